From an optimization exercise on the open Yosys and OpenROAD flow, aimed at small area, a short achievable clock period and few clock cycles per item; shortcuts taken in it are not production practice. At most, simulation tests tie the RTL to the original design; equivalence was not proved. Runs are listed by start time; runs that overlapped did not see each other's results, and the first one shown may already differ from the original design. Some runs may be left out. An edit can pass the tests and still lose a function that they never use. Function not checked in runs 1 to 6: the RTL went through the layout flow alone.

`flow/config.mk`:
```
export PLATFORM = sky130hd
export DESIGN_NAME = tcp_engine
export DESIGN_NICKNAME = tcp_engine
export VERILOG_FILES = /design/flow/design.v
export SDC_FILE = /design/flow/constraint.sdc
export NUM_CORES = 4
export LEC_CHECK = 0
export CAP_MARGIN = 20
export CORE_MARGIN = 2
export CORE_UTILIZATION = 40
export PLACE_DENSITY = 0.6
export SLEW_MARGIN = 20
```
`flow/constraint.sdc`:
```
create_clock -name core_clock -period 14.0 [get_ports {clk}]
set_input_delay 2.8000 -clock core_clock [delete_from_list [all_inputs] [get_ports {clk}]]
set_output_delay 2.8000 -clock core_clock [all_outputs]
set_load 0.01 [all_outputs]
```
`flow/design.v`:
```
module tcp_engine #(
    parameter N = 8                        
) (
    input  wire        clk,
    input  wire        rst,
    input  wire        cmd_valid,
    output wire        cmd_ready,
    input  wire [1:0]  cmd_op,             
    input  wire [31:0] cmd_local_addr,
    input  wire [31:0] cmd_remote_addr,
    input  wire [15:0] cmd_local_port,
    input  wire [15:0] cmd_remote_port,
    input  wire [3:0]  cmd_flags,          
    input  wire [31:0] cmd_seq,
    input  wire [31:0] cmd_ackno,
    input  wire [31:0] cmd_iss,
    output wire        rsp_valid,
    input  wire        rsp_ready,
    output reg  [3:0]  rsp_status,
    output reg         rsp_created,
    output reg  [3:0]  rsp_state,
    output reg  [31:0] rsp_seq,
    output reg  [31:0] rsp_ackno,
    output wire        tx_valid,
    input  wire        tx_ready,
    output wire [31:0] tx_data,
    output wire        tx_last
);
    localparam IW = (N > 1) ? $clog2(N) : 1;
    localparam OP_GOC = 2'd0, OP_SEG = 2'd1, OP_CLOSE = 2'd2, OP_TIMEOUT = 2'd3;
    localparam ST_OK        = 4'h0, ST_OK_REPLY  = 4'h1, ST_NOMATCH = 4'h2,
               ST_VIOLATION = 4'h3, ST_TABLE_FULL = 4'h7;
    localparam S_CLOSED = 4'd0, S_LISTEN = 4'd1, S_SYNSENT = 4'd2, S_SYNRCVD = 4'd3,
               S_ESTAB = 4'd4, S_FINWAIT1 = 4'd5, S_FINWAIT2 = 4'd6, S_CLOSEWAIT = 4'd7,
               S_CLOSING = 4'd8, S_LASTACK = 4'd9, S_TIMEWAIT = 4'd10;
    localparam [15:0] WINDOW_DEFAULT = 16'h0400;
    localparam [7:0]  TTL_DEFAULT    = 8'd64;
    localparam C_IDLE = 3'd0, C_LOOKUP = 3'd1, C_EXEC = 3'd2, C_RSP = 3'd3, C_TX = 3'd4;
    reg [2:0] cs;
    reg            e_vld [0:N-1];
    reg  [95:0]    e_key [0:N-1];
    reg  [3:0]     e_st  [0:N-1];
    reg  [31:0]    e_seq [0:N-1];
    reg  [31:0]    e_ack [0:N-1];
    reg  [1:0]  c_op;
    reg  [31:0] c_laddr, c_raddr;
    reg  [15:0] c_lport, c_rport;
    reg  [3:0]  c_flags;
    reg  [31:0] c_seq, c_ackno, c_iss;
    wire [95:0] c_key = {c_laddr, c_raddr, c_rport, c_lport};
    reg          l_hit, l_full;
    reg [IW-1:0] l_idx;
    integer i;
    reg          hit_c, free_c;
    reg [IW-1:0] hit_idx_c, free_idx_c;
    always @(*) begin
        hit_c = 1'b0; hit_idx_c = {IW{1'b0}};
        free_c = 1'b0; free_idx_c = {IW{1'b0}};
        for (i = N - 1; i >= 0; i = i - 1) begin
            if (e_vld[i] && e_key[i] == c_key) begin
                hit_c = 1'b1;
                hit_idx_c = i[IW-1:0];
            end
            if (!e_vld[i]) begin
                free_c = 1'b1;
                free_idx_c = i[IW-1:0];
            end
        end
    end
    wire        created = !l_hit;
    wire [3:0]  t_st  = created ? S_LISTEN : e_st[l_idx];
    wire [31:0] t_seq = created ? 32'd0    : e_seq[l_idx];
    wire [31:0] t_ack = created ? 32'd0    : e_ack[l_idx];
    wire f_syn = c_flags[3];
    wire f_ack = c_flags[2];
    wire f_fin = c_flags[1];
    reg  [3:0]  n_status;
    reg  [3:0]  n_st;
    reg  [31:0] n_seq, n_ack;
    reg  [2:0]  n_rflags;                  
    always @(*) begin
        n_status = ST_NOMATCH;
        n_st     = t_st;
        n_seq    = t_seq;
        n_ack    = t_ack;
        n_rflags = 3'b000;
        case (c_op)
            OP_GOC: n_status = ST_OK;
            OP_SEG: begin
                if (f_syn && t_st != S_LISTEN && t_st != S_SYNSENT) begin
                    n_status = ST_VIOLATION;
                end else begin
                    case (t_st)
                        S_LISTEN: if (f_syn && !f_ack) begin                   
                            n_status = ST_OK_REPLY; n_st = S_SYNRCVD;
                            n_seq = c_iss; n_ack = c_seq + 32'd1; n_rflags = 3'b110;
                        end
                        S_SYNSENT: if (f_syn && f_ack) begin                   
                            n_status = ST_OK_REPLY; n_st = S_ESTAB;
                            n_seq = c_ackno; n_ack = c_seq + 32'd1; n_rflags = 3'b010;
                        end
                        S_SYNRCVD: if (f_ack && c_ackno == t_seq + 32'd1) begin  
                            n_status = ST_OK; n_st = S_ESTAB; n_seq = c_ackno;
                        end
                        S_ESTAB: if (f_fin) begin                               
                            n_status = ST_OK_REPLY; n_st = S_CLOSEWAIT;
                            n_ack = c_seq + 32'd1; n_rflags = 3'b010;
                        end
                        S_FINWAIT1: if (f_fin) begin                            
                            n_status = ST_OK_REPLY; n_st = S_CLOSING;
                            n_ack = c_seq + 32'd1; n_rflags = 3'b010;
                        end else if (f_ack) begin                               
                            n_status = ST_OK; n_st = S_FINWAIT2; n_seq = c_ackno;
                        end
                        S_FINWAIT2: if (f_fin) begin                            
                            n_status = ST_OK_REPLY; n_st = S_TIMEWAIT;
                            n_ack = c_seq + 32'd1; n_rflags = 3'b010;
                        end
                        S_CLOSING: if (f_ack) begin                             
                            n_status = ST_OK; n_st = S_TIMEWAIT; n_seq = c_ackno;
                        end
                        S_LASTACK: if (f_ack) begin                             
                            n_status = ST_OK; n_st = S_CLOSED; n_seq = c_ackno;
                        end
                        default: ;
                    endcase
                end
            end
            OP_CLOSE: begin
                if (t_st == S_ESTAB) begin                                      
                    n_status = ST_OK_REPLY; n_st = S_FINWAIT1; n_rflags = 3'b001;
                end else if (t_st == S_CLOSEWAIT) begin                         
                    n_status = ST_OK_REPLY; n_st = S_LASTACK; n_rflags = 3'b001;
                end
            end
            OP_TIMEOUT: begin
                if (t_st == S_TIMEWAIT) begin                                   
                    n_status = ST_OK; n_st = S_CLOSED;
                end
            end
        endcase
        if (n_status == ST_NOMATCH || n_status == ST_VIOLATION) begin
            n_st = t_st; n_seq = t_seq; n_ack = t_ack; n_rflags = 3'b000;
        end
    end
    function [15:0] fold32;
        input [31:0] s;
        reg   [31:0] t;
        begin
            t = {16'd0, s[15:0]} + {16'd0, s[31:16]};
            t = {16'd0, t[15:0]} + {16'd0, t[31:16]};
            fold32 = t[15:0];
        end
    endfunction
    wire [7:0]  tcp_flags = {3'b000, n_rflags[1], 1'b0, 1'b0, n_rflags[2], n_rflags[0]};
    wire [31:0] ip_sum = 32'h4500 + 32'h0028 + {TTL_DEFAULT, 8'h06}
                       + c_laddr[31:16] + c_laddr[15:0] + c_raddr[31:16] + c_raddr[15:0];
    wire [15:0] ip_ck  = ~fold32(ip_sum);
    wire [31:0] tcp_sum = c_laddr[31:16] + c_laddr[15:0] + c_raddr[31:16] + c_raddr[15:0]
                        + 32'h0006 + 32'h0014
                        + c_lport + c_rport
                        + n_seq[31:16] + n_seq[15:0] + n_ack[31:16] + n_ack[15:0]
                        + {8'h50, tcp_flags} + WINDOW_DEFAULT;
    wire [15:0] tcp_ck  = ~fold32(tcp_sum);
    reg [31:0] frame [0:10];
    reg [3:0]  tx_idx;
    always @(posedge clk) begin
        if (rst) begin
            cs <= C_IDLE;
            tx_idx <= 4'd0;
            for (i = 0; i < N; i = i + 1) e_vld[i] <= 1'b0;
        end else begin
            case (cs)
                C_IDLE: if (cmd_valid) begin
                    c_op    <= cmd_op;
                    c_laddr <= cmd_local_addr;
                    c_raddr <= cmd_remote_addr;
                    c_lport <= cmd_local_port;
                    c_rport <= cmd_remote_port;
                    c_flags <= cmd_flags;
                    c_seq   <= cmd_seq;
                    c_ackno <= cmd_ackno;
                    c_iss   <= cmd_iss;
                    cs <= C_LOOKUP;
                end
                C_LOOKUP: begin
                    l_hit  <= hit_c;
                    l_full <= !hit_c && !free_c;
                    l_idx  <= hit_c ? hit_idx_c : free_idx_c;
                    cs <= C_EXEC;
                end
                C_EXEC: begin
                    if (l_full) begin
                        rsp_status  <= ST_TABLE_FULL;
                        rsp_created <= 1'b0;
                        rsp_state   <= 4'd0;
                        rsp_seq     <= 32'd0;
                        rsp_ackno   <= 32'd0;
                    end else begin
                        e_vld[l_idx] <= 1'b1;
                        e_key[l_idx] <= c_key;
                        e_st[l_idx]  <= n_st;
                        e_seq[l_idx] <= n_seq;
                        e_ack[l_idx] <= n_ack;
                        rsp_status  <= n_status;
                        rsp_created <= created;
                        rsp_state   <= n_st;
                        rsp_seq     <= n_seq;
                        rsp_ackno   <= n_ack;
                    end
                    frame[0]  <= 32'h0000_0800;
                    frame[1]  <= 32'h4500_0028;
                    frame[2]  <= 32'h0000_0000;
                    frame[3]  <= {TTL_DEFAULT, 8'h06, ip_ck};
                    frame[4]  <= c_laddr;
                    frame[5]  <= c_raddr;
                    frame[6]  <= {c_lport, c_rport};
                    frame[7]  <= n_seq;
                    frame[8]  <= n_ack;
                    frame[9]  <= {8'h50, tcp_flags, WINDOW_DEFAULT};
                    frame[10] <= {tcp_ck, 16'h0000};
                    cs <= C_RSP;
                end
                C_RSP: if (rsp_ready) begin
                    tx_idx <= 4'd0;
                    cs <= (rsp_status == ST_OK_REPLY) ? C_TX : C_IDLE;
                end
                C_TX: if (tx_ready) begin
                    tx_idx <= tx_idx + 4'd1;
                    if (tx_idx == 4'd10) cs <= C_IDLE;
                end
                default: cs <= C_IDLE;
            endcase
        end
    end
    assign cmd_ready = (cs == C_IDLE);
    assign rsp_valid = (cs == C_RSP);
    assign tx_valid  = (cs == C_TX);
    assign tx_data   = frame[tx_idx];
    assign tx_last   = (cs == C_TX) && (tx_idx == 4'd10);
endmodule
```
`flow/run.sh`:
```
#!/bin/bash
# synth_recipe.tcl (not shown) runs the flow's synth.tcl, then flattens the netlist and writes it again
# the make line also repeats each setting of config.mk as NAME=value (left out here)
make -C /OpenROAD-flow-scripts/flow DESIGN_CONFIG=/design/flow/config.mk WORK_HOME=/design/flow/orfs CLKGATE_MAP_FILE= SYNTH_SCRIPT=/design/flow/synth_recipe.tcl finish
```
==> summary.md, run 1 <==
| Metric | Value |
|---|---|
| Synth warn | `2` |
| Vias in the first global route | `~50k` |
| Syn nets | `approximately 5.6k` |
| CTS root buf | `clkbuf_16` |
| Worst-path clk slew | `roughly 0.060 ns` |
| Register Area | `around 0.054 mm2` |
| Critical path depth | `58` |
| Initial core utilization | `0.4024` |
| Clock Sinks | `1799` |
| Ys async rst share | `0` |
| Area growth from synthesis to layout | `18.16%` |
| Antenna violations before repair | `30` |
| Initial DRC Count | `a little over 7k` |
| Critical Path RT | `14.57 ns` |
| Syn Inst Count | `5187` |
| Count of final hold-check violations | `0` |
| Max cap viols | `0` |
| Slew Viols, Final | `0` |
| Wire length per cell | `about 34 um` |
| H-tree lvl count | `4` |
| Total negative slack | `0 ns` |
| Fmax | `around 0.075 GHz` |
| Post-Route WL | `293.9 mm` |
| Measured slew at the worst slew-check pin | `~1.3 ns` |
| Area of the core | `about 0.20 mm2` |
| Yosys reg bits | `1799` |
| Crit. End Element | `register` |
| CTS tree | `built` |
| Arrival time of the worst setup path | `approximately 14 ns` |
| CTS buffer count | `approximately 190` |
| Layout Cells excl Fill | `between 8k and 9k` |
| Area of the multi-input gates | `approximately 0.024 mm2` |
| Global-route wire length before repair | `between 400 and 500 mm` |
| Flop-to-flop setup slack | `between 0.6 and 0.7 ns` |
| Final Critical Period | `about 13 ns` |
| Drt drc | `0` |
| Final ANT Viol Nets | `0` |
| GR Overflow Total | `0` |
| Critical path's top delay family | `adder cells` |
| Yosys cell types | `slightly below 100` |
| Io pins | `~310` |
| Share of layout cells above drive strength 1 | `0.1502` |
| Main synth FF type | `edfxtp_1` |
| Slowest stage delay, CP | `around 0.55 ns` |
| Buffers plus inverters on the worst setup path | `8` |
| Post-synthesis sequential area ratio | `0.6701` |
| Most used cell, CP | `fa_1` |
| PortBufs | `between 300 and 400` |
| Synthesized area per cell | `15.49 um2` |
| Number of synthesized flops with an enable pin | `around 1.8k` |
| Final HPWL DP | `206.5 mm` |
| Vias per inst | `a little under 6` |
| Mapped Area | `between 0.08 and 0.09 mm2` |
| Slowest CP cell | `fa_1` |
| Worst Skew | `approximately 0.028 ns` |
| Die boundary width | `between 400 and 500 um` |
| Net count, final | `6292` |
| GP Congestion | `between 1 and 1.5` |
| Most common cell in the netlist | `edfxtp_1` |
| Dominant cells by area after synthesis | `edfxtp_1, xnor2_1, fa_1, mux4_2, xor2_1` |
| Drt first pass iters | `6` |
| Critical R2R Capture | `frame[10][31]` |
| Later-pin clock latency in the skew report | `~0.85 ns` |
| Pin count of the biggest net entering global routing | `around 150` |
| CP Class | `reg -> reg` |
| Setup crit start kind | `register` |
| Die Y | `about 450 um` |
| Synth cell count leaders | `edfxtp_1, inv_1, xnor2_1` |
| Reg2reg path depth | `58` |
| # setup viols final | `0` |
| Die ar. | `0.2045 mm2` |
| Status | `finished clean` |
| Worst relative slew slack | `0.1430` |
| Number of fillers in the final layout | `approximately 17k` |
| Yosys top cell by area | `edfxtp_1` |
| CP Capture Point | `frame[10][31]` |
| Deepest clock path buffer count | `3` |
| Hold Crit Class | `reg -> reg` |
| Worst-path fanout max | `17` |
| Total Routing Usage GR | `0.2839` |
| Vias | `slightly above 50k` |
| Row cnt | `~160` |
| Top cell type's share of synthesized area | `0.6656` |
| Dpl ws | `around 0.059 ns` |
| Final WS setup | `0.6850 ns` |
| Placed Cells | `just over 8k` |
| Final Cycle Share | `0.9511` |
## layout by cell type, fill, tap and decap left out, drive strengths merged, types with 157 or more instances in the layout
cell / netlist / routed
buf: 54 / 373
clkbuf: 163 / 231
clkdlybuf4s50: 0 / 309
edfxtp: 1781 / 1781
fa: 157 / 157
inv: 422 / 429
nand2: 170 / 170
nor2: 172 / 172
xnor2: 362 / 362
xor2: 264 / 264
## stage by stage
stage,util,area [um2],hold WS (ns)
after floorplan,-,80430,0.4595
after detailed placement,0.4446,88770,0.5269
after global placement,0.4445,88760,0.5239
final,0.4755,94940,0.5558
after global routing,0.4753,94890,0.5697
after CTS,0.4744,94710,0.5411
## layout make-up
class | count | share of cell area
clock inverters | 108 | 0.01020
multi-input cells | 2742 | 0.2553
repair buffers | 682 | 0.06250
inverters | 429 | 0.01696
flip-flops and latches | 1799 | 0.5672
clock buffers | 231 | 0.05237
diodes | 18 | 0.0004744
well taps | 2656 | 0.03500
## routing by layer
layer	up-vias	part of all wire	track usage
li1	21070	-	-
met1	26460	0.38	0.3634
met2	2968	0.46	0.4533
met3	686	0.090	0.05101
met4	12	0.070	0.1673
met5	-	0.00042	0
## kinds of logic (layout without fill, tap and decap cells)
kind of cell	count (synthesis)	count (layout)	synth area share
and+or+nand+nor	893	893	0.05833
DFF	1799	1799	0.6701
muxes	211	211	0.04723
buffers and inverters	646	1450	0.03189
other	1	19	0.00004667
adders and majority gates	249	249	0.05338
xor gates and xnor gates	626	626	0.06847
AOI/OAI and AO/OA	762	762	0.07056
## state kept, by name, summed over array words and instances, names as in the netlist, 8 cells and up, named ones only
| register | count |
|---|---|
| e_vld | 8 |
| c_iss | 32 |
| rsp_ackno | 32 |
| e_ack | 256 |
| e_st | 32 |
| rsp_seq | 32 |
| c_seq | 32 |
| e_seq | 256 |
| c_ackno | 32 |
| c_laddr | 32 |
| e_key | 768 |
| c_lport | 16 |
| c_rport | 16 |
| frame | 195 |
| c_raddr | 32 |
## worst min-delay path by stage
stage | from | endpoint | slack, ns | depth (start not counted)
after CTS | e_vld[2] | e_vld[2] | 0.54 | 1
after floorplan | e_vld[7] | e_vld[7] | 0.46 | 1
after detailed placement | e_vld[2] | e_vld[2] | 0.53 | 1
final | e_vld[2] | e_vld[2] | 0.56 | 1
after global routing | e_vld[2] | e_vld[2] | 0.57 | 1
after global placement | e_vld[2] | e_vld[2] | 0.52 | 1
## worst reg2reg max path, delay by kind of cell, from the launching register on
family | cells | cell delay [ns]
AND/OR/NAND/NOR | 20 | 3.42
buffers and inverters | 8 | 0.86
XOR/XNOR | 3 | 0.46
adder cells (fa/ha/maj) | 11 | 4.13
multiplexers | 2 | 0.88
flip-flops | 1 | 0.40
AO/OA/AOI/OAI | 14 | 2.92
## what timing repair did
action / 4_1_cts / 5_1_grt
resized for setup: 1 / 34
setup buffers: 0 / 6
endpoints found under the hold margin: 0 / 0
setup endpoints to repair: 1 / 16
pin swaps: 0 / 14
hold buffers: 0 / 0
Power of run 1 is not shown: the default activity estimate is doubtful for this run.
==> inputs of run 2 (changes only) <==
==> flow/design.v (replaced) <==
module tcp_engine #(
    parameter N = 8                        
) (
    input  wire        clk,
    input  wire        rst,
    input  wire        cmd_valid,
    output wire        cmd_ready,
    input  wire [1:0]  cmd_op,             
    input  wire [31:0] cmd_local_addr,
    input  wire [31:0] cmd_remote_addr,
    input  wire [15:0] cmd_local_port,
    input  wire [15:0] cmd_remote_port,
    input  wire [3:0]  cmd_flags,          
    input  wire [31:0] cmd_seq,
    input  wire [31:0] cmd_ackno,
    input  wire [31:0] cmd_iss,
    output reg         rsp_valid,
    input  wire        rsp_ready,
    output reg  [3:0]  rsp_status,
    output reg         rsp_created,
    output reg  [3:0]  rsp_state,
    output reg  [31:0] rsp_seq,
    output reg  [31:0] rsp_ackno,
    output reg         tx_valid,
    input  wire        tx_ready,
    output reg  [31:0] tx_data,
    output reg         tx_last
);
    localparam CW = $clog2(N + 1);
    localparam OP_GOC = 2'd0, OP_SEG = 2'd1, OP_CLOSE = 2'd2, OP_TIMEOUT = 2'd3;
    localparam ST_OK        = 4'h0, ST_OK_REPLY  = 4'h1, ST_NOMATCH = 4'h2,
               ST_VIOLATION = 4'h3, ST_TABLE_FULL = 4'h7;
    localparam S_CLOSED = 4'd0, S_LISTEN = 4'd1, S_SYNSENT = 4'd2, S_SYNRCVD = 4'd3,
               S_ESTAB = 4'd4, S_FINWAIT1 = 4'd5, S_FINWAIT2 = 4'd6, S_CLOSEWAIT = 4'd7,
               S_CLOSING = 4'd8, S_LASTACK = 4'd9, S_TIMEWAIT = 4'd10;
    integer i;
    reg  [CW-1:0]  cnt;
    reg  [95:0]    e_key [0:N-1];
    reg  [3:0]     e_st  [0:N-1];
    reg  [31:0]    e_seq [0:N-1];
    reg  [31:0]    e_ack [0:N-1];
    reg         c_full;                    
    reg         c_look;                    
    reg  [1:0]  c_op;
    reg  [31:0] c_laddr, c_raddr;
    reg  [15:0] c_lport, c_rport;
    reg  [3:0]  c_flags;
    reg  [31:0] c_seq, c_ackno, c_iss;
    wire [95:0] c_key = {c_laddr, c_raddr, c_rport, c_lport};
    wire f_syn = c_flags[3];
    wire f_ack = c_flags[2];
    wire f_fin = c_flags[1];
    reg          x_go;                     
    reg  [N-1:0] x_rd;                     
    reg  [N-1:0] x_wr;                     
    reg          x_created, x_full, x_reply;
    assign cmd_ready = !c_full || x_go;
    wire accept = cmd_valid && cmd_ready;
    reg  [N-1:0] hit;
    reg  [3:0]   h_st;
    always @(*) begin
        h_st = 4'd0;
        for (i = 0; i < N; i = i + 1) begin
            hit[i] = (i < cnt) && (e_key[i] == c_key);
            h_st = h_st | ({4{hit[i]}} & e_st[i]);
        end
    end
    wire         l_hit  = |hit;
    wire         l_full = !l_hit && (cnt == N);
    wire [3:0]   l_st   = l_hit ? h_st : S_LISTEN;
    function reply_of;
        input [1:0] op;
        input [3:0] fl;
        input [3:0] st;
        begin
            reply_of = 1'b0;
            case (op)
                OP_SEG: begin
                    if (fl[3]) reply_of = (st == S_LISTEN && !fl[2]) ||
                                          (st == S_SYNSENT && fl[2]);
                    else       reply_of = fl[1] && (st == S_ESTAB || st == S_FINWAIT1 ||
                                                    st == S_FINWAIT2);
                end
                OP_CLOSE: reply_of = (st == S_ESTAB || st == S_CLOSEWAIT);
                default: reply_of = 1'b0;
            endcase
        end
    endfunction
    wire l_reply = !l_full && reply_of(c_op, c_flags, l_st);
    reg [N-1:0] free_oh;
    always @(*) for (i = 0; i < N; i = i + 1) free_oh[i] = (cnt == i);
    reg  [3:0]  t_st;
    reg  [31:0] t_seq, t_ack;
    always @(*) begin
        t_st = {3'd0, x_created}; t_seq = 32'd0; t_ack = 32'd0;
        for (i = 0; i < N; i = i + 1) begin
            t_st  = t_st  | ({4{x_rd[i]}}  & e_st[i]);
            t_seq = t_seq | ({32{x_rd[i]}} & e_seq[i]);
            t_ack = t_ack | ({32{x_rd[i]}} & e_ack[i]);
        end
    end
    wire [31:0] seq_p1   = c_seq + 32'd1;
    wire [31:0] ackno_m1 = c_ackno - 32'd1;
    reg  [3:0]  n_status;
    reg  [3:0]  n_st;
    reg  [31:0] n_seq, n_ack;
    reg  [2:0]  n_rflags;                  
    always @(*) begin
        n_status = ST_NOMATCH;
        n_st     = t_st;
        n_seq    = t_seq;
        n_ack    = t_ack;
        n_rflags = 3'b000;
        case (c_op)
            OP_GOC: n_status = ST_OK;
            OP_SEG: begin
                if (f_syn && t_st != S_LISTEN && t_st != S_SYNSENT) begin
                    n_status = ST_VIOLATION;
                end else begin
                    case (t_st)
                        S_LISTEN: if (f_syn && !f_ack) begin                   
                            n_status = ST_OK_REPLY; n_st = S_SYNRCVD;
                            n_seq = c_iss; n_ack = seq_p1; n_rflags = 3'b110;
                        end
                        S_SYNSENT: if (f_syn && f_ack) begin                   
                            n_status = ST_OK_REPLY; n_st = S_ESTAB;
                            n_seq = c_ackno; n_ack = seq_p1; n_rflags = 3'b010;
                        end
                        S_SYNRCVD: if (f_ack && ackno_m1 == t_seq) begin       
                            n_status = ST_OK; n_st = S_ESTAB; n_seq = c_ackno;
                        end
                        S_ESTAB: if (f_fin) begin                               
                            n_status = ST_OK_REPLY; n_st = S_CLOSEWAIT;
                            n_ack = seq_p1; n_rflags = 3'b010;
                        end
                        S_FINWAIT1: if (f_fin) begin                            
                            n_status = ST_OK_REPLY; n_st = S_CLOSING;
                            n_ack = seq_p1; n_rflags = 3'b010;
                        end else if (f_ack) begin                               
                            n_status = ST_OK; n_st = S_FINWAIT2; n_seq = c_ackno;
                        end
                        S_FINWAIT2: if (f_fin) begin                            
                            n_status = ST_OK_REPLY; n_st = S_TIMEWAIT;
                            n_ack = seq_p1; n_rflags = 3'b010;
                        end
                        S_CLOSING: if (f_ack) begin                             
                            n_status = ST_OK; n_st = S_TIMEWAIT; n_seq = c_ackno;
                        end
                        S_LASTACK: if (f_ack) begin                             
                            n_status = ST_OK; n_st = S_CLOSED; n_seq = c_ackno;
                        end
                        default: ;
                    endcase
                end
            end
            OP_CLOSE: begin
                if (t_st == S_ESTAB) begin                                      
                    n_status = ST_OK_REPLY; n_st = S_FINWAIT1; n_rflags = 3'b001;
                end else if (t_st == S_CLOSEWAIT) begin                         
                    n_status = ST_OK_REPLY; n_st = S_LASTACK; n_rflags = 3'b001;
                end
            end
            OP_TIMEOUT: begin
                if (t_st == S_TIMEWAIT) begin                                   
                    n_status = ST_OK; n_st = S_CLOSED;
                end
            end
        endcase
        if (x_full) n_status = ST_TABLE_FULL;
    end
    reg         f_pend;                    
    reg  [31:0] f_w [0:4];                 
    reg  [2:0]  f_fl;                      
    reg  [3:0]  k;                         
    reg  [2:0]  s_fl;                      
    reg  [19:0] acc;                       
    wire f_busy = f_pend || (tx_valid && k < 4'd8) || (x_go && x_reply);
    function [15:0] fold20;
        input [19:0] s;
        reg   [16:0] t;
        begin
            t = {1'b0, s[15:0]} + {13'd0, s[19:16]};
            t = {1'b0, t[15:0]} + {16'd0, t[16]};
            fold20 = t[15:0];
        end
    endfunction
    function [7:0] flag_byte;
        input [2:0] rf;
        flag_byte = {3'b000, rf[1], 1'b0, 1'b0, rf[2], rf[0]};
    endfunction
    wire        adv   = !tx_valid || tx_ready;
    wire        cont  = tx_valid && (k != 4'd10);    
    wire        start = !cont && f_pend;             
    wire [3:0]  j     = cont ? k + 4'd1 : 4'd0;
    wire [2:0]  j_fl  = start ? f_fl : s_fl;
    reg  [31:0] nw;
    always @(*) begin
        case (j)
            4'd0:    nw = 32'h0000_0800;
            4'd1:    nw = 32'h4500_0028;
            4'd2:    nw = 32'h0000_0000;
            4'd3:    nw = {16'h4006, ~fold20(acc)};
            4'd9:    nw = {8'h50, flag_byte(s_fl), 16'h0400};
            4'd10:   nw = {~fold20(acc), 16'h0000};
            default: nw = f_w[0];
        endcase
    end
    reg  [31:0] a_op;
    always @(*) begin
        case (j)
            4'd2:    a_op = f_w[1];
            4'd3:    a_op = {12'hFCE, 12'h000, flag_byte(s_fl)};
            default: a_op = f_w[0];
        endcase
    end
    wire [19:0] a_add = (j == 4'd3) ? (20'hFCEEC + {12'd0, a_op[7:0]})
                                    : ({4'd0, a_op[31:16]} + {4'd0, a_op[15:0]});
    wire        a_en  = (j == 4'd1) || (j == 4'd2) || (j == 4'd3) ||
                        (j == 4'd6) || (j == 4'd7) || (j == 4'd8);
    wire rsp_hold  = rsp_valid && !rsp_ready;
    wire c_full_n  = accept || (c_full && !x_go);
    wire c_look_n  = accept;
    wire reply_n   = c_look ? l_reply : x_reply;
    wire x_go_n    = c_full_n && !c_look_n && !rsp_hold && !(reply_n && f_busy);
    always @(posedge clk) begin
        if (rst) begin
            c_full   <= 1'b0;
            c_look   <= 1'b0;
            x_go     <= 1'b0;
            cnt      <= {CW{1'b0}};
            rsp_valid <= 1'b0;
            tx_valid <= 1'b0;
            tx_last  <= 1'b0;
            f_pend   <= 1'b0;
        end else begin
            c_full <= c_full_n;
            c_look <= c_look_n;
            x_go   <= x_go_n;
            if (c_look) begin
                if (!l_hit && !l_full) cnt <= cnt + 1'b1;
                x_rd      <= hit;
                x_wr      <= l_hit ? hit : free_oh;
                x_created <= !l_hit && !l_full;
                x_full    <= l_full;
                x_reply   <= l_reply;
            end
            if (x_go) rsp_valid <= 1'b1;
            else if (rsp_ready) rsp_valid <= 1'b0;
            if (x_go && x_reply) f_pend <= 1'b1;
            else if (adv && start) f_pend <= 1'b0;
            if (adv) begin
                tx_valid <= cont || start;
                tx_last  <= (cont || start) && (j == 4'd10);
            end
        end
        if (accept) begin
            c_op    <= cmd_op;
            c_laddr <= cmd_local_addr;
            c_raddr <= cmd_remote_addr;
            c_lport <= cmd_local_port;
            c_rport <= cmd_remote_port;
            c_flags <= cmd_flags;
            c_seq   <= cmd_seq;
            c_ackno <= cmd_ackno;
            c_iss   <= cmd_iss;
        end
        if (c_look)
            for (i = 0; i < N; i = i + 1)
                if (free_oh[i]) e_key[i] <= c_key;
        if (x_go) begin
            for (i = 0; i < N; i = i + 1)
                if (x_wr[i]) begin
                    e_st[i]  <= n_st;
                    e_seq[i] <= n_seq;
                    e_ack[i] <= n_ack;
                end
            rsp_status  <= n_status;
            rsp_created <= x_created;
            rsp_state   <= n_st;
            rsp_seq     <= n_seq;
            rsp_ackno   <= n_ack;
        end
        if (x_go && x_reply) begin
            f_w[0] <= c_laddr;
            f_w[1] <= c_raddr;
            f_w[2] <= {c_lport, c_rport};
            f_w[3] <= n_seq;
            f_w[4] <= n_ack;
            f_fl   <= n_rflags;
        end else if (adv && cont && j >= 4'd4 && j <= 4'd8) begin
            f_w[0] <= f_w[1];
            f_w[1] <= f_w[2];
            f_w[2] <= f_w[3];
            f_w[3] <= f_w[4];
        end
        if (adv) begin
            tx_data <= nw;
            k       <= j;
            if (start) s_fl <= f_fl;
            if (j == 4'd0)  acc <= 20'h0852E;
            else if (a_en)  acc <= acc + a_add;
        end
    end
endmodule
==> run 2 against run 1 <==
Cell count is 3.5% lower. First-iteration DRC count is 10% lower. Register-to-register slack better by 5.1 ns. Area after synthesis is 2.6% lower. Core utilization is 0.67 points lower. Via count is 4.4% lower. Clock skew is 0.055 ns higher. Critical endpoint is now acc[19].
==> summary.md, run 2 <==
| Metric | Value |
|---|---|
| Status | `finished clean` |
| CTS root buf | `clkbuf_16` |
| Placed cell area | `0.08486 mm2 (-4.4%)` |
| DR WL met3 | `22.28 mm (-16%)` |
| Antenna violations before repair | `20 (-33%)` |
| Max FFs per register | `768 (unchanged)` |
| Main synth FF type | `edfxtp_1` |
| Most common cell in the netlist | `edfxtp_1` |
| Wire length per cell | `29.96 um (-12%)` |
| Crit. End Element | `register` |
| Synthesized area per cell | `14.99 um2 (-3.2%)` |
| Worst-path clk slew | `0.07 ns (about the same)` |
| Count of final hold-check violations | `0 (unchanged)` |
| Number of synthesized flops with an enable pin | `1822 (+2.3%)` |
| Final ANT Viol Nets | `0 (unchanged)` |
| Worst relative slew slack | `0.1902 (+0.04723)` |
| Hold Crit Class | `reg -> reg` |
| Die boundary width | `446.3 um (-1.3%)` |
| Io pins | `312 (unchanged)` |
| Net count, final | `5914 (-6.0%)` |
| Worst Skew | `0.08315 ns (+0.05498 ns)` |
| H-tree lvl count | `4 (unchanged)` |
| Synth warn | `6 (+4)` |
| Slowest CP cell | `edfxtp_1` |
| Yosys top cell by area | `edfxtp_1` |
| Die Y | `446.3 um (-1.3%)` |
| Post-cts sizing count | `0 (-1)` |
| Area growth from synthesis to layout | `16.59%` |
| Most frequent cells in the layout | `edfxtp_1, xor2_1, xnor2_1` |
| Drt drc | `0 (unchanged)` |
| Clock Sinks | `1833 (+1.9%)` |
| CTS Hold Bufs | `0 (unchanged)` |
| Vias per inst | `5.858 (-0.86%)` |
| Critical Path RT | `14.61 ns (+0.04 ns)` |
| Final Cycle Share | `0.5846 (-0.3665)` |
| Setup crit start kind | `register` |
| Max cap viols | `0 (unchanged)` |
| Syn Inst Count | `5218 (+0.60%)` |
| Number of fillers in the final layout | `16.85k (-2.0%)` |
| Unrepaired setup endpoints after global routing | `false` |
| Worst-path fanout max | `65 (+48)` |
| Yosys cell types | `97 (unchanged)` |
| Measured slew at the worst slew-check pin | `1.204 ns (-0.08194 ns)` |
| Final Critical Period | `8.184 ns (-5.131 ns)` |
| Initial core utilization | `0.4021 (about the same)` |
| PortBufs | `309 (unchanged)` |
| Finished Cell Area | `0.09122 mm2 (-3.9%)` |
| Post-synthesis sequential area ratio | `0.7021 (+0.03200)` |
| Area of the core | `0.1946 mm2 (-2.5%)` |
| GP Congestion | `0.9438 (-6.9%)` |
| Regs by FF count | `e_key x768, e_ack x256, e_seq x256` |
| CTS buffer count | `190 (+1.1%)` |
| Flop-to-flop setup slack | `5.82 ns (+5.13 ns)` |
| Later-pin clock latency in the skew report | `0.88 ns (+0.03 ns)` |
| Drt first pass iters | `6 (unchanged)` |
| Slew Viols, Final | `0 (unchanged)` |
| Most used cell, CP | `nor2_1` |
| Share of layout cells above drive strength 1 | `0.1058 (-0.04445)` |
| Dominant cells by area after synthesis | `edfxtp_1, xor2_1, xnor2_1, nand4_1, a22oi_1` |
| Vias | `48.96k (-4.4%)` |
| Row cnt | `162 (-1.2%)` |
| Final HPWL DP | `160.8 mm (-22%)` |
| Arrival time of the worst setup path | `8.80 ns (-5.08 ns)` |
| Syn nets | `5478 (-2.8%)` |
| Synth cell count leaders | `edfxtp_1, xor2_1, xnor2_1` |
| Mapped Area | `0.07824 mm2 (-2.6%)` |
| Setup Buffers After CTS | `0 (unchanged)` |
| Hold WS | `0.4226 ns (-0.1332 ns)` |
| Reg with most FFs | `e_key` |
| GR Overflow Total | `0 (unchanged)` |
| # setup viols final | `0 (unchanged)` |
| Deepest clock path buffer count | `3 (unchanged)` |
| CP Class | `reg -> reg` |
| Global-route wire length before repair | `351.5 mm (-12%)` |
| Die ar. | `0.1992 mm2 (-2.6%)` |
| Yosys reg bits | `1833 (+1.9%)` |
| Post-Route WL | `250.4 mm (-15%)` |
| Total negative slack | `0 ns (unchanged)` |
| Vias in the first global route | `46.63k (-6.7%)` |
| Initial DRC Count | `6464 (-10%)` |
| Pin count of the biggest net entering global routing | `80 (-47%)` |
| WL met2 | `114.5 mm (-16%)` |
| CTS tree | `built` |
| Slowest stage delay, CP | `0.73 ns (+0.18 ns)` |
| Top Metal Used | `met5` |
| Top cell type's share of synthesized area | `0.6993 (+0.03367)` |
| Total Routing Usage GR | `0.2480 (-0.03597)` |
| Ys async rst share | `0 (unchanged)` |
| Commonest non-fill, non-tap cell in the layout | `edfxtp_1` |
| Fmax | `0.1222 GHz (+63%)` |
| Metal-1 WL | `104.9 mm (-4.9%)` |
-- run 2: layer usage --
metal | vias to the layer above | GRT usage
li1 | 21100 | -
met1 | 25000 | 0.3543
met2 | 2475 | 0.3864
met3 | 379 | 0.04082
met4 | 6 | 0.08012
met5 | - | 0
-- run 2: worst paths after layout --
kind,start,endpoint,cells after the start
worst max-delay path,k[0],acc[19],30
worst min-delay path,f_fl[0],s_fl[0],0
worst max register to register,k[0],acc[19],30
worst min register to register,f_fl[0],s_fl[0],0
-- run 2: worst max-delay path: cells and delay by family (launching register included) --
family / cells / cell delay (ns)
buffers and inverters: 1 / 0.47
flip-flops: 1 / 0.73
XOR/XNOR: 2 / 0.31
AO/OA/AOI/OAI: 13 / 3.18
AND/OR/NAND/NOR: 10 / 1.87
adder cells (fa/ha/maj): 4 / 1.35
-- run 2: area by class of cell --
cell class,instances,area (um2),share of cell area
Sequential cell,1833,54940,0.6022
Multi-Input combinational cell,3031,21920,0.2403
Clock buffer,235,4955,0.05431
Timing Repair Buffer,483,4419,0.04844
Tap cell,2542,3181,0.03487
Clock inverter,117,1371,0.01503
Inverter,115,436.7,0.004787
Antenna cell,2,5.005,0.00005486
-- run 2: logic make-up after synthesis --
kind of cell,share of synthesized area
AOI/OAI and AO/OA,0.07094
other,0.00004793
buffers and inverters,0.01993
xor gates and xnor gates,0.08504
DFF,0.7021
and+or+nand+nor,0.09835
muxes,0.01420
adders and majority gates,0.009403
-- run 2: metrics by stage --
stage | utilization | std cells | setup slack (ns)
after detailed placement | 0.4361 | 8004 | 5.792
after CTS | 0.4686 | 8356 | 5.773
after global placement | 0.4360 | 8003 | 5.856
after global routing | 0.4688 | 8356 | 5.035
after floorplan | - | 5218 | 0.9842
final | 0.4688 | 8358 | 5.816
Power of run 2 is not shown: the default activity estimate is doubtful for this run.
==> inputs of run 3 (changes only) <==
==> flow/flow/run.sh (new file) <==
#!/bin/bash
# Standard ORFS layout, with repair_timing aiming well below the clock period.
set -uo pipefail
bash standard.sh SETUP_SLACK_MARGIN=${MARGIN:-9.5} finish > make_finish.log 2>&1
==> flow/standard.sh (new file) <==
#!/bin/bash
# synth_recipe.tcl (not shown) runs the flow's synth.tcl, then flattens the netlist and writes it again
# the make line also repeats each setting of config.mk as NAME=value (left out here)
make -C /OpenROAD-flow-scripts/flow DESIGN_CONFIG=/design/flow/config.mk WORK_HOME=/design/flow/orfs CLKGATE_MAP_FILE= SYNTH_SCRIPT=/design/flow/synth_recipe.tcl "${@:-finish}"
removed: flow/run.sh
==> run 3 against run 2 <==
Still clean on timing, DRC and antenna. Register-to-register slack improved by 2.9 ns. Sequential share of layout area decreased by 1.4 points. Clock skew about the same. Sequential cell count unchanged. Synthesized cell count unchanged. First-iteration DRC count increased by 0.36%. Critical path type unchanged. Largest cell class unchanged.
==> summary.md, run 3 <==
| Metric | Value |
|---|---|
| Area of the core | `0.1946 mm2 (unchanged)` |
| GP Congestion | `0.9271 (-1.8%)` |
| Worst-path clk slew | `0.06 ns (about the same)` |
| CTS tree | `built` |
| Dpl ws | `7.007 ns (+1.214 ns)` |
| Commonest non-fill, non-tap cell in the layout | `edfxtp_1` |
| Max FFs per register | `768 (unchanged)` |
| Total negative slack | `0 ns (unchanged)` |
| Slowest CP cell | `edfxtp_1` |
| Mapped Area | `0.07824 mm2 (unchanged)` |
| PortBufs | `309 (unchanged)` |
| Most frequent cells in the layout | `edfxtp_1, xor2_1, xnor2_1` |
| Slowest stage delay, CP | `0.47 ns (-0.26 ns)` |
| Most used cell, CP | `a21oi_2` |
| Yosys cell types | `97 (unchanged)` |
| Syn nets | `5478 (unchanged)` |
| Yosys reg bits | `1833 (unchanged)` |
| Regs by FF count | `e_key x768, e_ack x256, e_seq x256` |
| Ys async rst share | `0 (unchanged)` |
| Die boundary width | `446.3 um (unchanged)` |
| Global-route wire length before repair | `354.2 mm (+0.77%)` |
| Arrival time of the worst setup path | `5.90 ns (-2.90 ns)` |
| Later-pin clock latency in the skew report | `0.88 ns (about the same)` |
| Antenna violations before repair | `23 (+15%)` |
| Row cnt | `162 (unchanged)` |
| DR WL met3 | `21.83 mm (-2.0%)` |
| Hold Crit Class | `reg -> reg` |
| Final WS setup | `8.701 ns (+2.885 ns)` |
| Max cap viols | `0 (unchanged)` |
| WL met2 | `115.0 mm (+0.38%)` |
| Count of final hold-check violations | `0 (unchanged)` |
| Status | `finished clean` |
| Wire length per cell | `29.88 um (-0.24%)` |
| CP Class | `reg -> reg` |
| Initial core utilization | `0.4021 (unchanged)` |
| Final HPWL DP | `160.0 mm (-0.48%)` |
| Top cell type's share of synthesized area | `0.6993 (unchanged)` |
| Initial DRC Count | `6487 (+0.36%)` |
| Worst relative slew slack | `0.2478 (+0.05757)` |
| Final ANT Viol Nets | `0 (unchanged)` |
| Total Routing Usage GR | `0.2496 (+0.001582)` |
| Vias | `49.71k (+1.5%)` |
| Measured slew at the worst slew-check pin | `1.123 ns (-0.08049 ns)` |
| Setup crit start kind | `register` |
| # setup viols final | `0 (unchanged)` |
| CTS buffer count | `188 (-1.1%)` |
| Post-synthesis sequential area ratio | `0.7021 (unchanged)` |
| Net count, final | `6017 (+1.7%)` |
| Slew Viols, Final | `0 (unchanged)` |
| Final Cycle Share | `0.3785 (-0.2060)` |
| GR Overflow Total | `0 (unchanged)` |
| Synthesized area per cell | `14.99 um2 (unchanged)` |
| Drt first pass iters | `6 (unchanged)` |
| Worst-path fanout max | `8 (-88%)` |
| Util after Layout | `0.4801 (+0.01128)` |
| Metal-1 WL | `107.4 mm (+2.4%)` |
| Vias in the first global route | `47.30k (+1.4%)` |
| Die ar. | `0.1992 mm2 (unchanged)` |
| Synth cell count leaders | `edfxtp_1, xor2_1, xnor2_1` |
| Yosys top cell by area | `edfxtp_1` |
| Post-Route WL | `253.0 mm (+1.1%)` |
| Top Metal Used | `met5` |
| Die Y | `446.3 um (unchanged)` |
| CTS root buf | `clkbuf_16` |
| Dominant cells by area after synthesis | `edfxtp_1, xor2_1, xnor2_1, nand4_1, a22oi_1` |
| Synth warn | `6 (unchanged)` |
| Pin count of the biggest net entering global routing | `83 (+3.8%)` |
| Final Critical Period | `5.299 ns (-2.885 ns)` |
| Most common cell in the netlist | `edfxtp_1` |
| H-tree lvl count | `4 (unchanged)` |
| Syn Inst Count | `5218 (unchanged)` |
| CTS Hold Bufs | `0 (unchanged)` |
| Number of synthesized flops with an enable pin | `1822 (unchanged)` |
| Main synth FF type | `edfxtp_1` |
| Critical Path RT | `14.60 ns (about the same)` |
| Io pins | `312 (unchanged)` |
| Drt drc | `0 (unchanged)` |
| Area growth from synthesis to layout | `19.40%` |
| Unrepaired setup endpoints after global routing | `true` |
| Reg with most FFs | `e_key` |
| Worst Skew | `0.08289 ns (-0.0002635 ns)` |
| Deepest clock path buffer count | `3 (unchanged)` |
| Share of layout cells above drive strength 1 | `0.1489 (+0.04309)` |
| Fmax | `0.1887 GHz (+54%)` |
| Vias per inst | `5.871 (+0.23%)` |
| Crit. End Element | `register` |
| Clock Sinks | `1833 (unchanged)` |
## run 3: per-layer routing
layer,up-vias,global-route usage
li1,21330,-
met1,25480,0.3612
met2,2497,0.3856
met3,399,0.03697
met4,4,0.08286
met5,-,0
## run 3: path summary, 6_finish.rpt
kind	from	slack (ns)	depth (start not counted)	to
setup reg to reg	k[0]	8.70	30	acc[19]
hold reg to reg	f_fl[2]	0.41	0	s_fl[2]
setup / recovery	k[0]	8.70	30	acc[19]
hold / removal	f_fl[2]	0.41	0	s_fl[2]
## run 3: timing repair
item                                    in CTS  in global routing
pin swaps                                   58                 61
resized for setup                          255                114
endpoints found under the setup margin     755                254
setup buffers                               66                 38
gates cloned                                 4                  4
## run 3: through the flow
stage / cell area [um2] / hold WS (ns) / std cells
3_3_place_gp: 85030 / 0.4074 / 7996
6_report: 93420 / 0.4097 / 8467
2_1_floorplan: 78580 / 0.4003 / 5218
5_1_grt: 93400 / 0.4252 / 8462
3_5_place_dp: 85040 / 0.4072 / 7996
4_1_cts: 92460 / 0.4051 / 8417
## run 3: cells by family (layout without fill, tap and decap cells)
kind of cell,after synthesis,after routing,share of synthesized area
XOR/XNOR,755,755,0.08504
AND/OR/NAND/NOR,1362,1365,0.09835
adder cells (fa/ha/maj),57,57,0.009403
other,1,8,0.00004793
flip-flops,1833,1833,0.7021
AO/OA/AOI/OAI,757,757,0.07094
buffers and inverters,354,1051,0.01993
multiplexers,99,99,0.01420
## run 3: worst max-delay path, delay by kind of cell (launching register included)
family	cells	cell delay [ns]
compound gates	13	2.10
xor+xnor	3	0.46
fa+ha+maj	3	0.84
buf+inv	2	0.31
flops	1	0.47
simple gates	9	0.88
## run 3: area by class of cell
class                   instances  area [um2]
fillers                     16600      101200
flip-flops and latches       1833       54940
multi-input cells            3034       23040
repair buffers                585        5494
clock buffers                 224        4860
well taps                    2542        3181
clock inverters               127        1440
inverters                     115       451.7
diodes                          7       17.52
Power of run 3 is not shown: the default activity estimate is doubtful for this run.
==> inputs of run 4 (changes only) <==
==> flow/design.v (replaced) <==
module tcp_engine #(
    parameter N = 8                        
) (
    input  wire        clk,
    input  wire        rst,
    input  wire        cmd_valid,
    output wire        cmd_ready,
    input  wire [1:0]  cmd_op,             
    input  wire [31:0] cmd_local_addr,
    input  wire [31:0] cmd_remote_addr,
    input  wire [15:0] cmd_local_port,
    input  wire [15:0] cmd_remote_port,
    input  wire [3:0]  cmd_flags,          
    input  wire [31:0] cmd_seq,
    input  wire [31:0] cmd_ackno,
    input  wire [31:0] cmd_iss,
    output reg         rsp_valid,
    input  wire        rsp_ready,
    output reg  [3:0]  rsp_status,
    output reg         rsp_created,
    output reg  [3:0]  rsp_state,
    output reg  [31:0] rsp_seq,
    output reg  [31:0] rsp_ackno,
    output reg         tx_valid,
    input  wire        tx_ready,
    output reg  [31:0] tx_data,
    output reg         tx_last
);
    localparam CW = $clog2(N + 1);
    localparam OP_GOC = 2'd0, OP_SEG = 2'd1, OP_CLOSE = 2'd2, OP_TIMEOUT = 2'd3;
    localparam ST_OK        = 4'h0, ST_OK_REPLY  = 4'h1, ST_NOMATCH = 4'h2,
               ST_VIOLATION = 4'h3, ST_TABLE_FULL = 4'h7;
    localparam S_CLOSED = 4'd0, S_LISTEN = 4'd1, S_SYNSENT = 4'd2, S_SYNRCVD = 4'd3,
               S_ESTAB = 4'd4, S_FINWAIT1 = 4'd5, S_FINWAIT2 = 4'd6, S_CLOSEWAIT = 4'd7,
               S_CLOSING = 4'd8, S_LASTACK = 4'd9, S_TIMEWAIT = 4'd10;
    integer i;
    reg  [CW-1:0]  cnt;
    reg  [95:0]    e_key [0:N-1];
    reg  [3:0]     e_st  [0:N-1];
    reg  [31:0]    e_seq [0:N-1];
    reg  [31:0]    e_ack [0:N-1];
    reg         c_full;                    
    reg         c_look;                    
    reg  [1:0]  c_op;
    reg  [31:0] c_laddr, c_raddr;
    reg  [15:0] c_lport, c_rport;
    reg  [3:0]  c_flags;
    reg  [31:0] c_seq, c_ackno, c_iss;
    wire [95:0] c_key = {c_laddr, c_raddr, c_rport, c_lport};
    wire f_syn = c_flags[3];
    wire f_ack = c_flags[2];
    wire f_fin = c_flags[1];
    reg          x_go;                     
    reg  [N-1:0] x_rd;                     
    reg  [N-1:0] x_wr;                     
    reg          x_created, x_reply;
    reg  [3:0]   x_status, x_st;
    reg          x_seq_iss, x_seq_ackno;   
    reg          x_ack_seq;                
    reg  [2:0]   x_rflags;                 
    assign cmd_ready = !c_full || x_go;
    wire accept = cmd_valid && cmd_ready;
    reg  [N-1:0] hit;
    reg  [3:0]   h_st;
    reg  [31:0]  h_seq;
    always @(*) begin
        h_st = 4'd0; h_seq = 32'd0;
        for (i = 0; i < N; i = i + 1) begin
            hit[i] = (i < cnt) && (e_key[i] == c_key);
            h_st  = h_st  | ({4{hit[i]}}  & e_st[i]);
            h_seq = h_seq | ({32{hit[i]}} & e_seq[i]);
        end
    end
    wire         l_hit  = |hit;
    wire         l_full = !l_hit && (cnt == N);
    wire         l_new  = !l_hit && !l_full;
    wire [3:0]   l_st   = l_hit ? h_st : (l_full ? S_CLOSED : S_LISTEN);
    wire [31:0]  ackno_m1 = c_ackno - 32'd1;
    wire         l_t3ok = l_hit && (ackno_m1 == h_seq);
    reg [N-1:0] free_oh;
    always @(*) for (i = 0; i < N; i = i + 1) free_oh[i] = (cnt == i);
    reg  [3:0]  l_status, l_nst;
    reg         l_seq_iss, l_seq_ackno, l_ack_seq;
    reg  [2:0]  l_rflags;
    always @(*) begin
        l_status = ST_NOMATCH; l_nst = l_st;
        l_seq_iss = 1'b0; l_seq_ackno = 1'b0; l_ack_seq = 1'b0;
        l_rflags = 3'b000;
        case (c_op)
            OP_GOC: l_status = ST_OK;
            OP_SEG: begin
                if (f_syn && l_st != S_LISTEN && l_st != S_SYNSENT) begin
                    l_status = ST_VIOLATION;
                end else begin
                    case (l_st)
                        S_LISTEN: if (f_syn && !f_ack) begin                   
                            l_status = ST_OK_REPLY; l_nst = S_SYNRCVD;
                            l_seq_iss = 1'b1; l_ack_seq = 1'b1; l_rflags = 3'b110;
                        end
                        S_SYNSENT: if (f_syn && f_ack) begin                   
                            l_status = ST_OK_REPLY; l_nst = S_ESTAB;
                            l_seq_ackno = 1'b1; l_ack_seq = 1'b1; l_rflags = 3'b010;
                        end
                        S_SYNRCVD: if (f_ack && l_t3ok) begin                  
                            l_status = ST_OK; l_nst = S_ESTAB; l_seq_ackno = 1'b1;
                        end
                        S_ESTAB: if (f_fin) begin                               
                            l_status = ST_OK_REPLY; l_nst = S_CLOSEWAIT;
                            l_ack_seq = 1'b1; l_rflags = 3'b010;
                        end
                        S_FINWAIT1: if (f_fin) begin                            
                            l_status = ST_OK_REPLY; l_nst = S_CLOSING;
                            l_ack_seq = 1'b1; l_rflags = 3'b010;
                        end else if (f_ack) begin                               
                            l_status = ST_OK; l_nst = S_FINWAIT2; l_seq_ackno = 1'b1;
                        end
                        S_FINWAIT2: if (f_fin) begin                            
                            l_status = ST_OK_REPLY; l_nst = S_TIMEWAIT;
                            l_ack_seq = 1'b1; l_rflags = 3'b010;
                        end
                        S_CLOSING: if (f_ack) begin                             
                            l_status = ST_OK; l_nst = S_TIMEWAIT; l_seq_ackno = 1'b1;
                        end
                        S_LASTACK: if (f_ack) begin                             
                            l_status = ST_OK; l_nst = S_CLOSED; l_seq_ackno = 1'b1;
                        end
                        default: ;
                    endcase
                end
            end
            OP_CLOSE: begin
                if (l_st == S_ESTAB) begin                                      
                    l_status = ST_OK_REPLY; l_nst = S_FINWAIT1; l_rflags = 3'b001;
                end else if (l_st == S_CLOSEWAIT) begin                         
                    l_status = ST_OK_REPLY; l_nst = S_LASTACK; l_rflags = 3'b001;
                end
            end
            OP_TIMEOUT: begin
                if (l_st == S_TIMEWAIT) begin                                   
                    l_status = ST_OK; l_nst = S_CLOSED;
                end
            end
        endcase
        if (l_full) begin
            l_status = ST_TABLE_FULL; l_nst = S_CLOSED;
            l_seq_iss = 1'b0; l_seq_ackno = 1'b0; l_ack_seq = 1'b0; l_rflags = 3'b000;
        end
    end
    wire l_reply = (l_status == ST_OK_REPLY);
    reg  [31:0] t_seq, t_ack;
    always @(*) begin
        t_seq = 32'd0; t_ack = 32'd0;
        for (i = 0; i < N; i = i + 1) begin
            t_seq = t_seq | ({32{x_rd[i]}} & e_seq[i]);
            t_ack = t_ack | ({32{x_rd[i]}} & e_ack[i]);
        end
    end
    wire [31:0] seq_p1 = c_seq + 32'd1;
    wire [31:0] w_seq = x_seq_iss ? c_iss : x_seq_ackno ? c_ackno : 32'd0;
    wire [31:0] w_ack = x_ack_seq ? seq_p1 : 32'd0;
    wire        w_seq_en = x_seq_iss || x_seq_ackno || x_created;
    wire        w_ack_en = x_ack_seq || x_created;
    wire [31:0] n_seq = (x_seq_iss || x_seq_ackno) ? w_seq : t_seq;
    wire [31:0] n_ack = x_ack_seq ? seq_p1 : t_ack;
    reg         f_pend;                    
    reg  [31:0] f_w [0:4];                 
    reg  [2:0]  f_fl;                      
    reg  [10:0] pos;                       
    reg  [2:0]  s_fl;                      
    reg  [19:0] acc;                       
    wire f_busy = f_pend || (|pos[7:0]) || (x_go && x_reply);
    function [15:0] cksum;
        input [19:0] s;
        reg   [16:0] t;
        begin
            t = {1'b0, s[15:0]} + {13'd0, s[19:16]};
            t = {1'b0, t[15:0]} + {16'd0, t[16]};
            cksum = ~t[15:0];
        end
    endfunction
    function [7:0] flag_byte;
        input [2:0] rf;
        flag_byte = {3'b000, rf[1], 1'b0, 1'b0, rf[2], rf[0]};
    endfunction
    wire        adv   = !tx_valid || tx_ready;
    wire        cont  = |pos[9:0];             
    wire        start = !cont && f_pend;       
    wire [31:0] nw = ({32{start}}  & 32'h0000_0800)
                   | ({32{pos[0]}} & 32'h4500_0028)
                   | ({32{pos[2]}} & {16'h4006, cksum(acc)})
                   | ({32{|pos[7:3]}} & f_w[0])
                   | ({32{pos[8]}} & {8'h50, flag_byte(s_fl), 16'h0400})
                   | ({32{pos[9]}} & {cksum(acc), 16'h0000});
    wire [19:0] a_in = start ? 20'h0852E : acc;
    wire [19:0] a_x  = ({20{start | |pos[7:5]}} & {4'd0, f_w[0][31:16]})
                     | ({20{pos[0]}} & {4'd0, f_w[1][31:16]})
                     | ({20{pos[2]}} & 20'hFCEEC);
    wire [15:0] a_y  = ({16{start | |pos[7:5]}} & f_w[0][15:0])
                     | ({16{pos[0]}} & f_w[1][15:0])
                     | ({16{pos[2]}} & {8'd0, flag_byte(s_fl)});
    wire        a_en = start || pos[0] || pos[2] || (|pos[7:5]);
    wire rsp_hold  = rsp_valid && !rsp_ready;
    wire c_full_n  = accept || (c_full && !x_go);
    wire c_look_n  = accept;
    wire reply_n   = c_look ? l_reply : x_reply;
    wire x_go_n    = c_full_n && !c_look_n && !rsp_hold && !(reply_n && f_busy);
    always @(posedge clk) begin
        if (rst) begin
            c_full    <= 1'b0;
            c_look    <= 1'b0;
            x_go      <= 1'b0;
            cnt       <= {CW{1'b0}};
            rsp_valid <= 1'b0;
            tx_valid  <= 1'b0;
            tx_last   <= 1'b0;
            pos       <= 11'd0;
            f_pend    <= 1'b0;
        end else begin
            c_full <= c_full_n;
            c_look <= c_look_n;
            x_go   <= x_go_n;
            if (c_look && l_new) cnt <= cnt + 1'b1;
            if (x_go) rsp_valid <= 1'b1;
            else if (rsp_ready) rsp_valid <= 1'b0;
            if (x_go && x_reply) f_pend <= 1'b1;
            else if (adv && start) f_pend <= 1'b0;
            if (adv) begin
                pos      <= {pos[9:0], start};
                tx_valid <= cont || start;
                tx_last  <= pos[9];
            end
        end
        if (accept) begin
            c_op    <= cmd_op;
            c_laddr <= cmd_local_addr;
            c_raddr <= cmd_remote_addr;
            c_lport <= cmd_local_port;
            c_rport <= cmd_remote_port;
            c_flags <= cmd_flags;
            c_seq   <= cmd_seq;
            c_ackno <= cmd_ackno;
            c_iss   <= cmd_iss;
        end
        if (c_look) begin
            for (i = 0; i < N; i = i + 1)
                if (free_oh[i]) e_key[i] <= c_key;
            x_rd        <= hit;
            x_wr        <= l_hit ? hit : (l_full ? {N{1'b0}} : free_oh);
            x_created   <= l_new;
            x_reply     <= l_reply;
            x_status    <= l_status;
            x_st        <= l_nst;
            x_seq_iss   <= l_seq_iss;
            x_seq_ackno <= l_seq_ackno;
            x_ack_seq   <= l_ack_seq;
            x_rflags    <= l_rflags;
        end
        if (x_go) begin
            for (i = 0; i < N; i = i + 1)
                if (x_wr[i]) begin
                    e_st[i] <= x_st;
                    if (w_seq_en) e_seq[i] <= w_seq;
                    if (w_ack_en) e_ack[i] <= w_ack;
                end
            rsp_status  <= x_status;
            rsp_created <= x_created;
            rsp_state   <= x_st;
            rsp_seq     <= n_seq;
            rsp_ackno   <= n_ack;
        end
        if (x_go && x_reply) begin
            f_w[0] <= c_laddr;
            f_w[1] <= c_raddr;
            f_w[2] <= {c_lport, c_rport};
            f_w[3] <= n_seq;
            f_w[4] <= n_ack;
            f_fl   <= x_rflags;
        end else if (adv && (|pos[7:3])) begin
            f_w[0] <= f_w[1];
            f_w[1] <= f_w[2];
            f_w[2] <= f_w[3];
            f_w[3] <= f_w[4];
        end
        if (adv) begin
            tx_data <= nw;
            if (start) s_fl <= f_fl;
            if (a_en)  acc  <= a_in + a_x + {4'd0, a_y};
        end
    end
endmodule
==> flow/run.sh (new file) <==
#!/bin/bash
# synth_recipe.tcl (not shown) runs the flow's synth.tcl, then flattens the netlist and writes it again
# the make line also repeats each setting of config.mk as NAME=value (left out here)
make -C /OpenROAD-flow-scripts/flow DESIGN_CONFIG=/design/flow/config.mk WORK_HOME=/design/flow/orfs CLKGATE_MAP_FILE= SYNTH_SCRIPT=/design/flow/synth_recipe.tcl finish
removed: flow/flow/run.sh
removed: flow/standard.sh
==> run 4 against run 3 <==
Largest cell class unchanged. Sequential share of layout area is 2.3 points higher. Still clean on timing, DRC and antenna. Global-route usage down 0.68 points. Design area decreased by 3.0%. First-iteration DRC count down 2.6%. Critical endpoint is now x_go. Critical path depth is 13 lower. Setup slack worse by 1.9 ns. Maximum frequency decreased by 27%. Sequential cell count increased by 18.
==> summary.md, run 4 <==
| Metric | Value |
|---|---|
| Most common cell in the netlist | `edfxtp_1` |
| Yosys top cell by area | `edfxtp_1` |
| Area of the core | `0.1928 mm2 (-0.93%)` |
| Antenna violations before repair | `18 (-22%)` |
| Crit Reg-Reg Startpoint | `c_laddr[5]` |
| Fmax | `0.1384 GHz (-27%)` |
| Critical Path RT | `14.64 ns (+0.04 ns)` |
| Post-cts sizing count | `0 (-100%)` |
| Wire length per cell | `29.53 um (-1.2%)` |
| Mapped Area | `0.07773 mm2 (-0.65%)` |
| Yosys reg bits | `1851 (+0.98%)` |
| Initial DRC Count | `6321 (-2.6%)` |
| Hold Crit Class | `reg -> reg` |
| Area growth from synthesis to layout | `16.53%` |
| # setup viols final | `0 (unchanged)` |
| Top cell type's share of synthesized area | `0.7065 (+0.007263)` |
| H-tree lvl count | `4 (unchanged)` |
| Syn Inst Count | `5214 (-0.077%)` |
| CTS Hold Bufs | `0 (unchanged)` |
| Post-synthesis sequential area ratio | `0.7122 (+0.01011)` |
| Max FFs per register | `768 (unchanged)` |
| Most frequent cells in the layout | `edfxtp_1, xnor2_1, nand2_1` |
| Setup crit start kind | `register` |
| Die Y | `444.8 um (-0.32%)` |
| GR Overflow Total | `0 (unchanged)` |
| Worst relative slew slack | `0.1946 (-0.05318)` |
| CTS tree | `built` |
| Io pins | `312 (unchanged)` |
| Synth warn | `6 (unchanged)` |
| Regs by FF count | `e_key x768, e_ack x256, e_seq x256` |
| Hold path cells | `0 (unchanged)` |
| Yosys cell types | `80 (-18%)` |
| Post-synthesis adder-cell area fraction | `0.01004 (+0.0006407)` |
| Final Cycle Share | `0.5160 (+0.1375)` |
| Layout Cells excl Fill | `8299 (-2.0%)` |
| Number of synthesized flops with an enable pin | `1829 (+0.38%)` |
| Post-Route WL | `245.0 mm (-3.2%)` |
| Final HPWL DP | `152.5 mm (-4.7%)` |
| Vias | `48.36k (-2.7%)` |
| Post-synthesis mux area share | `0.008643 (-0.005557)` |
| Slew Viols, Final | `0 (unchanged)` |
| Hold EP | `s_fl[0]` |
| Pin count of the biggest net entering global routing | `81 (-2.4%)` |
| Synth cell count leaders | `edfxtp_1, xnor2_1, nand2_1` |
| Measured slew at the worst slew-check pin | `1.195 ns (+0.07238 ns)` |
| Worst-path clk slew | `0.06 ns (about the same)` |
| Hold WS | `0.4175 ns (+0.007809 ns)` |
| Deepest clock path buffer count | `3 (unchanged)` |
| Syn nets | `5467 (-0.20%)` |
| Xor/xnor share of the synthesized area | `0.08484 (-0.0002021)` |
| Synthesized area per cell | `14.91 um2 (-0.57%)` |
| Final Critical Period | `7.224 ns (+1.925 ns)` |
| Compound-Gate Fraction of Synth Area | `0.07821 (+0.007271)` |
| Ys async rst share | `0 (unchanged)` |
| Total Routing Usage GR | `0.2427 (-0.006822)` |
| Worst-path fanout max | `34 (+26)` |
| Placed Cells | `7947 (-0.61%)` |
| Reg2reg path depth | `17 (-43%)` |
| Simple-Gate Fraction of Synth Area | `0.08193 (-0.01642)` |
| Die boundary width | `444.8 um (-0.32%)` |
| CP Class | `reg -> reg` |
| Die ar. | `0.1979 mm2 (-0.64%)` |
| Setup Buffers After CTS | `0 (-100%)` |
| Share of layout cells above drive strength 1 | `0.09877 (-0.05010)` |
| Net count, final | `5868 (-2.5%)` |
| GP Congestion | `0.9427 (+1.7%)` |
| Vias per inst | `5.827 (-0.75%)` |
| Largest family of logic cells by synthesized area | `XOR/XNOR gates` |
| Row cnt | `161 (-0.62%)` |
| Drt drc | `0 (unchanged)` |
| Critical R2R Capture | `x_go` |
| Unrepaired setup endpoints after global routing | `false` |
| Initial core utilization | `0.4032 (+0.001137)` |
| Clock Sinks | `1851 (+0.98%)` |
| Vias in the first global route | `46.75k (-1.2%)` |
| PortBufs | `309 (unchanged)` |
| Global-route wire length before repair | `344.0 mm (-2.9%)` |
| Worst Hold Launch | `f_fl[0]` |
| Later-pin clock latency in the skew report | `0.87 ns (about the same)` |
| Total negative slack | `0 ns (unchanged)` |
| Max cap viols | `0 (unchanged)` |
| Main synth FF type | `edfxtp_1` |
| Count of final hold-check violations | `0 (unchanged)` |
| Dominant cells by area after synthesis | `edfxtp_1, xnor2_1, xor2_1, a22oi_1, nand2_1` |
| Final ANT Viol Nets | `0 (unchanged)` |
| Flop-to-flop setup slack | `6.78 ns (-1.92 ns)` |
| Reg with most FFs | `e_key` |
| Status | `finished clean` |
| Drt first pass iters | `7 (+1)` |
| Arrival time of the worst setup path | `7.87 ns (+1.97 ns)` |
| CTS root buf | `clkbuf_16` |
| Crit. End Element | `register` |
| Commonest non-fill, non-tap cell in the layout | `edfxtp_1` |
| CTS buffer count | `191 (+1.6%)` |
| Worst Skew | `0.05895 ns (-0.02394 ns)` |
## run 4: cell count changes in the layout (fill, tap and decap cells not counted), moves of 53 or more
| cell | delta |
|---|---|
| nor2b_1 | +58 |
| xor2_1 | -146 |
| nand4_1 | -53 |
| a22oi_1 | +79 |
| nand2b_1 | -113 |
| dlygate4sd2_1 | -100 |
| clkdlybuf4s50_1 | +108 |
| inv_1 | +56 |
| nand2_1 | +135 |
| nor3_1 | +54 |
| a21oi_1 | +55 |
| xnor2_1 | +152 |
## run 4: stage by stage
step / area [um2] / setup WS, ns / utilization
final: 90580 / 6.776 / 0.4699
after detailed placement: 84360 / 6.925 / 0.4376
after global placement: 84350 / 6.941 / 0.4375
after CTS: 90550 / 6.868 / 0.4697
after global routing: 90580 / 6.327 / 0.4699
after floorplan: 77730 / 4.899 / -
## run 4: kinds of logic after synthesis
family                   Yosys count
AO/OA/AOI/OAI                    817
XOR/XNOR                         753
adder cells (fa/ha/maj)           52
buffers and inverters            456
flip-flops                      1851
multiplexers                      60
other                              1
AND/OR/NAND/NOR                 1224
## run 4: critical path: stages, from the launching register on
cell       delay [ns]
edfxtp_1         0.74
buf_4            0.36
xnor2_1          0.15
nand4_1          0.12
nor4_1           0.94
nand4_1          0.32
nor3_4           0.28
buf_4            0.55
a22oi_1          0.19
and4_1           0.26
nor4_1           0.43
nand4_1          0.34
or4_4            0.63
a2111oi_4        0.68
o31ai_1          0.23
o31a_1           0.35
o32ai_2          0.31
a2111oi_1        0.11
## run 4: final cells by class
cell class | count | area, um2
repair buffers | 488 | 4457
inverters | 176 | 663.1
clock inverters | 125 | 1289
diodes | 2 | 5.005
fillers | 16540 | 102200
well taps | 2526 | 3161
clock buffers | 224 | 4903
flip-flops and latches | 1851 | 55370
multi-input cells | 2907 | 20740
## run 4: metal layers
| layer | vias to the layer above | routed length, um | track usage |
|---|---|---|---|
| li1 | 20690 | - | - |
| met1 | 24500 | 98100 | 0.3336 |
| met2 | 2704 | 112500 | 0.3801 |
| met3 | 470 | 23290 | 0.04237 |
| met4 | 0 | 11140 | 0.1038 |
| met5 | - | 0 | 0 |
## run 4: worst max path at each step
stage	from	to	slack (ns)	cells after the start
after floorplan	c_look	e_key[5][0]	4.90	3
final	c_laddr[5]	x_go	6.78	17
after global placement	c_laddr[5]	x_go	6.94	17
after global routing	pos[5]	acc[19]	6.33	28
after CTS	c_laddr[5]	x_go	6.87	17
after detailed placement	c_laddr[5]	x_go	6.92	17
Power of run 4 is not shown: the default activity estimate is doubtful for this run.
==> inputs of run 5 (changes only) <==
==> flow/flow/run.sh (new file) <==
#!/bin/bash
# Standard ORFS layout, with repair_timing aiming well below the clock period.
set -uo pipefail
bash standard.sh SETUP_SLACK_MARGIN=${MARGIN:-9.5} finish > make_finish.log 2>&1
==> flow/standard.sh (new file) <==
#!/bin/bash
# synth_recipe.tcl (not shown) runs the flow's synth.tcl, then flattens the netlist and writes it again
# the make line also repeats each setting of config.mk as NAME=value (left out here)
make -C /OpenROAD-flow-scripts/flow DESIGN_CONFIG=/design/flow/config.mk WORK_HOME=/design/flow/orfs CLKGATE_MAP_FILE= SYNTH_SCRIPT=/design/flow/synth_recipe.tcl "${@:-finish}"
removed: flow/run.sh
==> run 5 against run 4 <==
Design area is 5.4% higher. Still clean on timing, DRC and antenna. Area after synthesis is the same. Highest routed layer is now met5. Largest cell class unchanged. Core utilization is 2.5 points higher. Critical path type unchanged.
==> summary.md, run 5 <==
| Metric | Value |
|---|---|
| Status | `finished clean` |
| Worst relative slew slack | `0.1611 (-0.03353)` |
| Util after Layout | `0.4950 (+0.02516)` |
| Worst-path clk slew | `0.06 ns (about the same)` |
| Buffers plus inverters on the worst setup path | `6 (+4)` |
| Initial core utilization | `0.4032 (unchanged)` |
| Dpl ws | `7.102 ns (+0.1770 ns)` |
| Reg with most FFs | `e_key` |
| Wire length per cell | `30.37 um (+2.9%)` |
| Slew Viols, Final | `0 (unchanged)` |
| PortBufs | `309 (unchanged)` |
| Flop-to-flop setup slack | `8.70 ns (+1.93 ns)` |
| Yosys cell types | `80 (unchanged)` |
| Most common cell in the netlist | `edfxtp_1` |
| Share of layout cells above drive strength 1 | `0.1711 (+0.07228)` |
| Commonest non-fill, non-tap cell in the layout | `edfxtp_1` |
| Setup crit start kind | `register` |
| Crit. End Element | `register` |
| Measured slew at the worst slew-check pin | `1.258 ns (+0.06293 ns)` |
| Hold path cells | `0 (unchanged)` |
| CTS root buf | `clkbuf_16` |
| Yosys reg bits | `1851 (unchanged)` |
| CTS tree | `built` |
| Total negative slack | `0 ns (unchanged)` |
| Final ANT Viol Nets | `0 (unchanged)` |
| Slowest CP cell | `or4_4` |
| Number of fillers in the final layout | `16.13k (-2.4%)` |
| Worst Hold Launch | `x_rflags[0]` |
| CTS Hold Bufs | `0 (unchanged)` |
| Synth cell count leaders | `edfxtp_1, xnor2_1, nand2_1` |
| CP Class | `reg -> reg` |
| Syn nets | `5467 (unchanged)` |
| Placed Cells | `7950 (+0.038%)` |
| Vias in the first global route | `48.02k (+2.7%)` |
| Ys async rst share | `0 (unchanged)` |
| Pin count of the biggest net entering global routing | `129 (+59%)` |
| Post-Route WL | `261.4 mm (+6.7%)` |
| Row cnt | `161 (unchanged)` |
| Syn Inst Count | `5214 (unchanged)` |
| Critical path's top delay family | `simple AND/OR/NAND/NOR gates` |
| Critical R2R Capture | `x_reply` |
| Later-pin clock latency in the skew report | `0.87 ns (about the same)` |
| Deepest clock path buffer count | `3 (unchanged)` |
| Die Y | `444.8 um (unchanged)` |
| Mapped Area | `0.07773 mm2 (unchanged)` |
| Dominant cells by area after synthesis | `edfxtp_1, xnor2_1, xor2_1, a22oi_1, nand2_1` |
| Area of the core | `0.1928 mm2 (unchanged)` |
| Final Cycle Share | `0.3782 (-0.1378)` |
| Die boundary width | `444.8 um (unchanged)` |
| Drt first pass iters | `8 (+1)` |
| Unrepaired setup endpoints after global routing | `true` |
| Max cap viols | `0 (unchanged)` |
| Arrival time of the worst setup path | `6.06 ns (-1.81 ns)` |
| Fmax | `0.1888 GHz (+36%)` |
| Synthesized area per cell | `14.91 um2 (unchanged)` |
| Net count, final | `6178 (+5.3%)` |
| Clock Sinks | `1851 (unchanged)` |
| Antenna violations before repair | `9 (-9)` |
| Number of synthesized flops with an enable pin | `1829 (unchanged)` |
| Total Routing Usage GR | `0.2574 (+0.01467)` |
| Hold Crit Class | `reg -> reg` |
| Vias | `50.27k (+4.0%)` |
| Most frequent cells in the layout | `edfxtp_1, xnor2_1, nand2_1` |
| Crit Reg-Reg Startpoint | `c_raddr[4]` |
| Slowest stage delay, CP | `0.51 ns (-0.43 ns)` |
| Critical Path RT | `14.77 ns (+0.13 ns)` |
| Io pins | `312 (unchanged)` |
| Final WS setup | `8.705 ns (+1.929 ns)` |
| Hold EP | `f_fl[0]` |
| Final HPWL DP | `153.8 mm (+0.90%)` |
| Yosys top cell by area | `edfxtp_1` |
| GR Overflow Total | `0 (unchanged)` |
| Initial DRC Count | `6686 (+5.8%)` |
| Worst-path fanout max | `15 (-56%)` |
| Top cell type's share of synthesized area | `0.7065 (unchanged)` |
| # setup viols final | `0 (unchanged)` |
| GP Congestion | `0.9302 (-1.3%)` |
| Final Critical Period | `5.295 ns (-1.929 ns)` |
| Die ar. | `0.1979 mm2 (unchanged)` |
| Global-route wire length before repair | `361.1 mm (+5.0%)` |
| Count of final hold-check violations | `0 (unchanged)` |
| H-tree lvl count | `4 (unchanged)` |
| Reg2reg path depth | `19 (+2)` |
| Drt drc | `0 (unchanged)` |
| Area growth from synthesis to layout | `22.77%` |
| Regs by FF count | `e_key x768, e_ack x256, e_seq x256` |
| Post-synthesis sequential area ratio | `0.7122 (unchanged)` |
| CTS buffer count | `193 (+1.0%)` |
| CP Cell Sequence | `buf_6 > inv_1 > a221o_1 > nor4_2 > nand4_1 > nor3_4 > clkbuf_16 > a22oi_2 > and4_1 > nor4_4 > nand4_1 > or4_4 > a2111oi_4 > buf_6 > o31ai_4 > o31a_1 > o32ai_2 > buf_4 > buf_4` |
| Synth warn | `6 (unchanged)` |
| Max FFs per register | `768 (unchanged)` |
| Vias per inst | `5.839 (+0.21%)` |
| Worst Skew | `0.06238 ns (+0.003429 ns)` |
| Main synth FF type | `edfxtp_1` |
| Layout Cells excl Fill | `8609 (+3.7%)` |
run 5: stage by stage:
stage	hold WS (ns)	cell area, um2
after floorplan	0.4003	77920
after global placement	0.4065	84480
after detailed placement	0.4056	84480
after CTS	0.4125	94190
after global routing	0.4249	95430
final	0.4184	95430
run 5: cells by family after synthesis:
logic type                 after synthesis  share of synthesized area
and+or+nand+nor                       1224                    0.08193
buffers and inverters                  456                    0.02408
xor gates and xnor gates               753                    0.08484
other                                    1                 0.00004824
AOI/OAI and AO/OA                      817                    0.07821
DFF                                   1851                     0.7122
adders and majority gates               52                    0.01004
muxes                                   60                   0.008644
run 5: layout make-up:
type | count | area, um2 | share of cell area
Clock buffer | 244 | 5031 | 0.05272
Antenna cell | 3 | 7.507 | 0.00007866
Inverter | 176 | 689.4 | 0.007224
Multi-Input combinational cell | 2910 | 21850 | 0.2289
Clock inverter | 106 | 1061 | 0.01112
Timing Repair Buffer | 793 | 8259 | 0.08654
Sequential cell | 1851 | 55380 | 0.5803
Tap cell | 2526 | 3161 | 0.03312
run 5: worst max-delay path by stage:
stage | start | endpoint | slack [ns] | cells after the start
after global placement | c_laddr[3] | x_go | 7.11 | 15
after global routing | c_raddr[6] | x_go | 8.57 | 20
after detailed placement | c_laddr[3] | x_go | 7.10 | 15
after floorplan | pos[5] | acc[18] | 8.95 | 27
final | c_raddr[4] | x_reply | 8.70 | 19
after CTS | c_lport[1] | x_go | 8.75 | 20
run 5: what timing repair did:
action                     in CTS  in global routing
pin swaps                      92                 60
resized for setup             445                131
setup buffers                 228                 61
gates cloned                   13                  3
setup endpoints to repair     208                 62
run 5: metal layers:
layer,track usage,wire length (um),part of all wire,vias to the layer above
li1,-,-,-,21310
met1,0.3534,102300,0.39,25330
met2,0.3963,117700,0.45,3059
met3,0.05120,27650,0.11,565
met4,0.1156,13810,0.053,2
met5,0,13,0.000050,-
Power of run 5 is not shown: the default activity estimate is doubtful for this run.
==> inputs of run 6 (changes only) <==
--- a/flow/design.v
+++ b/flow/design.v
@@ -4,7 +4,7 @@
     input  wire        clk,
     input  wire        rst,
     input  wire        cmd_valid,
-    output wire        cmd_ready,
+    output reg         cmd_ready,
     input  wire [1:0]  cmd_op,             
     input  wire [31:0] cmd_local_addr,
     input  wire [31:0] cmd_remote_addr,
@@ -58,7 +58,6 @@
     reg          x_seq_iss, x_seq_ackno;   
     reg          x_ack_seq;                
     reg  [2:0]   x_rflags;                 
-    assign cmd_ready = !c_full || x_go;
     wire accept = cmd_valid && cmd_ready;
     reg  [N-1:0] hit;
     reg  [3:0]   h_st;
@@ -188,17 +187,22 @@
     wire [31:0] nw = ({32{start}}  & 32'h0000_0800)
                    | ({32{pos[0]}} & 32'h4500_0028)
                    | ({32{pos[2]}} & {16'h4006, cksum(acc)})
-                   | ({32{|pos[7:3]}} & f_w[0])
+                   | ({32{pos[3]}} & f_w[0])
+                   | ({32{pos[4]}} & f_w[1])
+                   | ({32{pos[5]}} & f_w[2])
+                   | ({32{pos[6]}} & f_w[3])
+                   | ({32{pos[7]}} & f_w[4])
                    | ({32{pos[8]}} & {8'h50, flag_byte(s_fl), 16'h0400})
                    | ({32{pos[9]}} & {cksum(acc), 16'h0000});
     wire [19:0] a_in = start ? 20'h0852E : acc;
-    wire [19:0] a_x  = ({20{start | |pos[7:5]}} & {4'd0, f_w[0][31:16]})
-                     | ({20{pos[0]}} & {4'd0, f_w[1][31:16]})
-                     | ({20{pos[2]}} & 20'hFCEEC);
-    wire [15:0] a_y  = ({16{start | |pos[7:5]}} & f_w[0][15:0])
-                     | ({16{pos[0]}} & f_w[1][15:0])
-                     | ({16{pos[2]}} & {8'd0, flag_byte(s_fl)});
-    wire        a_en = start || pos[0] || pos[2] || (|pos[7:5]);
+    wire [31:0] a_w  = ({32{start}}  & f_w[0])
+                     | ({32{pos[0]}} & f_w[1])
+                     | ({32{pos[3]}} & f_w[2])
+                     | ({32{pos[4]}} & f_w[3])
+                     | ({32{pos[5]}} & f_w[4]);
+    wire [19:0] a_x  = pos[2] ? 20'hFCEEC : {4'd0, a_w[31:16]};
+    wire [15:0] a_y  = pos[2] ? {8'd0, flag_byte(s_fl)} : a_w[15:0];
+    wire        a_en = start || pos[0] || pos[2] || pos[3] || pos[4] || pos[5];
     wire rsp_hold  = rsp_valid && !rsp_ready;
     wire c_full_n  = accept || (c_full && !x_go);
     wire c_look_n  = accept;
@@ -207,6 +211,7 @@
     always @(posedge clk) begin
         if (rst) begin
             c_full    <= 1'b0;
+            cmd_ready <= 1'b1;
             c_look    <= 1'b0;
             x_go      <= 1'b0;
             cnt       <= {CW{1'b0}};
@@ -219,6 +224,7 @@
             c_full <= c_full_n;
             c_look <= c_look_n;
             x_go   <= x_go_n;
+            cmd_ready <= !c_full_n || x_go_n;
             if (c_look && l_new) cnt <= cnt + 1'b1;
             if (x_go) rsp_valid <= 1'b1;
             else if (rsp_ready) rsp_valid <= 1'b0;
@@ -230,7 +236,7 @@
                 tx_last  <= pos[9];
             end
         end
-        if (accept) begin
+        if (cmd_ready) begin
             c_op    <= cmd_op;
             c_laddr <= cmd_local_addr;
             c_raddr <= cmd_remote_addr;
@@ -275,11 +281,6 @@
             f_w[3] <= n_seq;
             f_w[4] <= n_ack;
             f_fl   <= x_rflags;
-        end else if (adv && (|pos[7:3])) begin
-            f_w[0] <= f_w[1];
-            f_w[1] <= f_w[2];
-            f_w[2] <= f_w[3];
-            f_w[3] <= f_w[4];
         end
         if (adv) begin
             tx_data <= nw;
==> run 6 against run 5 <==
First-iteration DRC count is 6.4% higher. Sequential cell count grew 1. Global-route usage rose by 0.18 points. Core utilization decreased by 1.1 points. Maximum frequency grew 5.4%. Sequential share of layout area grew 1.4 points. Design area decreased by 2.3%. Hold slack better by 0.0020 ns. Critical endpoint is now acc[18]. Highest routed layer unchanged.
==> summary.md, run 6 <==
| Metric | Value |
|---|---|
| Total negative slack | `0 ns (unchanged)` |
| Net count, final | `5964 (-3.5%)` |
| Yosys reg bits | `1852 (+0.054%)` |
| Hold path cells | `0 (unchanged)` |
| Max cap viols | `0 (unchanged)` |
| CP Class | `reg -> reg` |
| Register Area | `0.05541 mm2 (about the same)` |
| Reg with most FFs | `e_key` |
| Yosys cell types | `83 (+3.8%)` |
| Vias per inst | `5.927 (+1.5%)` |
| Ys async rst share | `0 (unchanged)` |
| Synthesized area per cell | `15.04 um2 (+0.91%)` |
| Fmax | `0.1990 GHz (+5.4%)` |
| Unrepaired setup endpoints after global routing | `true` |
| Final Critical Period | `5.024 ns (-0.2713 ns)` |
| Later-pin clock latency in the skew report | `0.86 ns (about the same)` |
| Initial DRC Count | `7111 (+6.4%)` |
| Antenna violations before repair | `21 (+12)` |
| CTS root buf | `clkbuf_16` |
| Area growth from synthesis to layout | `20.04%` |
| Die boundary width | `444.7 um (about the same)` |
| Post-synthesis sequential area ratio | `0.7128 (about the same)` |
| Post-Route WL | `262.4 mm (+0.37%)` |
| Vias in the first global route | `47.67k (-0.71%)` |
| Hold Crit Class | `reg -> reg` |
| Syn Inst Count | `5165 (-0.94%)` |
| Slew Viols, Final | `0 (unchanged)` |
| Worst Skew | `0.04180 ns (-0.02058 ns)` |
| Top cell type's share of synthesized area | `0.7068 (about the same)` |
| Crit. End Element | `register` |
| Regs by FF count | `e_key x768, e_ack x256, e_seq x256` |
| GP Congestion | `0.9291 (-0.12%)` |
| Final ANT Viol Nets | `0 (unchanged)` |
| Worst-path fanout max | `9 (-6)` |
| Synth cell count leaders | `edfxtp_1, xor2_1, a22oi_1` |
| Layout Cells excl Fill | `8406 (-2.4%)` |
| Met1 usage | `0.3384 (-0.01501)` |
| Area of the core | `0.1928 mm2 (unchanged)` |
| Commonest non-fill, non-tap cell in the layout | `edfxtp_1` |
| Drt drc | `0 (unchanged)` |
| Mapped Area | `0.07770 mm2 (about the same)` |
| Area of the multi-input gates | `0.02173 mm2 (-0.52%)` |
| Final Cycle Share | `0.3589 (-0.01938)` |
| Status | `finished clean` |
| Flop-to-flop setup slack | `8.98 ns (+0.27 ns)` |
| Number of fillers in the final layout | `16.28k (+0.91%)` |
| Main synth FF type | `edfxtp_1` |
| Io pins | `312 (unchanged)` |
| CTS buffer count | `197 (+2.1%)` |
| Grt met3 use | `0.04655 (-0.004642)` |
| # setup viols final | `0 (unchanged)` |
| Met2 usage | `0.4197 (+0.02349)` |
| Critical Path RT | `14.57 ns (-0.20 ns)` |
| Total Routing Usage GR | `0.2592 (+0.001782)` |
| Most common cell in the netlist | `edfxtp_1` |
| Measured slew at the worst slew-check pin | `1.252 ns (-0.006414 ns)` |
| Syn nets | `5418 (-0.90%)` |
| CTS Hold Bufs | `0 (unchanged)` |
| H-tree lvl count | `4 (unchanged)` |
| Die ar. | `0.1978 mm2 (about the same)` |
| Arrival time of the worst setup path | `5.60 ns (-0.46 ns)` |
| Deepest clock path buffer count | `3 (unchanged)` |
| GR Overflow Total | `0 (unchanged)` |
| Initial core utilization | `0.4031 (about the same)` |
| PortBufs | `309 (unchanged)` |
| Number of synthesized flops with an enable pin | `1829 (unchanged)` |
| Share of layout cells above drive strength 1 | `0.1413 (-0.02975)` |
| Wire length per cell | `31.22 um (+2.8%)` |
| Max FFs per register | `768 (unchanged)` |
| CTS tree | `built` |
| Yosys top cell by area | `edfxtp_1` |
| Global-route wire length before repair | `362.3 mm (+0.35%)` |
| Row cnt | `161 (unchanged)` |
| GR peak layer | `met2` |
| Worst relative slew slack | `0.1566 (-0.004544)` |
| Final HPWL DP | `159.8 mm (+3.9%)` |
| Pin count of the biggest net entering global routing | `80 (-38%)` |
| Synth warn | `6 (unchanged)` |
| Setup crit start kind | `register` |
| Die Y | `444.7 um (about the same)` |
| Dominant cells by area after synthesis | `edfxtp_1, xor2_1, a22oi_1, xnor2_1, nand2_1` |
| Clock Sinks | `1852 (+0.054%)` |
| Placed Cells | `7908 (-0.53%)` |
| Reg2reg path depth | `25 (+6)` |
| Vias | `49.82k (-0.90%)` |
| Util after Layout | `0.4838 (-0.01120)` |
| Worst-path clk slew | `0.06 ns (about the same)` |
| Most frequent cells in the layout | `edfxtp_1, xor2_1, a22oi_1` |
| Count of final hold-check violations | `0 (unchanged)` |
| Drt first pass iters | `8 (unchanged)` |
## run 6: cell type report
cell class | instances | area share
multi-input cells | 2919 | 0.2330
inverters | 109 | 0.004695
clock buffers | 240 | 0.05480
clock inverters | 122 | 0.01395
diodes | 6 | 0.0001610
flip-flops and latches | 1852 | 0.5941
well taps | 2526 | 0.03388
repair buffers | 632 | 0.06545
## run 6: cell families after synthesis
kind of cell | count (synthesis) | share of synthesized area
other cells | 1 | 0.00004826
mux | 5 | 0.0006763
compound gates | 855 | 0.08227
xor+xnor | 771 | 0.08690
flops | 1852 | 0.7128
fa+ha+maj | 51 | 0.009919
simple gates | 1233 | 0.08438
buf+inv | 397 | 0.02306
## run 6: stage by stage
step,area (um2),worst slack [ns],hold slack (ns)
2_1_floorplan,77810,9.113,0.4003
3_3_place_gp,84360,7.772,0.4061
3_5_place_dp,84370,7.613,0.4105
4_1_cts,92360,8.995,0.4213
5_1_grt,93260,8.706,0.4345
6_report,93270,8.976,0.4204
## run 6: worst max-delay path, cell delays in order (launching register included)
cell and delay (ns):
dfxtp_1 0.31, or2_4 0.26, nor4_4 0.23, nor4b_4 0.28, and3_4 0.26, buf_12 0.14, nand2_2 0.07, a31oi_4 0.20
fa_1 0.46, ha_2 0.21, buf_4 0.13, a21o_1 0.18, a21oi_2 0.17, o21ai_2 0.07, a21oi_2 0.15, nand2b_4 0.14
a21boi_1 0.08, o21ai_2 0.15, a21oi_1 0.10, or2_4 0.26, a31o_4 0.24, a21oi_4 0.15, nor2b_1 0.06, o21ai_1 0.18
a21oi_1 0.11, xor2_1 0.15
## run 6: repair_timing
| item | in CTS | in global routing |
|---|---|---|
| setup buffers | 79 | 42 |
| resized for setup | 317 | 112 |
| pin swaps | 79 | 51 |
| gates cloned | 6 | 2 |
| setup endpoints to repair | 154 | 33 |
## run 6: routing by layer
layer	wire [um]	up-vias
li1	-	21010
met1	100500	25270
met2	124200	2959
met3	24000	577
met4	13660	8
met5	63	-
## run 6: final timing paths
kind | endpoint | from
setup / recovery | acc[18] | pos[0]
hold / removal | rsp_status[2] | x_status[2]
setup reg to reg | acc[18] | pos[0]
hold reg to reg | rsp_status[2] | x_status[2]
Power of run 6 is not shown: the default activity estimate is doubtful for this run.
==> inputs of run 7 (changes only) <==
--- a/flow/design.v
+++ b/flow/design.v
@@ -56,34 +56,31 @@
     reg          x_created, x_reply;
     reg  [3:0]   x_status, x_st;
     reg          x_seq_iss, x_seq_ackno;   
+    reg          x_t3;                     
     reg          x_ack_seq;                
     reg  [2:0]   x_rflags;                 
     wire accept = cmd_valid && cmd_ready;
     reg  [N-1:0] hit;
     reg  [3:0]   h_st;
-    reg  [31:0]  h_seq;
     always @(*) begin
-        h_st = 4'd0; h_seq = 32'd0;
+        h_st = 4'd0;
         for (i = 0; i < N; i = i + 1) begin
             hit[i] = (i < cnt) && (e_key[i] == c_key);
             h_st  = h_st  | ({4{hit[i]}}  & e_st[i]);
-            h_seq = h_seq | ({32{hit[i]}} & e_seq[i]);
         end
     end
     wire         l_hit  = |hit;
     wire         l_full = !l_hit && (cnt == N);
     wire         l_new  = !l_hit && !l_full;
     wire [3:0]   l_st   = l_hit ? h_st : (l_full ? S_CLOSED : S_LISTEN);
-    wire [31:0]  ackno_m1 = c_ackno - 32'd1;
-    wire         l_t3ok = l_hit && (ackno_m1 == h_seq);
     reg [N-1:0] free_oh;
     always @(*) for (i = 0; i < N; i = i + 1) free_oh[i] = (cnt == i);
     reg  [3:0]  l_status, l_nst;
-    reg         l_seq_iss, l_seq_ackno, l_ack_seq;
+    reg         l_seq_iss, l_seq_ackno, l_ack_seq, l_t3;
     reg  [2:0]  l_rflags;
     always @(*) begin
         l_status = ST_NOMATCH; l_nst = l_st;
-        l_seq_iss = 1'b0; l_seq_ackno = 1'b0; l_ack_seq = 1'b0;
+        l_seq_iss = 1'b0; l_seq_ackno = 1'b0; l_ack_seq = 1'b0; l_t3 = 1'b0;
         l_rflags = 3'b000;
         case (c_op)
             OP_GOC: l_status = ST_OK;
@@ -100,9 +97,7 @@
                             l_status = ST_OK_REPLY; l_nst = S_ESTAB;
                             l_seq_ackno = 1'b1; l_ack_seq = 1'b1; l_rflags = 3'b010;
                         end
-                        S_SYNRCVD: if (f_ack && l_t3ok) begin                  
-                            l_status = ST_OK; l_nst = S_ESTAB; l_seq_ackno = 1'b1;
-                        end
+                        S_SYNRCVD: if (f_ack) l_t3 = 1'b1;                     
                         S_ESTAB: if (f_fin) begin                               
                             l_status = ST_OK_REPLY; l_nst = S_CLOSEWAIT;
                             l_ack_seq = 1'b1; l_rflags = 3'b010;
@@ -142,7 +137,8 @@
         endcase
         if (l_full) begin
             l_status = ST_TABLE_FULL; l_nst = S_CLOSED;
-            l_seq_iss = 1'b0; l_seq_ackno = 1'b0; l_ack_seq = 1'b0; l_rflags = 3'b000;
+            l_seq_iss = 1'b0; l_seq_ackno = 1'b0; l_ack_seq = 1'b0; l_t3 = 1'b0;
+            l_rflags = 3'b000;
         end
     end
     wire l_reply = (l_status == ST_OK_REPLY);
@@ -154,12 +150,20 @@
             t_ack = t_ack | ({32{x_rd[i]}} & e_ack[i]);
         end
     end
-    wire [31:0] seq_p1 = c_seq + 32'd1;
-    wire [31:0] w_seq = x_seq_iss ? c_iss : x_seq_ackno ? c_ackno : 32'd0;
+    wire [31:0] seq_p1   = c_seq + 32'd1;
+    wire [31:0] t3_x  = c_ackno ^ t_seq;
+    wire        t3_eq = t3_x[0]
+                     && (&(~t3_x[31:1] | t3_x[30:0]))
+                     && (&(~t3_x[30:0] | (c_ackno[30:0] ^ t3_x[31:1])));
+    wire        t3    = x_t3 && t3_eq;
+    wire        e_seq_ackno = x_seq_ackno || t3;
+    wire [3:0]  e_status = t3 ? ST_OK : x_status;
+    wire [3:0]  e_nst    = t3 ? S_ESTAB : x_st;
+    wire [31:0] w_seq = x_seq_iss ? c_iss : (x_seq_ackno || x_t3) ? c_ackno : 32'd0;
     wire [31:0] w_ack = x_ack_seq ? seq_p1 : 32'd0;
-    wire        w_seq_en = x_seq_iss || x_seq_ackno || x_created;
+    wire        w_seq_en = x_seq_iss || e_seq_ackno || x_created;
     wire        w_ack_en = x_ack_seq || x_created;
-    wire [31:0] n_seq = (x_seq_iss || x_seq_ackno) ? w_seq : t_seq;
+    wire [31:0] n_seq = x_seq_iss ? c_iss : e_seq_ackno ? c_ackno : t_seq;
     wire [31:0] n_ack = x_ack_seq ? seq_p1 : t_ack;
     reg         f_pend;                    
     reg  [31:0] f_w [0:4];                 
@@ -182,7 +186,7 @@
         flag_byte = {3'b000, rf[1], 1'b0, 1'b0, rf[2], rf[0]};
     endfunction
     wire        adv   = !tx_valid || tx_ready;
-    wire        cont  = |pos[9:0];             
+    reg         cont;                          
     wire        start = !cont && f_pend;       
     wire [31:0] nw = ({32{start}}  & 32'h0000_0800)
                    | ({32{pos[0]}} & 32'h4500_0028)
@@ -194,15 +198,36 @@
                    | ({32{pos[7]}} & f_w[4])
                    | ({32{pos[8]}} & {8'h50, flag_byte(s_fl), 16'h0400})
                    | ({32{pos[9]}} & {cksum(acc), 16'h0000});
-    wire [19:0] a_in = start ? 20'h0852E : acc;
-    wire [31:0] a_w  = ({32{start}}  & f_w[0])
-                     | ({32{pos[0]}} & f_w[1])
-                     | ({32{pos[3]}} & f_w[2])
-                     | ({32{pos[4]}} & f_w[3])
-                     | ({32{pos[5]}} & f_w[4]);
-    wire [19:0] a_x  = pos[2] ? 20'hFCEEC : {4'd0, a_w[31:16]};
-    wire [15:0] a_y  = pos[2] ? {8'd0, flag_byte(s_fl)} : a_w[15:0];
-    wire        a_en = start || pos[0] || pos[2] || pos[3] || pos[4] || pos[5];
+    wire [19:0] a_x  = ({20{start}}  & {4'd0, f_w[0][31:16]})
+                     | ({20{pos[0]}} & {4'd0, f_w[1][31:16]})
+                     | ({20{pos[2]}} & 20'hFCEEC)
+                     | ({20{pos[3]}} & {4'd0, f_w[2][31:16]})
+                     | ({20{pos[4]}} & {4'd0, f_w[3][31:16]})
+                     | ({20{pos[5]}} & {4'd0, f_w[4][31:16]});
+    wire [15:0] a_y  = ({16{start}}  & f_w[0][15:0])
+                     | ({16{pos[0]}} & f_w[1][15:0])
+                     | ({16{pos[2]}} & {8'd0, flag_byte(s_fl)})
+                     | ({16{pos[3]}} & f_w[2][15:0])
+                     | ({16{pos[4]}} & f_w[3][15:0])
+                     | ({16{pos[5]}} & f_w[4][15:0]);
+    wire [19:0] cs_s = acc ^ a_x ^ {4'd0, a_y};
+    wire [19:0] cs_c = (acc & a_x) | (acc & {4'd0, a_y}) | (a_x & {4'd0, a_y});
+    wire [19:0] ad_a = cs_s;
+    wire [19:0] ad_b = {cs_c[18:0], 1'b0};
+    reg  [19:0] kg, kp;
+    reg  [19:0] acc_sum;
+    integer d;
+    always @(*) begin
+        kg = ad_a & ad_b;
+        kp = ad_a ^ ad_b;
+        for (d = 1; d < 20; d = d * 2)
+            for (i = 19; i >= 0; i = i - 1)
+                if (i >= d) begin
+                    kg[i] = kg[i] | (kp[i] & kg[i-d]);
+                    kp[i] = kp[i] & kp[i-d];
+                end
+        acc_sum = (ad_a ^ ad_b) ^ {kg[18:0], 1'b0};
+    end
     wire rsp_hold  = rsp_valid && !rsp_ready;
     wire c_full_n  = accept || (c_full && !x_go);
     wire c_look_n  = accept;
@@ -219,6 +244,8 @@
             tx_valid  <= 1'b0;
             tx_last   <= 1'b0;
             pos       <= 11'd0;
+            cont      <= 1'b0;
+            acc       <= 20'h0852E;
             f_pend    <= 1'b0;
         end else begin
             c_full <= c_full_n;
@@ -232,6 +259,9 @@
             else if (adv && start) f_pend <= 1'b0;
             if (adv) begin
                 pos      <= {pos[9:0], start};
+                cont     <= (|pos[8:0]) || start;
+                if (pos[9]) acc <= 20'h0852E;
+                else        acc <= acc_sum;
                 tx_valid <= cont || start;
                 tx_last  <= pos[9];
             end
@@ -258,19 +288,20 @@
             x_st        <= l_nst;
             x_seq_iss   <= l_seq_iss;
             x_seq_ackno <= l_seq_ackno;
+            x_t3        <= l_t3;
             x_ack_seq   <= l_ack_seq;
             x_rflags    <= l_rflags;
         end
         if (x_go) begin
             for (i = 0; i < N; i = i + 1)
                 if (x_wr[i]) begin
-                    e_st[i] <= x_st;
+                    e_st[i] <= e_nst;
                     if (w_seq_en) e_seq[i] <= w_seq;
                     if (w_ack_en) e_ack[i] <= w_ack;
                 end
-            rsp_status  <= x_status;
+            rsp_status  <= e_status;
             rsp_created <= x_created;
-            rsp_state   <= x_st;
+            rsp_state   <= e_nst;
             rsp_seq     <= n_seq;
             rsp_ackno   <= n_ack;
         end
@@ -285,7 +316,6 @@
         if (adv) begin
             tx_data <= nw;
             if (start) s_fl <= f_fl;
-            if (a_en)  acc  <= a_in + a_x + {4'd0, a_y};
         end
     end
 endmodule
==> flow/flow/run.sh (replaced) <==
#!/bin/bash
# The standard ORFS layout (standard.sh, unchanged synthesis), with
# repair_timing aiming well below the clock period so that the layout is
# optimised for speed. Make's full output goes to make_finish.log.
set -uo pipefail
bash standard.sh SETUP_SLACK_MARGIN=9.5 finish > make_finish.log 2>&1
--- a/flow/config.mk
+++ b/flow/config.mk
@@ -7,6 +7,8 @@
 export LEC_CHECK = 0
 export CAP_MARGIN = 20
 export CORE_MARGIN = 2
-export CORE_UTILIZATION = 40
-export PLACE_DENSITY = 0.6
+export CORE_UTILIZATION = 60
+export CTS_CLUSTER_DIAMETER = 100
+export CTS_CLUSTER_SIZE = 20
+export PLACE_DENSITY = 0.75
 export SLEW_MARGIN = 20
==> run 7 against run 6 <==
Sequential share of layout area rose by 2.0 points. Highest routed layer unchanged. Critical path type unchanged. Register-to-register slack improved by 0.27 ns. Synthesized cell count is 2.6% higher. Clock skew hardly changed. Setup slack improved by 0.27 ns. Sequential cell count grew 2. Non-clock buffer count up 5.
==> summary.md, run 7 <==
| Metric | Value |
|---|---|
| Yosys top cell by area | `edfxtp_1` |
| Syn Inst Count | `5298 (+2.6%)` |
| Share of layout cells above drive strength 1 | `0.1120 (-0.02930)` |
| Final Critical Period | `4.755 ns (-0.2688 ns)` |
| Critical R2R Capture | `acc[19]` |
| Max FFs per register | `768 (unchanged)` |
| Hold Crit Class | `reg -> reg` |
| Row cnt | `132 (-18%)` |
| Ys async rst share | `0 (unchanged)` |
| Util after Layout | `0.6964 (+0.2125)` |
| Layout Cells excl Fill | `7599 (-9.6%)` |
| Reg with most FFs | `e_key` |
| Worst Skew | `0.04220 ns (+0.0004023 ns)` |
| Crit Reg-Reg Startpoint | `f_pend` |
| CP Class | `reg -> reg` |
| PortBufs | `309 (unchanged)` |
| Fmax | `0.2103 GHz (+5.7%)` |
| Pin count of the biggest net entering global routing | `96 (+20%)` |
| Wire length per cell | `33.46 um (+7.2%)` |
| Final Cycle Share | `0.3397 (-0.01920)` |
| Hold EP | `s_fl[2]` |
| Commonest non-fill, non-tap cell in the layout | `edfxtp_1` |
| Arrival time of the worst setup path | `5.46 ns (-0.14 ns)` |
| Global-route wire length before repair | `348.7 mm (-3.8%)` |
| Deepest clock path buffer count | `3 (unchanged)` |
| Vias | `51.78k (+3.9%)` |
| Reg2reg path depth | `23 (-8.0%)` |
| Total Routing Usage GR | `0.3746 (+0.1154)` |
| Clock Sinks | `1854 (+0.11%)` |
| Initial core utilization | `0.6040 (+0.2009)` |
| Total negative slack | `0 ns (unchanged)` |
| Most common cell in the netlist | `edfxtp_1` |
| Top cell type's share of synthesized area | `0.6959 (-0.01092)` |
| Drt drc | `0 (unchanged)` |
| Setup crit start kind | `register` |
| # setup viols final | `0 (unchanged)` |
| Die boundary width | `364.8 um (-18%)` |
| Yosys reg bits | `1854 (+0.11%)` |
| Unrepaired setup endpoints after global routing | `true` |
| Synth cell count leaders | `edfxtp_1, xnor2_1, a22oi_1` |
| Final ANT Viol Nets | `0 (unchanged)` |
| Synthesized area per cell | `14.74 um2 (-2.0%)` |
| Worst-path clk slew | `0.09 ns (+0.03 ns)` |
| Io pins | `312 (unchanged)` |
| Vias per inst | `6.814 (+15%)` |
| Crit. End Element | `register` |
| Vias in the first global route | `48.12k (+0.93%)` |
| Synth warn | `6 (unchanged)` |
| CTS root buf | `clkbuf_16` |
| Die ar. | `0.1331 mm2 (-33%)` |
| CTS buffer count | `102 (-48%)` |
| Drt first pass iters | `8 (unchanged)` |
| GR Overflow Total | `0 (unchanged)` |
| Slowest stage delay, CP | `0.58 ns (+0.12 ns)` |
| Status | `finished clean` |
| Later-pin clock latency in the skew report | `0.80 ns (-0.06 ns)` |
| Antenna violations before repair | `17 (-19%)` |
| Slew Viols, Final | `0 (unchanged)` |
| Worst Hold Launch | `f_fl[2]` |
| Number of synthesized flops with an enable pin | `1810 (-1.0%)` |
| Hold WS | `0.4365 ns (+0.01610 ns)` |
| Post-synthesis sequential area ratio | `0.7072 (-0.005565)` |
| Die Y | `364.8 um (-18%)` |
| CTS Hold Bufs | `0 (unchanged)` |
| Yosys cell types | `90 (+8.4%)` |
| Initial DRC Count | `8708 (+22%)` |
| GP Congestion | `1.002 (+7.8%)` |
| Hold path cells | `0 (unchanged)` |
| Post-Route WL | `254.2 mm (-3.1%)` |
| Area of the core | `0.1293 mm2 (-33%)` |
| Mapped Area | `0.07810 mm2 (+0.51%)` |
| Worst relative slew slack | `0.2563 (+0.09969)` |
| Most frequent cells in the layout | `edfxtp_1, xnor2_1, a22oi_1` |
| Syn nets | `5550 (+2.4%)` |
| Measured slew at the worst slew-check pin | `1.107 ns (-0.1448 ns)` |
| Flop-to-flop setup slack | `9.24 ns (+0.27 ns)` |
| Placed Cells | `7263 (-8.2%)` |
| Regs by FF count | `e_key x768, e_ack x256, e_seq x256` |
| CP Cell Sequence | `nor2b_4 > buf_12 > a222oi_1 > nand2_1 > fa_2 > ha_2 > inv_1 > fa_2 > nor2b_2 > o21ai_2 > a21boi_2 > o21ai_2 > a21boi_2 > o311ai_2 > a31oi_2 > a21oi_2 > o21bai_1 > a21oi_2 > o21bai_1 > a21oi_2 > xnor2_1 > or4_1 > a31oi_1` |
| Final HPWL DP | `157.3 mm (-1.6%)` |
| H-tree lvl count | `3 (-1)` |
| Count of final hold-check violations | `0 (unchanged)` |
| Area growth from synthesis to layout | `15.30%` |
| Max cap viols | `0 (unchanged)` |
| Worst-path fanout max | `7 (-2)` |
| Net count, final | `6038 (+1.2%)` |
| Slowest CP cell | `fa_2` |
| Critical Path RT | `14.71 ns (+0.14 ns)` |
| CTS tree | `built` |
| Dominant cells by area after synthesis | `edfxtp_1, xnor2_1, a22oi_1, xor2_1, nand4_1` |
| Main synth FF type | `edfxtp_1` |
| Most used cell, CP | `a21oi_2` |
run 7: cell types whose count changed after synthesis, sizes merged, moves of 29 or more:
| cell | before | now |
|---|---|---|
| a21oi | 142 | 105 |
| nor2 | 129 | 163 |
| nand2b | 93 | 149 |
| xor2 | 574 | 282 |
| a22o | 44 | 4 |
| mux2i | 3 | 33 |
| nand2 | 321 | 287 |
| a22oi | 323 | 354 |
| a222oi | 80 | 37 |
| nor2b | 129 | 158 |
| xnor2 | 197 | 439 |
| nand3 | 135 | 98 |
| nand4 | 129 | 262 |
run 7: worst max path at each step:
stage | from | to | cells after the start
floorplan | x_rd[0] | e_seq[0][0] | 15
global placement | x_rd[2] | e_seq[7][18] | 15
detailed placement | x_rd[2] | rsp_seq[15] | 13
CTS | f_pend | acc[19] | 23
global route | f_pend | acc[19] | 23
finish | f_pend | acc[19] | 23
run 7: area by class of cell:
cell class	instances	area, um2
diodes	9	22.52
multi-input cells	3076	22430
clock inverters	8	167.7
repair buffers	637	6775
clock buffers	158	2763
fillers	8541	39270
well taps	1742	2180
inverters	115	439.2
flip-flops and latches	1854	55270
run 7: critical path, delay by kind of cell, from the launching register on:
family	cells	cell delay, ns
XOR/XNOR	1	0.15
AND/OR/NAND/NOR	4	0.89
adder cells (fa/ha/maj)	3	1.11
flip-flops	1	0.33
AO/OA/AOI/OAI	13	2.01
buffers and inverters	2	0.19
run 7: through the flow:
step | worst slack, ns | area, um2
floorplan | 9.048 | 78150
global placement | 8.010 | 83770
detailed placement | 7.951 | 83770
CTS | 9.371 | 88630
global route | 9.062 | 90030
finish | 9.245 | 90050
run 7: cells by family after synthesis:
group,count (synthesis),synth area share
AND/OR/NAND/NOR,1506,0.1068
adder cells (fa/ha/maj),49,0.009580
other,1,0.00004801
multiplexers,37,0.004806
buffers and inverters,370,0.01982
XOR/XNOR,721,0.08095
AO/OA/AOI/OAI,760,0.07084
flip-flops,1854,0.7072
run 7: layer usage:
metal,global-route usage,wire length (um)
met5,0,82
met4,0.2248,19610
met3,0.09605,34070
met2,0.5615,112000
met1,0.4968,88520
run 7: what timing repair did:
action                     in CTS  in global routing
gates cloned                   15                 13
resized for setup             305                142
setup buffers                  70                 61
setup endpoints to repair     462                340
pin swaps                      54                 61
Testbench counts for the RTL of run 7, summed over its fixed seeds: cycles 16,138, items 4,800.
Power of run 7 is not shown: the default activity estimate is doubtful for this run.
==> inputs of run 8 (changes only) <==
==> flow/design.v (replaced) <==
module tcp_engine #(
    parameter N = 8                        
) (
    input  wire        clk,
    input  wire        rst,
    input  wire        cmd_valid,
    output reg         cmd_ready,
    input  wire [1:0]  cmd_op,             
    input  wire [31:0] cmd_local_addr,
    input  wire [31:0] cmd_remote_addr,
    input  wire [15:0] cmd_local_port,
    input  wire [15:0] cmd_remote_port,
    input  wire [3:0]  cmd_flags,          
    input  wire [31:0] cmd_seq,
    input  wire [31:0] cmd_ackno,
    input  wire [31:0] cmd_iss,
    output reg         rsp_valid,
    input  wire        rsp_ready,
    output reg  [3:0]  rsp_status,
    output reg         rsp_created,
    output reg  [3:0]  rsp_state,
    output reg  [31:0] rsp_seq,
    output reg  [31:0] rsp_ackno,
    output reg         tx_valid,
    input  wire        tx_ready,
    output reg  [31:0] tx_data,
    output reg         tx_last
);
    localparam OP_GOC = 2'd0, OP_SEG = 2'd1, OP_CLOSE = 2'd2, OP_TIMEOUT = 2'd3;
    localparam ST_OK        = 4'h0, ST_OK_REPLY  = 4'h1, ST_NOMATCH = 4'h2,
               ST_VIOLATION = 4'h3, ST_TABLE_FULL = 4'h7;
    localparam S_CLOSED = 4'd0, S_LISTEN = 4'd1, S_SYNSENT = 4'd2, S_SYNRCVD = 4'd3,
               S_ESTAB = 4'd4, S_FINWAIT1 = 4'd5, S_FINWAIT2 = 4'd6, S_CLOSEWAIT = 4'd7,
               S_CLOSING = 4'd8, S_LASTACK = 4'd9, S_TIMEWAIT = 4'd10;
    integer i;
    reg  [N-1:0]   vld;
    reg  [95:0]    e_key [0:N-1];
    reg  [3:0]     e_st  [0:N-1];
    reg  [31:0]    e_seq [0:N-1];
    reg  [31:0]    e_ack [0:N-1];
    reg         l_full;
    reg         l_go;                      
    reg  [1:0]  c_op;
    reg  [31:0] c_laddr, c_raddr;
    reg  [15:0] c_lport, c_rport;
    reg  [3:0]  c_flags;
    reg  [31:0] c_seq, c_ackno, c_iss;
    wire [95:0] c_key = {c_laddr, c_raddr, c_rport, c_lport};
    wire f_syn = c_flags[3];
    wire f_ack = c_flags[2];
    wire f_fin = c_flags[1];
    reg          x_full;
    reg          x_go;                     
    reg  [N-1:0] x_rd;                     
    reg  [N-1:0] x_wr;                     
    reg          x_created, x_reply;
    reg  [3:0]   x_status, x_st;
    reg          x_seq_iss, x_seq_ackno;   
    reg          x_t3;                     
    reg          x_ack_seq;                
    reg  [2:0]   x_rflags;                 
    reg  [31:0]  x_sv, x_sp1;
    reg  [31:0] t_seq, t_ack;
    always @(*) begin
        t_seq = 32'd0; t_ack = 32'd0;
        for (i = 0; i < N; i = i + 1) begin
            t_seq = t_seq | ({32{x_rd[i]}} & e_seq[i]);
            t_ack = t_ack | ({32{x_rd[i]}} & e_ack[i]);
        end
    end
    wire [31:0] t3_x  = x_sv ^ t_seq;
    wire        t3_eq = t3_x[0]
                     && (&(~t3_x[31:1] | t3_x[30:0]))
                     && (&(~t3_x[30:0] | (x_sv[30:0] ^ t3_x[31:1])));
    wire        t3    = x_t3 && t3_eq;
    wire        e_seq_set = x_seq_iss || x_seq_ackno || t3;
    wire [3:0]  e_status  = t3 ? ST_OK : x_status;
    wire [3:0]  e_nst     = t3 ? S_ESTAB : x_st;
    wire [31:0] w_seq = (x_seq_iss || x_seq_ackno || x_t3) ? x_sv : 32'd0;
    wire [31:0] w_ack = x_ack_seq ? x_sp1 : 32'd0;
    wire        w_seq_en = e_seq_set || x_created;
    wire        w_ack_en = x_ack_seq || x_created;
    wire [31:0] n_seq = e_seq_set ? x_sv : t_seq;
    wire [31:0] n_ack = x_ack_seq ? x_sp1 : t_ack;
    reg  [N-1:0] hit;
    reg  [3:0]   h_st;
    always @(*) begin
        h_st = 4'd0;
        for (i = 0; i < N; i = i + 1) begin
            hit[i] = vld[i] && (e_key[i] == c_key);
            h_st  = h_st  | ({4{hit[i]}}  & e_st[i]);
        end
    end
    wire         l_hit  = |hit;
    wire         l_full_tab = !l_hit && vld[N-1];
    wire         l_new  = !l_hit && !l_full_tab;
    wire         l_fwd  = x_full && (|(hit & x_wr));
    reg [N-1:0] free_oh;
    always @(*) for (i = 0; i < N; i = i + 1) free_oh[i] = !vld[i] && (i == 0 || vld[i-1]);
    function [14:0] trans;
        input [1:0] op;
        input [3:0] fl;
        input [3:0] st;
        reg   [3:0] status, nst;
        reg         seq_iss, seq_ackno, ack_seq, t3;
        reg   [2:0] rflags;
        reg         S, A, F;
        begin
            S = fl[3]; A = fl[2]; F = fl[1];
            status = ST_NOMATCH; nst = st;
            seq_iss = 1'b0; seq_ackno = 1'b0; ack_seq = 1'b0; t3 = 1'b0;
            rflags = 3'b000;
            case (op)
                OP_GOC: status = ST_OK;
                OP_SEG: begin
                    if (S && st != S_LISTEN && st != S_SYNSENT) begin
                        status = ST_VIOLATION;
                    end else begin
                        case (st)
                            S_LISTEN: if (S && !A) begin                       
                                status = ST_OK_REPLY; nst = S_SYNRCVD;
                                seq_iss = 1'b1; ack_seq = 1'b1; rflags = 3'b110;
                            end
                            S_SYNSENT: if (S && A) begin                       
                                status = ST_OK_REPLY; nst = S_ESTAB;
                                seq_ackno = 1'b1; ack_seq = 1'b1; rflags = 3'b010;
                            end
                            S_SYNRCVD: if (A) t3 = 1'b1;                       
                            S_ESTAB: if (F) begin                               
                                status = ST_OK_REPLY; nst = S_CLOSEWAIT;
                                ack_seq = 1'b1; rflags = 3'b010;
                            end
                            S_FINWAIT1: if (F) begin                            
                                status = ST_OK_REPLY; nst = S_CLOSING;
                                ack_seq = 1'b1; rflags = 3'b010;
                            end else if (A) begin                               
                                status = ST_OK; nst = S_FINWAIT2; seq_ackno = 1'b1;
                            end
                            S_FINWAIT2: if (F) begin                            
                                status = ST_OK_REPLY; nst = S_TIMEWAIT;
                                ack_seq = 1'b1; rflags = 3'b010;
                            end
                            S_CLOSING: if (A) begin                             
                                status = ST_OK; nst = S_TIMEWAIT; seq_ackno = 1'b1;
                            end
                            S_LASTACK: if (A) begin                             
                                status = ST_OK; nst = S_CLOSED; seq_ackno = 1'b1;
                            end
                            default: ;
                        endcase
                    end
                end
                OP_CLOSE: begin
                    if (st == S_ESTAB) begin                                    
                        status = ST_OK_REPLY; nst = S_FINWAIT1; rflags = 3'b001;
                    end else if (st == S_CLOSEWAIT) begin                       
                        status = ST_OK_REPLY; nst = S_LASTACK; rflags = 3'b001;
                    end
                end
                OP_TIMEOUT: begin
                    if (st == S_TIMEWAIT) begin                                 
                        status = ST_OK; nst = S_CLOSED;
                    end
                end
            endcase
            trans = {status, nst, seq_iss, seq_ackno, ack_seq, t3, rflags};
        end
    endfunction
    wire [14:0] tr_tab  = l_full_tab ? {ST_TABLE_FULL, S_CLOSED, 7'd0}
                                     : trans(c_op, c_flags, l_hit ? h_st : S_LISTEN);
    wire [14:0] tr_xst  = trans(c_op, c_flags, x_st);
    wire [14:0] tr_est  = trans(c_op, c_flags, S_ESTAB);
    wire [14:0] tr      = !l_fwd ? tr_tab : t3 ? tr_est : tr_xst;
    wire [3:0]  l_status = tr[14:11];
    wire [3:0]  l_nst    = tr[10:7];
    wire        l_seq_iss = tr[6], l_seq_ackno = tr[5], l_ack_seq = tr[4], l_t3 = tr[3];
    wire [2:0]  l_rflags = tr[2:0];
    wire l_reply = (l_status == ST_OK_REPLY);
    reg         s_valid;
    reg  [3:0]  s_status, s_state;
    reg         s_created;
    reg  [31:0] s_seq, s_ackno;
    reg         f_pend;                    
    reg  [31:0] f_w [0:4];                 
    reg  [2:0]  f_fl;                      
    reg  [10:0] pos;                       
    reg         cont;                      
    reg  [2:0]  s_fl;                      
    reg  [19:0] acc;                       
    function [15:0] cksum;
        input [19:0] s;
        reg   [16:0] t;
        begin
            t = {1'b0, s[15:0]} + {13'd0, s[19:16]};
            t = {1'b0, t[15:0]} + {16'd0, t[16]};
            cksum = ~t[15:0];
        end
    endfunction
    function [7:0] flag_byte;
        input [2:0] rf;
        flag_byte = {3'b000, rf[1], 1'b0, 1'b0, rf[2], rf[0]};
    endfunction
    wire        adv   = !tx_valid || tx_ready;
    wire        start = !cont && f_pend;       
    wire [31:0] nw = ({32{start}}  & 32'h0000_0800)
                   | ({32{pos[0]}} & 32'h4500_0028)
                   | ({32{pos[2]}} & {16'h4006, cksum(acc)})
                   | ({32{pos[3]}} & f_w[0])
                   | ({32{pos[4]}} & f_w[1])
                   | ({32{pos[5]}} & f_w[2])
                   | ({32{pos[6]}} & f_w[3])
                   | ({32{pos[7]}} & f_w[4])
                   | ({32{pos[8]}} & {8'h50, flag_byte(s_fl), 16'h0400})
                   | ({32{pos[9]}} & {cksum(acc), 16'h0000});
    reg  [19:0] a_x;
    reg  [15:0] a_y;
    wire [19:0] cs_s = acc ^ a_x ^ {4'd0, a_y};
    wire [19:0] cs_c = (acc & a_x) | (acc & {4'd0, a_y}) | (a_x & {4'd0, a_y});
    wire [19:0] ad_a = cs_s;
    wire [19:0] ad_b = {cs_c[18:0], 1'b0};
    reg  [19:0] kg, kp;
    reg  [19:0] acc_sum;
    integer d;
    always @(*) begin
        kg = ad_a & ad_b;
        kp = ad_a ^ ad_b;
        for (d = 1; d < 20; d = d * 2)
            for (i = 19; i >= 0; i = i - 1)
                if (i >= d) begin
                    kg[i] = kg[i] | (kp[i] & kg[i-d]);
                    kp[i] = kp[i] & kp[i-d];
                end
        acc_sum = (ad_a ^ ad_b) ^ {kg[18:0], 1'b0};
    end
    wire accept    = cmd_valid && cmd_ready;
    wire f_free    = !(x_full && x_reply) && !f_pend && !(|pos[7:0]);
    wire l_full_n  = accept || (l_full && !l_go);
    wire x_full_n  = l_go || (x_full && !x_go);
    wire mayrep_in = (cmd_op == OP_SEG && (cmd_flags[3] || cmd_flags[1])) || cmd_op == OP_CLOSE;
    wire mayrep_n  = accept ? mayrep_in : l_reply;
    wire x_reply_n = l_go ? l_reply : x_reply;
    wire pop       = rsp_valid && rsp_ready;
    wire [1:0] occ_n = {1'b0, rsp_valid} + {1'b0, s_valid} + {1'b0, x_go} - {1'b0, pop};
    wire x_go_n    = x_full_n && (occ_n != 2'd2);
    wire f_pend_n  = (x_go && x_reply) || (f_pend && !(adv && start));
    wire [10:0] pos_n = adv ? {pos[9:0], start} : pos;
    wire f_busy_n  = (x_full_n && x_reply_n) || f_pend_n || (|pos_n[7:0]);
    wire cont_n    = adv ? ((|pos[8:0]) || start) : cont;
    wire start_n   = !cont_n && f_pend_n;
    wire f_ld      = l_go && f_free;
    wire [19:0] a_x_n = ({20{start_n}}  & {4'd0, f_w[0][31:16]})
                      | ({20{pos_n[0]}} & {4'd0, f_w[1][31:16]})
                      | ({20{pos_n[2]}} & 20'hFCEEC)
                      | ({20{pos_n[3]}} & {4'd0, f_w[2][31:16]})
                      | ({20{pos_n[4]}} & {4'd0, f_w[3][31:16]})
                      | ({20{pos_n[5]}} & {4'd0, f_w[4][31:16]});
    wire [15:0] a_y_n = ({16{start_n}}  & f_w[0][15:0])
                      | ({16{pos_n[0]}} & f_w[1][15:0])
                      | ({16{pos_n[2]}} & {8'd0, flag_byte(s_fl)})
                      | ({16{pos_n[3]}} & f_w[2][15:0])
                      | ({16{pos_n[4]}} & f_w[3][15:0])
                      | ({16{pos_n[5]}} & f_w[4][15:0]);
    wire l_go_n    = l_full_n && (!x_full_n || x_go_n) && !(mayrep_n && f_busy_n);
    always @(posedge clk) begin
        if (rst) begin
            l_full    <= 1'b0;
            l_go      <= 1'b0;
            x_full    <= 1'b0;
            x_go      <= 1'b0;
            cmd_ready <= 1'b1;
            vld       <= {N{1'b0}};
            rsp_valid <= 1'b0;
            s_valid   <= 1'b0;
            tx_valid  <= 1'b0;
            tx_last   <= 1'b0;
            pos       <= 11'd0;
            cont      <= 1'b0;
            acc       <= 20'h0852E;
            f_pend    <= 1'b0;
        end else begin
            l_full    <= l_full_n;
            l_go      <= l_go_n;
            x_full    <= x_full_n;
            x_go      <= x_go_n;
            cmd_ready <= !l_full_n || l_go_n;
            if (l_go && l_new) vld <= {vld[N-2:0], 1'b1};
            if (pop) begin
                if (s_valid) s_valid <= x_go;
                else rsp_valid <= x_go;
            end else if (x_go) begin
                if (rsp_valid) s_valid <= 1'b1;
                else rsp_valid <= 1'b1;
            end
            f_pend <= f_pend_n;
            if (adv) begin
                pos      <= pos_n;
                tx_valid <= cont || start;
                tx_last  <= pos[9];
                cont     <= (|pos[8:0]) || start;
                if (pos[9]) acc <= 20'h0852E;
                else        acc <= acc_sum;
            end
        end
        if (cmd_ready) begin
            c_op    <= cmd_op;
            c_laddr <= cmd_local_addr;
            c_raddr <= cmd_remote_addr;
            c_lport <= cmd_local_port;
            c_rport <= cmd_remote_port;
            c_flags <= cmd_flags;
            c_seq   <= cmd_seq;
            c_ackno <= cmd_ackno;
            c_iss   <= cmd_iss;
        end
        if (l_go) begin
            for (i = 0; i < N; i = i + 1)
                if (free_oh[i]) e_key[i] <= c_key;
            x_rd        <= hit;
            x_wr        <= l_hit ? hit : (l_full_tab ? {N{1'b0}} : free_oh);
            x_created   <= l_new;
            x_reply     <= l_reply;
            x_status    <= l_status;
            x_st        <= l_nst;
            x_seq_iss   <= l_seq_iss;
            x_seq_ackno <= l_seq_ackno;
            x_t3        <= l_t3;
            x_ack_seq   <= l_ack_seq;
            x_rflags    <= l_rflags;
            x_sv        <= (f_syn && !f_ack) ? c_iss : c_ackno;    
            x_sp1       <= c_seq + 32'd1;
            if (f_ld) begin
                f_w[0] <= c_laddr;
                f_w[1] <= c_raddr;
                f_w[2] <= {c_lport, c_rport};
            end
        end
        if (x_go) begin
            for (i = 0; i < N; i = i + 1)
                if (x_wr[i]) begin
                    e_st[i] <= e_nst;
                    if (w_seq_en) e_seq[i] <= w_seq;
                    if (w_ack_en) e_ack[i] <= w_ack;
                end
            if (x_reply) begin
                f_w[3] <= n_seq;
                f_w[4] <= n_ack;
                f_fl   <= x_rflags;
            end
        end
        if (pop ? (s_valid || x_go) : (x_go && !rsp_valid)) begin
            if (pop && s_valid) begin
                rsp_status  <= s_status;
                rsp_created <= s_created;
                rsp_state   <= s_state;
                rsp_seq     <= s_seq;
                rsp_ackno   <= s_ackno;
            end else begin
                rsp_status  <= e_status;
                rsp_created <= x_created;
                rsp_state   <= e_nst;
                rsp_seq     <= n_seq;
                rsp_ackno   <= n_ack;
            end
        end
        if (x_go && (pop ? s_valid : rsp_valid)) begin
            s_status  <= e_status;
            s_created <= x_created;
            s_state   <= e_nst;
            s_seq     <= n_seq;
            s_ackno   <= n_ack;
        end
        a_x <= rst ? 20'd0 : a_x_n;
        a_y <= rst ? 16'd0 : a_y_n;
        if (adv) begin
            tx_data <= nw;
            if (start) s_fl <= f_fl;
        end
    end
endmodule
==> run 8 against run 7 <==
Area after synthesis increased by 6.2%. Critical path depth decreased by 12. Design area rose by 4.0%. Synthesized cell count grew 1.1%. Setup slack better by 0.16 ns. Core utilization down 1.4 points. Sequential share of layout area is 2.7 points higher. Hold slack got worse by 0.0099 ns. First-iteration DRC count down 5.5%. Die area is 6.1% higher. Critical path type is now in -> reg.
==> summary.md, run 8 <==
| Metric | Value |
|---|---|
| Area of the core | `0.1373 mm2 (+6.2%)` |
| Setup crit start kind | `input pin` |
| Post-Route WL | `261.0 mm (+2.7%)` |
| Unrepaired setup endpoints after global routing | `true` |
| Yosys cell types | `88 (-2.2%)` |
| Yosys top cell by area | `edfxtp_1` |
| CTS Hold Bufs | `0 (unchanged)` |
| Layout Cells excl Fill | `7632 (+0.43%)` |
| Worst relative slew slack | `0.2419 (-0.01436)` |
| Worst Skew | `0.06683 ns (+0.02463 ns)` |
| Worst-path fanout max | `34 (+27)` |
| Crit. End Element | `register` |
| Hold Crit Class | `reg -> reg` |
| Flop-to-flop setup slack | `9.48 ns (+0.24 ns)` |
| Vias in the first global route | `48.82k (+1.5%)` |
| Worst-path clk slew | `0.09 ns (about the same)` |
| Commonest non-fill, non-tap cell in the layout | `edfxtp_1` |
| Slowest stage delay, CP | `0.62 ns (+0.04 ns)` |
| Share of layout cells above drive strength 1 | `0.1187 (+0.006663)` |
| Simple-Gate Fraction of Synth Area | `0.08236 (-0.02442)` |
| Status | `finished clean` |
| Initial core utilization | `0.6040 (about the same)` |
| Largest family of logic cells by synthesized area | `simple AND/OR/NAND/NOR gates` |
| Worst Hold Launch | `f_fl[2]` |
| Syn Inst Count | `5357 (+1.1%)` |
| Row cnt | `136 (+3.0%)` |
| Area growth from synthesis to layout | `12.96%` |
| Most frequent cells in the layout | `edfxtp_1, xnor2_1, a22oi_1` |
| Pin count of the biggest net entering global routing | `83 (-14%)` |
| Global-route wire length before repair | `360.5 mm (+3.4%)` |
| Final Cycle Share | `0.3286 (-0.01108)` |
| # setup viols final | `0 (unchanged)` |
| H-tree lvl count | `3 (unchanged)` |
| GR Overflow Total | `0 (unchanged)` |
| Later-pin clock latency in the skew report | `0.81 ns (about the same)` |
| Final ANT Viol Nets | `0 (unchanged)` |
| Initial DRC Count | `8233 (-5.5%)` |
| Synth warn | `7 (+1)` |
| Final Critical Period | `4.600 ns (-0.1551 ns)` |
| Area of the multi-input gates | `0.02184 mm2 (-2.6%)` |
| Arrival time of the worst setup path | `5.31 ns (-0.15 ns)` |
| Crit Reg-Reg Startpoint | `c_raddr[3]` |
| Mapped Area | `0.08294 mm2 (+6.2%)` |
| Vias | `52.11k (+0.64%)` |
| Slowest CP cell | `or4_1` |
| Slew Viols, Final | `0 (unchanged)` |
| Reg2reg path depth | `18 (-22%)` |
| Vias per inst | `6.828 (+0.20%)` |
| Io pins | `312 (unchanged)` |
| Number of fillers in the final layout | `9167 (+7.3%)` |
| Syn nets | `5609 (+1.1%)` |
| Die ar. | `0.1412 mm2 (+6.1%)` |
| CTS buffer count | `112 (+9.8%)` |
| Number of synthesized flops with an enable pin | `1945 (+7.5%)` |
| CP Class | `in -> reg` |
| PortBufs | `309 (unchanged)` |
| Placed Cells | `7371 (+1.5%)` |
| Count of final hold-check violations | `0 (unchanged)` |
| Measured slew at the worst slew-check pin | `1.137 ns (+0.03006 ns)` |
| Hold path cells | `0 (unchanged)` |
| CP Cell Sequence | `clkdlybuf4s50_1 > nor2b_4 > buf_12 > inv_2 > nand2_1 > nand2_1 > buf_6 > or4_1 > nor3_2 > a21oi_1 > a21oi_2` |
| Hold EP | `s_fl[2]` |
| Deepest clock path buffer count | `3 (unchanged)` |
| Total negative slack | `0 ns (unchanged)` |
| Post-synthesis sequential area ratio | `0.7243 (+0.01707)` |
| Post-synthesis adder-cell area fraction | `0.009233 (-0.0003472)` |
| Drt first pass iters | `9 (+1)` |
| GP Congestion | `1.017 (+1.5%)` |
| Final HPWL DP | `163.2 mm (+3.8%)` |
| Die Y | `375.8 um (+3.0%)` |
| Fmax | `0.2174 GHz (+3.4%)` |
| CTS tree | `built` |
| Critical Path RT | `14.71 ns (about the same)` |
| Synth cell count leaders | `edfxtp_1, xnor2_1, a22oi_1` |
| Most used cell, CP | `nand2_1` |
| Regs by FF count | `e_key x768, e_ack x256, e_seq x256` |
| Post-synthesis mux area share | `0.02055 (+0.01574)` |
| Register Area | `0.06008 mm2 (+8.7%)` |
| Main synth FF type | `edfxtp_1` |
| CTS root buf | `clkbuf_16` |
| Xor/xnor share of the synthesized area | `0.05923 (-0.02172)` |
| Most common cell in the netlist | `edfxtp_1` |
| Net count, final | `6020 (-0.30%)` |
| Drt drc | `0 (unchanged)` |
| Clock Sinks | `2028 (+9.4%)` |
| Yosys reg bits | `2028 (+9.4%)` |
| Total Routing Usage GR | `0.3633 (-0.01129)` |
| Top cell type's share of synthesized area | `0.7042 (+0.008313)` |
| Max cap viols | `0 (unchanged)` |
| Ys async rst share | `0 (unchanged)` |
| Reg with most FFs | `e_key` |
| Wire length per cell | `34.20 um (+2.2%)` |
| Dominant cells by area after synthesis | `edfxtp_1, xnor2_1, a22oi_1, dfxtp_1, mux2_2` |
| Antenna violations before repair | `25 (+8)` |
| Compound-Gate Fraction of Synth Area | `0.08208 (+0.01124)` |
| Hold WS | `0.4265 ns (-0.009933 ns)` |
| Critical R2R Capture | `l_go` |
| Die boundary width | `375.8 um (+3.0%)` |
| Synthesized area per cell | `15.48 um2 (+5.0%)` |
| Max FFs per register | `768 (unchanged)` |
run 8: cell count changes after synthesis, moves of 70 or more:
cell,delta
nand2b_1,+70
nand2_1,-101
xor2_1,-145
edfxtp_1,+135
nand4_1,-79
mux2_2,+139
run 8: worst max-delay path by stage:
stage	cells after the start	endpoint	from
after CTS	1	rsp_status[1]	rsp_status[1]
final	11	l_go	tx_ready
after global routing	20	l_go	x_rd[7]
after floorplan	16	e_seq[0][0]	x_rd[5]
after global placement	16	e_seq[0][16]	x_rd[5]
after detailed placement	16	e_seq[3][17]	x_rd[5]
run 8: logic make-up (layout without fill, tap and decap cells):
| kind of cell | count (synthesis) | in the layout |
|---|---|---|
| flops | 2028 | 2028 |
| simple gates | 1225 | 1225 |
| compound gates | 910 | 910 |
| xor+xnor | 560 | 560 |
| buf+inv | 431 | 897 |
| mux | 152 | 152 |
| fa+ha+maj | 50 | 50 |
| other cells | 1 | 16 |
run 8: per-stage QoR:
| step | worst slack [ns] | instance area, um2 | utilization |
|---|---|---|---|
| after CTS | 9.500 | 92880 | 0.6764 |
| after detailed placement | 7.962 | 88660 | 0.6456 |
| after global placement | 7.975 | 88660 | 0.6456 |
| after global routing | 9.387 | 93650 | 0.6820 |
| final | 9.400 | 93690 | 0.6822 |
| after floorplan | 9.127 | 83040 | - |
run 8: area by class of cell:
cell class	instances	share of cell area
sequential	2028	0.6413
multi-input combinational	2898	0.2332
timing repair buffer	560	0.06020
clock buffer	159	0.03180
tap	1794	0.02396
inverter	168	0.007105
clock inverter	10	0.002097
antenna	15	0.0004007
run 8: critical path: cells and delay by family:
| kind | cells | cell delay (ns) |
|---|---|---|
| and+or+nand+nor | 5 | 1.22 |
| buffers and inverters | 4 | 0.89 |
| AOI/OAI and AO/OA | 2 | 0.36 |
run 8: per-layer routing:
layer | vias to the layer above | wire length [um] | track usage
li1 | 21480 | - | -
met1 | 25840 | 90460 | 0.4831
met2 | 4029 | 117700 | 0.5576
met3 | 754 | 34130 | 0.08312
met4 | 10 | 18680 | 0.2038
met5 | - | 63 | 0
run 8: what timing repair did:
| action | 4_1_cts | 5_1_grt |
|---|---|---|
| setup endpoints to repair | 538 | 339 |
| resized for setup | 223 | 118 |
| cloned | 6 | 3 |
| pin swaps | 28 | 19 |
| setup buffers | 42 | 25 |
Testbench counts for the RTL of run 8, summed over its fixed seeds: cycles 13,962, items 4,800.
Power of run 8 is not shown: the default activity estimate is doubtful for this run.
==> inputs of run 9 (changes only) <==
--- a/flow/design.v
+++ b/flow/design.v
@@ -44,7 +44,8 @@
     reg  [31:0] c_laddr, c_raddr;
     reg  [15:0] c_lport, c_rport;
     reg  [3:0]  c_flags;
-    reg  [31:0] c_seq, c_ackno, c_iss;
+    reg  [31:0] c_seq;
+    reg  [31:0] c_sv;                      
     wire [95:0] c_key = {c_laddr, c_raddr, c_rport, c_lport};
     wire f_syn = c_flags[3];
     wire f_ack = c_flags[2];
@@ -309,8 +310,7 @@
             c_rport <= cmd_remote_port;
             c_flags <= cmd_flags;
             c_seq   <= cmd_seq;
-            c_ackno <= cmd_ackno;
-            c_iss   <= cmd_iss;
+            c_sv    <= (cmd_flags[3] && !cmd_flags[2]) ? cmd_iss : cmd_ackno;
         end
         if (l_go) begin
             for (i = 0; i < N; i = i + 1)
@@ -326,7 +326,7 @@
             x_t3        <= l_t3;
             x_ack_seq   <= l_ack_seq;
             x_rflags    <= l_rflags;
-            x_sv        <= (f_syn && !f_ack) ? c_iss : c_ackno;    
+            x_sv        <= c_sv;
             x_sp1       <= c_seq + 32'd1;
             if (f_ld) begin
                 f_w[0] <= c_laddr;
==> flow/flow/run.sh (replaced) <==
#!/bin/bash
# The standard ORFS layout (standard.sh, unchanged synthesis), with
# repair_timing aiming well below the clock period so that the layout is
# optimised for speed, and plain buf_1 cells as the port buffers. Make's full
# output goes to make_finish.log (each tool's own log is under orfs/logs/).
set -uo pipefail
bash standard.sh SETUP_SLACK_MARGIN=9.6 \
  "BUFFER_PORTS_ARGS=-buffer_cell sky130_fd_sc_hd__buf_1" finish > make_finish.log 2>&1
==> run 9 against run 8 <==
Sequential cell count is 32 lower. Largest cell class unchanged. Wire length is 7.1% higher. Count of clock-buffer cells in the layout is 5 lower. Area after synthesis is 2.3% higher. Setup slack better by 0.060 ns. Clock skew is 0.023 ns lower. Register-to-register slack worse by 0.02 ns. Non-clock buffer count is 57 higher. Core utilization is 0.69 points lower.
==> summary.md, run 9 <==
| Metric | Value |
|---|---|
| GR Overflow Total | `0 (unchanged)` |
| CTS tree | `built` |
| Max FFs per register | `768 (unchanged)` |
| Measured slew at the worst slew-check pin | `1.234 ns (+0.09662 ns)` |
| Worst-path clk slew | `0.08 ns (about the same)` |
| Unrepaired setup endpoints after global routing | `true` |
| Syn Inst Count | `5826 (+8.8%)` |
| Pin count of the biggest net entering global routing | `81 (-2.4%)` |
| Clock Sinks | `1996 (-1.6%)` |
| Arrival time of the worst setup path | `5.07 ns (-0.24 ns)` |
| Deepest clock path buffer count | `3 (unchanged)` |
| Worst Skew | `0.04399 ns (-0.02283 ns)` |
| Xor/xnor share of the synthesized area | `0.05773 (-0.001501)` |
| Top cell type's share of synthesized area | `0.6773 (-0.02689)` |
| Total negative slack | `0 ns (unchanged)` |
| Dominant cells by area after synthesis | `edfxtp_1, xnor2_1, a22oi_1, nand2b_1, nand4_1` |
| Die Y | `380.0 um (+1.1%)` |
| Most common cell in the netlist | `edfxtp_1` |
| Crit Reg-Reg Startpoint | `c_lport[9]` |
| Main synth FF type | `edfxtp_1` |
| Area growth from synthesis to layout | `11.39%` |
| Hold path cells | `0 (unchanged)` |
| Mapped Area | `0.08481 mm2 (+2.3%)` |
| Initial core utilization | `0.6063 (+0.002379)` |
| Global-route wire length before repair | `384.5 mm (+6.7%)` |
| Hold EP | `x_sv[14]` |
| Final HPWL DP | `176.5 mm (+8.1%)` |
| Synth warn | `7 (unchanged)` |
| Worst relative slew slack | `0.1744 (-0.06753)` |
| PortBufs | `309 (unchanged)` |
| Syn nets | `6078 (+8.4%)` |
| Later-pin clock latency in the skew report | `0.79 ns (-0.02 ns)` |
| Worst-path fanout max | `20 (-41%)` |
| Wire length per cell | `33.99 um (-0.60%)` |
| Commonest non-fill, non-tap cell in the layout | `edfxtp_1` |
| Finished Cell Area | `0.09447 mm2 (+0.84%)` |
| H-tree lvl count | `3 (unchanged)` |
| Simple-Gate Fraction of Synth Area | `0.1185 (+0.03618)` |
| Slew Viols, Final | `0 (unchanged)` |
| Placed cell area | `0.08886 mm2 (+0.22%)` |
| Reg with most FFs | `e_key` |
| Post-synthesis adder-cell area fraction | `0.008911 (-0.0003221)` |
| # setup viols final | `0 (unchanged)` |
| Net count, final | `6539 (+8.6%)` |
| Regs by FF count | `e_key x768, e_ack x256, e_seq x256` |
| Yosys reg bits | `1996 (-1.6%)` |
| Area of the core | `0.1399 mm2 (+1.9%)` |
| Critical R2R Capture | `x_st[1]` |
| Drt drc | `0 (unchanged)` |
| Final Critical Period | `4.540 ns (-0.05982 ns)` |
| GP Congestion | `0.9984 (-1.8%)` |
| Post-synthesis sequential area ratio | `0.6969 (-0.02734)` |
| Most frequent cells in the layout | `edfxtp_1, nand2b_1, xnor2_1` |
| Synthesized area per cell | `14.56 um2 (-6.0%)` |
| CTS buffer count | `109 (-2.7%)` |
| Vias per inst | `6.862 (+0.50%)` |
| Io pins | `312 (unchanged)` |
| Status | `finished clean` |
| Post-Route WL | `279.5 mm (+7.1%)` |
| Final ANT Viol Nets | `0 (unchanged)` |
| Row cnt | `137 (+0.74%)` |
| Number of synthesized flops with an enable pin | `1913 (-1.6%)` |
| CTS Hold Bufs | `0 (unchanged)` |
| Synth cell count leaders | `edfxtp_1, nand2b_1, xnor2_1` |
| Die ar. | `0.1444 mm2 (+2.2%)` |
| Setup crit start kind | `register` |
| Fmax | `0.2202 GHz (+1.3%)` |
| Antenna violations before repair | `29 (+16%)` |
| Post-synthesis mux area share | `0.02296 (+0.002408)` |
| CP Class | `reg -> reg` |
| Initial DRC Count | `9103 (+11%)` |
| Compound-Gate Fraction of Synth Area | `0.07415 (-0.007936)` |
| Ys async rst share | `0 (unchanged)` |
| Share of layout cells above drive strength 1 | `0.1192 (+0.0004930)` |
| CTS root buf | `clkbuf_16` |
| Final Cycle Share | `0.3243 (-0.004273)` |
| Yosys cell types | `93 (+5.7%)` |
| Hold Crit Class | `reg -> reg` |
| Vias in the first global route | `53.32k (+9.2%)` |
| Critical Path RT | `14.53 ns (-0.18 ns)` |
| Worst Hold Launch | `c_sv[14]` |
| Largest family of logic cells by synthesized area | `simple AND/OR/NAND/NOR gates` |
| Reg2reg path depth | `18 (unchanged)` |
| Flop-to-flop setup slack | `9.46 ns (-0.02 ns)` |
| Max cap viols | `0 (unchanged)` |
| Crit. End Element | `register` |
| Vias | `56.41k (+8.3%)` |
| Count of final hold-check violations | `0 (unchanged)` |
| Drt first pass iters | `7 (-2)` |
| Yosys top cell by area | `edfxtp_1` |
| Total Routing Usage GR | `0.3744 (+0.01109)` |
| Die boundary width | `380.0 um (+1.1%)` |
run 9: worst max-delay path, stage by stage, from the launching register on:
cell and delay (ns):
edfxtp_1 0.35, buf_6 0.34, inv_1 0.24, a22o_1 0.25, nor4_1 0.48, nand4_1 0.30, nor4b_4 0.37, buf_6 0.16
buf_12 0.12, buf_8 0.12, a22oi_2 0.07, nand4_1 0.17, and3b_1 0.22, nor2_1 0.13, o21bai_2 0.10, or2_4 0.27
mux2_4 0.30, a32oi_2 0.17, o21ai_1 0.10
run 9: area by class of cell:
cell class / instances / area [um2]
clock inverter: 6 / 170.2
clock buffer: 154 / 2939
fill: 9755 / 45400
timing repair buffer: 617 / 4349
inverter: 160 / 611.8
multi-input combinational: 3403 / 24910
antenna: 9 / 22.52
sequential: 1996 / 59120
tap: 1876 / 2347
run 9: worst max path at each step:
stage                            to  slack (ns)        start  cells past startpoint
after floorplan           f_w[0][0]        8.95         l_go                      3
after global placement         l_go        7.86  c_laddr[26]                     15
after detailed placement       l_go        7.84  c_laddr[26]                     15
after CTS                      l_go        9.55  c_raddr[15]                     18
after global routing           l_go        9.40  c_laddr[20]                     18
final                       x_st[1]        9.46   c_lport[9]                     18
run 9: through the flow:
stage / worst slack, ns / cells / util / hold WS, ns
2_1_floorplan: 8.946 / 5826 / - / 0.4003
3_3_place_gp: 7.860 / 7932 / 0.6352 / 0.4011
3_5_place_dp: 7.843 / 7933 / 0.6353 / 0.4045
4_1_cts: 9.551 / 8159 / 0.6673 / 0.4230
5_1_grt: 9.403 / 8213 / 0.6753 / 0.4220
6_report: 9.460 / 8221 / 0.6754 / 0.4181
run 9: kinds of logic (layout without fill, tap and decap cells):
group                      Yosys count  in the layout
muxes                              176            176
other                                1             10
adders and majority gates           49             49
buffers and inverters              427            937
AOI/OAI and AO/OA                  851            851
DFF                               1996           1996
and+or+nand+nor                   1767           1767
xor gates and xnor gates           559            559
run 9: per-layer routing:
metal | vias to the layer above | wire length (um) | track usage
met5 | - | 82 | 0
met4 | 12 | 23080 | 0.2393
met3 | 890 | 34890 | 0.08091
met2 | 4215 | 124600 | 0.5712
met1 | 27980 | 96800 | 0.4917
li1 | 23320 | - | -
run 9: what timing repair did:
action,in CTS,in global routing
resized for setup,172,151
gates cloned,4,4
pin swaps,29,70
setup endpoints to repair,436,357
setup buffers,62,49
Testbench counts for the RTL of run 9, summed over its fixed seeds: cycles 13,962, items 4,800.
Power of run 9 is not shown: the default activity estimate is doubtful for this run.
==> inputs of run 10 (changes only) <==
--- a/flow/flow/run.sh
+++ b/flow/flow/run.sh
@@ -4,5 +4,5 @@
 # optimised for speed, and plain buf_1 cells as the port buffers. Make's full
 # output goes to make_finish.log (each tool's own log is under orfs/logs/).
 set -uo pipefail
-bash standard.sh SETUP_SLACK_MARGIN=9.6 \
+bash standard.sh SETUP_SLACK_MARGIN=9.7 \
   "BUFFER_PORTS_ARGS=-buffer_cell sky130_fd_sc_hd__buf_1" finish > make_finish.log 2>&1
==> run 10 against run 9 <==
Design area up 0.64%. Largest cell class unchanged. Critical path type unchanged. Setup slack better by 0.056 ns. Still clean on timing, DRC and antenna. Count of clock-buffer cells in the layout unchanged. Highest routed layer unchanged. Die area unchanged. Wire length up 1.4%.
==> summary.md, run 10 <==
| Metric | Value |
|---|---|
| Slowest stage delay, CP | `0.46 ns (-0.02 ns)` |
| Worst-path fanout max | `20 (unchanged)` |
| Hold Crit Class | `reg -> reg` |
| Max FFs per register | `768 (unchanged)` |
| Share of layout cells above drive strength 1 | `0.1263 (+0.007134)` |
| Vias in the first global route | `53.71k (+0.73%)` |
| Pin count of the biggest net entering global routing | `81 (unchanged)` |
| Slew Viols, Final | `0 (unchanged)` |
| Critical path's top delay family | `simple AND/OR/NAND/NOR gates` |
| Reg with most FFs | `e_key` |
| Drt first pass iters | `12 (+5)` |
| Finished Cell Area | `0.09507 mm2 (+0.64%)` |
| Final Critical Period | `4.484 ns (-0.05619 ns)` |
| Status | `finished clean` |
| Count of final hold-check violations | `0 (unchanged)` |
| Worst relative slew slack | `0.1896 (+0.01520)` |
| Slowest CP cell | `nor4_1` |
| Buffers plus inverters on the worst setup path | `5 (unchanged)` |
| Commonest non-fill, non-tap cell in the layout | `edfxtp_1` |
| Drt drc | `0 (unchanged)` |
| Measured slew at the worst slew-check pin | `1.211 ns (-0.02271 ns)` |
| Post-synthesis sequential area ratio | `0.6969 (unchanged)` |
| Placed cell area | `0.08886 mm2 (unchanged)` |
| Synthesized area per cell | `14.56 um2 (unchanged)` |
| GP Congestion | `0.9984 (unchanged)` |
| CTS buffer count | `109 (unchanged)` |
| Final ANT Viol Nets | `0 (unchanged)` |
| Later-pin clock latency in the skew report | `0.79 ns (about the same)` |
| CTS root buf | `clkbuf_16` |
| Total negative slack | `0 ns (unchanged)` |
| Net count, final | `6577 (+0.58%)` |
| CTS tree | `built` |
| Vias | `57.02k (+1.1%)` |
| Mapped Area | `0.08481 mm2 (unchanged)` |
| Synth warn | `7 (unchanged)` |
| Crit. End Element | `register` |
| PortBufs | `309 (unchanged)` |
| Most frequent cells in the layout | `edfxtp_1, nand2b_1, xnor2_1` |
| CP Class | `reg -> reg` |
| Top cell type's share of synthesized area | `0.6773 (unchanged)` |
| Die Y | `380.0 um (unchanged)` |
| Deepest clock path buffer count | `3 (unchanged)` |
| Most common cell in the netlist | `edfxtp_1` |
| Worst-path clk slew | `0.08 ns (about the same)` |
| Arrival time of the worst setup path | `5.02 ns (-0.05 ns)` |
| Global-route wire length before repair | `390.1 mm (+1.5%)` |
| Yosys top cell by area | `edfxtp_1` |
| GR Overflow Total | `0 (unchanged)` |
| Number of synthesized flops with an enable pin | `1913 (unchanged)` |
| Area of the core | `0.1399 mm2 (unchanged)` |
| Antenna violations before repair | `27 (-6.9%)` |
| Syn nets | `6078 (unchanged)` |
| Fmax | `0.2230 GHz (+1.3%)` |
| Syn Inst Count | `5826 (unchanged)` |
| Row cnt | `137 (unchanged)` |
| Vias per inst | `6.901 (+0.57%)` |
| Main synth FF type | `edfxtp_1` |
| Clock Sinks | `1996 (unchanged)` |
| Dominant cells by area after synthesis | `edfxtp_1, xnor2_1, a22oi_1, nand2b_1, nand4_1` |
| Total Routing Usage GR | `0.3812 (+0.006749)` |
| Io pins | `312 (unchanged)` |
| Initial core utilization | `0.6063 (unchanged)` |
| # setup viols final | `0 (unchanged)` |
| Regs by FF count | `e_key x768, e_ack x256, e_seq x256` |
| Final Cycle Share | `0.3203 (-0.004014)` |
| Critical Path RT | `14.53 ns (about the same)` |
| Yosys cell types | `93 (unchanged)` |
| Die boundary width | `380.0 um (unchanged)` |
| Initial DRC Count | `8953 (-1.6%)` |
| Unrepaired setup endpoints after global routing | `true` |
| CP Cell Sequence | `buf_6 > inv_1 > a22o_1 > nor4_1 > nand4_1 > nor4b_4 > buf_6 > buf_12 > buf_8 > a22oi_2 > nand4_1 > and3b_1 > nor2_1 > o21bai_2 > or2_4 > mux2_4 > a32oi_2 > o21ai_1` |
| Synth cell count leaders | `edfxtp_1, nand2b_1, xnor2_1` |
| Wire length per cell | `34.28 um (+0.85%)` |
| Setup crit start kind | `register` |
| Post-Route WL | `283.3 mm (+1.4%)` |
| Area growth from synthesis to layout | `12.10%` |
| Worst Skew | `0.04998 ns (+0.005984 ns)` |
| H-tree lvl count | `3 (unchanged)` |
| Ys async rst share | `0 (unchanged)` |
| Die ar. | `0.1444 mm2 (unchanged)` |
| Final HPWL DP | `176.5 mm (unchanged)` |
| Yosys reg bits | `1996 (unchanged)` |
| Max cap viols | `0 (unchanged)` |
run 10: cell counts after synthesis:
Identical to the previous run, type by type.
run 10: logic make-up after synthesis:
| family | synth area share |
|---|---|
| flops | 0.6969 |
| simple gates | 0.1185 |
| compound gates | 0.07415 |
| xor+xnor | 0.05773 |
| buf+inv | 0.02076 |
| mux | 0.02296 |
| fa+ha+maj | 0.008911 |
| other cells | 0.00004422 |
run 10: timing repair:
item                                    in CTS  in global routing
setup buffers                               98                 46
resized for setup                          226                118
cloned                                       8                  5
endpoints found under the setup margin     443                373
hold endpoints to repair                     0                  0
hold buffers                                 0                  0
pin swaps                                   47                 60
run 10: routing by layer:
layer / GRT usage / part of all wire / wire, um / vias to the layer above
li1: - / - / - / 23400
met1: 0.4982 / 0.35 / 98690 / 28270
met2: 0.5804 / 0.45 / 126800 / 4410
met3: 0.08336 / 0.12 / 34570 / 923
met4: 0.2499 / 0.081 / 23060 / 14
met5: 0 / 0.00040 / 113 / -
run 10: final timing paths:
kind                                  from  endpoint  slack (ns)  cells past startpoint
worst max-delay path            c_lport[9]   x_st[1]        9.52                     18
worst min-delay path              c_sv[27]  x_sv[27]        0.42                      0
worst max register to register  c_lport[9]   x_st[1]        9.52                     18
worst min register to register    c_sv[27]  x_sv[27]        0.42                      0
run 10: per-stage QoR:
| stage | hold WS, ns | setup slack (ns) | utilization | std cells |
|---|---|---|---|---|
| after floorplan | 0.4003 | 8.946 | - | 5826 |
| after detailed placement | 0.4045 | 7.843 | 0.6353 | 7933 |
| after global placement | 0.4011 | 7.860 | 0.6352 | 7932 |
| after CTS | 0.4230 | 9.614 | 0.6722 | 8199 |
| final | 0.4179 | 9.516 | 0.6797 | 8263 |
| after global routing | 0.4219 | 9.445 | 0.6795 | 8252 |
run 10: cell type report:
type	count	area [um2]
fillers	9684	44800
well taps	1876	2347
diodes	13	32.53
clock buffers	154	2939
multi-input cells	3403	24980
repair buffers	655	4872
flip-flops and latches	1996	59120
clock inverters	6	170.2
inverters	160	611.8
Power of run 10 is not shown: the default activity estimate is doubtful for this run.
==> inputs of run 11 (changes only) <==
--- a/flow/design.v
+++ b/flow/design.v
@@ -69,27 +69,25 @@
             t_ack = t_ack | ({32{x_rd[i]}} & e_ack[i]);
         end
     end
-    wire [31:0] t3_x  = x_sv ^ t_seq;
-    wire        t3_eq = t3_x[0]
-                     && (&(~t3_x[31:1] | t3_x[30:0]))
-                     && (&(~t3_x[30:0] | (x_sv[30:0] ^ t3_x[31:1])));
-    wire        t3    = x_t3 && t3_eq;
-    wire        e_seq_set = x_seq_iss || x_seq_ackno || t3;
-    wire [3:0]  e_status  = t3 ? ST_OK : x_status;
-    wire [3:0]  e_nst     = t3 ? S_ESTAB : x_st;
-    wire [31:0] w_seq = (x_seq_iss || x_seq_ackno || x_t3) ? x_sv : 32'd0;
+    wire        e_seq_set = x_seq_iss || x_seq_ackno;
+    wire [3:0]  e_status  = x_status;
+    wire [3:0]  e_nst     = x_st;
+    wire [31:0] w_seq = e_seq_set ? x_sv : 32'd0;
     wire [31:0] w_ack = x_ack_seq ? x_sp1 : 32'd0;
     wire        w_seq_en = e_seq_set || x_created;
     wire        w_ack_en = x_ack_seq || x_created;
     wire [31:0] n_seq = e_seq_set ? x_sv : t_seq;
     wire [31:0] n_ack = x_ack_seq ? x_sp1 : t_ack;
-    reg  [N-1:0] hit;
+    reg  [N-1:0] hm_hi, hm_lo, hn;
+    reg          hs_hi, hs_lo;
+    wire [N-1:0] hit = (hm_hi & hm_lo) | (hn & {N{hs_hi & hs_lo}});
     reg  [3:0]   h_st;
+    reg  [31:0]  h_seq;
     always @(*) begin
-        h_st = 4'd0;
+        h_st = 4'd0; h_seq = 32'd0;
         for (i = 0; i < N; i = i + 1) begin
-            hit[i] = vld[i] && (e_key[i] == c_key);
             h_st  = h_st  | ({4{hit[i]}}  & e_st[i]);
+            h_seq = h_seq | ({32{hit[i]}} & e_seq[i]);
         end
     end
     wire         l_hit  = |hit;
@@ -171,7 +169,14 @@
                                      : trans(c_op, c_flags, l_hit ? h_st : S_LISTEN);
     wire [14:0] tr_xst  = trans(c_op, c_flags, x_st);
     wire [14:0] tr_est  = trans(c_op, c_flags, S_ESTAB);
-    wire [14:0] tr      = !l_fwd ? tr_tab : t3 ? tr_est : tr_xst;
+    wire [14:0] tr_x    = !l_fwd ? tr_tab : x_t3 ? tr_est : tr_xst;
+    wire [31:0] l_seq = (l_fwd && x_seq_iss) ? x_sv : h_seq;
+    wire [31:0] t3_x  = c_sv ^ l_seq;
+    wire        t3_eq = t3_x[0]
+                     && (&(~t3_x[31:1] | t3_x[30:0]))
+                     && (&(~t3_x[30:0] | (c_sv[30:0] ^ t3_x[31:1])));
+    wire [14:0] tr      = (tr_x[3] && t3_eq) ? {ST_OK, S_ESTAB, 1'b0, 1'b1, 1'b0, 1'b1, 3'b000}
+                                             : {tr_x[14:4], 1'b0, tr_x[2:0]};
     wire [3:0]  l_status = tr[14:11];
     wire [3:0]  l_nst    = tr[10:7];
     wire        l_seq_iss = tr[6], l_seq_ackno = tr[5], l_ack_seq = tr[4], l_t3 = tr[3];
@@ -262,6 +267,13 @@
                       | ({16{pos_n[4]}} & f_w[3][15:0])
                       | ({16{pos_n[5]}} & f_w[4][15:0]);
     wire l_go_n    = l_full_n && (!x_full_n || x_go_n) && !(mayrep_n && f_busy_n);
+    wire [95:0] in_key = {cmd_local_addr, cmd_remote_addr, cmd_remote_port, cmd_local_port};
+    reg  [N-1:0] hm_hi_in, hm_lo_in;
+    always @(*)
+        for (i = 0; i < N; i = i + 1) begin
+            hm_hi_in[i] = vld[i] && (e_key[i][95:48] == in_key[95:48]);
+            hm_lo_in[i] = vld[i] && (e_key[i][47:0] == in_key[47:0]);
+        end
     always @(posedge clk) begin
         if (rst) begin
             l_full    <= 1'b0;
@@ -303,6 +315,11 @@
             end
         end
         if (cmd_ready) begin
+            hm_hi   <= hm_hi_in;
+            hm_lo   <= hm_lo_in;
+            hn      <= (l_go && l_new) ? free_oh : {N{1'b0}};
+            hs_hi   <= (in_key[95:48] == c_key[95:48]);
+            hs_lo   <= (in_key[47:0] == c_key[47:0]);
             c_op    <= cmd_op;
             c_laddr <= cmd_local_addr;
             c_raddr <= cmd_remote_addr;
--- a/flow/flow/run.sh
+++ b/flow/flow/run.sh
@@ -4,5 +4,5 @@
 # optimised for speed, and plain buf_1 cells as the port buffers. Make's full
 # output goes to make_finish.log (each tool's own log is under orfs/logs/).
 set -uo pipefail
-bash standard.sh SETUP_SLACK_MARGIN=9.7 \
+bash standard.sh SETUP_SLACK_MARGIN=9.9 \
   "BUFFER_PORTS_ARGS=-buffer_cell sky130_fd_sc_hd__buf_1" finish > make_finish.log 2>&1
==> run 11 against run 10 <==
Setup slack improved by 0.059 ns. Cell count decreased by 0.38%. Area after synthesis up 2.1%. Sequential share of layout area decreased by 0.45 points. Maximum frequency up 1.3%. Design area rose by 2.1%. Via count is 3.5% higher. Core utilization down 0.34 points. Critical path depth fell by 17. Register-to-register slack better by 0.32 ns. Count of clock-buffer cells in the layout grew 16.
==> summary.md, run 11 <==
| Metric | Value |
|---|---|
| Status | `finished clean` |
| Total Routing Usage GR | `0.3846 (+0.003460)` |
| Yosys reg bits | `2022 (+1.3%)` |
| Worst Skew | `0.04494 ns (-0.005035 ns)` |
| Hold WS | `0.4304 ns (+0.01251 ns)` |
| Clock Sinks | `2022 (+1.3%)` |
| Area of the core | `0.1435 mm2 (+2.6%)` |
| Global-route wire length before repair | `400.5 mm (+2.7%)` |
| Slowest CP cell | `edfxtp_1` |
| CP Cell Sequence | `buf_1` |
| Yosys top cell by area | `edfxtp_1` |
| Drt first pass iters | `15 (+3)` |
| Measured slew at the worst slew-check pin | `1.095 ns (-0.1160 ns)` |
| Syn Inst Count | `5816 (-0.17%)` |
| Vias in the first global route | `54.50k (+1.5%)` |
| Row cnt | `139 (+1.5%)` |
| Synth cell count leaders | `edfxtp_1, xor2_1, a22oi_1` |
| Post-synthesis mux area share | `0.02455 (+0.001597)` |
| Buffers plus inverters on the worst setup path | `1 (-4)` |
| Simple-Gate Fraction of Synth Area | `0.07253 (-0.04601)` |
| Metal-1 WL | `100.6 mm (+1.9%)` |
| Worst relative slew slack | `0.2700 (+0.08041)` |
| Worst-path fanout max | `1 (-95%)` |
| Initial core utilization | `0.6038 (-0.002538)` |
| Fmax | `0.2260 GHz (+1.3%)` |
| Regs by FF count | `e_key x768, e_ack x256, e_seq x256` |
| Post-synthesis sequential area ratio | `0.6913 (-0.005653)` |
| CP Class | `reg -> out` |
| Synth warn | `7 (unchanged)` |
| Deepest clock path buffer count | `3 (unchanged)` |
| Max FFs per register | `768 (unchanged)` |
| Final HPWL DP | `178.5 mm (+1.1%)` |
| GP Congestion | `0.9722 (-2.6%)` |
| Mapped Area | `0.08663 mm2 (+2.1%)` |
| Antenna violations before repair | `21 (-22%)` |
| Flop-to-flop setup slack | `9.84 ns (+0.32 ns)` |
| Total negative slack | `0 ns (unchanged)` |
| Drt drc | `0 (unchanged)` |
| Slowest stage delay, CP | `0.64 ns (+0.18 ns)` |
| Xor/xnor share of the synthesized area | `0.09206 (+0.03433)` |
| Net count, final | `6507 (-1.1%)` |
| Vias | `59.01k (+3.5%)` |
| Final ANT Viol Nets | `0 (unchanged)` |
| Syn nets | `6068 (-0.16%)` |
| Top cell type's share of synthesized area | `0.6721 (-0.005241)` |
| Synthesized area per cell | `14.90 um2 (+2.3%)` |
| # setup viols final | `0 (unchanged)` |
| Final Cycle Share | `0.3161 (-0.004234)` |
| Critical path's top delay family | `flip-flops` |
| Number of synthesized flops with an enable pin | `1939 (+1.4%)` |
| Most common cell in the netlist | `edfxtp_1` |
| Commonest non-fill, non-tap cell in the layout | `edfxtp_1` |
| Compound-Gate Fraction of Synth Area | `0.09126 (+0.01711)` |
| Vias per inst | `7.169 (+3.9%)` |
| Final Critical Period | `4.425 ns (-0.05928 ns)` |
| WL met2 | `125.1 mm (-1.4%)` |
| H-tree lvl count | `3 (unchanged)` |
| Number of fillers in the final layout | `9601 (-0.86%)` |
| Area growth from synthesis to layout | `12.01% (about the same)` |
| Worst-path clk slew | `0.09 ns (about the same)` |
| Arrival time of the worst setup path | `1.62 ns (-3.40 ns)` |
| Post-synthesis adder-cell area fraction | `0.008723 (-0.0001875)` |
| Wire length per cell | `35.44 um (+3.4%)` |
| Dominant cells by area after synthesis | `edfxtp_1, xor2_1, a22oi_1, xnor2_1, mux2_2` |
| Yosys cell types | `89 (-4.3%)` |
| Slew Viols, Final | `0 (unchanged)` |
| Die boundary width | `384.0 um (+1.1%)` |
| Pin count of the biggest net entering global routing | `84 (+3.7%)` |
| Max cap viols | `0 (unchanged)` |
| Placed cell area | `0.09085 mm2 (+2.2%)` |
| Main synth FF type | `edfxtp_1` |
| Die Y | `384.0 um (+1.1%)` |
| Share of layout cells above drive strength 1 | `0.1524 (+0.02610)` |
| Count of final hold-check violations | `0 (unchanged)` |
| CTS buffer count | `111 (+1.8%)` |
| CTS tree | `built` |
| CTS root buf | `clkbuf_16` |
| Most frequent cells in the layout | `edfxtp_1, xor2_1, a22oi_1` |
| GR Overflow Total | `0 (unchanged)` |
| DR WL met3 | `46.19 mm (+34%)` |
| Critical Path RT | `11.20 ns (-3.33 ns)` |
| Later-pin clock latency in the skew report | `0.79 ns (about the same)` |
| Unrepaired setup endpoints after global routing | `true` |
| Io pins | `312 (unchanged)` |
| PortBufs | `309 (unchanged)` |
| Ys async rst share | `0 (unchanged)` |
| Largest family of logic cells by synthesized area | `XOR/XNOR gates` |
| Die ar. | `0.1474 mm2 (+2.1%)` |
| Top Metal Used | `met5` |
| Setup crit start kind | `register` |
| Initial DRC Count | `11.35k (+27%)` |
| Hold Crit Class | `reg -> reg` |
| Finished Cell Area | `0.09704 mm2 (+2.1%)` |
| Reg with most FFs | `e_key` |
| Post-Route WL | `291.7 mm (+3.0%)` |
| Crit. End Element | `output pin` |
-- run 11: cell types whose count changed in the layout (fill, tap and decap cells not counted), moves of 107 or more --
cell      change
xor2_1      +425
nand2b_1    -358
a22oi_1     +194
nor2b_1     -135
buf_1       -112
nand4_1     -107
-- run 11: timing repair --
action / in CTS / in global routing
setup buffers: 74 / 42
cloned: 4 / 5
hold buffers: 0 / 0
resized for setup: 285 / 217
endpoints found under the setup margin: 230 / 206
pin swaps: 43 / 50
-- run 11: final cells by class --
cell class	count	area, um2	area share
antenna	10	25.02	0.0002579
timing repair buffer	662	4644	0.04786
clock inverter	7	106.4	0.001096
sequential	2022	59910	0.6174
clock buffer	170	3073	0.03167
tap	1903	2381	0.02454
inverter	96	381.6	0.003933
multi-input combinational	3362	26520	0.2733
-- run 11: path summary, 6_finish.rpt --
path,end,from,depth (start not counted)
worst max-delay path,rsp_seq[26],rsp_seq[26],1
worst min-delay path,s_fl[1],f_fl[1],0
worst max register to register,x_st[3],hm_lo[3],12
worst min register to register,s_fl[1],f_fl[1],0
-- run 11: cells by family after synthesis --
| family | Yosys count |
|---|---|
| other | 1 |
| and+or+nand+nor | 1154 |
| muxes | 193 |
| AOI/OAI and AO/OA | 1054 |
| DFF | 2022 |
| buffers and inverters | 435 |
| xor gates and xnor gates | 908 |
| adders and majority gates | 49 |
-- run 11: stage by stage --
step / cells / setup WS (ns) / util
after floorplan: 5816 / 9.013 / -
after global placement: 7919 / 8.191 / 0.6332
after detailed placement: 7919 / 8.072 / 0.6332
after CTS: 8174 / 9.631 / 0.6678
after global routing: 8224 / 9.557 / 0.6762
final: 8232 / 9.575 / 0.6763
-- run 11: per-layer routing --
layer / up-vias / track usage
li1: 23480 / -
met1: 28880 / 0.5305
met2: 5457 / 0.5648
met3: 1186 / 0.1135
met4: 14 / 0.1821
met5: - / 0
Testbench counts for the RTL of run 11, summed over its fixed seeds: cycles 13,962, items 4,800.
Power of run 11 is not shown: the default activity estimate is doubtful for this run.
==> inputs of run 12 (changes only) <==
==> flow/design.v: back to that of run 9 <==
--- a/flow/flow/run.sh
+++ b/flow/flow/run.sh
@@ -4,5 +4,5 @@
 # optimised for speed, and plain buf_1 cells as the port buffers. Make's full
 # output goes to make_finish.log (each tool's own log is under orfs/logs/).
 set -uo pipefail
-bash standard.sh SETUP_SLACK_MARGIN=9.9 \
+bash standard.sh SETUP_SLACK_MARGIN=9.7 \
   "BUFFER_PORTS_ARGS=-buffer_cell sky130_fd_sc_hd__buf_1" finish > make_finish.log 2>&1
--- a/flow/config.mk
+++ b/flow/config.mk
@@ -7,8 +7,8 @@
 export LEC_CHECK = 0
 export CAP_MARGIN = 20
 export CORE_MARGIN = 2
-export CORE_UTILIZATION = 60
+export CORE_UTILIZATION = 45
 export CTS_CLUSTER_DIAMETER = 100
 export CTS_CLUSTER_SIZE = 20
-export PLACE_DENSITY = 0.75
+export PLACE_DENSITY = 0.6
 export SLEW_MARGIN = 20
==> run 12 against run 11 <==
Count of clock-buffer cells in the layout decreased by 13. Clock skew decreased by 0.0020 ns. Highest routed layer unchanged. Via count decreased by 5.3%. Global-route usage decreased by 8.1 points. Die area increased by 30%.
==> summary.md, run 12 <==
| Metric | Value |
|---|---|
| Max cap viols | `0 (unchanged)` |
| Setup crit start kind | `register` |
| Vias | `55.90k (-5.3%)` |
| CP Capture Point | `l_go` |
| Reg with most FFs | `e_key` |
| Fmax | `0.2152 GHz (-4.8%)` |
| CP Class | `reg -> reg` |
| Row cnt | `159 (+14%)` |
| Post-Route WL | `299.8 mm (+2.8%)` |
| Flop-to-flop setup slack | `9.35 ns (-0.49 ns)` |
| Top cell type's share of synthesized area | `0.6773 (+0.005241)` |
| Regs by FF count | `e_key x768, e_ack x256, e_seq x256` |
| Vias in the first global route | `53.07k (-2.6%)` |
| CP Launch Point | `c_laddr[5]` |
| Count of final hold-check violations | `0 (unchanged)` |
| Most frequent cells in the layout | `edfxtp_1, nand2b_1, xnor2_1` |
| CTS buffer count | `113 (+1.8%)` |
| Deepest clock path buffer count | `3 (unchanged)` |
| Io pins | `312 (unchanged)` |
| Main synth FF type | `edfxtp_1` |
| Crit. End Element | `register` |
| Syn Inst Count | `5826 (+0.17%)` |
| Ys async rst share | `0 (unchanged)` |
| Vias per inst | `6.247 (-13%)` |
| Max FFs per register | `768 (unchanged)` |
| Net count, final | `6634 (+2.0%)` |
| Status | `finished clean` |
| Unrepaired setup endpoints after global routing | `true` |
| Mapped Area | `0.08481 mm2 (-2.1%)` |
| Final ANT Viol Nets | `0 (unchanged)` |
| # setup viols final | `0 (unchanged)` |
| Measured slew at the worst slew-check pin | `1.124 ns (+0.02858 ns)` |
| CTS Hold Bufs | `0 (unchanged)` |
| Total Routing Usage GR | `0.3035 (-0.08111)` |
| Pin count of the biggest net entering global routing | `81 (-3.6%)` |
| CTS root buf | `clkbuf_16` |
| Syn nets | `6078 (+0.16%)` |
| Commonest non-fill, non-tap cell in the layout | `edfxtp_1` |
| Drt first pass iters | `9 (-6)` |
| Final Critical Period | `4.646 ns (+0.2210 ns)` |
| Critical path's top delay family | `simple AND/OR/NAND/NOR gates` |
| GR Overflow Total | `0 (unchanged)` |
| Wire length per cell | `33.50 um (-5.5%)` |
| Yosys reg bits | `1996 (-1.3%)` |
| Drt drc | `0 (unchanged)` |
| Initial core utilization | `0.4521 (-0.1517)` |
| GP Congestion | `0.9487 (-2.4%)` |
| Buffers plus inverters on the worst setup path | `3 (+2)` |
| Share of layout cells above drive strength 1 | `0.1427 (-0.009651)` |
| Arrival time of the worst setup path | `5.35 ns (+3.73 ns)` |
| Yosys top cell by area | `edfxtp_1` |
| Total negative slack | `0 ns (unchanged)` |
| Reg2reg path depth | `17 (+5)` |
| Area growth from synthesis to layout | `14.34%` |
| Slew Viols, Final | `0 (unchanged)` |
| Number of synthesized flops with an enable pin | `1913 (-1.3%)` |
| Slowest stage delay, CP | `0.56 ns (-0.08 ns)` |
| H-tree lvl count | `3 (unchanged)` |
| Critical path depth | `17 (+16)` |
| Area of the core | `0.1876 mm2 (+31%)` |
| Number of fillers in the final layout | `15.75k (+64%)` |
| CTS tree | `built` |
| Most common cell in the netlist | `edfxtp_1` |
| Synth cell count leaders | `edfxtp_1, nand2b_1, xnor2_1` |
| Final HPWL DP | `186.1 mm (+4.2%)` |
| Critical Path RT | `14.71 ns (+3.51 ns)` |
| Crit Reg-Reg Startpoint | `c_laddr[5]` |
| Worst relative slew slack | `0.2440 (-0.02596)` |
| Antenna violations before repair | `35 (+67%)` |
| Post-synthesis sequential area ratio | `0.6969 (+0.005653)` |
| Critical R2R Capture | `l_go` |
| Worst-path fanout max | `22 (+21)` |
| Die boundary width | `438.1 um (+14%)` |
| PortBufs | `309 (unchanged)` |
| Synth warn | `7 (unchanged)` |
| Global-route wire length before repair | `409.3 mm (+2.2%)` |
| Yosys cell types | `93 (+4.5%)` |
| Worst-path clk slew | `0.08 ns (about the same)` |
| Worst Skew | `0.04294 ns (-0.002001 ns)` |
| Dominant cells by area after synthesis | `edfxtp_1, xnor2_1, a22oi_1, nand2b_1, nand4_1` |
| CP Cell Sequence | `buf_6 > xor2_1 > or4b_4 > nor4_4 > nand4_1 > nor4_4 > buf_6 > a22oi_2 > nand4_1 > buf_4 > or2_4 > a21oi_2 > o2bb2ai_1 > nand4_1 > a21boi_4 > a31oi_1 > o311a_1` |
| Final Cycle Share | `0.3319 (+0.01579)` |
| Synthesized area per cell | `14.56 um2 (-2.3%)` |
| Clock Sinks | `1996 (-1.3%)` |
| Initial DRC Count | `7850 (-31%)` |
| Die ar. | `0.1920 mm2 (+30%)` |
| Die Y | `438.1 um (+14%)` |
| Later-pin clock latency in the skew report | `0.83 ns (+0.04 ns)` |
| Slowest CP cell | `or4b_4` |
| Hold Crit Class | `reg -> reg` |
| Most used cell, CP | `nand4_1` |
-- run 12: changes by cell type after synthesis, moves of 75 or more --
| cell | delta |
|---|---|
| xor2_1 | -431 |
| nand2b_1 | +360 |
| a22oi_1 | -189 |
| clkbuf_1 | -151 |
| nor2b_1 | +138 |
| nand4_1 | +107 |
| xnor2_1 | +85 |
| buf_2 | +82 |
| and3_1 | -81 |
| nor2_1 | +75 |
-- run 12: final cells by class --
cell class              instances  area (um2)  share of cell area
well taps                    2495        3122             0.03219
clock buffers                 157        3003             0.03097
diodes                          9       22.52           0.0002322
multi-input cells            3404       25230              0.2601
flip-flops and latches       1996       59120              0.6097
clock inverters                21       280.3            0.002890
repair buffers                707        5563             0.05736
inverters                     160       634.4            0.006541
-- run 12: cell families after synthesis --
group	count (synthesis)	synth area share
flip-flops	1996	0.6969
AND/OR/NAND/NOR	1767	0.1185
AO/OA/AOI/OAI	851	0.07415
XOR/XNOR	559	0.05773
buffers and inverters	427	0.02076
multiplexers	176	0.02296
adder cells (fa/ha/maj)	49	0.008911
other	1	0.00004422
-- run 12: per-stage QoR --
stage | utilization | instance area (um2) | setup slack, ns | hold slack [ns] | std cells
floorplan | - | 84910 | 8.946 | 0.4003 | 5826
global placement | 0.4782 | 89720 | 7.638 | 0.4023 | 8561
detailed placement | 0.4782 | 89720 | 7.558 | 0.4045 | 8561
CTS | 0.5111 | 95880 | 9.459 | 0.4159 | 8880
global route | 0.5168 | 96960 | 9.280 | 0.4174 | 8941
finish | 0.5169 | 96980 | 9.354 | 0.4121 | 8949
-- run 12: layer usage --
| layer | track usage | up-vias | share of wire |
|---|---|---|---|
| li1 | - | 23540 | - |
| met1 | 0.3998 | 28440 | 0.38 |
| met2 | 0.4827 | 3241 | 0.46 |
| met3 | 0.05422 | 673 | 0.096 |
| met4 | 0.1571 | 10 | 0.065 |
| met5 | 0 | - | 0.00023 |
-- run 12: worst min path at each step --
stage	startpoint	end	slack, ns	cells after the start
floorplan	x_rflags[0]	f_fl[0]	0.40	0
global placement	c_sv[9]	x_sv[9]	0.40	0
detailed placement	c_sv[2]	x_sv[2]	0.40	0
CTS	c_sv[13]	x_sv[13]	0.42	0
global route	c_sv[13]	x_sv[13]	0.42	0
finish	c_sv[13]	x_sv[13]	0.41	0
-- run 12: timing repair --
action,CTS,global route
pin swaps,73,70
setup endpoints to repair,458,373
cloned,21,2
setup buffers,120,58
endpoints found under the hold margin,0,0
gates resized for setup,279,144
Testbench counts for the RTL of run 12, summed over its fixed seeds: cycles 13,962, items 4,800.
Power of run 12 is not shown: the default activity estimate is doubtful for this run.
==> inputs of run 13 (changes only) <==
--- a/flow/design.v
+++ b/flow/design.v
@@ -69,27 +69,25 @@
             t_ack = t_ack | ({32{x_rd[i]}} & e_ack[i]);
         end
     end
-    wire [31:0] t3_x  = x_sv ^ t_seq;
-    wire        t3_eq = t3_x[0]
-                     && (&(~t3_x[31:1] | t3_x[30:0]))
-                     && (&(~t3_x[30:0] | (x_sv[30:0] ^ t3_x[31:1])));
-    wire        t3    = x_t3 && t3_eq;
-    wire        e_seq_set = x_seq_iss || x_seq_ackno || t3;
-    wire [3:0]  e_status  = t3 ? ST_OK : x_status;
-    wire [3:0]  e_nst     = t3 ? S_ESTAB : x_st;
-    wire [31:0] w_seq = (x_seq_iss || x_seq_ackno || x_t3) ? x_sv : 32'd0;
+    wire        e_seq_set = x_seq_iss || x_seq_ackno;
+    wire [3:0]  e_status  = x_status;
+    wire [3:0]  e_nst     = x_st;
+    wire [31:0] w_seq = e_seq_set ? x_sv : 32'd0;
     wire [31:0] w_ack = x_ack_seq ? x_sp1 : 32'd0;
     wire        w_seq_en = e_seq_set || x_created;
     wire        w_ack_en = x_ack_seq || x_created;
     wire [31:0] n_seq = e_seq_set ? x_sv : t_seq;
     wire [31:0] n_ack = x_ack_seq ? x_sp1 : t_ack;
-    reg  [N-1:0] hit;
+    reg  [N-1:0] hm_hi, hm_lo, hn;
+    reg          hs_hi, hs_lo;
+    wire [N-1:0] hit = (hm_hi & hm_lo) | (hn & {N{hs_hi & hs_lo}});
     reg  [3:0]   h_st;
+    reg  [31:0]  h_seq;
     always @(*) begin
-        h_st = 4'd0;
+        h_st = 4'd0; h_seq = 32'd0;
         for (i = 0; i < N; i = i + 1) begin
-            hit[i] = vld[i] && (e_key[i] == c_key);
             h_st  = h_st  | ({4{hit[i]}}  & e_st[i]);
+            h_seq = h_seq | ({32{hit[i]}} & e_seq[i]);
         end
     end
     wire         l_hit  = |hit;
@@ -171,7 +169,14 @@
                                      : trans(c_op, c_flags, l_hit ? h_st : S_LISTEN);
     wire [14:0] tr_xst  = trans(c_op, c_flags, x_st);
     wire [14:0] tr_est  = trans(c_op, c_flags, S_ESTAB);
-    wire [14:0] tr      = !l_fwd ? tr_tab : t3 ? tr_est : tr_xst;
+    wire [14:0] tr_x    = !l_fwd ? tr_tab : x_t3 ? tr_est : tr_xst;
+    wire [31:0] l_seq = (l_fwd && x_seq_iss) ? x_sv : h_seq;
+    wire [31:0] t3_x  = c_sv ^ l_seq;
+    wire        t3_eq = t3_x[0]
+                     && (&(~t3_x[31:1] | t3_x[30:0]))
+                     && (&(~t3_x[30:0] | (c_sv[30:0] ^ t3_x[31:1])));
+    wire [14:0] tr      = (tr_x[3] && t3_eq) ? {ST_OK, S_ESTAB, 1'b0, 1'b1, 1'b0, 1'b1, 3'b000}
+                                             : {tr_x[14:4], 1'b0, tr_x[2:0]};
     wire [3:0]  l_status = tr[14:11];
     wire [3:0]  l_nst    = tr[10:7];
     wire        l_seq_iss = tr[6], l_seq_ackno = tr[5], l_ack_seq = tr[4], l_t3 = tr[3];
@@ -241,6 +246,8 @@
     wire mayrep_n  = accept ? mayrep_in : l_reply;
     wire x_reply_n = l_go ? l_reply : x_reply;
     wire pop       = rsp_valid && rsp_ready;
+    wire r_ld      = pop ? (s_valid || x_go) : (x_go && !rsp_valid);
+    wire r_skid    = pop && s_valid;
     wire [1:0] occ_n = {1'b0, rsp_valid} + {1'b0, s_valid} + {1'b0, x_go} - {1'b0, pop};
     wire x_go_n    = x_full_n && (occ_n != 2'd2);
     wire f_pend_n  = (x_go && x_reply) || (f_pend && !(adv && start));
@@ -262,6 +269,13 @@
                       | ({16{pos_n[4]}} & f_w[3][15:0])
                       | ({16{pos_n[5]}} & f_w[4][15:0]);
     wire l_go_n    = l_full_n && (!x_full_n || x_go_n) && !(mayrep_n && f_busy_n);
+    wire [95:0] in_key = {cmd_local_addr, cmd_remote_addr, cmd_remote_port, cmd_local_port};
+    reg  [N-1:0] hm_hi_in, hm_lo_in;
+    always @(*)
+        for (i = 0; i < N; i = i + 1) begin
+            hm_hi_in[i] = vld[i] && (e_key[i][95:48] == in_key[95:48]);
+            hm_lo_in[i] = vld[i] && (e_key[i][47:0] == in_key[47:0]);
+        end
     always @(posedge clk) begin
         if (rst) begin
             l_full    <= 1'b0;
@@ -303,6 +317,11 @@
             end
         end
         if (cmd_ready) begin
+            hm_hi   <= hm_hi_in;
+            hm_lo   <= hm_lo_in;
+            hn      <= (l_go && l_new) ? free_oh : {N{1'b0}};
+            hs_hi   <= (in_key[95:48] == c_key[95:48]);
+            hs_lo   <= (in_key[47:0] == c_key[47:0]);
             c_op    <= cmd_op;
             c_laddr <= cmd_local_addr;
             c_raddr <= cmd_remote_addr;
@@ -347,21 +366,10 @@
                 f_fl   <= x_rflags;
             end
         end
-        if (pop ? (s_valid || x_go) : (x_go && !rsp_valid)) begin
-            if (pop && s_valid) begin
-                rsp_status  <= s_status;
-                rsp_created <= s_created;
-                rsp_state   <= s_state;
-                rsp_seq     <= s_seq;
-                rsp_ackno   <= s_ackno;
-            end else begin
-                rsp_status  <= e_status;
-                rsp_created <= x_created;
-                rsp_state   <= e_nst;
-                rsp_seq     <= n_seq;
-                rsp_ackno   <= n_ack;
-            end
-        end
+        {rsp_status, rsp_created, rsp_state, rsp_seq, rsp_ackno} <=
+              ({rsp_status, rsp_created, rsp_state, rsp_seq, rsp_ackno} & {73{!r_ld}})
+            | ({s_status, s_created, s_state, s_seq, s_ackno} & {73{r_ld && r_skid}})
+            | ({e_status, x_created, e_nst, n_seq, n_ack} & {73{r_ld && !r_skid}});
         if (x_go && (pop ? s_valid : rsp_valid)) begin
             s_status  <= e_status;
             s_created <= x_created;
--- a/flow/flow/run.sh
+++ b/flow/flow/run.sh
@@ -4,5 +4,5 @@
 # optimised for speed, and plain buf_1 cells as the port buffers. Make's full
 # output goes to make_finish.log (each tool's own log is under orfs/logs/).
 set -uo pipefail
-bash standard.sh SETUP_SLACK_MARGIN=9.7 \
+bash standard.sh SETUP_SLACK_MARGIN=9.9 \
   "BUFFER_PORTS_ARGS=-buffer_cell sky130_fd_sc_hd__buf_1" finish > make_finish.log 2>&1
--- a/flow/config.mk
+++ b/flow/config.mk
@@ -7,8 +7,8 @@
 export LEC_CHECK = 0
 export CAP_MARGIN = 20
 export CORE_MARGIN = 2
-export CORE_UTILIZATION = 45
+export CORE_UTILIZATION = 60
 export CTS_CLUSTER_DIAMETER = 100
 export CTS_CLUSTER_SIZE = 20
-export PLACE_DENSITY = 0.6
+export PLACE_DENSITY = 0.75
 export SLEW_MARGIN = 20
==> run 13 against run 12 <==
Highest routed layer unchanged. Synthesized cell count grew 0.24%. Hold slack gained 0.017 ns. Still clean. Die area shrank 24%. Sequential cell count grew 27. Core utilization grew 16 points. Via count grew 4.7%. Non-clock buffer count shrank 101. Maximum frequency grew 4.5%. Clock skew grew 0.0035 ns. Cell count shrank 8.3%. Setup slack gained 0.20 ns. Sequential share of layout area grew 0.89 points.
==> summary.md, run 13 <==
| Metric | Value |
|---|---|
| Fmax | `0.2249 GHz (+4.5%)` |
| Final HPWL DP | `173.1 mm (-7.0%)` |
| Total Routing Usage GR | `0.3806 (+0.07704)` |
| Reg with most FFs | `e_key` |
| Hold EP | `s_fl[0]` |
| Placed Cells | `7907 (-7.6%)` |
| Antenna violations before repair | `13 (-63%)` |
| Most frequent cells in the layout | `edfxtp_1, a22oi_1, xor2_1` |
| PortBufs | `310 (+0.32%)` |
| CTS buffer count | `111 (-1.8%)` |
| Final Critical Period | `4.446 ns (-0.1996 ns)` |
| Later-pin clock latency in the skew report | `0.79 ns (-0.04 ns)` |
| Synth warn | `7 (unchanged)` |
| Syn Inst Count | `5840 (+0.24%)` |
| Die Y | `382.1 um (-13%)` |
| Crit. End Element | `register` |
| CTS tree | `built` |
| Setup crit start kind | `register` |
| Vias | `58.54k (+4.7%)` |
| Mapped Area | `0.08578 mm2 (+1.1%)` |
| H-tree lvl count | `3 (unchanged)` |
| Yosys top cell by area | `edfxtp_1` |
| Hold Crit Class | `reg -> reg` |
| # setup viols final | `0 (unchanged)` |
| Total negative slack | `0 ns (unchanged)` |
| Reg2reg path depth | `12 (-5)` |
| Commonest non-fill, non-tap cell in the layout | `edfxtp_1` |
| CTS root buf | `clkbuf_16` |
| Unrepaired setup endpoints after global routing | `true` |
| Area of the core | `0.1418 mm2 (-24%)` |
| Top cell type's share of synthesized area | `0.6535 (-0.02379)` |
| Count of final hold-check violations | `0 (unchanged)` |
| Post-Route WL | `284.0 mm (-5.3%)` |
| Dominant cells by area after synthesis | `edfxtp_1, xor2_1, a22oi_1, dfxtp_1, xnor2_1` |
| Regs by FF count | `e_key x768, e_ack x256, e_seq x256` |
| Row cnt | `138 (-13%)` |
| CP Class | `reg -> reg` |
| GR Overflow Total | `0 (unchanged)` |
| Vias in the first global route | `54.14k (+2.0%)` |
| Most common cell in the netlist | `edfxtp_1` |
| Number of synthesized flops with an enable pin | `1867 (-2.4%)` |
| Post-synthesis sequential area ratio | `0.6899 (-0.006975)` |
| Status | `finished clean` |
| Register Area | `0.05930 mm2 (+0.30%)` |
| Layout Cells excl Fill | `8204 (-8.3%)` |
| Die boundary width | `382.1 um (-13%)` |
| Pin count of the biggest net entering global routing | `76 (-6.2%)` |
| Yosys cell types | `85 (-8.6%)` |
| Drt drc | `0 (unchanged)` |
| Io pins | `312 (unchanged)` |
| Util after Layout | `0.6763 (+0.1594)` |
| Slew Viols, Final | `0 (unchanged)` |
| Synth cell count leaders | `edfxtp_1, xor2_1, a22oi_1` |
| Hold path cells | `0 (unchanged)` |
| Critical Path RT | `14.44 ns (-0.27 ns)` |
| CTS Hold Bufs | `0 (unchanged)` |
| Area growth from synthesis to layout | `11.76%` |
| Wire length per cell | `34.62 um (+3.4%)` |
| Initial core utilization | `0.6051 (+0.1531)` |
| Crit Reg-Reg Startpoint | `hm_lo[6]` |
| Main synth FF type | `edfxtp_1` |
| Measured slew at the worst slew-check pin | `1.229 ns (+0.1055 ns)` |
| Worst-path clk slew | `0.09 ns (about the same)` |
| Worst relative slew slack | `0.1806 (-0.06343)` |
| Synthesized area per cell | `14.69 um2 (+0.91%)` |
| Ys async rst share | `0 (unchanged)` |
| Die ar. | `0.1460 mm2 (-24%)` |
| Number of fillers in the final layout | `9604 (-39%)` |
| Worst-path fanout max | `28 (+27%)` |
| Finished Cell Area | `0.09588 mm2 (-1.1%)` |
| Clock Sinks | `2023 (+1.4%)` |
| Area of the multi-input gates | `0.02619 mm2 (+3.8%)` |
| Worst Hold Launch | `f_fl[0]` |
| Final ANT Viol Nets | `0 (unchanged)` |
| Worst Skew | `0.04646 ns (+0.003520 ns)` |
| Share of layout cells above drive strength 1 | `0.1380 (-0.004739)` |
| GP Congestion | `0.9663 (+1.9%)` |
| Placed cell area | `0.08984 mm2 (+0.13%)` |
| Max FFs per register | `768 (unchanged)` |
| Initial DRC Count | `11.41k (+45%)` |
| Flop-to-flop setup slack | `9.55 ns (+0.20 ns)` |
| Final Cycle Share | `0.3176 (-0.01426)` |
| Syn nets | `6092 (+0.23%)` |
| Critical R2R Capture | `x_st[2]` |
| Global-route wire length before repair | `397.2 mm (-3.0%)` |
| Arrival time of the worst setup path | `4.88 ns (-0.47 ns)` |
| Net count, final | `6470 (-2.5%)` |
| Drt first pass iters | `10 (+1)` |
| Yosys reg bits | `2023 (+1.4%)` |
| Deepest clock path buffer count | `3 (unchanged)` |
| Vias per inst | `7.135 (+14%)` |
| Max cap viols | `0 (unchanged)` |
-- run 13: cell count changes in the layout (fill, tap and decap cells not counted), moves of 69 or more --
cell	delta
a221o_1	+71
a22oi_1	+188
buf_1	-125
mux2_2	-70
nand2b_1	-357
nand4_1	-89
nor2_1	-69
nor2b_1	-88
xor2_1	+366
-- run 13: kinds of logic after synthesis --
group                      after synthesis  share of synthesized area
DFF                                   2023                     0.6899
muxes                                  118                    0.01483
xor gates and xnor gates               885                    0.09044
and+or+nand+nor                       1153                    0.07280
AOI/OAI and AO/OA                     1150                     0.1024
buffers and inverters                  462                    0.02073
adders and majority gates               49                   0.008809
-- run 13: repair_timing --
action | CTS | global route
endpoints found under the setup margin | 227 | 137
setup buffers | 41 | 36
endpoints found under the hold margin | 0 | 0
resized for setup | 386 | 143
gates cloned | 9 | 1
pin swaps | 42 | 31
-- run 13: final cells by class --
type	count	share of cell area
Clock inverter	9	0.001540
Tap cell	1890	0.02466
Inverter	120	0.004920
Timing Repair Buffer	606	0.04480
Clock buffer	190	0.03217
Antenna cell	10	0.0002610
Sequential cell	2023	0.6185
Multi-Input combinational cell	3356	0.2731
-- run 13: worst max-delay path by stage --
stage	from	to	slack [ns]	depth (start not counted)
after CTS	hn[7]	x_st[3]	9.67	15
after detailed placement	tx_ready	l_go	7.86	12
final	hm_lo[6]	x_st[2]	9.55	12
after floorplan	l_go	f_w[0][0]	9.11	3
after global routing	hn[7]	x_st[1]	9.49	16
after global placement	tx_ready	l_go	7.95	12
-- run 13: per-layer routing --
metal | track usage | part of all wire | vias up
met4 | 0.1606 | 0.060 | 10
met2 | 0.5656 | 0.43 | 5229
met5 | 0 | 0.00025 | -
met1 | 0.5305 | 0.35 | 28710
met3 | 0.1073 | 0.16 | 1037
li1 | - | - | 23550
-- run 13: per-stage QoR --
| stage | hold slack (ns) | setup WS (ns) |
|---|---|---|
| after global routing | 0.4420 | 9.492 |
| after floorplan | 0.4003 | 9.108 |
| final | 0.4287 | 9.554 |
| after global placement | 0.4058 | 7.948 |
| after detailed placement | 0.4059 | 7.861 |
| after CTS | 0.4229 | 9.668 |
-- run 13: critical path, cell delays in order (launching register included) --
cell	delay [ns]
edfxtp_1	0.61
and2_2	0.59
a22oi_1	0.33
nand2_1	0.11
nor4_2	0.63
o2bb2ai_2	0.28
xnor2_1	0.21
mux2i_1	0.10
or3_1	0.40
nor4_2	0.29
nand4_2	0.15
buf_6	0.17
a41oi_4	0.20
Testbench counts for the RTL of run 13, summed over its fixed seeds: cycles 13,962, items 4,800.
Power of run 13 is not shown: the default activity estimate is doubtful for this run.
==> inputs of run 14 (changes only) <==
--- a/flow/flow/run.sh
+++ b/flow/flow/run.sh
@@ -4,5 +4,5 @@
 # optimised for speed, and plain buf_1 cells as the port buffers. Make's full
 # output goes to make_finish.log (each tool's own log is under orfs/logs/).
 set -uo pipefail
-bash standard.sh SETUP_SLACK_MARGIN=9.9 \
+bash standard.sh SETUP_SLACK_MARGIN=10.1 \
   "BUFFER_PORTS_ARGS=-buffer_cell sky130_fd_sc_hd__buf_1" finish > make_finish.log 2>&1
==> run 14 against run 13 <==
Still clean. Die area did not move. Global-route usage rose by 0.39 points. Clock skew fell by 0.0091 ns. First-iteration DRC count rose by 5.6%. Wire length rose by 1.4%. Register-to-register slack improved by 0.09 ns. Critical endpoint is now x_st[0].
==> summary.md, run 14 <==
| Metric | Value |
|---|---|
| Yosys top cell by area | `edfxtp_1` |
| Reg with most FFs | `e_key` |
| Post-Route WL | `287.9 mm (+1.4%)` |
| Most frequent cells in the layout | `edfxtp_1, a22oi_1, xor2_1` |
| Measured slew at the worst slew-check pin | `1.112 ns (-0.1173 ns)` |
| Syn nets | `6092 (unchanged)` |
| Post-synthesis sequential area ratio | `0.6899 (unchanged)` |
| Max FFs per register | `768 (unchanged)` |
| Share of layout cells above drive strength 1 | `0.1623 (+0.02429)` |
| PortBufs | `310 (unchanged)` |
| GP Congestion | `0.9845 (+1.9%)` |
| Final ANT Viol Nets | `0 (unchanged)` |
| Area growth from synthesis to layout | `13.95%` |
| Die Y | `382.1 um (unchanged)` |
| Synth cell count leaders | `edfxtp_1, xor2_1, a22oi_1` |
| Crit. End Element | `register` |
| Regs by FF count | `e_key x768, e_ack x256, e_seq x256` |
| Syn Inst Count | `5840 (unchanged)` |
| Global-route wire length before repair | `401.3 mm (+1.0%)` |
| Top cell type's share of synthesized area | `0.6535 (unchanged)` |
| Buffers plus inverters on the worst setup path | `4 (+3)` |
| Hold WS | `0.4291 ns (+0.0003570 ns)` |
| Worst Skew | `0.03740 ns (-0.009057 ns)` |
| Vias per inst | `7.159 (+0.34%)` |
| Commonest non-fill, non-tap cell in the layout | `edfxtp_1` |
| Mapped Area | `0.08578 mm2 (unchanged)` |
| Worst-path fanout max | `6 (-79%)` |
| Flop-to-flop setup slack | `9.65 ns (+0.09 ns)` |
| CTS root buf | `clkbuf_16` |
| Unrepaired setup endpoints after global routing | `true` |
| CTS tree | `built` |
| Total negative slack | `0 ns (unchanged)` |
| Initial core utilization | `0.6051 (unchanged)` |
| Final HPWL DP | `173.5 mm (+0.23%)` |
| Ys async rst share | `0 (unchanged)` |
| Fmax | `0.2298 GHz (+2.2%)` |
| Drt first pass iters | `14 (+4)` |
| Initial DRC Count | `12.04k (+5.6%)` |
| Slew Viols, Final | `0 (unchanged)` |
| Vias | `59.24k (+1.2%)` |
| Critical path's top delay family | `compound AO/OA/AOI/OAI gates` |
| Slowest CP cell | `edfxtp_1` |
| Pin count of the biggest net entering global routing | `105 (+38%)` |
| CP Class | `reg -> reg` |
| Deepest clock path buffer count | `3 (unchanged)` |
| Layout Cells excl Fill | `8274 (+0.85%)` |
| Final Critical Period | `4.351 ns (-0.09482 ns)` |
| Drt drc | `0 (unchanged)` |
| Dominant cells by area after synthesis | `edfxtp_1, xor2_1, a22oi_1, dfxtp_1, xnor2_1` |
| Final Cycle Share | `0.3108 (-0.006773)` |
| Critical Path RT | `14.46 ns (+0.02 ns)` |
| CP Cell Sequence | `a32o_2 > a2111o_1 > or3_4 > o21ai_4 > buf_12 > buf_8 > buf_16 > mux2i_4 > xor2_2 > mux2i_2 > o221ai_2 > nor4_2 > nand4_2 > buf_6 > a41oi_4` |
| Row cnt | `138 (unchanged)` |
| Worst-path clk slew | `0.08 ns (about the same)` |
| Wire length per cell | `34.80 um (+0.53%)` |
| H-tree lvl count | `3 (unchanged)` |
| CTS buffer count | `112 (+0.90%)` |
| Placed Cells | `7906 (-0.013%)` |
| Status | `finished clean` |
| Setup crit start kind | `register` |
| Most common cell in the netlist | `edfxtp_1` |
| Io pins | `312 (unchanged)` |
| Vias in the first global route | `55.12k (+1.8%)` |
| Count of final hold-check violations | `0 (unchanged)` |
| Main synth FF type | `edfxtp_1` |
| Die boundary width | `382.1 um (unchanged)` |
| Yosys reg bits | `2023 (unchanged)` |
| Clock Sinks | `2023 (unchanged)` |
| Hold Crit Class | `reg -> reg` |
| Antenna violations before repair | `23 (+10)` |
| Arrival time of the worst setup path | `4.82 ns (-0.06 ns)` |
| Slowest stage delay, CP | `0.51 ns (-0.12 ns)` |
| GR Overflow Total | `0 (unchanged)` |
| Die ar. | `0.1460 mm2 (unchanged)` |
| Later-pin clock latency in the skew report | `0.81 ns (+0.02 ns)` |
| Net count, final | `6551 (+1.3%)` |
| Synthesized area per cell | `14.69 um2 (unchanged)` |
| Area of the core | `0.1418 mm2 (unchanged)` |
| Synth warn | `7 (unchanged)` |
| Worst relative slew slack | `0.2588 (+0.07819)` |
| Max cap viols | `0 (unchanged)` |
| Total Routing Usage GR | `0.3844 (+0.003882)` |
| Yosys cell types | `85 (unchanged)` |
| # setup viols final | `0 (unchanged)` |
| Number of synthesized flops with an enable pin | `1867 (unchanged)` |
run 14: changes by cell type in the layout (fill, tap and decap cells not counted), moves of 12 or more:
cell and change:
clkbuf_1 -12, buf_4 +38, nor4_1 -18, dfxtp_2 +25
dfxtp_1 -28, buf_12 +18, buf_2 -36, nor4_4 +19
buf_6 +76
run 14: worst paths after layout:
path | from | end | depth (start not counted)
min reg2reg | f_fl[0] | s_fl[0] | 0
max | hs_hi | x_st[0] | 15
max reg2reg | hs_hi | x_st[0] | 15
min | f_fl[0] | s_fl[0] | 0
run 14: cells by family (layout without fill, tap and decap cells):
family | Yosys count | count (layout) | share of synthesized area
flip-flops | 2023 | 2023 | 0.6899
AND/OR/NAND/NOR | 1153 | 1153 | 0.07280
AO/OA/AOI/OAI | 1150 | 1150 | 0.1024
XOR/XNOR | 885 | 885 | 0.09044
buffers and inverters | 462 | 999 | 0.02073
multiplexers | 118 | 118 | 0.01483
adder cells (fa/ha/maj) | 49 | 49 | 0.008809
other | 0 | 7 | 0
run 14: final cells by class:
type	count	area (um2)
clock inverters	11	214.0
diodes	7	17.52
flip-flops and latches	2023	59340
inverters	120	473.0
clock buffers	181	3114
multi-input cells	3355	26580
fillers	9220	44000
well taps	1890	2365
repair buffers	687	5645
run 14: timing repair:
item,4_1_cts,5_1_grt
gates cloned,11,3
hold buffers,0,0
setup buffers,98,56
pin swaps,77,50
endpoints found under the setup margin,251,211
resized for setup,664,128
run 14: per-layer routing:
layer  global-route usage  share of wire  vias up
li1                     -              -    23680
met1               0.5305           0.34    28890
met2               0.5670           0.43     5518
met3               0.1126           0.16     1134
met4               0.1777          0.064       14
met5                    0        0.00032        -
run 14: stage by stage:
step	util	setup slack (ns)	instance area, um2
4_1_cts	0.6821	9.703	96700
3_5_place_dp	0.6337	7.911	89840
3_3_place_gp	0.6337	7.974	89830
2_1_floorplan	-	9.108	85860
5_1_grt	0.6895	9.545	97740
6_report	0.6896	9.649	97750
Power of run 14 is not shown: the default activity estimate is doubtful for this run.
==> inputs of run 15 (changes only) <==
--- a/flow/design.v
+++ b/flow/design.v
@@ -246,8 +246,6 @@
     wire mayrep_n  = accept ? mayrep_in : l_reply;
     wire x_reply_n = l_go ? l_reply : x_reply;
     wire pop       = rsp_valid && rsp_ready;
-    wire r_ld      = pop ? (s_valid || x_go) : (x_go && !rsp_valid);
-    wire r_skid    = pop && s_valid;
     wire [1:0] occ_n = {1'b0, rsp_valid} + {1'b0, s_valid} + {1'b0, x_go} - {1'b0, pop};
     wire x_go_n    = x_full_n && (occ_n != 2'd2);
     wire f_pend_n  = (x_go && x_reply) || (f_pend && !(adv && start));
@@ -366,10 +364,21 @@
                 f_fl   <= x_rflags;
             end
         end
-        {rsp_status, rsp_created, rsp_state, rsp_seq, rsp_ackno} <=
-              ({rsp_status, rsp_created, rsp_state, rsp_seq, rsp_ackno} & {73{!r_ld}})
-            | ({s_status, s_created, s_state, s_seq, s_ackno} & {73{r_ld && r_skid}})
-            | ({e_status, x_created, e_nst, n_seq, n_ack} & {73{r_ld && !r_skid}});
+        if (pop ? (s_valid || x_go) : (x_go && !rsp_valid)) begin
+            if (pop && s_valid) begin
+                rsp_status  <= s_status;
+                rsp_created <= s_created;
+                rsp_state   <= s_state;
+                rsp_seq     <= s_seq;
+                rsp_ackno   <= s_ackno;
+            end else begin
+                rsp_status  <= e_status;
+                rsp_created <= x_created;
+                rsp_state   <= e_nst;
+                rsp_seq     <= n_seq;
+                rsp_ackno   <= n_ack;
+            end
+        end
         if (x_go && (pop ? s_valid : rsp_valid)) begin
             s_status  <= e_status;
             s_created <= x_created;
--- a/flow/flow/run.sh
+++ b/flow/flow/run.sh
@@ -4,5 +4,5 @@
 # optimised for speed, and plain buf_1 cells as the port buffers. Make's full
 # output goes to make_finish.log (each tool's own log is under orfs/logs/).
 set -uo pipefail
-bash standard.sh SETUP_SLACK_MARGIN=10.1 \
+bash standard.sh SETUP_SLACK_MARGIN=9.9 \
   "BUFFER_PORTS_ARGS=-buffer_cell sky130_fd_sc_hd__buf_1" finish > make_finish.log 2>&1
--- a/flow/config.mk
+++ b/flow/config.mk
@@ -5,6 +5,7 @@
 export SDC_FILE = /design/flow/constraint.sdc
 export NUM_CORES = 4
 export LEC_CHECK = 0
+export ABC_AREA = 1
 export CAP_MARGIN = 20
 export CORE_MARGIN = 2
 export CORE_UTILIZATION = 60
==> run 15 against run 14 <==
Synthesized cell count up 19%. Core utilization down 0.88 points. Design area down 0.32%. Hold slack better by 0.018 ns. Count of clock-buffer cells in the layout down 23. Maximum frequency down 1.3%. First-iteration DRC count down 2.4%. Area after synthesis up 0.50%. Via count up 7.1%. Non-clock buffer count up 4. Cell count up 14%. Sequential cell count down 1. Still clean on timing, DRC and antenna.
==> summary.md, run 15 <==
| Metric | Value |
|---|---|
| Placed cell area | `0.08995 mm2 (+0.12%)` |
| Critical path's top delay family | `flip-flops` |
| Met2 usage | `0.5752 (+0.008249)` |
| Vias in the first global route | `57.77k (+4.8%)` |
| Row cnt | `139 (+0.72%)` |
| Area growth from synthesis to layout | `13.02%` |
| Arrival time of the worst setup path | `1.61 ns (-3.21 ns)` |
| Synthesized area per cell | `12.40 um2 (-16%)` |
| GR peak layer | `met2` |
| Area of the core | `0.1431 mm2 (+0.97%)` |
| Synth cell count leaders | `edfxtp_1, nand2_1, inv_1` |
| Io pins | `312 (unchanged)` |
| Finished Cell Area | `0.09744 mm2 (-0.32%)` |
| Top cell type's share of synthesized area | `0.6754 (+0.02182)` |
| Slowest CP cell | `edfxtp_1` |
| Dominant cells by area after synthesis | `edfxtp_1, nand2_1, o21ai_0, xnor2_1, inv_1` |
| Yosys reg bits | `2022 (-0.049%)` |
| Global-route wire length before repair | `418.3 mm (+4.3%)` |
| Clock Sinks | `2022 (-0.049%)` |
| CP Class | `reg -> out` |
| H-tree lvl count | `3 (unchanged)` |
| Syn Inst Count | `6952 (+19%)` |
| Vias per inst | `6.717 (-6.2%)` |
| Status | `finished clean` |
| Drt drc | `0 (unchanged)` |
| GP Congestion | `1.058 (+7.5%)` |
| Met1 usage | `0.5634 (+0.03286)` |
| Slowest stage delay, CP | `0.61 ns (+0.10 ns)` |
| Reg with most FFs | `e_key` |
| Vias | `63.45k (+7.1%)` |
| PortBufs | `309 (-0.32%)` |
| Share of layout cells above drive strength 1 | `0.1493 (-0.01300)` |
| Mapped Area | `0.08621 mm2 (+0.50%)` |
| Post-synthesis sequential area ratio | `0.6946 (+0.004693)` |
| # setup viols final | `0 (unchanged)` |
| Crit. End Element | `output pin` |
| Wire length per cell | `32.24 um (-7.4%)` |
| Total negative slack | `0 ns (unchanged)` |
| GR Overflow Total | `0 (unchanged)` |
| Final Cycle Share | `0.3149 (+0.004118)` |
| Antenna violations before repair | `31 (+35%)` |
| Final Critical Period | `4.409 ns (+0.05765 ns)` |
| Die ar. | `0.1467 mm2 (+0.50%)` |
| Die Y | `383.1 um (+0.25%)` |
| Drt first pass iters | `9 (-5)` |
| Crit Reg-Reg Startpoint | `acc[0]` |
| CTS tree | `built` |
| Pin count of the biggest net entering global routing | `73 (-30%)` |
| Main synth FF type | `edfxtp_1` |
| Net count, final | `7734 (+18%)` |
| Unrepaired setup endpoints after global routing | `true` |
| Buffers plus inverters on the worst setup path | `1 (-3)` |
| Most common cell in the netlist | `edfxtp_1` |
| Yosys top cell by area | `edfxtp_1` |
| Count of final hold-check violations | `0 (unchanged)` |
| Worst relative slew slack | `0.1602 (-0.09857)` |
| Initial DRC Count | `11.75k (-2.4%)` |
| CTS Hold Bufs | `0 (unchanged)` |
| Commonest non-fill, non-tap cell in the layout | `edfxtp_1` |
| CTS root buf | `clkbuf_16` |
| Initial core utilization | `0.6023 (-0.002815)` |
| Number of synthesized flops with an enable pin | `1939 (+3.9%)` |
| Final ANT Viol Nets | `0 (unchanged)` |
| Die boundary width | `383.1 um (+0.25%)` |
| CP Launch Point | `tx_data[13]` |
| CP Cell Sequence | `buf_1` |
| Synth warn | `7 (unchanged)` |
| Max cap viols | `0 (unchanged)` |
| Worst-path fanout max | `1 (-5)` |
| Deepest clock path buffer count | `3 (unchanged)` |
| CTS buffer count | `111 (-0.89%)` |
| Syn nets | `7204 (+18%)` |
| Grt met3 use | `0.1220 (+0.009421)` |
| Total Routing Usage GR | `0.4054 (+0.02100)` |
| Worst-path clk slew | `0.10 ns (+0.02 ns)` |
| Most frequent cells in the layout | `edfxtp_1, nand2_1, inv_1` |
| Max FFs per register | `768 (unchanged)` |
| Critical Path RT | `11.20 ns (-3.26 ns)` |
| Ys async rst share | `0 (unchanged)` |
| Slew Viols, Final | `0 (unchanged)` |
| Regs by FF count | `e_key x768, e_ack x256, e_seq x256` |
| Measured slew at the worst slew-check pin | `1.260 ns (+0.1478 ns)` |
| Later-pin clock latency in the skew report | `0.79 ns (-0.02 ns)` |
| Final HPWL DP | `195.3 mm (+13%)` |
| Hold Crit Class | `reg -> reg` |
| Yosys cell types | `69 (-19%)` |
| Post-Route WL | `304.5 mm (+5.8%)` |
| Worst Hold Launch | `f_fl[1]` |
| Fmax | `0.2268 GHz (-1.3%)` |
| Setup crit start kind | `register` |
| Worst Skew | `0.02937 ns (-0.008030 ns)` |
-- run 15: cell count changes after synthesis, moves of 129 or more --
cell / before / now
o21ai_0: 38 / 364
a22oi_1: 544 / 4
xnor2_1: 335 / 206
nand2_1: 191 / 1457
o22ai_1: 40 / 175
nor2_1: 143 / 346
xor2_1: 549 / 133
inv_1: 117 / 476
-- run 15: area by class of cell --
| type | instances | area [um2] |
|---|---|---|
| inverters | 511 | 2225 |
| clock buffers | 158 | 2975 |
| diodes | 9 | 22.52 |
| multi-input cells | 4144 | 24880 |
| clock inverters | 8 | 102.6 |
| well taps | 1903 | 2381 |
| repair inverters | 1 | 7.507 |
| repair buffers | 691 | 4931 |
| fillers | 10100 | 45700 |
| flip-flops and latches | 2022 | 59910 |
-- run 15: path summary, 6_finish.rpt --
path | to | slack [ns] | cells past startpoint
max | tx_data[13] | 9.59 | 1
min | s_fl[1] | 0.45 | 0
min reg2reg | s_fl[1] | 0.45 | 0
max reg2reg | tx_data[30] | 9.82 | 26
-- run 15: per-stage QoR --
step / utilization / hold slack, ns / worst slack (ns) / cells
floorplan: - / 0.4003 / 8.868 / 6952
global placement: 0.6284 / 0.4097 / 7.819 / 9020
detailed placement: 0.6284 / 0.4183 / 7.824 / 9020
CTS: 0.6690 / 0.4621 / 9.647 / 9354
global route: 0.6806 / 0.4611 / 9.610 / 9439
finish: 0.6807 / 0.4467 / 9.591 / 9447
-- run 15: cell families (layout without fill, tap and decap cells) --
logic type | count (synthesis) | in the layout | share of synthesized area
AOI/OAI and AO/OA | 1206 | 1207 | 0.09188
other | 1 | 10 | 0.00004350
and+or+nand+nor | 2476 | 2480 | 0.1258
buffers and inverters | 791 | 1369 | 0.03560
DFF | 2022 | 2022 | 0.6946
adders and majority gates | 49 | 49 | 0.008766
muxes | 68 | 68 | 0.008882
xor gates and xnor gates | 339 | 339 | 0.03444
-- run 15: layer usage --
| metal | vias up | part of all wire |
|---|---|---|
| li1 | 26380 | - |
| met1 | 30510 | 0.35 |
| met2 | 5478 | 0.42 |
| met3 | 1063 | 0.16 |
| met4 | 26 | 0.071 |
| met5 | - | 0.00066 |
-- run 15: repair_timing --
| item | CTS | global route |
|---|---|---|
| setup buffers | 165 | 79 |
| resized for setup | 344 | 326 |
| cloned | 3 | 5 |
| setup endpoints to repair | 244 | 223 |
| pin swaps | 56 | 88 |
Testbench counts for the RTL of run 15, summed over its fixed seeds: cycles 13,962, items 4,800.
Power of run 15 is not shown: the default activity estimate is doubtful for this run.
==> inputs of run 16 (changes only) <==
--- a/flow/flow/run.sh
+++ b/flow/flow/run.sh
@@ -4,5 +4,5 @@
 # optimised for speed, and plain buf_1 cells as the port buffers. Make's full
 # output goes to make_finish.log (each tool's own log is under orfs/logs/).
 set -uo pipefail
-bash standard.sh SETUP_SLACK_MARGIN=9.9 \
+bash standard.sh SETUP_SLACK_MARGIN=10.1 \
   "BUFFER_PORTS_ARGS=-buffer_cell sky130_fd_sc_hd__buf_1" finish > make_finish.log 2>&1
==> run 16 against run 15 <==
Still clean. Sequential cell count is the same. Critical path depth grew 26. Global-route usage is essentially flat. Sequential share of layout area shrank 1.7 points. Clock skew grew 0.015 ns. Register-to-register slack lost 0.18 ns. Count of clock-buffer cells in the layout grew 25. Setup slack gained 0.048 ns. Synthesized cell count is the same.
==> summary.md, run 16 <==
| Metric | Value |
|---|---|
| Final HPWL DP | `189.3 mm (-3.1%)` |
| Initial core utilization | `0.6023 (unchanged)` |
| Net count, final | `7896 (+2.1%)` |
| CTS root buf | `clkbuf_16` |
| Yosys reg bits | `2022 (unchanged)` |
| Synth warn | `7 (unchanged)` |
| Most frequent cells in the layout | `edfxtp_1, nand2_1, inv_1` |
| Fmax | `0.2293 GHz (+1.1%)` |
| Share of layout cells above drive strength 1 | `0.1792 (+0.02987)` |
| Number of fillers in the final layout | `9526 (-5.7%)` |
| Drt drc | `0 (unchanged)` |
| Die ar. | `0.1467 mm2 (unchanged)` |
| Met2 usage | `0.5675 (-0.007755)` |
| Worst Hold Launch | `f_fl[1]` |
| Main synth FF type | `edfxtp_1` |
| Most common cell in the netlist | `edfxtp_1` |
| GR Overflow Total | `0 (unchanged)` |
| Global-route wire length before repair | `419.7 mm (+0.33%)` |
| Setup crit start kind | `register` |
| Total Routing Usage GR | `0.4055 (about the same)` |
| Mapped Area | `0.08621 mm2 (unchanged)` |
| Top cell type's share of synthesized area | `0.6754 (unchanged)` |
| Total negative slack | `0 ns (unchanged)` |
| Yosys top cell by area | `edfxtp_1` |
| Arrival time of the worst setup path | `4.87 ns (+3.26 ns)` |
| Vias per inst | `6.786 (+1.0%)` |
| CTS tree | `built` |
| Later-pin clock latency in the skew report | `0.80 ns (about the same)` |
| Synthesized area per cell | `12.40 um2 (unchanged)` |
| Clock Sinks | `2022 (unchanged)` |
| CP Launch Point | `acc[16]` |
| Die boundary width | `383.1 um (unchanged)` |
| CP Capture Point | `tx_data[11]` |
| CTS buffer count | `111 (unchanged)` |
| CP Class | `reg -> reg` |
| Critical Path RT | `14.50 ns (+3.30 ns)` |
| Worst Skew | `0.04475 ns (+0.01538 ns)` |
| Antenna violations before repair | `20 (-35%)` |
| Area of the core | `0.1431 mm2 (unchanged)` |
| # setup viols final | `0 (unchanged)` |
| Commonest non-fill, non-tap cell in the layout | `edfxtp_1` |
| GP Congestion | `1.073 (+1.4%)` |
| Regs by FF count | `e_key x768, e_ack x256, e_seq x256` |
| Status | `finished clean` |
| Max FFs per register | `768 (unchanged)` |
| Number of synthesized flops with an enable pin | `1939 (unchanged)` |
| PortBufs | `309 (unchanged)` |
| Count of final hold-check violations | `0 (unchanged)` |
| Area of the multi-input gates | `0.02549 mm2 (+2.5%)` |
| Register Area | `0.05991 mm2 (about the same)` |
| Reg with most FFs | `e_key` |
| Worst relative slew slack | `0.2300 (+0.06979)` |
| Syn nets | `7204 (unchanged)` |
| Vias in the first global route | `59.55k (+3.1%)` |
| Worst-path clk slew | `0.10 ns (about the same)` |
| Final Critical Period | `4.361 ns (-0.04810 ns)` |
| Io pins | `312 (unchanged)` |
| Critical path's top delay family | `simple AND/OR/NAND/NOR gates` |
| Deepest clock path buffer count | `3 (unchanged)` |
| Pin count of the biggest net entering global routing | `73 (unchanged)` |
| Flop-to-flop setup slack | `9.64 ns (-0.18 ns)` |
| Final Cycle Share | `0.3115 (-0.003436)` |
| Ys async rst share | `0 (unchanged)` |
| Slowest CP cell | `o211ai_1` |
| Synth cell count leaders | `edfxtp_1, nand2_1, inv_1` |
| Hold Crit Class | `reg -> reg` |
| Reg2reg path depth | `27 (+3.8%)` |
| Critical path depth | `27 (+26)` |
| Worst-path fanout max | `3 (+2)` |
| Post-synthesis sequential area ratio | `0.6946 (unchanged)` |
| Grt met3 use | `0.1559 (+0.03387)` |
| Crit Reg-Reg Startpoint | `acc[16]` |
| Initial DRC Count | `12.55k (+6.8%)` |
| Vias | `65.46k (+3.2%)` |
| GR peak layer | `met2` |
| Dominant cells by area after synthesis | `edfxtp_1, nand2_1, o21ai_0, xnor2_1, inv_1` |
| Final ANT Viol Nets | `0 (unchanged)` |
| Max cap viols | `0 (unchanged)` |
| H-tree lvl count | `3 (unchanged)` |
| Area growth from synthesis to layout | `16.26%` |
| Drt first pass iters | `10 (+1)` |
| Post-Route WL | `312.9 mm (+2.7%)` |
| Yosys cell types | `69 (unchanged)` |
| Row cnt | `139 (unchanged)` |
| Wire length per cell | `32.44 um (+0.63%)` |
| Die Y | `383.1 um (unchanged)` |
| Buffers plus inverters on the worst setup path | `3 (+2)` |
| Syn Inst Count | `6952 (unchanged)` |
| Slowest stage delay, CP | `0.51 ns (-0.10 ns)` |
| Critical R2R Capture | `tx_data[11]` |
| Measured slew at the worst slew-check pin | `1.155 ns (-0.1047 ns)` |
| Met1 usage | `0.5378 (-0.02556)` |
| Unrepaired setup endpoints after global routing | `true` |
| Hold path cells | `0 (unchanged)` |
| Slew Viols, Final | `0 (unchanged)` |
| Crit. End Element | `register` |
run 16: cell counts after synthesis:
No cell type changed its count.
run 16: cells by family after synthesis:
logic type,after synthesis,share of synthesized area
AO/OA/AOI/OAI,1206,0.09188
XOR/XNOR,339,0.03444
adder cells (fa/ha/maj),49,0.008766
buffers and inverters,791,0.03560
flip-flops,2022,0.6946
multiplexers,68,0.008882
other,1,0.00004350
AND/OR/NAND/NOR,2476,0.1258
run 16: area by class of cell:
class / count / share of cell area
Sequential cell: 2022 / 0.5977
Multi-Input combinational cell: 4147 / 0.2543
Timing Repair Buffer: 846 / 0.06858
Clock buffer: 183 / 0.03083
Tap cell: 1903 / 0.02375
Inverter: 511 / 0.02318
Antenna cell: 24 / 0.0005992
Clock inverter: 5 / 0.0005742
Timing Repair inverter: 5 / 0.0004244
run 16: worst min-delay path by stage:
stage              end  slack [ns]
2_1_floorplan  f_fl[0]        0.40
3_3_place_gp   s_fl[1]        0.40
3_5_place_dp   s_fl[1]        0.41
4_1_cts        s_fl[1]        0.43
5_1_grt        s_fl[1]        0.43
6_report       s_fl[1]        0.40
run 16: routing by layer:
layer  share of wire  vias up
li1                -    26770
met1            0.34    31100
met2            0.41     6132
met3            0.18     1449
met4           0.083       16
met5         0.00034        -
run 16: timing repair:
action / 4_1_cts / 5_1_grt
gates cloned: 7 / 20
pin swaps: 101 / 146
setup buffers: 256 / 118
resized for setup: 546 / 343
hold buffers: 0 / 0
endpoints found under the setup margin: 381 / 249
run 16: per-stage QoR:
step / worst slack (ns) / cell area [um2] / hold WS (ns) / util / cells
after global routing: 9.494 / 100200 / 0.4325 / 0.6999 / 9626
after detailed placement: 8.002 / 90030 / 0.4066 / 0.6290 / 9032
final: 9.639 / 100200 / 0.3975 / 0.7003 / 9646
after CTS: 9.692 / 97600 / 0.4298 / 0.6819 / 9483
after global placement: 8.000 / 90030 / 0.4045 / 0.6290 / 9032
after floorplan: 8.868 / 86410 / 0.4003 / - / 6952
Power of run 16 is not shown: the default activity estimate is doubtful for this run.
==> inputs of run 17 (changes only) <==
--- a/flow/flow/run.sh
+++ b/flow/flow/run.sh
@@ -4,5 +4,5 @@
 # optimised for speed, and plain buf_1 cells as the port buffers. Make's full
 # output goes to make_finish.log (each tool's own log is under orfs/logs/).
 set -uo pipefail
-bash standard.sh SETUP_SLACK_MARGIN=10.1 \
+bash standard.sh SETUP_SLACK_MARGIN=9.9 \
   "BUFFER_PORTS_ARGS=-buffer_cell sky130_fd_sc_hd__buf_1" finish > make_finish.log 2>&1
--- a/flow/config.mk
+++ b/flow/config.mk
@@ -8,8 +8,8 @@
 export ABC_AREA = 1
 export CAP_MARGIN = 20
 export CORE_MARGIN = 2
-export CORE_UTILIZATION = 60
+export CORE_UTILIZATION = 65
 export CTS_CLUSTER_DIAMETER = 100
 export CTS_CLUSTER_SIZE = 20
-export PLACE_DENSITY = 0.75
+export PLACE_DENSITY = 0.8
 export SLEW_MARGIN = 20
==> run 17 against run 16 <==
Setup slack worse by 0.088 ns. Register-to-register slack worse by 0.09 ns. Clock skew shrank 0.0051 ns. Non-clock buffer count down 142. Synthesized cell count stayed put. Cell count is 3.6% lower. First-iteration DRC count rose by 5.7%. Wire length fell by 3.0%. Die area is 7.6% lower. Largest cell class unchanged.
==> summary.md, run 17 <==
| Metric | Value |
|---|---|
| Critical path's top delay family | `simple AND/OR/NAND/NOR gates` |
| Setup crit start kind | `register` |
| Post-synthesis sequential area ratio | `0.6946 (unchanged)` |
| CTS root buf | `clkbuf_16` |
| Yosys top cell by area | `edfxtp_1` |
| Mapped Area | `0.08621 mm2 (unchanged)` |
| Measured slew at the worst slew-check pin | `1.275 ns (+0.1196 ns)` |
| Wire length per cell | `32.63 um (+0.60%)` |
| Fmax | `0.2248 GHz (-2.0%)` |
| Die Y | `368.2 um (-3.9%)` |
| Hold Crit Class | `reg -> reg` |
| Most common cell in the netlist | `edfxtp_1` |
| Yosys cell types | `69 (unchanged)` |
| Global-route wire length before repair | `416.5 mm (-0.77%)` |
| Commonest non-fill, non-tap cell in the layout | `edfxtp_1` |
| Initial DRC Count | `13.26k (+5.7%)` |
| Main synth FF type | `edfxtp_1` |
| Worst Skew | `0.03967 ns (-0.005085 ns)` |
| Total Routing Usage GR | `0.4358 (+0.03034)` |
| Drt first pass iters | `10 (unchanged)` |
| Net count, final | `7747 (-1.9%)` |
| Vias per inst | `6.982 (+2.9%)` |
| Buffers plus inverters on the worst setup path | `1 (-2)` |
| Pin count of the biggest net entering global routing | `127 (+74%)` |
| Deepest clock path buffer count | `3 (unchanged)` |
| Yosys reg bits | `2022 (unchanged)` |
| Top cell type's share of synthesized area | `0.6754 (unchanged)` |
| Vias | `64.96k (-0.77%)` |
| Arrival time of the worst setup path | `4.93 ns (+0.06 ns)` |
| CTS tree | `built` |
| Regs by FF count | `e_key x768, e_ack x256, e_seq x256` |
| Max FFs per register | `768 (unchanged)` |
| Ys async rst share | `0 (unchanged)` |
| Row cnt | `133 (-4.3%)` |
| PortBufs | `309 (unchanged)` |
| Register Area | `0.05992 mm2 (about the same)` |
| GP Congestion | `1.068 (-0.42%)` |
| Unrepaired setup endpoints after global routing | `true` |
| Total negative slack | `0 ns (unchanged)` |
| Number of fillers in the final layout | `8434 (-11%)` |
| Area of the multi-input gates | `0.02468 mm2 (-3.2%)` |
| Post-Route WL | `303.6 mm (-3.0%)` |
| Max cap viols | `0 (unchanged)` |
| Share of layout cells above drive strength 1 | `0.1484 (-0.03080)` |
| Syn Inst Count | `6952 (unchanged)` |
| Antenna violations before repair | `27 (+35%)` |
| Synthesized area per cell | `12.40 um2 (unchanged)` |
| Final HPWL DP | `191.3 mm (+1.0%)` |
| # setup viols final | `0 (unchanged)` |
| CP Launch Point | `acc[0]` |
| Final Cycle Share | `0.3178 (+0.006307)` |
| CP Class | `reg -> reg` |
| Synth warn | `7 (unchanged)` |
| Critical Path RT | `14.48 ns (-0.02 ns)` |
| Worst Hold Launch | `f_fl[2]` |
| Worst-path fanout max | `3 (unchanged)` |
| Slew Viols, Final | `0 (unchanged)` |
| Crit. End Element | `register` |
| Area of the core | `0.1316 mm2 (-8.0%)` |
| Vias in the first global route | `59.23k (-0.53%)` |
| Reg with most FFs | `e_key` |
| Number of synthesized flops with an enable pin | `1939 (unchanged)` |
| Worst-path clk slew | `0.10 ns (about the same)` |
| Die ar. | `0.1356 mm2 (-7.6%)` |
| Initial core utilization | `0.6550 (+0.05264)` |
| H-tree lvl count | `3 (unchanged)` |
| Clock Sinks | `2022 (unchanged)` |
| Io pins | `312 (unchanged)` |
| Final ANT Viol Nets | `0 (unchanged)` |
| Area growth from synthesis to layout | `12.68%` |
| Final Critical Period | `4.449 ns (+0.08830 ns)` |
| Status | `finished clean` |
| Count of final hold-check violations | `0 (unchanged)` |
| Later-pin clock latency in the skew report | `0.81 ns (about the same)` |
| Dominant cells by area after synthesis | `edfxtp_1, nand2_1, o21ai_0, xnor2_1, inv_1` |
| GR Overflow Total | `0 (unchanged)` |
| Die boundary width | `368.2 um (-3.9%)` |
| Slowest stage delay, CP | `0.63 ns (+0.12 ns)` |
| Worst relative slew slack | `0.1413 (-0.08873)` |
| Synth cell count leaders | `edfxtp_1, nand2_1, inv_1` |
| Syn nets | `7204 (unchanged)` |
| CTS buffer count | `111 (unchanged)` |
| Crit Reg-Reg Startpoint | `acc[0]` |
| Most frequent cells in the layout | `edfxtp_1, nand2_1, inv_1` |
| Drt drc | `0 (unchanged)` |
| Slowest CP cell | `o211ai_1` |
==> run 17: cell counts after synthesis <==
No cell type changed its count.
==> run 17: worst reg2reg max path: stages, from the launching register on <==
cell and delay (ns):
dfxtp_4 0.38, ha_4 0.15, fa_2 0.22, nand2_2 0.05, inv_2 0.06, o21ai_2 0.07, nand2_1 0.07, nand2_2 0.07
nor2_4 0.10, nand3_2 0.09, nor2_2 0.11, nand2_2 0.12, nor2_4 0.13, nand2_2 0.08, nor3b_4 0.24, ha_4 0.19
ha_4 0.15, nand2_4 0.06, nor2_4 0.16, nand3_2 0.12, nor2_2 0.13, nand4_1 0.19, nor2_4 0.22, nand2_2 0.12
nor2_4 0.12, xor2_2 0.09, o211ai_1 0.63
==> run 17: final timing paths <==
check | end | slack [ns] | cells past startpoint
worst max-delay path | tx_data[30] | 9.55 | 26
worst min-delay path | s_fl[2] | 0.43 | 0
worst max register to register | tx_data[30] | 9.55 | 26
worst min register to register | s_fl[2] | 0.43 | 0
==> run 17: per-stage QoR <==
| step | worst slack, ns | cell area [um2] | utilization | cells | hold WS (ns) |
|---|---|---|---|---|---|
| floorplan | 8.868 | 86380 | - | 6952 | 0.4003 |
| global placement | 7.895 | 89850 | 0.6826 | 8884 | 0.4074 |
| global route | 9.353 | 97130 | 0.7379 | 9298 | 0.4314 |
| finish | 9.551 | 97140 | 0.7380 | 9303 | 0.4251 |
| CTS | 9.641 | 95370 | 0.7245 | 9202 | 0.4258 |
| detailed placement | 7.860 | 89850 | 0.6826 | 8884 | 0.4062 |
==> run 17: kinds of logic (layout without fill, tap and decap cells) <==
logic type               Yosys count  in the layout  synth area share
AO/OA/AOI/OAI                   1206           1206           0.09188
adder cells (fa/ha/maj)           49             49          0.008766
flip-flops                      2022           2022            0.6946
buffers and inverters            791           1378           0.03560
multiplexers                      68             68          0.008882
XOR/XNOR                         339            339           0.03444
other                              1              7        0.00004350
AND/OR/NAND/NOR                 2476           2479            0.1258
==> run 17: routing by layer <==
metal | vias to the layer above | global-route usage | part of all wire
li1 | 26370 | - | -
met1 | 30850 | 0.5936 | 0.33
met2 | 6332 | 0.6211 | 0.42
met3 | 1386 | 0.1411 | 0.17
met4 | 20 | 0.2487 | 0.078
met5 | - | 0.004274 | 0.00071
==> run 17: final cells by class <==
cell class / count / area share
inverters: 511 / 0.02308
repair buffers: 704 / 0.05128
well taps: 1755 / 0.02260
diodes: 6 / 0.0001546
repair inverters: 3 / 0.0002447
clock inverters: 9 / 0.001674
flip-flops and latches: 2022 / 0.6168
multi-input cells: 4142 / 0.2540
clock buffers: 151 / 0.03014
==> run 17: what timing repair did <==
item	4_1_cts	5_1_grt
setup endpoints to repair	306	217
setup buffers	154	91
gates resized for setup	324	296
cloned	4	4
hold buffers	0	0
pin swaps	41	76
Power of run 17 is not shown: the default activity estimate is doubtful for this run.

[separate check: timing with driven ports]
No port has a modelled driver above. Below, the same layouts with a new extraction and two added sets of constraints. Step 1: set_driving_cell puts a clkbuf_16 on clk and a buf_2 on each other input, an assumption about the parent block. Step 2, shift: input delay + t, output delay - t, t = (earliest + latest rising clock arrival at the registers) / 2. This alone moves slack from input paths to output paths. a / b / c = no drivers / after step 1 / after step 2; a / b = the first two.
run	t, ns	setup WS [ns]	worst setup path at the end	worst slew at a driven data input, ns
run 1	0.921	0.685 / 0.685 / 0.685	register to register	0.08
run 2	0.926	5.816 / 5.816 / 5.816	register to register	0.06
run 3	0.920	8.701 / 8.701 / 8.694	input to register	0.10
run 4	0.927	6.776 / 6.776 / 6.776	register to register	0.07
run 5	0.933	8.705 / 8.705 / 8.705	register to register	0.08
run 6	0.938	8.976 / 8.976 / 8.976	register to register	0.08
run 7	0.860	9.245 / 9.245 / 8.813	input to register	0.20
run 8	0.855	9.400 / 9.448 / 8.602	input to register	0.14
run 9	0.846	9.460 / 9.460 / 8.889	input to register	0.12
run 10	0.853	9.516 / 9.516 / 8.932	input to register	0.14
run 11	0.861	9.575 / 9.487 / 9.005	input to register	0.10
run 12	0.895	9.354 / 9.354 / 8.905	input to register	0.16
run 13	0.861	9.554 / 9.554 / 8.974	input to register	0.07
run 14	0.881	9.649 / 9.578 / 9.040	input to register	0.10
run 15	0.869	9.591 / 9.503 / 8.875	input to register	0.11
run 16	0.854	9.639 / 9.618 / 8.840	input to register	0.08
run 17	0.881	9.551 / 9.551 / 8.921	input to register	0.09
After both steps setup and hold are still met in every run listed. For run 16, which loses most, drivers alone change the setup slack by -0.021 ns; drivers and shift together by -0.799 ns.
